From an optimization exercise on the open Yosys and OpenROAD flow, aimed at small area, a short achievable clock period and few clock cycles per item; shortcuts taken in it are not production practice.
The RTL was checked by simulation tests, not by an equivalence proof against the original design.
The runs stand in the order in which they began. Some may have run side by side, so a run need not build on the results above it, and the first need not be the original design.
Some runs may be left out. An edit can pass the tests and still lose a function that they never use.
Power and IR drop assume default switching activity.

==> flow/design.v <==
module akelarre_core (
    input  wire         clk,
    input  wire         rst,
    input  wire         start,
    input  wire [1:0]   op,
    input  wire [3:0]   rounds,
    input  wire         rot_en,
    input  wire [1:0]   klen_m1,
    input  wire [127:0] key,
    input  wire [127:0] blk_in,
    output wire         ready,
    output reg          done,
    output wire [127:0] blk_out
);
    localparam [31:0] A0 = 32'h01234567;
    localparam [31:0] A1 = 32'h89ABCDEF;
    localparam RMAX = 10;
    localparam ZCAP = 13 * RMAX + 9;
    localparam [2:0] S_IDLE = 3'd0,
                     S_SEED = 3'd1,    
                     S_GEN  = 3'd2,    
                     S_INIT = 3'd3,    
                     S_ROT  = 3'd4,    
                     S_STEP = 3'd5,    
                     S_OUT  = 3'd6;    
    localparam [1:0] OP_KEYEXP = 2'd0, OP_ENC = 2'd1, OP_DEC = 2'd2;
    function [31:0] rotu31;
        input [31:0] x;
        input [4:0]  y;
        reg   [61:0] hh;
        reg   [4:0]  m;
        begin
            m  = (y == 5'd31) ? 5'd0 : y;
            hh = {x[31:1], x[31:1]} << m;
            rotu31 = {hh[61:31], x[0]};
        end
    endfunction
    function [31:0] rotl31;
        input [31:0] x;
        input [4:0]  y;
        reg   [61:0] ll;
        reg   [4:0]  m;
        begin
            m  = (y == 5'd31) ? 5'd0 : y;
            ll = {x[30:0], x[30:0]} << m;
            rotl31 = {x[31], ll[61:31]};
        end
    endfunction
    function [127:0] rotb128;
        input [127:0] b;
        input [6:0]   n;
        reg   [255:0] bb;
        begin
            bb = {b, b} << n;
            rotb128 = bb[255:128];
        end
    endfunction
    function [4:0] win;
        input [31:0] p;
        input [2:0]  i;
        begin
            case (i)
                3'd0:    win = p[4:0];
                3'd1:    win = p[9:5];
                3'd2:    win = p[14:10];
                3'd3:    win = p[19:15];
                3'd4:    win = {1'b0, p[23:20]};
                default: win = {1'b0, p[27:24]};
            endcase
        end
    endfunction
    function [31:0] assemble;
        input [31:0] u;
        input [31:0] v;
        begin
            assemble = {u[7:0], u[31:24], v[7:0], v[31:24]};
        end
    endfunction
    reg [2:0]   state;
    reg         dec;           
    reg [3:0]   cfg_r;         
    reg         cfg_rot;       
    reg [3:0]   lanes;         
    reg [127:0] key_r;
    reg [7:0]   pos;           
    reg [2:0]   lane;          
    reg [3:0]   rc;            
    reg [3:0]   step;          
    reg [31:0]  a [0:3];       
    reg [31:0]  w;             
    reg [31:0]  t1;
    reg [31:0]  u [0:7];
    reg [31:0]  v [0:7];
    reg [31:0]  z [0:ZCAP-1];
    assign ready   = (state == S_IDLE);
    assign blk_out = {a[0], a[1], a[2], a[3]};
    wire [15:0] s_half = key_r[127 - 16*lane -: 16];
    wire [31:0] u_cur  = u[lane];
    wire [31:0] v_cur  = v[lane];
    wire [15:0] sq0_in = (state == S_SEED) ? s_half : u_cur[23:8];
    wire [15:0] sq1_in = v_cur[23:8];
    wire [31:0] sq0    = sq0_in * sq0_in;
    wire [31:0] sq1    = sq1_in * sq1_in;
    wire [7:0]  nsub   = 8'd13 * {4'd0, cfg_r} + 8'd9;
    wire [3:0] rc_enc_rot  = rc;                      
    wire [3:0] rc_dec_rot  = cfg_r - rc;              
    wire [3:0] rc_dec_step = cfg_r - rc - 4'd1;       
    reg  [7:0] k_addr;
    always @(*) begin
        case (state)
            S_INIT:  k_addr = dec ? (8'd13 * cfg_r + 8'd5 + step) : {4'd0, step};
            S_ROT:   k_addr = (rc == cfg_r) ? (dec ? 8'd4 : 8'd13 * cfg_r + 8'd4)
                                            : 8'd13 * (dec ? rc_dec_rot : rc_enc_rot) + 8'd4;
            S_STEP:  k_addr = 8'd13 * (dec ? rc_dec_step : rc) + 8'd5 + step;
            S_OUT:   k_addr = dec ? {4'd0, step} : (8'd13 * cfg_r + 8'd5 + step);
            default: k_addr = 8'd0;
        endcase
    end
    wire [31:0] z_rd = z[k_addr];
    wire        k_neg32 = dec && (state == S_INIT || state == S_OUT) &&
                          (step == 4'd0 || step == 4'd3);
    wire [31:0] k_word  = k_neg32 ? (32'd0 - z_rd) : z_rd;
    wire [6:0]  rot_amt = dec ? (7'd0 - z_rd[6:0]) : z_rd[6:0];
    wire [31:0] p1      = a[0] ^ a[2];
    wire [31:0] p2      = a[1] ^ a[3];
    wire [2:0]  wi      = (step >= 4'd6) ? step[2:0] - 3'd6 : step[2:0];
    wire [31:0] w_src   = (step == 4'd0) ? p2 : w;
    wire [4:0]  ramt    = win(p1, wi);
    wire [31:0] w_rot   = wi[0] ? rotl31(w_src, ramt) : rotu31(w_src, ramt);
    wire [31:0] w_next  = w_rot + k_word;
    wire [127:0] a_rot  = rotb128({a[0], a[1], a[2], a[3]}, rot_amt);
    wire [31:0] a_word  = a[step[1:0]];
    wire [31:0] a_white = (step == 4'd0 || step == 4'd3) ? a_word + k_word : a_word ^ k_word;
    always @(posedge clk) begin
        if (rst) begin
            state <= S_IDLE;
            done  <= 1'b0;
        end else begin
            done <= 1'b0;
            case (state)
                S_IDLE: if (start) begin
                    case (op)
                        OP_KEYEXP: begin
                            cfg_r   <= rounds;
                            cfg_rot <= rot_en;
                            lanes   <= {1'b0, klen_m1, 1'b0} + 4'd2;
                            key_r   <= key;
                            lane    <= 3'd0;
                            pos     <= 8'd0;
                            state   <= S_SEED;
                        end
                        OP_ENC, OP_DEC: begin
                            dec   <= (op == OP_DEC);
                            a[0]  <= blk_in[127:96];
                            a[1]  <= blk_in[95:64];
                            a[2]  <= blk_in[63:32];
                            a[3]  <= blk_in[31:0];
                            step  <= 4'd0;
                            rc    <= 4'd0;
                            state <= S_INIT;
                        end
                        default: ;
                    endcase
                end
                S_SEED: begin
                    u[lane] <= sq0 + A0;
                    v[lane] <= sq0 + A1;
                    if ({1'b0, lane} == lanes - 4'd1) begin
                        lane  <= 3'd0;
                        state <= S_GEN;
                    end else begin
                        lane <= lane + 3'd1;
                    end
                end
                S_GEN: begin
                    z[pos]  <= assemble(u_cur, v_cur);
                    u[lane] <= sq0 + A0;
                    v[lane] <= sq1 + A1;
                    lane    <= ({1'b0, lane} == lanes - 4'd1) ? 3'd0 : lane + 3'd1;
                    pos     <= pos + 8'd1;
                    if (pos == nsub - 8'd1) begin
                        state <= S_IDLE;
                        done  <= 1'b1;
                    end
                end
                S_INIT: begin
                    a[step[1:0]] <= a_white;
                    if (step == 4'd3) begin
                        step  <= 4'd0;
                        state <= S_ROT;
                    end else begin
                        step <= step + 4'd1;
                    end
                end
                S_ROT: begin
                    if (cfg_rot) begin
                        a[0] <= a_rot[127:96];
                        a[1] <= a_rot[95:64];
                        a[2] <= a_rot[63:32];
                        a[3] <= a_rot[31:0];
                    end
                    step  <= 4'd0;
                    state <= (rc == cfg_r) ? S_OUT : S_STEP;
                end
                S_STEP: begin
                    w <= w_next;
                    if (step == 4'd5)
                        t1 <= w_next;
                    if (step == 4'd11) begin
                        a[0]  <= a[0] ^ t1;
                        a[2]  <= a[2] ^ t1;
                        a[1]  <= a[1] ^ w_next;
                        a[3]  <= a[3] ^ w_next;
                        rc    <= rc + 4'd1;
                        state <= S_ROT;
                    end else begin
                        step <= step + 4'd1;
                    end
                end
                S_OUT: begin
                    a[step[1:0]] <= a_white;
                    if (step == 4'd3) begin
                        state <= S_IDLE;
                        done  <= 1'b1;
                    end else begin
                        step <= step + 4'd1;
                    end
                end
                default: state <= S_IDLE;
            endcase
        end
    end
endmodule
==> flow/run.sh <==
#!/bin/bash
# synth_recipe.tcl (not shown) runs the flow's synth.tcl, then flattens the netlist and writes it again
# the make line also repeats each setting of config.mk as NAME=value (left out here)
make -C /OpenROAD-flow-scripts/flow DESIGN_CONFIG=/design/flow/config.mk WORK_HOME=/design/flow/orfs CLKGATE_MAP_FILE= SYNTH_SCRIPT=/design/flow/synth_recipe.tcl finish
==> flow/config.mk <==
export PLATFORM = sky130hd
export DESIGN_NAME = akelarre_core
export DESIGN_NICKNAME = akelarre_core
export VERILOG_FILES = /design/flow/design.v
export SDC_FILE = /design/flow/constraint.sdc
export NUM_CORES = 4
export LEC_CHECK = 0
export CAP_MARGIN = 20
export CORE_MARGIN = 2
export CORE_UTILIZATION = 45
export SLEW_MARGIN = 20
export SYNTH_MEMORY_MAX_BITS = 8192
==> flow/constraint.sdc <==
create_clock -name core_clock -period 13.0 [get_ports {clk}]
set_input_delay 2.6000 -clock core_clock [delete_from_list [all_inputs] [get_ports {clk}]]
set_output_delay 2.6000 -clock core_clock [all_outputs]
set_load 0.01 [all_outputs]
==> results.py, run 1 <==
metrics = {
    "outcome": {
        "outcome": "timing/DRC/antenna clean",
    },
    "timing": {
        "layout_setup_ws_ns": 0.290,
        "fin_crit_ns": 12.71,
        "slew_viol_final": 0,
        "hold_viol": 0,
        "relSlewSlack_pct": 15.7,
        "fin_crit_sh_pct": 97.8,
        "worst_slew_pin_slew_ns": 1.25,
        "final.setup_skew_ns": 0.0898,
        "clock.fmax_ghz": 0.0787,
        "setup_viol": 0,
    },
    "die": {
        "dieArea_mm2": 0.529,
        "die_w_um": 727,
        "rows": 265,
        "start_util_pct": 45.2,
        "ios": 398,
        "die-height_um": 727,
        "coreArea_mm2": 0.521,
    },
    "synth": {
        "synthFlopType": "edfxtp_1",
        "synth_edf_count": 5014,
        "yosysUniqueCellTypes": 125,
        "synthCells": 15300,
        "postSynthRegisterBits": 5023,
        "yosys_warnings": 1,
        "syn_area_per_cell_um2": 15.4,
        "seq_area_frac_synth_pct": 64.1,
        "synth.net_count": 16300,
        "synthArstFlopShare_pct": 0,
        "netlist_area_mm2": 0.235,
    },
    "clocking": {
        "clkTransAtPathRegs_ns": 0.06,
        "cts_tree": "built",
        "holdBufCountCts": 0,
        "cts_sinks": 5023,
        "htree_num_levels": 6,
        "cts-root-buf": "clkbuf_16",
        "clk_latency_ns": 1.11,
        "cts_buffers": 538,
        "ctsLongestPathBuffers": 4,
    },
    "detailed_routing": {
        "drt_pass1_iterations": 8,
        "wl_met3_um": 88100,
        "vias": 148000,
        "wl_met1_um": 325000,
        "viasPerCell": 6.30,
        "dr.max_layer_used": "met5",
        "dr_wl_met2_um": 374000,
        "post_drt_wl_per_cell_um": 35.8,
        "route.detailed.drc": 0,
        "drt_wl_total_um": 840000,
        "postRouteAntennaNets": 0,
        "initialDrtViolationCount": 22500,
    },
    "setup_path": {
        "path_class": "register to register",
        "cp.arrival_ns": 13.61,
        "crit_fanout": 50,
        "cp_slowest_cell": "nor4_2",
        "rr_startpoint": "rc[0]$_SDFFCE_PN0P_",
        "reg2reg_depth": 46,
        "worst_path_largest_cell_delay_ns": 1.08,
        "crit_path_start_kind": "register",
        "r2r_end": "a[2][31]$_DFFE_PP_",
        "cp.required_ns": 13.90,
        "r2r_slack_ns": 0.29,
        "crit_path_end_kind": "register",
    },
    "placed_design": {
        "place_ws_ns": 0.0484,
        "portBuffers": 397,
        "place_congestion": 1.02,
        "place.detailed.hpwl_um": 556000,
    },
    "layout": {
        "nNetsFinal": 17100,
        "layout_commonest_cell": "edfxtp_1",
        "drive_gt1_share_pct": 16.6,
        "fill_cells": 42900,
        "syn_to_final_growth_pct": 14.1,
        "final_cell_mix": "edfxtp_1 (5014), nand2_1 (1586), mux2i_1 (1477)",
    },
    "job": {
        "cap_violations": 0,
    },
    "hold_path": {
        "hp-class": "register to register",
        "whs_path_depth": 2,
        "min_from": "lane[1]$_DFFE_PP_",
    },
    "global_route": {
        "grt_pass1_wl_um": 1150000,
        "grt_max_degree": 144,
        "first_global_vias": 141000,
        "grt.total_usage_pct": 31.1,
        "grt_overflow_total": 0,
        "antenna_found_initial": 56,
    },
}
stage by stage:
step / instance area [um^2] / util [%] / setup TNS [ns] / hold WS [ns] / instances
after floorplan: 235000 / - / 0 / 0.565 / 15300
after detailed placement: 251000 / 48.3 / 0 / 0.636 / 22500
after global placement: 251000 / 48.3 / 0 / 0.633 / 22500
after global routing: 268000 / 51.5 / -0.00658 / 0.678 / 23500
final: 269000 / 51.6 / 0 / 0.646 / 23500
after CTS: 268000 / 51.5 / 0 / 0.645 / 23500
cells by family (layout without fill, tap and decap cells):
family	Yosys count	in the layout	synth area share, %
AOI/OAI and AO/OA	1860	1860	5.38
DFF	5023	5023	64.1
adders and majority gates	695	695	4.83
buffers and inverters	1515	2725	3.02
xor gates and xnor gates	449	449	1.74
muxes	2392	2392	14.6
and+or+nand+nor	3376	3376	6.36
other	0	23	0
synthesized netlist by cell type, types with 88 or more instances:
cell / count / area, um^2
o21ai_0: 416 / 2080
edfxtp_1: 5014 / 151000
o211ai_1: 136 / 1020
a21oi_1: 338 / 1690
xor2_1: 131 / 1150
ha_1: 337 / 4220
mux2i_1: 1482 / 14800
inv_1: 619 / 2320
buf_1: 131 / 492
nand3_1: 484 / 2420
nor2_1: 688 / 2580
mux4_2: 809 / 18200
nand2_1: 1595 / 5990
nor3_1: 94 / 470
clkbuf_1: 378 / 1420
mux2_2: 88 / 991
fa_1: 357 / 7150
a211oi_1: 153 / 1150
nand4_1: 107 / 669
buf_2: 186 / 931
a31oi_1: 102 / 638
buf_4: 92 / 691
xnor2_1: 305 / 2670
repair_timing:
item                                    in CTS  in global routing
gates resized for setup                      1                 14
endpoints found under the setup margin       2                 73
pin swaps                                    0                  3
setup buffers                                0                  3
state kept, by name, summed over array words and instances (netlist names), named ones only:
name / flops
z: 4170
u: 248
v: 248
a: 128
key_r: 128
t1: 32
w: 32
pos: 8
cfg_r: 4
rc: 4
step: 4
lane: 3
lanes: 3
state: 3
cfg_rot: 1
dec: 1
done: 1
routing by layer:
layer,track usage [%],up-vias
met1,42.3,76500
li1,-,60600
met2,47.1,9009
met4,16.5,26
met5,0,-
met3,6.69,1798
critical path: cells and delay by family (launching register included):
family | cells | cell delay (ns)
XOR/XNOR | 2 | 0.44
multiplexers | 1 | 0.28
adder cells (fa/ha/maj) | 7 | 2.77
flip-flops | 1 | 0.36
AO/OA/AOI/OAI | 11 | 2.50
AND/OR/NAND/NOR | 16 | 4.57
buffers and inverters | 9 | 1.56
worst max path at each step:
stage | from | end | slack [ns] | depth (start not counted)
4_1_cts | rc[0]$_SDFFCE_PN0P_ | a[2][31]$_DFFE_PP_ | 0.12 | 50
6_report | rc[0]$_SDFFCE_PN0P_ | a[2][31]$_DFFE_PP_ | 0.29 | 46
2_1_floorplan | rst | cfg_r[0]$_DFFE_PP_ | 0.004 | 3
3_5_place_dp | cfg_r[0]$_DFFE_PP_ | a[3][31]$_DFFE_PP_ | 0.05 | 54
5_1_grt | cfg_r[0]$_DFFE_PP_ | a[2][31]$_DFFE_PP_ | -0.007 | 55
3_3_place_gp | cfg_r[0]$_DFFE_PP_ | a[3][31]$_DFFE_PP_ | 0.0008 | 54
area by class of cell:
cell class / count / area, um^2 / area share, %
diodes: 23 / 57.6 / 0.0214
clock buffers: 659 / 14000 / 5.22
clock inverters: 304 / 2920 / 1.09
inverters: 632 / 2370 / 0.884
multi-input cells: 8772 / 79500 / 29.6
flip-flops and latches: 5023 / 151000 / 56.1
well taps: 6942 / 8690 / 3.23
repair buffers: 1130 / 10200 / 3.79
Testbench counts, summed over its fixed seeds: cycles 58,987, items 640.
Power of run 1 is not shown: default switching activity piles up to over one toggle a cycle in this logic, so the estimate is an artifact.
==> run 2, diff against run 1 <==
==> flow/design.v (replaced) <==
module akelarre_core (
    input  wire         clk,
    input  wire         rst,
    input  wire         start,
    input  wire [1:0]   op,
    input  wire [3:0]   rounds,
    input  wire         rot_en,
    input  wire [1:0]   klen_m1,
    input  wire [127:0] key,
    input  wire [127:0] blk_in,
    output wire         ready,
    output reg          done,
    output wire [127:0] blk_out
);
    localparam [31:0] A0 = 32'h01234567;
    localparam [31:0] A1 = 32'h89ABCDEF;
    localparam E = 24;
    localparam [1:0] OP_KEYEXP = 2'd0, OP_ENC = 2'd1, OP_DEC = 2'd2;
    localparam [1:0] G_IDLE = 2'd0,    
                     G_FULL = 2'd1,    
                     G_DECB = 2'd2,    
                     G_HEAD = 2'd3;    
    localparam [2:0] D_IDLE = 3'd0,
                     D_INIT = 3'd1,    
                     D_ROT  = 3'd2,    
                     D_STEP = 3'd3,    
                     D_OUT  = 3'd4;    
    function [3:0] slot_of;
        input [1:0] kl;
        input [3:0] r;
        input [3:0] m;
        begin
            case ({kl, r, m})
            {2'd0, 4'd2, 4'd1}: slot_of = 4'd1;
            {2'd0, 4'd3, 4'd1}: slot_of = 4'd1;
            {2'd0, 4'd3, 4'd2}: slot_of = 4'd2;
            {2'd0, 4'd4, 4'd1}: slot_of = 4'd1;
            {2'd0, 4'd4, 4'd2}: slot_of = 4'd2;
            {2'd0, 4'd4, 4'd3}: slot_of = 4'd3;
            {2'd0, 4'd5, 4'd1}: slot_of = 4'd1;
            {2'd0, 4'd5, 4'd2}: slot_of = 4'd2;
            {2'd0, 4'd5, 4'd3}: slot_of = 4'd3;
            {2'd0, 4'd5, 4'd4}: slot_of = 4'd4;
            {2'd0, 4'd6, 4'd1}: slot_of = 4'd1;
            {2'd0, 4'd6, 4'd2}: slot_of = 4'd2;
            {2'd0, 4'd6, 4'd3}: slot_of = 4'd3;
            {2'd0, 4'd6, 4'd4}: slot_of = 4'd4;
            {2'd0, 4'd6, 4'd5}: slot_of = 4'd5;
            {2'd0, 4'd7, 4'd1}: slot_of = 4'd1;
            {2'd0, 4'd7, 4'd2}: slot_of = 4'd2;
            {2'd0, 4'd7, 4'd3}: slot_of = 4'd3;
            {2'd0, 4'd7, 4'd4}: slot_of = 4'd4;
            {2'd0, 4'd7, 4'd5}: slot_of = 4'd5;
            {2'd0, 4'd7, 4'd6}: slot_of = 4'd6;
            {2'd0, 4'd8, 4'd1}: slot_of = 4'd1;
            {2'd0, 4'd8, 4'd2}: slot_of = 4'd2;
            {2'd0, 4'd8, 4'd3}: slot_of = 4'd3;
            {2'd0, 4'd8, 4'd4}: slot_of = 4'd4;
            {2'd0, 4'd8, 4'd5}: slot_of = 4'd5;
            {2'd0, 4'd8, 4'd6}: slot_of = 4'd6;
            {2'd0, 4'd8, 4'd7}: slot_of = 4'd7;
            {2'd0, 4'd9, 4'd1}: slot_of = 4'd1;
            {2'd0, 4'd9, 4'd2}: slot_of = 4'd2;
            {2'd0, 4'd9, 4'd3}: slot_of = 4'd3;
            {2'd0, 4'd9, 4'd4}: slot_of = 4'd4;
            {2'd0, 4'd9, 4'd5}: slot_of = 4'd5;
            {2'd0, 4'd9, 4'd6}: slot_of = 4'd6;
            {2'd0, 4'd9, 4'd7}: slot_of = 4'd7;
            {2'd0, 4'd9, 4'd8}: slot_of = 4'd8;
            {2'd0, 4'd10, 4'd1}: slot_of = 4'd1;
            {2'd0, 4'd10, 4'd2}: slot_of = 4'd2;
            {2'd0, 4'd10, 4'd3}: slot_of = 4'd3;
            {2'd0, 4'd10, 4'd4}: slot_of = 4'd4;
            {2'd0, 4'd10, 4'd5}: slot_of = 4'd5;
            {2'd0, 4'd10, 4'd6}: slot_of = 4'd6;
            {2'd0, 4'd10, 4'd7}: slot_of = 4'd7;
            {2'd0, 4'd10, 4'd8}: slot_of = 4'd8;
            {2'd0, 4'd10, 4'd9}: slot_of = 4'd9;
            {2'd1, 4'd2, 4'd1}: slot_of = 4'd1;
            {2'd1, 4'd3, 4'd1}: slot_of = 4'd1;
            {2'd1, 4'd3, 4'd2}: slot_of = 4'd2;
            {2'd1, 4'd4, 4'd1}: slot_of = 4'd1;
            {2'd1, 4'd4, 4'd2}: slot_of = 4'd2;
            {2'd1, 4'd4, 4'd3}: slot_of = 4'd3;
            {2'd1, 4'd5, 4'd1}: slot_of = 4'd1;
            {2'd1, 4'd5, 4'd2}: slot_of = 4'd2;
            {2'd1, 4'd5, 4'd3}: slot_of = 4'd3;
            {2'd1, 4'd5, 4'd4}: slot_of = 4'd4;
            {2'd1, 4'd6, 4'd1}: slot_of = 4'd1;
            {2'd1, 4'd6, 4'd2}: slot_of = 4'd2;
            {2'd1, 4'd6, 4'd3}: slot_of = 4'd3;
            {2'd1, 4'd6, 4'd4}: slot_of = 4'd4;
            {2'd1, 4'd6, 4'd5}: slot_of = 4'd5;
            {2'd1, 4'd7, 4'd1}: slot_of = 4'd1;
            {2'd1, 4'd7, 4'd2}: slot_of = 4'd2;
            {2'd1, 4'd7, 4'd3}: slot_of = 4'd3;
            {2'd1, 4'd7, 4'd4}: slot_of = 4'd4;
            {2'd1, 4'd7, 4'd5}: slot_of = 4'd5;
            {2'd1, 4'd8, 4'd1}: slot_of = 4'd1;
            {2'd1, 4'd8, 4'd2}: slot_of = 4'd2;
            {2'd1, 4'd8, 4'd3}: slot_of = 4'd3;
            {2'd1, 4'd8, 4'd4}: slot_of = 4'd4;
            {2'd1, 4'd8, 4'd6}: slot_of = 4'd5;
            {2'd1, 4'd9, 4'd1}: slot_of = 4'd1;
            {2'd1, 4'd9, 4'd2}: slot_of = 4'd2;
            {2'd1, 4'd9, 4'd3}: slot_of = 4'd3;
            {2'd1, 4'd9, 4'd5}: slot_of = 4'd4;
            {2'd1, 4'd9, 4'd7}: slot_of = 4'd5;
            {2'd1, 4'd10, 4'd1}: slot_of = 4'd1;
            {2'd1, 4'd10, 4'd2}: slot_of = 4'd2;
            {2'd1, 4'd10, 4'd4}: slot_of = 4'd3;
            {2'd1, 4'd10, 4'd6}: slot_of = 4'd4;
            {2'd1, 4'd10, 4'd8}: slot_of = 4'd5;
            {2'd2, 4'd2, 4'd1}: slot_of = 4'd1;
            {2'd2, 4'd3, 4'd1}: slot_of = 4'd1;
            {2'd2, 4'd3, 4'd2}: slot_of = 4'd2;
            {2'd2, 4'd4, 4'd1}: slot_of = 4'd1;
            {2'd2, 4'd4, 4'd2}: slot_of = 4'd2;
            {2'd2, 4'd4, 4'd3}: slot_of = 4'd3;
            {2'd2, 4'd5, 4'd1}: slot_of = 4'd1;
            {2'd2, 4'd5, 4'd2}: slot_of = 4'd2;
            {2'd2, 4'd5, 4'd3}: slot_of = 4'd3;
            {2'd2, 4'd6, 4'd1}: slot_of = 4'd1;
            {2'd2, 4'd6, 4'd2}: slot_of = 4'd2;
            {2'd2, 4'd6, 4'd4}: slot_of = 4'd3;
            {2'd2, 4'd7, 4'd1}: slot_of = 4'd1;
            {2'd2, 4'd7, 4'd3}: slot_of = 4'd2;
            {2'd2, 4'd7, 4'd5}: slot_of = 4'd3;
            {2'd2, 4'd8, 4'd2}: slot_of = 4'd1;
            {2'd2, 4'd8, 4'd4}: slot_of = 4'd2;
            {2'd2, 4'd8, 4'd6}: slot_of = 4'd3;
            {2'd2, 4'd9, 4'd2}: slot_of = 4'd1;
            {2'd2, 4'd9, 4'd4}: slot_of = 4'd2;
            {2'd2, 4'd9, 4'd6}: slot_of = 4'd3;
            {2'd2, 4'd10, 4'd2}: slot_of = 4'd1;
            {2'd2, 4'd10, 4'd4}: slot_of = 4'd2;
            {2'd2, 4'd10, 4'd7}: slot_of = 4'd3;
            {2'd3, 4'd2, 4'd1}: slot_of = 4'd1;
            {2'd3, 4'd3, 4'd1}: slot_of = 4'd1;
            {2'd3, 4'd3, 4'd2}: slot_of = 4'd2;
            {2'd3, 4'd4, 4'd1}: slot_of = 4'd1;
            {2'd3, 4'd4, 4'd2}: slot_of = 4'd2;
            {2'd3, 4'd5, 4'd1}: slot_of = 4'd1;
            {2'd3, 4'd5, 4'd3}: slot_of = 4'd2;
            {2'd3, 4'd6, 4'd2}: slot_of = 4'd1;
            {2'd3, 4'd6, 4'd4}: slot_of = 4'd2;
            {2'd3, 4'd7, 4'd2}: slot_of = 4'd1;
            {2'd3, 4'd7, 4'd4}: slot_of = 4'd2;
            {2'd3, 4'd8, 4'd2}: slot_of = 4'd1;
            {2'd3, 4'd8, 4'd5}: slot_of = 4'd2;
            {2'd3, 4'd9, 4'd3}: slot_of = 4'd1;
            {2'd3, 4'd9, 4'd6}: slot_of = 4'd2;
            {2'd3, 4'd10, 4'd3}: slot_of = 4'd1;
            {2'd3, 4'd10, 4'd6}: slot_of = 4'd2;
            default: slot_of = 4'd0;
            endcase
        end
    endfunction
    function [7:0] rp;
        input [1:0] kl;
        input [3:0] r;
        input [3:0] b;
        begin
            case ({kl, r, b})
            {2'd0, 4'd2, 4'd1}: rp = {4'd1, 4'd1};
            {2'd0, 4'd3, 4'd1}: rp = {4'd1, 4'd1};
            {2'd0, 4'd3, 4'd2}: rp = {4'd2, 4'd2};
            {2'd0, 4'd4, 4'd1}: rp = {4'd1, 4'd1};
            {2'd0, 4'd4, 4'd2}: rp = {4'd2, 4'd2};
            {2'd0, 4'd4, 4'd3}: rp = {4'd3, 4'd3};
            {2'd0, 4'd5, 4'd1}: rp = {4'd1, 4'd1};
            {2'd0, 4'd5, 4'd2}: rp = {4'd2, 4'd2};
            {2'd0, 4'd5, 4'd3}: rp = {4'd3, 4'd3};
            {2'd0, 4'd5, 4'd4}: rp = {4'd4, 4'd4};
            {2'd0, 4'd6, 4'd1}: rp = {4'd1, 4'd1};
            {2'd0, 4'd6, 4'd2}: rp = {4'd2, 4'd2};
            {2'd0, 4'd6, 4'd3}: rp = {4'd3, 4'd3};
            {2'd0, 4'd6, 4'd4}: rp = {4'd4, 4'd4};
            {2'd0, 4'd6, 4'd5}: rp = {4'd5, 4'd5};
            {2'd0, 4'd7, 4'd1}: rp = {4'd1, 4'd1};
            {2'd0, 4'd7, 4'd2}: rp = {4'd2, 4'd2};
            {2'd0, 4'd7, 4'd3}: rp = {4'd3, 4'd3};
            {2'd0, 4'd7, 4'd4}: rp = {4'd4, 4'd4};
            {2'd0, 4'd7, 4'd5}: rp = {4'd5, 4'd5};
            {2'd0, 4'd7, 4'd6}: rp = {4'd6, 4'd6};
            {2'd0, 4'd8, 4'd1}: rp = {4'd1, 4'd1};
            {2'd0, 4'd8, 4'd2}: rp = {4'd2, 4'd2};
            {2'd0, 4'd8, 4'd3}: rp = {4'd3, 4'd3};
            {2'd0, 4'd8, 4'd4}: rp = {4'd4, 4'd4};
            {2'd0, 4'd8, 4'd5}: rp = {4'd5, 4'd5};
            {2'd0, 4'd8, 4'd6}: rp = {4'd6, 4'd6};
            {2'd0, 4'd8, 4'd7}: rp = {4'd7, 4'd7};
            {2'd0, 4'd9, 4'd1}: rp = {4'd1, 4'd1};
            {2'd0, 4'd9, 4'd2}: rp = {4'd2, 4'd2};
            {2'd0, 4'd9, 4'd3}: rp = {4'd3, 4'd3};
            {2'd0, 4'd9, 4'd4}: rp = {4'd4, 4'd4};
            {2'd0, 4'd9, 4'd5}: rp = {4'd5, 4'd5};
            {2'd0, 4'd9, 4'd6}: rp = {4'd6, 4'd6};
            {2'd0, 4'd9, 4'd7}: rp = {4'd7, 4'd7};
            {2'd0, 4'd9, 4'd8}: rp = {4'd8, 4'd8};
            {2'd0, 4'd10, 4'd1}: rp = {4'd1, 4'd1};
            {2'd0, 4'd10, 4'd2}: rp = {4'd2, 4'd2};
            {2'd0, 4'd10, 4'd3}: rp = {4'd3, 4'd3};
            {2'd0, 4'd10, 4'd4}: rp = {4'd4, 4'd4};
            {2'd0, 4'd10, 4'd5}: rp = {4'd5, 4'd5};
            {2'd0, 4'd10, 4'd6}: rp = {4'd6, 4'd6};
            {2'd0, 4'd10, 4'd7}: rp = {4'd7, 4'd7};
            {2'd0, 4'd10, 4'd8}: rp = {4'd8, 4'd8};
            {2'd0, 4'd10, 4'd9}: rp = {4'd9, 4'd9};
            {2'd1, 4'd2, 4'd1}: rp = {4'd1, 4'd1};
            {2'd1, 4'd3, 4'd1}: rp = {4'd1, 4'd1};
            {2'd1, 4'd3, 4'd2}: rp = {4'd2, 4'd2};
            {2'd1, 4'd4, 4'd1}: rp = {4'd1, 4'd1};
            {2'd1, 4'd4, 4'd2}: rp = {4'd2, 4'd2};
            {2'd1, 4'd4, 4'd3}: rp = {4'd3, 4'd3};
            {2'd1, 4'd5, 4'd1}: rp = {4'd1, 4'd1};
            {2'd1, 4'd5, 4'd2}: rp = {4'd2, 4'd2};
            {2'd1, 4'd5, 4'd3}: rp = {4'd3, 4'd3};
            {2'd1, 4'd5, 4'd4}: rp = {4'd4, 4'd4};
            {2'd1, 4'd6, 4'd1}: rp = {4'd1, 4'd1};
            {2'd1, 4'd6, 4'd2}: rp = {4'd2, 4'd2};
            {2'd1, 4'd6, 4'd3}: rp = {4'd3, 4'd3};
            {2'd1, 4'd6, 4'd4}: rp = {4'd4, 4'd4};
            {2'd1, 4'd6, 4'd5}: rp = {4'd5, 4'd5};
            {2'd1, 4'd7, 4'd1}: rp = {4'd1, 4'd1};
            {2'd1, 4'd7, 4'd2}: rp = {4'd2, 4'd2};
            {2'd1, 4'd7, 4'd3}: rp = {4'd3, 4'd3};
            {2'd1, 4'd7, 4'd4}: rp = {4'd4, 4'd4};
            {2'd1, 4'd7, 4'd5}: rp = {4'd5, 4'd5};
            {2'd1, 4'd7, 4'd6}: rp = {4'd5, 4'd5};
            {2'd1, 4'd8, 4'd1}: rp = {4'd1, 4'd1};
            {2'd1, 4'd8, 4'd2}: rp = {4'd2, 4'd2};
            {2'd1, 4'd8, 4'd3}: rp = {4'd3, 4'd3};
            {2'd1, 4'd8, 4'd4}: rp = {4'd4, 4'd4};
            {2'd1, 4'd8, 4'd5}: rp = {4'd4, 4'd4};
            {2'd1, 4'd8, 4'd6}: rp = {4'd6, 4'd5};
            {2'd1, 4'd8, 4'd7}: rp = {4'd6, 4'd5};
            {2'd1, 4'd9, 4'd1}: rp = {4'd1, 4'd1};
            {2'd1, 4'd9, 4'd2}: rp = {4'd2, 4'd2};
            {2'd1, 4'd9, 4'd3}: rp = {4'd3, 4'd3};
            {2'd1, 4'd9, 4'd4}: rp = {4'd3, 4'd3};
            {2'd1, 4'd9, 4'd5}: rp = {4'd5, 4'd4};
            {2'd1, 4'd9, 4'd6}: rp = {4'd5, 4'd4};
            {2'd1, 4'd9, 4'd7}: rp = {4'd7, 4'd5};
            {2'd1, 4'd9, 4'd8}: rp = {4'd7, 4'd5};
            {2'd1, 4'd10, 4'd1}: rp = {4'd1, 4'd1};
            {2'd1, 4'd10, 4'd2}: rp = {4'd2, 4'd2};
            {2'd1, 4'd10, 4'd3}: rp = {4'd2, 4'd2};
            {2'd1, 4'd10, 4'd4}: rp = {4'd4, 4'd3};
            {2'd1, 4'd10, 4'd5}: rp = {4'd4, 4'd3};
            {2'd1, 4'd10, 4'd6}: rp = {4'd6, 4'd4};
            {2'd1, 4'd10, 4'd7}: rp = {4'd6, 4'd4};
            {2'd1, 4'd10, 4'd8}: rp = {4'd8, 4'd5};
            {2'd1, 4'd10, 4'd9}: rp = {4'd8, 4'd5};
            {2'd2, 4'd2, 4'd1}: rp = {4'd1, 4'd1};
            {2'd2, 4'd3, 4'd1}: rp = {4'd1, 4'd1};
            {2'd2, 4'd3, 4'd2}: rp = {4'd2, 4'd2};
            {2'd2, 4'd4, 4'd1}: rp = {4'd1, 4'd1};
            {2'd2, 4'd4, 4'd2}: rp = {4'd2, 4'd2};
            {2'd2, 4'd4, 4'd3}: rp = {4'd3, 4'd3};
            {2'd2, 4'd5, 4'd1}: rp = {4'd1, 4'd1};
            {2'd2, 4'd5, 4'd2}: rp = {4'd2, 4'd2};
            {2'd2, 4'd5, 4'd3}: rp = {4'd3, 4'd3};
            {2'd2, 4'd5, 4'd4}: rp = {4'd3, 4'd3};
            {2'd2, 4'd6, 4'd1}: rp = {4'd1, 4'd1};
            {2'd2, 4'd6, 4'd2}: rp = {4'd2, 4'd2};
            {2'd2, 4'd6, 4'd3}: rp = {4'd2, 4'd2};
            {2'd2, 4'd6, 4'd4}: rp = {4'd4, 4'd3};
            {2'd2, 4'd6, 4'd5}: rp = {4'd4, 4'd3};
            {2'd2, 4'd7, 4'd1}: rp = {4'd1, 4'd1};
            {2'd2, 4'd7, 4'd2}: rp = {4'd1, 4'd1};
            {2'd2, 4'd7, 4'd3}: rp = {4'd3, 4'd2};
            {2'd2, 4'd7, 4'd4}: rp = {4'd3, 4'd2};
            {2'd2, 4'd7, 4'd5}: rp = {4'd5, 4'd3};
            {2'd2, 4'd7, 4'd6}: rp = {4'd5, 4'd3};
            {2'd2, 4'd8, 4'd2}: rp = {4'd2, 4'd1};
            {2'd2, 4'd8, 4'd3}: rp = {4'd2, 4'd1};
            {2'd2, 4'd8, 4'd4}: rp = {4'd4, 4'd2};
            {2'd2, 4'd8, 4'd5}: rp = {4'd4, 4'd2};
            {2'd2, 4'd8, 4'd6}: rp = {4'd6, 4'd3};
            {2'd2, 4'd8, 4'd7}: rp = {4'd6, 4'd3};
            {2'd2, 4'd9, 4'd2}: rp = {4'd2, 4'd1};
            {2'd2, 4'd9, 4'd3}: rp = {4'd2, 4'd1};
            {2'd2, 4'd9, 4'd4}: rp = {4'd4, 4'd2};
            {2'd2, 4'd9, 4'd5}: rp = {4'd4, 4'd2};
            {2'd2, 4'd9, 4'd6}: rp = {4'd6, 4'd3};
            {2'd2, 4'd9, 4'd7}: rp = {4'd6, 4'd3};
            {2'd2, 4'd9, 4'd8}: rp = {4'd6, 4'd3};
            {2'd2, 4'd10, 4'd2}: rp = {4'd2, 4'd1};
            {2'd2, 4'd10, 4'd3}: rp = {4'd2, 4'd1};
            {2'd2, 4'd10, 4'd4}: rp = {4'd4, 4'd2};
            {2'd2, 4'd10, 4'd5}: rp = {4'd4, 4'd2};
            {2'd2, 4'd10, 4'd6}: rp = {4'd4, 4'd2};
            {2'd2, 4'd10, 4'd7}: rp = {4'd7, 4'd3};
            {2'd2, 4'd10, 4'd8}: rp = {4'd7, 4'd3};
            {2'd2, 4'd10, 4'd9}: rp = {4'd7, 4'd3};
            {2'd3, 4'd2, 4'd1}: rp = {4'd1, 4'd1};
            {2'd3, 4'd3, 4'd1}: rp = {4'd1, 4'd1};
            {2'd3, 4'd3, 4'd2}: rp = {4'd2, 4'd2};
            {2'd3, 4'd4, 4'd1}: rp = {4'd1, 4'd1};
            {2'd3, 4'd4, 4'd2}: rp = {4'd2, 4'd2};
            {2'd3, 4'd4, 4'd3}: rp = {4'd2, 4'd2};
            {2'd3, 4'd5, 4'd1}: rp = {4'd1, 4'd1};
            {2'd3, 4'd5, 4'd2}: rp = {4'd1, 4'd1};
            {2'd3, 4'd5, 4'd3}: rp = {4'd3, 4'd2};
            {2'd3, 4'd5, 4'd4}: rp = {4'd3, 4'd2};
            {2'd3, 4'd6, 4'd2}: rp = {4'd2, 4'd1};
            {2'd3, 4'd6, 4'd3}: rp = {4'd2, 4'd1};
            {2'd3, 4'd6, 4'd4}: rp = {4'd4, 4'd2};
            {2'd3, 4'd6, 4'd5}: rp = {4'd4, 4'd2};
            {2'd3, 4'd7, 4'd2}: rp = {4'd2, 4'd1};
            {2'd3, 4'd7, 4'd3}: rp = {4'd2, 4'd1};
            {2'd3, 4'd7, 4'd4}: rp = {4'd4, 4'd2};
            {2'd3, 4'd7, 4'd5}: rp = {4'd4, 4'd2};
            {2'd3, 4'd7, 4'd6}: rp = {4'd4, 4'd2};
            {2'd3, 4'd8, 4'd2}: rp = {4'd2, 4'd1};
            {2'd3, 4'd8, 4'd3}: rp = {4'd2, 4'd1};
            {2'd3, 4'd8, 4'd4}: rp = {4'd2, 4'd1};
            {2'd3, 4'd8, 4'd5}: rp = {4'd5, 4'd2};
            {2'd3, 4'd8, 4'd6}: rp = {4'd5, 4'd2};
            {2'd3, 4'd8, 4'd7}: rp = {4'd5, 4'd2};
            {2'd3, 4'd9, 4'd3}: rp = {4'd3, 4'd1};
            {2'd3, 4'd9, 4'd4}: rp = {4'd3, 4'd1};
            {2'd3, 4'd9, 4'd5}: rp = {4'd3, 4'd1};
            {2'd3, 4'd9, 4'd6}: rp = {4'd6, 4'd2};
            {2'd3, 4'd9, 4'd7}: rp = {4'd6, 4'd2};
            {2'd3, 4'd9, 4'd8}: rp = {4'd6, 4'd2};
            {2'd3, 4'd10, 4'd3}: rp = {4'd3, 4'd1};
            {2'd3, 4'd10, 4'd4}: rp = {4'd3, 4'd1};
            {2'd3, 4'd10, 4'd5}: rp = {4'd3, 4'd1};
            {2'd3, 4'd10, 4'd6}: rp = {4'd6, 4'd2};
            {2'd3, 4'd10, 4'd7}: rp = {4'd6, 4'd2};
            {2'd3, 4'd10, 4'd8}: rp = {4'd6, 4'd2};
            {2'd3, 4'd10, 4'd9}: rp = {4'd6, 4'd2};
            default: rp = 8'd0;
            endcase
        end
    endfunction
    function [31:0] sqa;
        input [15:0] x;
        input [31:0] c;
        integer i, j;
        reg [31:0] acc;
        begin
            acc = c;
            for (i = 0; i < 16; i = i + 1) begin
                acc = acc + ({31'd0, x[i]} << (2 * i));
                for (j = i + 1; j < 16; j = j + 1)
                    acc = acc + ({31'd0, x[i] & x[j]} << (i + j + 1));
            end
            sqa = acc;
        end
    endfunction
    function [30:0] rot31;
        input [30:0] x;
        input [4:0]  y;
        reg   [30:0] t;
        begin
            t = x;
            if (y[0]) t = {t[29:0], t[30]};
            if (y[1]) t = {t[28:0], t[30:29]};
            if (y[2]) t = {t[26:0], t[30:27]};
            if (y[3]) t = {t[22:0], t[30:23]};
            if (y[4]) t = {t[14:0], t[30:15]};
            rot31 = t;
        end
    endfunction
    function [127:0] rotb128;
        input [127:0] b;
        input [6:0]   n;
        reg   [127:0] t;
        begin
            t = b;
            if (n[0]) t = {t[126:0], t[127]};
            if (n[1]) t = {t[125:0], t[127:126]};
            if (n[2]) t = {t[123:0], t[127:124]};
            if (n[3]) t = {t[119:0], t[127:120]};
            if (n[4]) t = {t[111:0], t[127:112]};
            if (n[5]) t = {t[95:0],  t[127:96]};
            if (n[6]) t = {t[63:0],  t[127:64]};
            rotb128 = t;
        end
    endfunction
    function [4:0] win;
        input [31:0] p;
        input [2:0]  i;
        begin
            case (i)
                3'd0:    win = p[4:0];
                3'd1:    win = p[9:5];
                3'd2:    win = p[14:10];
                3'd3:    win = p[19:15];
                3'd4:    win = {1'b0, p[23:20]};
                default: win = {1'b0, p[27:24]};
            endcase
        end
    endfunction
    reg [3:0]   cfg_r;
    reg         cfg_rot;
    reg [1:0]   kl;             
    reg [127:0] key_r;
    reg         pre_ok;         
    wire [3:0]  L = {1'b0, kl, 1'b0} + 4'd2;
    reg [1:0]  gmode;
    reg        genc;            
    reg [3:0]  gb;              
    reg [3:0]  gblk;            
    reg [3:0]  goff;
    reg [3:0]  gr;              
    reg [3:0]  gslot;           
    reg [31:0] zr;              
    reg        zv;              
    reg [6:0]  rt;              
    reg [31:0] tw0, tw1, tw2, tw3;    
    wire [32*E-1:0] entv;
    wire        consume;
    wire        gstep = (gmode != G_IDLE) && (!zv || consume);
    wire [7:0]  hidx   = gslot * L;
    wire [31:0] s_head = entv >> {hidx, 5'd0};
    wire [15:0] khalf  = key_r >> {~goff[2:0], 4'd0};
    wire [31:0] gin    = (gr != 4'd0) ? ((gslot == 4'd0) ? {khalf, khalf} : s_head)
                                      : entv[31:0];
    wire [31:0] gu     = sqa(gin[31:16], A0);
    wire [31:0] gv     = sqa(gin[15:0], A1);
    wire [31:0] zword  = {gu[7:0], gu[31:24], gv[7:0], gv[31:24]};
    wire [31:0] gout   = {gu[23:8], gv[23:8]};
    wire [3:0]  goffm4 = goff - 4'd4;
    wire        in_ck  = (goff >= 4'd4) && (goffm4 < L);
    wire [3:0]  as     = in_ck ? slot_of(kl, cfg_r, gblk) : 4'd0;
    genvar ge;
    generate
        for (ge = 0; ge < E; ge = ge + 1) begin : g_ent
            reg [31:0] q;
            reg [3:0]  sl;
            reg        last;
            always @(*) begin
                case (kl)
                    2'd0:    begin sl = ge / 2; last = (ge % 2) == 1; end
                    2'd1:    begin sl = ge / 4; last = (ge % 4) == 3; end
                    2'd2:    begin sl = ge / 6; last = (ge % 6) == 5; end
                    default: begin sl = ge / 8; last = (ge % 8) == 7; end
                endcase
            end
            wire [31:0] nxt;
            if (ge == E - 1) begin : g_end
                assign nxt = 32'd0;
            end else begin : g_mid
                assign nxt = entv[32*(ge+1) +: 32];
            end
            wire        en = gstep && ((sl == 4'd0) || (sl == as));
            wire [31:0] d  = last ? ((sl == 4'd0) ? gout : gin) : nxt;
            always @(posedge clk)
                if (en) q <= d;
            assign entv[32*ge +: 32] = q;
        end
    endgenerate
    wire        g_want = (gmode == G_FULL) ? genc :
                         (gmode == G_DECB) ? ((gblk > gb) || (gblk == gb && goff >= 4'd4)) :
                                             1'b1;
    wire        g_end  = (gmode == G_FULL) ? (gblk == cfg_r && goff == 4'd8) :
                         (gmode == G_DECB) ? (gblk == gb + 4'd1 && goff == 4'd3) :
                                             (goff == 4'd3);
    reg [2:0]  dst;
    reg        dec;
    reg [3:0]  rc;              
    reg [3:0]  step;
    reg [31:0] a0, a1, a2, a3;
    reg [31:0] w, t1;
    reg [6:0]  rk;              
    assign ready   = (dst == D_IDLE);
    assign blk_out = {a0, a1, a2, a3};
    wire accept = ready && start;
    wire frot   = dec && (rc == cfg_r);
    wire fire   = (dst == D_INIT) ? (dec ? pre_ok : zv) :
                  (dst == D_ROT)  ? (frot || zv) :
                  (dst == D_STEP || dst == D_OUT) ? zv : 1'b0;
    assign consume = fire && !(dst == D_INIT && dec) && !(dst == D_ROT && frot);
    wire [31:0] kw     = (dst == D_INIT && dec) ? tw0 : zr;
    wire        wadd   = (step[1:0] == 2'd0) || (step[1:0] == 2'd3);
    wire [31:0] wsum   = a0 + (dec ? ~kw : kw) + {31'd0, dec};
    wire [31:0] wh     = wadd ? wsum : (a0 ^ kw);
    wire        whiten = (dst == D_INIT) || (dst == D_OUT);
    wire        xen    = (dst == D_ROT) && (rc != 4'd0);
    wire [127:0] rin   = whiten ? {wh, a1, a2, a3} :
                         xen    ? {a0 ^ t1, a1 ^ w, a2 ^ t1, a3 ^ w} :
                                  {a0, a1, a2, a3};
    wire [6:0]  ramt   = whiten ? 7'd32 : (cfg_rot ? (dec ? rk : zr[6:0]) : 7'd0);
    wire [127:0] rout  = rotb128(rin, ramt);
    wire [31:0] p1    = a0 ^ a2;
    wire [2:0]  wi    = (step >= 4'd6) ? step[2:0] - 3'd6 : step[2:0];
    wire [4:0]  ya    = win(p1, wi);
    wire [31:0] wsrc  = (step == 4'd0) ? (a1 ^ a3) : w;
    wire [30:0] ring  = wi[0] ? wsrc[30:0] : wsrc[31:1];
    wire [30:0] rr    = rot31(ring, ya);
    wire [31:0] wrot  = wi[0] ? {wsrc[31], rr} : {rr, wsrc[0]};
    wire [31:0] wnext = wrot + zr;
    wire        dec_go  = accept && (op == OP_DEC) && pre_ok;
    wire [3:0]  nb      = (dec_go || gmode == G_FULL) ? cfg_r - 4'd1 : gb - 4'd1;
    wire [7:0]  rpn     = rp(kl, cfg_r, nb);
    always @(posedge clk) begin
        if (rst) begin
            gmode  <= G_IDLE;
            zv     <= 1'b0;
            pre_ok <= 1'b0;
        end else if (accept) begin
            zv <= 1'b0;
            gr <= L;
            case (op)
                OP_KEYEXP: begin
                    pre_ok  <= 1'b0;
                    gmode   <= G_IDLE;
                end
                OP_ENC, OP_DEC: begin
                    if (op == OP_DEC && pre_ok) begin
                        gmode <= G_DECB;
                        gb    <= nb;
                        gblk  <= rpn[7:4];
                        goff  <= (rpn[7:4] == 4'd0) ? 4'd0 : 4'd4;
                        gslot <= rpn[3:0];
                    end else begin
                        gmode <= G_FULL;
                        genc  <= (op == OP_ENC);
                        gblk  <= 4'd0;
                        goff  <= 4'd0;
                        gslot <= 4'd0;
                    end
                end
                default: gmode <= G_IDLE;
            endcase
        end else if (gstep) begin
            zr <= zword;
            zv <= g_want;
            if (gr != 4'd0)
                gr <= gr - 4'd1;
            if (gblk == cfg_r && goff == 4'd4)
                rt <= 7'd0 - zword[6:0];
            if (g_end) begin
                gr <= L;
                case (gmode)
                    G_FULL: begin
                        pre_ok <= 1'b1;
                        if (genc) begin
                            gmode <= G_IDLE;
                        end else begin
                            gmode <= G_DECB;
                            gb    <= nb;
                            gblk  <= rpn[7:4];
                            goff  <= (rpn[7:4] == 4'd0) ? 4'd0 : 4'd4;
                            gslot <= rpn[3:0];
                        end
                    end
                    G_DECB: begin
                        if (gb == 4'd0) begin
                            gmode <= G_HEAD;
                            gblk  <= 4'd0;
                            goff  <= 4'd0;
                            gslot <= 4'd0;
                        end else begin
                            gb    <= nb;
                            gblk  <= rpn[7:4];
                            goff  <= (rpn[7:4] == 4'd0) ? 4'd0 : 4'd4;
                            gslot <= rpn[3:0];
                        end
                    end
                    default: gmode <= G_IDLE;
                endcase
            end else if (goff == 4'd12) begin
                goff <= 4'd0;
                gblk <= gblk + 4'd1;
            end else begin
                goff <= goff + 4'd1;
            end
        end else if (consume) begin
            zv <= 1'b0;
        end
        if (!rst && accept && op == OP_KEYEXP) begin
            cfg_r   <= rounds;
            cfg_rot <= rot_en;
            kl      <= klen_m1;
            key_r   <= key;
        end
    end
    wire tcap = !accept && gstep && gblk == cfg_r && goff >= 4'd5 && goff <= 4'd8;
    wire trot = (dst == D_INIT) && dec && fire;
    always @(posedge clk) begin
        if (tcap) begin
            tw0 <= tw1; tw1 <= tw2; tw2 <= tw3; tw3 <= zword;
        end else if (trot) begin
            tw0 <= tw1; tw1 <= tw2; tw2 <= tw3; tw3 <= tw0;
        end
    end
    always @(posedge clk) begin
        if (rst) begin
            dst  <= D_IDLE;
            done <= 1'b0;
        end else begin
            done <= 1'b0;
            case (dst)
                D_IDLE: if (start) begin
                    case (op)
                        OP_KEYEXP: done <= 1'b1;
                        OP_ENC, OP_DEC: begin
                            dec  <= (op == OP_DEC);
                            a0   <= blk_in[127:96];
                            a1   <= blk_in[95:64];
                            a2   <= blk_in[63:32];
                            a3   <= blk_in[31:0];
                            step <= 4'd0;
                            rc   <= 4'd0;
                            dst  <= D_INIT;
                        end
                        default: ;
                    endcase
                end
                D_INIT: if (fire) begin
                    {a0, a1, a2, a3} <= rout;
                    step <= step + 4'd1;
                    if (step == 4'd3) begin
                        step <= 4'd0;
                        rk   <= rt;
                        dst  <= D_ROT;
                    end
                end
                D_ROT: if (fire) begin
                    {a0, a1, a2, a3} <= rout;
                    if (dec && !frot)
                        rk <= 7'd0 - zr[6:0];
                    step <= 4'd0;
                    dst  <= (rc == cfg_r) ? D_OUT : D_STEP;
                end
                D_STEP: if (fire) begin
                    w <= wnext;
                    if (step == 4'd5)
                        t1 <= wnext;
                    step <= step + 4'd1;
                    if (step == 4'd11) begin
                        step <= 4'd0;
                        rc   <= rc + 4'd1;
                        dst  <= D_ROT;
                    end
                end
                D_OUT: if (fire) begin
                    {a0, a1, a2, a3} <= rout;
                    step <= step + 4'd1;
                    if (step == 4'd3) begin
                        done <= 1'b1;
                        dst  <= D_IDLE;
                    end
                end
                default: dst <= D_IDLE;
            endcase
        end
    end
endmodule
==> run 2 against run 1 <==
Die area down 63%; via count down 51%; synthesized cell count down 47%; cell area down 63%; fmax up 16%; still clean on timing, DRC and antenna; utilization up 0.19 points; wire length down 52%; non-clock buffer count down 498; largest cell class is now multi-input combinational cells; first-iteration DRC count down 60%; worst setup slack better by 1.8 ns.
==> results.py, run 2 <==
metrics = {
    "outcome": {
        "outcome": "timing/DRC/antenna clean",
    },
    "clocking": {
        "holdBufCountCts": 0,
        "cts_setup_buffers": 0,
        "cts_sinks": 1305,
        "ctsLongestPathBuffers": 3,
        "clkTransAtPathRegs_ns": 0.07,
        "clk_latency_ns": 0.87,
        "cts-root-buf": "clkbuf_16",
        "cts_tree": "built",
        "htree_num_levels": 4,
        "cts_buffers": 146,
        "cts_resized": 0,
    },
    "setup_path": {
        "critPathLaunch": "kl[0]$_DFFE_PP_",
        "cp.arrival_ns": 11.55,
        "cp.required_ns": 13.60,
        "crit_fanout": 17,
        "cp_slowest_cell": "nor2b_4",
        "path_class": "register to register",
        "crit_path_end_kind": "register",
        "crit_top_cell": "fa_1",
        "crit_path_start_kind": "register",
        "worst_path_largest_cell_delay_ns": 0.71,
        "rr_startpoint": "kl[0]$_DFFE_PP_",
    },
    "detailed_routing": {
        "viasPerCell": 6.53,
        "drt_pass1_iterations": 9,
        "vias": 72300,
        "postRouteAntennaNets": 0,
        "route.detailed.drc": 0,
        "drt_wl_total_um": 404000,
        "initialDrtViolationCount": 8974,
        "post_drt_wl_per_cell_um": 36.5,
    },
    "synth": {
        "postSynthRegisterBits": 1305,
        "netlist_area_mm2": 0.0872,
        "synth_most_common_cell": "edfxtp_1",
        "synthCells": 8181,
        "synth.net_count": 8938,
        "yosysUniqueCellTypes": 101,
        "yosys_warnings": 1,
        "synthFlopType": "edfxtp_1",
        "synthArstFlopShare_pct": 0,
        "seq_area_frac_synth_pct": 44.8,
        "syn_area_per_cell_um2": 10.7,
        "synth.area.top_cells": "edfxtp_1 (45%), mux2i_1 (6.9%), ha_1 (4.7%), mux4_2 (4.2%), fa_1 (3.7%)",
        "yosysTopAreaCellShare_pct": 44.6,
        "ys_top_cells_by_count": "edfxtp_1 (1297), nand2_1 (847), mux2i_1 (600)",
        "synth_edf_count": 1297,
        "synth_largest_area_cell": "edfxtp_1",
    },
    "layout": {
        "finalNonFillerCells": 11100,
        "layout_commonest_cell": "edfxtp_1",
        "final_cell_mix": "edfxtp_1 (1297), nand2_1 (840), mux2i_1 (590)",
        "drive_gt1_share_pct": 11.2,
        "largest_reg_flops": 768,
        "fill_cells": 17000,
        "nNetsFinal": 9161,
        "fin_area_mm2": 0.0996,
        "top_regs": "g_ent.q x768, key_r x128",
        "largest_register": "g_ent.q",
        "syn_to_final_growth_pct": 14.2,
    },
    "hold_path": {
        "hp-class": "register to register",
        "min_from": "tw1[29]$_DFFE_PP_",
    },
    "global_route": {
        "grt_pass1_wl_um": 557000,
        "grt_max_degree": 128,
        "antenna_found_initial": 27,
        "grt.total_usage_pct": 40.4,
        "first_global_vias": 68900,
        "grt_overflow_total": 0,
    },
    "die": {
        "die_w_um": 444,
        "dieArea_mm2": 0.197,
        "rows": 161,
        "ios": 398,
        "start_util_pct": 45.3,
        "die-height_um": 444,
        "coreArea_mm2": 0.193,
    },
    "timing": {
        "relSlewSlack_pct": 10.4,
        "hold_viol": 0,
        "timing.hold.ws_ns": 0.392,
        "slew_viol_final": 0,
        "setup_viol": 0,
        "tns_ns": 0,
        "worst_slew_pin_slew_ns": 1.31,
        "fin_crit_sh_pct": 84.2,
        "final.setup_skew_ns": 0.0706,
        "rsz0062_at_grt": "false",
        "clock.fmax_ghz": 0.0913,
        "fin_crit_ns": 10.95,
    },
    "placed_design": {
        "place.detailed.hpwl_um": 302000,
        "numPlacedInstances": 10800,
        "placed_cell_area_mm2": 0.0945,
        "portBuffers": 397,
        "place_congestion": 1.08,
    },
    "job": {
        "cap_violations": 0,
    },
}
==> run 2: changes by cell type after synthesis, moves of 122 or more <==
cell / before / now
edfxtp_1: 5014 / 1297
mux2i_1: 1482 / 600
nand2_1: 1595 / 847
mux4_2: 809 / 163
nand3_1: 484 / 132
inv_1: 619 / 381
a21oi_1: 338 / 536
fa_1: 357 / 163
xnor2_1: 305 / 125
o21ai_0: 416 / 538
==> run 2: cell families (layout without fill, tap and decap cells) <==
| group | count (synthesis) | count (layout) | share of synthesized area (%) |
|---|---|---|---|
| AOI/OAI and AO/OA | 2025 | 2025 | 14.7 |
| xor gates and xnor gates | 316 | 316 | 3.18 |
| adders and majority gates | 489 | 489 | 8.42 |
| buffers and inverters | 947 | 1285 | 4.31 |
| other | 0 | 31 | 0 |
| muxes | 947 | 947 | 13.5 |
| DFF | 1305 | 1305 | 44.8 |
| and+or+nand+nor | 2152 | 2152 | 11.1 |
==> run 2: stage by stage <==
step | setup slack (ns) | util [%]
2_1_floorplan | 2.82 | -
3_3_place_gp | 2.11 | 49.0
3_5_place_dp | 2.20 | 49.1
4_1_cts | 2.19 | 51.6
5_1_grt | 1.35 | 51.7
6_report | 2.05 | 51.7
==> run 2: path summary, 6_finish.rpt <==
kind         slack (ns)  cells after the start                 to
max                2.05                     30  tw3[23]$_DFFE_PP_
min                0.39                      0  tw0[29]$_DFFE_PP_
max reg2reg        2.05                     30  tw3[23]$_DFFE_PP_
min reg2reg        0.39                      0  tw0[29]$_DFFE_PP_
==> run 2: final cells by class <==
cell class                      count  area, um^2  area share (%)
Inverter                          390        1470            1.47
Sequential cell                  1305       39100            39.2
Multi-Input combinational cell   5929       45200            45.3
Timing Repair Buffer              632        5850            5.87
Clock buffer                      173        3750            3.77
Clock inverter                     90        1060            1.06
Antenna cell                       31        77.6          0.0779
Tap cell                         2526        3160            3.17
==> run 2: per-layer routing <==
metal | vias to the layer above | track usage (%) | routed length (um)
met4 | 2 | 34.5 | 41100
met2 | 4354 | 63.0 | 184000
met5 | - | 0 | 18
met1 | 35900 | 48.5 | 148000
met3 | 1058 | 7.52 | 31500
li1 | 31000 | - | -
==> run 2: worst max-delay path, delay by kind of cell (launching register included) <==
| kind | cells | cell delay, ns |
|---|---|---|
| xor gates and xnor gates | 1 | 0.09 |
| buffers and inverters | 3 | 1.09 |
| muxes | 1 | 0.26 |
| AOI/OAI and AO/OA | 8 | 1.81 |
| adders and majority gates | 10 | 4.31 |
| and+or+nand+nor | 7 | 2.46 |
| DFF | 1 | 0.67 |
Testbench counts for the RTL of run 2, summed over its fixed seeds: cycles 66,139, items 640.
Power of run 2 is not shown: the default activity estimate is doubtful for this run.
==> run 3, diff against run 2 <==
--- a/flow/design.v
+++ b/flow/design.v
@@ -406,27 +406,1479 @@
     reg [3:0]  gb;              
     reg [3:0]  gblk;            
     reg [3:0]  goff;
-    reg [3:0]  gr;              
-    reg [3:0]  gslot;           
+    reg [3:0]  rcnt;            
+    reg [3:0]  gsrc;            
     reg [31:0] zr;              
     reg        zv;              
     reg [6:0]  rt;              
     reg [31:0] tw0, tw1, tw2, tw3;    
     wire [32*E-1:0] entv;
     wire        consume;
-    wire        gstep = (gmode != G_IDLE) && (!zv || consume);
-    wire [7:0]  hidx   = gslot * L;
-    wire [31:0] s_head = entv >> {hidx, 5'd0};
-    wire [15:0] khalf  = key_r >> {~goff[2:0], 4'd0};
-    wire [31:0] gin    = (gr != 4'd0) ? ((gslot == 4'd0) ? {khalf, khalf} : s_head)
-                                      : entv[31:0];
-    wire [31:0] gu     = sqa(gin[31:16], A0);
-    wire [31:0] gv     = sqa(gin[15:0], A1);
+    wire        accept;
+    wire        mv  = !zv || consume;             
+    wire        adv = (gmode != G_IDLE) && mv;    
+    wire [31:0] gin   = entv[31:0];
+    wire [15:0] gin_u = gin[31:16];
+    wire [15:0] gin_v = gin[15:0];
+    wire squ_p1;
+    assign squ_p1 = gin_u[0] & gin_u[1];
+    wire squ_p2;
+    assign squ_p2 = gin_u[0] & gin_u[2];
+    wire squ_p3;
+    assign squ_p3 = gin_u[0] & gin_u[3];
+    wire squ_p4;
+    assign squ_p4 = gin_u[0] & gin_u[4];
+    wire squ_p5;
+    assign squ_p5 = gin_u[0] & gin_u[5];
+    wire squ_p6;
+    assign squ_p6 = gin_u[0] & gin_u[6];
+    wire squ_p7;
+    assign squ_p7 = gin_u[0] & gin_u[7];
+    wire squ_p8;
+    assign squ_p8 = gin_u[0] & gin_u[8];
+    wire squ_p9;
+    assign squ_p9 = gin_u[0] & gin_u[9];
+    wire squ_p10;
+    assign squ_p10 = gin_u[0] & gin_u[10];
+    wire squ_p11;
+    assign squ_p11 = gin_u[0] & gin_u[11];
+    wire squ_p12;
+    assign squ_p12 = gin_u[0] & gin_u[12];
+    wire squ_p13;
+    assign squ_p13 = gin_u[0] & gin_u[13];
+    wire squ_p14;
+    assign squ_p14 = gin_u[0] & gin_u[14];
+    wire squ_p15;
+    assign squ_p15 = gin_u[0] & gin_u[15];
+    wire squ_p16;
+    assign squ_p16 = gin_u[1] & gin_u[2];
+    wire squ_p17;
+    assign squ_p17 = gin_u[1] & gin_u[3];
+    wire squ_p18;
+    assign squ_p18 = gin_u[1] & gin_u[4];
+    wire squ_p19;
+    assign squ_p19 = gin_u[1] & gin_u[5];
+    wire squ_p20;
+    assign squ_p20 = gin_u[1] & gin_u[6];
+    wire squ_p21;
+    assign squ_p21 = gin_u[1] & gin_u[7];
+    wire squ_p22;
+    assign squ_p22 = gin_u[1] & gin_u[8];
+    wire squ_p23;
+    assign squ_p23 = gin_u[1] & gin_u[9];
+    wire squ_p24;
+    assign squ_p24 = gin_u[1] & gin_u[10];
+    wire squ_p25;
+    assign squ_p25 = gin_u[1] & gin_u[11];
+    wire squ_p26;
+    assign squ_p26 = gin_u[1] & gin_u[12];
+    wire squ_p27;
+    assign squ_p27 = gin_u[1] & gin_u[13];
+    wire squ_p28;
+    assign squ_p28 = gin_u[1] & gin_u[14];
+    wire squ_p29;
+    assign squ_p29 = gin_u[1] & gin_u[15];
+    wire squ_p30;
+    assign squ_p30 = gin_u[2] & gin_u[3];
+    wire squ_p31;
+    assign squ_p31 = gin_u[2] & gin_u[4];
+    wire squ_p32;
+    assign squ_p32 = gin_u[2] & gin_u[5];
+    wire squ_p33;
+    assign squ_p33 = gin_u[2] & gin_u[6];
+    wire squ_p34;
+    assign squ_p34 = gin_u[2] & gin_u[7];
+    wire squ_p35;
+    assign squ_p35 = gin_u[2] & gin_u[8];
+    wire squ_p36;
+    assign squ_p36 = gin_u[2] & gin_u[9];
+    wire squ_p37;
+    assign squ_p37 = gin_u[2] & gin_u[10];
+    wire squ_p38;
+    assign squ_p38 = gin_u[2] & gin_u[11];
+    wire squ_p39;
+    assign squ_p39 = gin_u[2] & gin_u[12];
+    wire squ_p40;
+    assign squ_p40 = gin_u[2] & gin_u[13];
+    wire squ_p41;
+    assign squ_p41 = gin_u[2] & gin_u[14];
+    wire squ_p42;
+    assign squ_p42 = gin_u[2] & gin_u[15];
+    wire squ_p43;
+    assign squ_p43 = gin_u[3] & gin_u[4];
+    wire squ_p44;
+    assign squ_p44 = gin_u[3] & gin_u[5];
+    wire squ_p45;
+    assign squ_p45 = gin_u[3] & gin_u[6];
+    wire squ_p46;
+    assign squ_p46 = gin_u[3] & gin_u[7];
+    wire squ_p47;
+    assign squ_p47 = gin_u[3] & gin_u[8];
+    wire squ_p48;
+    assign squ_p48 = gin_u[3] & gin_u[9];
+    wire squ_p49;
+    assign squ_p49 = gin_u[3] & gin_u[10];
+    wire squ_p50;
+    assign squ_p50 = gin_u[3] & gin_u[11];
+    wire squ_p51;
+    assign squ_p51 = gin_u[3] & gin_u[12];
+    wire squ_p52;
+    assign squ_p52 = gin_u[3] & gin_u[13];
+    wire squ_p53;
+    assign squ_p53 = gin_u[3] & gin_u[14];
+    wire squ_p54;
+    assign squ_p54 = gin_u[3] & gin_u[15];
+    wire squ_p55;
+    assign squ_p55 = gin_u[4] & gin_u[5];
+    wire squ_p56;
+    assign squ_p56 = gin_u[4] & gin_u[6];
+    wire squ_p57;
+    assign squ_p57 = gin_u[4] & gin_u[7];
+    wire squ_p58;
+    assign squ_p58 = gin_u[4] & gin_u[8];
+    wire squ_p59;
+    assign squ_p59 = gin_u[4] & gin_u[9];
+    wire squ_p60;
+    assign squ_p60 = gin_u[4] & gin_u[10];
+    wire squ_p61;
+    assign squ_p61 = gin_u[4] & gin_u[11];
+    wire squ_p62;
+    assign squ_p62 = gin_u[4] & gin_u[12];
+    wire squ_p63;
+    assign squ_p63 = gin_u[4] & gin_u[13];
+    wire squ_p64;
+    assign squ_p64 = gin_u[4] & gin_u[14];
+    wire squ_p65;
+    assign squ_p65 = gin_u[4] & gin_u[15];
+    wire squ_p66;
+    assign squ_p66 = gin_u[5] & gin_u[6];
+    wire squ_p67;
+    assign squ_p67 = gin_u[5] & gin_u[7];
+    wire squ_p68;
+    assign squ_p68 = gin_u[5] & gin_u[8];
+    wire squ_p69;
+    assign squ_p69 = gin_u[5] & gin_u[9];
+    wire squ_p70;
+    assign squ_p70 = gin_u[5] & gin_u[10];
+    wire squ_p71;
+    assign squ_p71 = gin_u[5] & gin_u[11];
+    wire squ_p72;
+    assign squ_p72 = gin_u[5] & gin_u[12];
+    wire squ_p73;
+    assign squ_p73 = gin_u[5] & gin_u[13];
+    wire squ_p74;
+    assign squ_p74 = gin_u[5] & gin_u[14];
+    wire squ_p75;
+    assign squ_p75 = gin_u[5] & gin_u[15];
+    wire squ_p76;
+    assign squ_p76 = gin_u[6] & gin_u[7];
+    wire squ_p77;
+    assign squ_p77 = gin_u[6] & gin_u[8];
+    wire squ_p78;
+    assign squ_p78 = gin_u[6] & gin_u[9];
+    wire squ_p79;
+    assign squ_p79 = gin_u[6] & gin_u[10];
+    wire squ_p80;
+    assign squ_p80 = gin_u[6] & gin_u[11];
+    wire squ_p81;
+    assign squ_p81 = gin_u[6] & gin_u[12];
+    wire squ_p82;
+    assign squ_p82 = gin_u[6] & gin_u[13];
+    wire squ_p83;
+    assign squ_p83 = gin_u[6] & gin_u[14];
+    wire squ_p84;
+    assign squ_p84 = gin_u[6] & gin_u[15];
+    wire squ_p85;
+    assign squ_p85 = gin_u[7] & gin_u[8];
+    wire squ_p86;
+    assign squ_p86 = gin_u[7] & gin_u[9];
+    wire squ_p87;
+    assign squ_p87 = gin_u[7] & gin_u[10];
+    wire squ_p88;
+    assign squ_p88 = gin_u[7] & gin_u[11];
+    wire squ_p89;
+    assign squ_p89 = gin_u[7] & gin_u[12];
+    wire squ_p90;
+    assign squ_p90 = gin_u[7] & gin_u[13];
+    wire squ_p91;
+    assign squ_p91 = gin_u[7] & gin_u[14];
+    wire squ_p92;
+    assign squ_p92 = gin_u[7] & gin_u[15];
+    wire squ_p93;
+    assign squ_p93 = gin_u[8] & gin_u[9];
+    wire squ_p94;
+    assign squ_p94 = gin_u[8] & gin_u[10];
+    wire squ_p95;
+    assign squ_p95 = gin_u[8] & gin_u[11];
+    wire squ_p96;
+    assign squ_p96 = gin_u[8] & gin_u[12];
+    wire squ_p97;
+    assign squ_p97 = gin_u[8] & gin_u[13];
+    wire squ_p98;
+    assign squ_p98 = gin_u[8] & gin_u[14];
+    wire squ_p99;
+    assign squ_p99 = gin_u[8] & gin_u[15];
+    wire squ_p100;
+    assign squ_p100 = gin_u[9] & gin_u[10];
+    wire squ_p101;
+    assign squ_p101 = gin_u[9] & gin_u[11];
+    wire squ_p102;
+    assign squ_p102 = gin_u[9] & gin_u[12];
+    wire squ_p103;
+    assign squ_p103 = gin_u[9] & gin_u[13];
+    wire squ_p104;
+    assign squ_p104 = gin_u[9] & gin_u[14];
+    wire squ_p105;
+    assign squ_p105 = gin_u[9] & gin_u[15];
+    wire squ_p106;
+    assign squ_p106 = gin_u[10] & gin_u[11];
+    wire squ_p107;
+    assign squ_p107 = gin_u[10] & gin_u[12];
+    wire squ_p108;
+    assign squ_p108 = gin_u[10] & gin_u[13];
+    wire squ_p109;
+    assign squ_p109 = gin_u[10] & gin_u[14];
+    wire squ_p110;
+    assign squ_p110 = gin_u[10] & gin_u[15];
+    wire squ_p111;
+    assign squ_p111 = gin_u[11] & gin_u[12];
+    wire squ_p112;
+    assign squ_p112 = gin_u[11] & gin_u[13];
+    wire squ_p113;
+    assign squ_p113 = gin_u[11] & gin_u[14];
+    wire squ_p114;
+    assign squ_p114 = gin_u[11] & gin_u[15];
+    wire squ_p115;
+    assign squ_p115 = gin_u[12] & gin_u[13];
+    wire squ_p116;
+    assign squ_p116 = gin_u[12] & gin_u[14];
+    wire squ_p117;
+    assign squ_p117 = gin_u[12] & gin_u[15];
+    wire squ_p118;
+    assign squ_p118 = gin_u[13] & gin_u[14];
+    wire squ_p119;
+    assign squ_p119 = gin_u[13] & gin_u[15];
+    wire squ_p120;
+    assign squ_p120 = gin_u[14] & gin_u[15];
+    wire squ_s121;
+    wire squ_c122;
+    assign squ_s121 = squ_p15 ^ squ_p28;
+    assign squ_c122 = squ_p15 & squ_p28;
+    wire squ_s123;
+    wire squ_c124;
+    assign squ_s123 = squ_p9 ^ squ_p22;
+    assign squ_c124 = squ_p9 & squ_p22;
+    wire squ_s125;
+    wire squ_c126;
+    assign squ_s125 = squ_p11 ^ squ_p24;
+    assign squ_c126 = squ_p11 & squ_p24;
+    wire squ_s127;
+    wire squ_c128;
+    assign squ_s127 = squ_p12 ^ squ_p25;
+    assign squ_c128 = squ_p12 & squ_p25;
+    wire squ_s129;
+    wire squ_c130;
+    assign squ_s129 = squ_p13 ^ squ_p26 ^ squ_p38;
+    assign squ_c130 = (squ_p13 & squ_p26) | (squ_p13 & squ_p38) | (squ_p26 & squ_p38);
+    wire squ_s131;
+    wire squ_c132;
+    assign squ_s131 = squ_p49 ^ squ_p59 ^ squ_p68;
+    assign squ_c132 = (squ_p49 & squ_p59) | (squ_p49 & squ_p68) | (squ_p59 & squ_p68);
+    wire squ_s133;
+    wire squ_c134;
+    assign squ_s133 = squ_p14 ^ squ_p27 ^ squ_p39;
+    assign squ_c134 = (squ_p14 & squ_p27) | (squ_p14 & squ_p39) | (squ_p27 & squ_p39);
+    wire squ_s135;
+    wire squ_c136;
+    assign squ_s135 = squ_p50 ^ squ_p60;
+    assign squ_c136 = squ_p50 & squ_p60;
+    wire squ_s137;
+    wire squ_c138;
+    assign squ_s137 = squ_p40 ^ squ_p51 ^ squ_p61;
+    assign squ_c138 = (squ_p40 & squ_p51) | (squ_p40 & squ_p61) | (squ_p51 & squ_p61);
+    wire squ_s139;
+    wire squ_c140;
+    assign squ_s139 = squ_p70 ^ squ_p78 ^ squ_p85;
+    assign squ_c140 = (squ_p70 & squ_p78) | (squ_p70 & squ_p85) | (squ_p78 & squ_p85);
+    wire squ_s141;
+    wire squ_c142;
+    assign squ_s141 = gin_u[8] ^ 1'b1;
+    assign squ_c142 = gin_u[8] & 1'b1;
+    wire squ_s143;
+    wire squ_c144;
+    assign squ_s143 = squ_p29 ^ squ_p41 ^ squ_p52;
+    assign squ_c144 = (squ_p29 & squ_p41) | (squ_p29 & squ_p52) | (squ_p41 & squ_p52);
+    wire squ_s145;
+    wire squ_c146;
+    assign squ_s145 = squ_p62 ^ squ_p71 ^ squ_p79;
+    assign squ_c146 = (squ_p62 & squ_p71) | (squ_p62 & squ_p79) | (squ_p71 & squ_p79);
+    wire squ_s147;
+    wire squ_c148;
+    assign squ_s147 = squ_p86 ^ 1'b1 ^ squ_c122;
+    assign squ_c148 = (squ_p86 & 1'b1) | (squ_p86 & squ_c122) | (1'b1 & squ_c122);
+    wire squ_s149;
+    wire squ_c150;
+    assign squ_s149 = squ_p42 ^ squ_p53 ^ squ_p63;
+    assign squ_c150 = (squ_p42 & squ_p53) | (squ_p42 & squ_p63) | (squ_p53 & squ_p63);
+    wire squ_s151;
+    wire squ_c152;
+    assign squ_s151 = squ_p72 ^ squ_p80 ^ squ_p87;
+    assign squ_c152 = (squ_p72 & squ_p80) | (squ_p72 & squ_p87) | (squ_p80 & squ_p87);
+    wire squ_s153;
+    wire squ_c154;
+    assign squ_s153 = squ_p93 ^ gin_u[9];
+    assign squ_c154 = squ_p93 & gin_u[9];
+    wire squ_s155;
+    wire squ_c156;
+    assign squ_s155 = squ_p54 ^ squ_p64 ^ squ_p73;
+    assign squ_c156 = (squ_p54 & squ_p64) | (squ_p54 & squ_p73) | (squ_p64 & squ_p73);
+    wire squ_s157;
+    wire squ_c158;
+    assign squ_s157 = squ_p81 ^ squ_p88;
+    assign squ_c158 = squ_p81 & squ_p88;
+    wire squ_s159;
+    wire squ_c160;
+    assign squ_s159 = squ_p65 ^ squ_p74 ^ squ_p82;
+    assign squ_c160 = (squ_p65 & squ_p74) | (squ_p65 & squ_p82) | (squ_p74 & squ_p82);
+    wire squ_s161;
+    wire squ_c162;
+    assign squ_s161 = squ_p89 ^ squ_p95;
+    assign squ_c162 = squ_p89 & squ_p95;
+    wire squ_s163;
+    wire squ_c164;
+    assign squ_s163 = squ_p75 ^ squ_p83 ^ squ_p90;
+    assign squ_c164 = (squ_p75 & squ_p83) | (squ_p75 & squ_p90) | (squ_p83 & squ_p90);
+    wire squ_s165;
+    wire squ_c166;
+    assign squ_s165 = squ_p84 ^ squ_p91;
+    assign squ_c166 = squ_p84 & squ_p91;
+    wire squ_s167;
+    wire squ_c168;
+    assign squ_s167 = squ_p5 ^ squ_p18;
+    assign squ_c168 = squ_p5 & squ_p18;
+    wire squ_s169;
+    wire squ_c170;
+    assign squ_s169 = squ_p7 ^ squ_p20 ^ squ_p32;
+    assign squ_c170 = (squ_p7 & squ_p20) | (squ_p7 & squ_p32) | (squ_p20 & squ_p32);
+    wire squ_s171;
+    wire squ_c172;
+    assign squ_s171 = squ_p8 ^ squ_p21;
+    assign squ_c172 = squ_p8 & squ_p21;
+    wire squ_s173;
+    wire squ_c174;
+    assign squ_s173 = squ_p34 ^ squ_p45 ^ squ_p55;
+    assign squ_c174 = (squ_p34 & squ_p45) | (squ_p34 & squ_p55) | (squ_p45 & squ_p55);
+    wire squ_s175;
+    wire squ_c176;
+    assign squ_s175 = gin_u[5] ^ 1'b1;
+    assign squ_c176 = gin_u[5] & 1'b1;
+    wire squ_s177;
+    wire squ_c178;
+    assign squ_s177 = squ_p10 ^ squ_p23 ^ squ_p35;
+    assign squ_c178 = (squ_p10 & squ_p23) | (squ_p10 & squ_p35) | (squ_p23 & squ_p35);
+    wire squ_s179;
+    wire squ_c180;
+    assign squ_s179 = squ_p46 ^ squ_p56 ^ squ_c124;
+    assign squ_c180 = (squ_p46 & squ_p56) | (squ_p46 & squ_c124) | (squ_p56 & squ_c124);
+    wire squ_s181;
+    wire squ_c182;
+    assign squ_s181 = squ_p36 ^ squ_p47 ^ squ_p57;
+    assign squ_c182 = (squ_p36 & squ_p47) | (squ_p36 & squ_p57) | (squ_p47 & squ_p57);
+    wire squ_s183;
+    wire squ_c184;
+    assign squ_s183 = squ_p66 ^ gin_u[6] ^ squ_s125;
+    assign squ_c184 = (squ_p66 & gin_u[6]) | (squ_p66 & squ_s125) | (gin_u[6] & squ_s125);
+    wire squ_s185;
+    wire squ_c186;
+    assign squ_s185 = squ_p37 ^ squ_p48 ^ squ_p58;
+    assign squ_c186 = (squ_p37 & squ_p48) | (squ_p37 & squ_p58) | (squ_p48 & squ_p58);
+    wire squ_s187;
+    wire squ_c188;
+    assign squ_s187 = squ_p67 ^ squ_c126 ^ squ_s127;
+    assign squ_c188 = (squ_p67 & squ_c126) | (squ_p67 & squ_s127) | (squ_c126 & squ_s127);
+    wire squ_s189;
+    wire squ_c190;
+    assign squ_s189 = squ_p76 ^ gin_u[7] ^ 1'b1;
+    assign squ_c190 = (squ_p76 & gin_u[7]) | (squ_p76 & 1'b1) | (gin_u[7] & 1'b1);
+    wire squ_s191;
+    wire squ_c192;
+    assign squ_s191 = squ_c128 ^ squ_s129 ^ squ_s131;
+    assign squ_c192 = (squ_c128 & squ_s129) | (squ_c128 & squ_s131) | (squ_s129 & squ_s131);
+    wire squ_s193;
+    wire squ_c194;
+    assign squ_s193 = squ_p69 ^ squ_p77 ^ squ_c130;
+    assign squ_c194 = (squ_p69 & squ_p77) | (squ_p69 & squ_c130) | (squ_p77 & squ_c130);
+    wire squ_s195;
+    wire squ_c196;
+    assign squ_s195 = squ_c132 ^ squ_s133 ^ squ_s135;
+    assign squ_c196 = (squ_c132 & squ_s133) | (squ_c132 & squ_s135) | (squ_s133 & squ_s135);
+    wire squ_s197;
+    wire squ_c198;
+    assign squ_s197 = squ_s121 ^ squ_c134 ^ squ_c136;
+    assign squ_c198 = (squ_s121 & squ_c134) | (squ_s121 & squ_c136) | (squ_c134 & squ_c136);
+    wire squ_s199;
+    wire squ_c200;
+    assign squ_s199 = squ_s137 ^ squ_s139 ^ squ_s141;
+    assign squ_c200 = (squ_s137 & squ_s139) | (squ_s137 & squ_s141) | (squ_s139 & squ_s141);
+    wire squ_s201;
+    wire squ_c202;
+    assign squ_s201 = squ_c138 ^ squ_c140 ^ squ_c142;
+    assign squ_c202 = (squ_c138 & squ_c140) | (squ_c138 & squ_c142) | (squ_c140 & squ_c142);
+    wire squ_s203;
+    wire squ_c204;
+    assign squ_s203 = squ_s143 ^ squ_s145 ^ squ_s147;
+    assign squ_c204 = (squ_s143 & squ_s145) | (squ_s143 & squ_s147) | (squ_s145 & squ_s147);
+    wire squ_s205;
+    wire squ_c206;
+    assign squ_s205 = squ_c144 ^ squ_c146 ^ squ_c148;
+    assign squ_c206 = (squ_c144 & squ_c146) | (squ_c144 & squ_c148) | (squ_c146 & squ_c148);
+    wire squ_s207;
+    wire squ_c208;
+    assign squ_s207 = squ_s149 ^ squ_s151 ^ squ_s153;
+    assign squ_c208 = (squ_s149 & squ_s151) | (squ_s149 & squ_s153) | (squ_s151 & squ_s153);
+    wire squ_s209;
+    wire squ_c210;
+    assign squ_s209 = squ_p94 ^ squ_c150 ^ squ_c152;
+    assign squ_c210 = (squ_p94 & squ_c150) | (squ_p94 & squ_c152) | (squ_c150 & squ_c152);
+    wire squ_s211;
+    wire squ_c212;
+    assign squ_s211 = squ_c154 ^ squ_s155 ^ squ_s157;
+    assign squ_c212 = (squ_c154 & squ_s155) | (squ_c154 & squ_s157) | (squ_s155 & squ_s157);
+    wire squ_s213;
+    wire squ_c214;
+    assign squ_s213 = squ_p100 ^ gin_u[10] ^ squ_c156;
+    assign squ_c214 = (squ_p100 & gin_u[10]) | (squ_p100 & squ_c156) | (gin_u[10] & squ_c156);
+    wire squ_s215;
+    wire squ_c216;
+    assign squ_s215 = squ_c158 ^ squ_s159 ^ squ_s161;
+    assign squ_c216 = (squ_c158 & squ_s159) | (squ_c158 & squ_s161) | (squ_s159 & squ_s161);
+    wire squ_s217;
+    wire squ_c218;
+    assign squ_s217 = squ_p96 ^ squ_p101 ^ 1'b1;
+    assign squ_c218 = (squ_p96 & squ_p101) | (squ_p96 & 1'b1) | (squ_p101 & 1'b1);
+    wire squ_s219;
+    wire squ_c220;
+    assign squ_s219 = squ_c160 ^ squ_c162 ^ squ_s163;
+    assign squ_c220 = (squ_c160 & squ_c162) | (squ_c160 & squ_s163) | (squ_c162 & squ_s163);
+    wire squ_s221;
+    wire squ_c222;
+    assign squ_s221 = squ_p97 ^ squ_p102 ^ squ_p106;
+    assign squ_c222 = (squ_p97 & squ_p102) | (squ_p97 & squ_p106) | (squ_p102 & squ_p106);
+    wire squ_s223;
+    wire squ_c224;
+    assign squ_s223 = gin_u[11] ^ squ_c164 ^ squ_s165;
+    assign squ_c224 = (gin_u[11] & squ_c164) | (gin_u[11] & squ_s165) | (squ_c164 & squ_s165);
+    wire squ_s225;
+    wire squ_c226;
+    assign squ_s225 = squ_p92 ^ squ_p98 ^ squ_p103;
+    assign squ_c226 = (squ_p92 & squ_p98) | (squ_p92 & squ_p103) | (squ_p98 & squ_p103);
+    wire squ_s227;
+    wire squ_c228;
+    assign squ_s227 = squ_p107 ^ squ_c166;
+    assign squ_c228 = squ_p107 & squ_c166;
+    wire squ_s229;
+    wire squ_c230;
+    assign squ_s229 = squ_p99 ^ squ_p104 ^ squ_p108;
+    assign squ_c230 = (squ_p99 & squ_p104) | (squ_p99 & squ_p108) | (squ_p104 & squ_p108);
+    wire squ_s231;
+    wire squ_c232;
+    assign squ_s231 = squ_p111 ^ gin_u[12] ^ 1'b1;
+    assign squ_c232 = (squ_p111 & gin_u[12]) | (squ_p111 & 1'b1) | (gin_u[12] & 1'b1);
+    wire squ_s233;
+    wire squ_c234;
+    assign squ_s233 = squ_p105 ^ squ_p109;
+    assign squ_c234 = squ_p105 & squ_p109;
+    wire squ_s235;
+    wire squ_c236;
+    assign squ_s235 = squ_p110 ^ squ_p113;
+    assign squ_c236 = squ_p110 & squ_p113;
+    wire squ_s237;
+    wire squ_c238;
+    assign squ_s237 = squ_p30 ^ gin_u[3];
+    assign squ_c238 = squ_p30 & gin_u[3];
+    wire squ_s239;
+    wire squ_c240;
+    assign squ_s239 = squ_p6 ^ squ_p19 ^ squ_p31;
+    assign squ_c240 = (squ_p6 & squ_p19) | (squ_p6 & squ_p31) | (squ_p19 & squ_p31);
+    wire squ_s241;
+    wire squ_c242;
+    assign squ_s241 = squ_p43 ^ gin_u[4] ^ 1'b1;
+    assign squ_c242 = (squ_p43 & gin_u[4]) | (squ_p43 & 1'b1) | (gin_u[4] & 1'b1);
+    wire squ_s243;
+    wire squ_c244;
+    assign squ_s243 = squ_p33 ^ squ_p44 ^ squ_c170;
+    assign squ_c244 = (squ_p33 & squ_p44) | (squ_p33 & squ_c170) | (squ_p44 & squ_c170);
+    wire squ_s245;
+    wire squ_c246;
+    assign squ_s245 = squ_s123 ^ squ_c172 ^ squ_s173;
+    assign squ_c246 = (squ_s123 & squ_c172) | (squ_s123 & squ_s173) | (squ_c172 & squ_s173);
+    wire squ_s247;
+    wire squ_c248;
+    assign squ_s247 = squ_c174 ^ squ_c176 ^ squ_s177;
+    assign squ_c248 = (squ_c174 & squ_c176) | (squ_c174 & squ_s177) | (squ_c176 & squ_s177);
+    wire squ_s249;
+    wire squ_c250;
+    assign squ_s249 = squ_c178 ^ squ_c180 ^ squ_s181;
+    assign squ_c250 = (squ_c178 & squ_c180) | (squ_c178 & squ_s181) | (squ_c180 & squ_s181);
+    wire squ_s251;
+    wire squ_c252;
+    assign squ_s251 = squ_c182 ^ squ_c184 ^ squ_s185;
+    assign squ_c252 = (squ_c182 & squ_c184) | (squ_c182 & squ_s185) | (squ_c184 & squ_s185);
+    wire squ_s253;
+    wire squ_c254;
+    assign squ_s253 = squ_c186 ^ squ_c188 ^ squ_s189;
+    assign squ_c254 = (squ_c186 & squ_c188) | (squ_c186 & squ_s189) | (squ_c188 & squ_s189);
+    wire squ_s255;
+    wire squ_c256;
+    assign squ_s255 = squ_c190 ^ squ_c192 ^ squ_s193;
+    assign squ_c256 = (squ_c190 & squ_c192) | (squ_c190 & squ_s193) | (squ_c192 & squ_s193);
+    wire squ_s257;
+    wire squ_c258;
+    assign squ_s257 = squ_c194 ^ squ_c196 ^ squ_s197;
+    assign squ_c258 = (squ_c194 & squ_c196) | (squ_c194 & squ_s197) | (squ_c196 & squ_s197);
+    wire squ_s259;
+    wire squ_c260;
+    assign squ_s259 = squ_c198 ^ squ_c200 ^ squ_s201;
+    assign squ_c260 = (squ_c198 & squ_c200) | (squ_c198 & squ_s201) | (squ_c200 & squ_s201);
+    wire squ_s261;
+    wire squ_c262;
+    assign squ_s261 = squ_c202 ^ squ_c204 ^ squ_s205;
+    assign squ_c262 = (squ_c202 & squ_c204) | (squ_c202 & squ_s205) | (squ_c204 & squ_s205);
+    wire squ_s263;
+    wire squ_c264;
+    assign squ_s263 = squ_c206 ^ squ_c208 ^ squ_s209;
+    assign squ_c264 = (squ_c206 & squ_c208) | (squ_c206 & squ_s209) | (squ_c208 & squ_s209);
+    wire squ_s265;
+    wire squ_c266;
+    assign squ_s265 = squ_c210 ^ squ_c212 ^ squ_s213;
+    assign squ_c266 = (squ_c210 & squ_c212) | (squ_c210 & squ_s213) | (squ_c212 & squ_s213);
+    wire squ_s267;
+    wire squ_c268;
+    assign squ_s267 = squ_c214 ^ squ_c216 ^ squ_s217;
+    assign squ_c268 = (squ_c214 & squ_c216) | (squ_c214 & squ_s217) | (squ_c216 & squ_s217);
+    wire squ_s269;
+    wire squ_c270;
+    assign squ_s269 = squ_c218 ^ squ_c220 ^ squ_s221;
+    assign squ_c270 = (squ_c218 & squ_c220) | (squ_c218 & squ_s221) | (squ_c220 & squ_s221);
+    wire squ_s271;
+    wire squ_c272;
+    assign squ_s271 = squ_c222 ^ squ_c224 ^ squ_s225;
+    assign squ_c272 = (squ_c222 & squ_c224) | (squ_c222 & squ_s225) | (squ_c224 & squ_s225);
+    wire squ_s273;
+    wire squ_c274;
+    assign squ_s273 = squ_c226 ^ squ_c228 ^ squ_s229;
+    assign squ_c274 = (squ_c226 & squ_c228) | (squ_c226 & squ_s229) | (squ_c228 & squ_s229);
+    wire squ_s275;
+    wire squ_c276;
+    assign squ_s275 = squ_p112 ^ squ_c230 ^ squ_c232;
+    assign squ_c276 = (squ_p112 & squ_c230) | (squ_p112 & squ_c232) | (squ_c230 & squ_c232);
+    wire squ_s277;
+    wire squ_c278;
+    assign squ_s277 = squ_p115 ^ gin_u[13] ^ squ_c234;
+    assign squ_c278 = (squ_p115 & gin_u[13]) | (squ_p115 & squ_c234) | (gin_u[13] & squ_c234);
+    wire squ_s279;
+    wire squ_c280;
+    assign squ_s279 = squ_p114 ^ squ_p116;
+    assign squ_c280 = squ_p114 & squ_p116;
+    wire squ_s281;
+    wire squ_c282;
+    assign squ_s281 = squ_p117 ^ squ_p118;
+    assign squ_c282 = squ_p117 & squ_p118;
+    wire squ_s283;
+    wire squ_c284;
+    assign squ_s283 = squ_p1 ^ gin_u[1];
+    assign squ_c284 = squ_p1 & gin_u[1];
+    wire squ_s285;
+    wire squ_c286;
+    assign squ_s285 = squ_p3 ^ squ_p16;
+    assign squ_c286 = squ_p3 & squ_p16;
+    wire squ_s287;
+    wire squ_c288;
+    assign squ_s287 = squ_p4 ^ squ_p17 ^ 1'b1;
+    assign squ_c288 = (squ_p4 & squ_p17) | (squ_p4 & 1'b1) | (squ_p17 & 1'b1);
+    wire squ_s289;
+    wire squ_c290;
+    assign squ_s289 = 1'b1 ^ squ_s167 ^ squ_s237;
+    assign squ_c290 = (1'b1 & squ_s167) | (1'b1 & squ_s237) | (squ_s167 & squ_s237);
+    wire squ_s291;
+    wire squ_c292;
+    assign squ_s291 = squ_c168 ^ squ_c238 ^ squ_s239;
+    assign squ_c292 = (squ_c168 & squ_c238) | (squ_c168 & squ_s239) | (squ_c238 & squ_s239);
+    wire squ_s293;
+    wire squ_c294;
+    assign squ_s293 = squ_s169 ^ squ_c240 ^ squ_s241;
+    assign squ_c294 = (squ_s169 & squ_c240) | (squ_s169 & squ_s241) | (squ_c240 & squ_s241);
+    wire squ_s295;
+    wire squ_c296;
+    assign squ_s295 = squ_s171 ^ squ_c242 ^ squ_s243;
+    assign squ_c296 = (squ_s171 & squ_c242) | (squ_s171 & squ_s243) | (squ_c242 & squ_s243);
+    wire squ_s297;
+    wire squ_c298;
+    assign squ_s297 = squ_s175 ^ squ_c244 ^ squ_s245;
+    assign squ_c298 = (squ_s175 & squ_c244) | (squ_s175 & squ_s245) | (squ_c244 & squ_s245);
+    wire squ_s299;
+    wire squ_c300;
+    assign squ_s299 = squ_s179 ^ squ_c246 ^ squ_s247;
+    assign squ_c300 = (squ_s179 & squ_c246) | (squ_s179 & squ_s247) | (squ_c246 & squ_s247);
+    wire squ_s301;
+    wire squ_c302;
+    assign squ_s301 = squ_s183 ^ squ_c248 ^ squ_s249;
+    assign squ_c302 = (squ_s183 & squ_c248) | (squ_s183 & squ_s249) | (squ_c248 & squ_s249);
+    wire squ_s303;
+    wire squ_c304;
+    assign squ_s303 = squ_s187 ^ squ_c250 ^ squ_s251;
+    assign squ_c304 = (squ_s187 & squ_c250) | (squ_s187 & squ_s251) | (squ_c250 & squ_s251);
+    wire squ_s305;
+    wire squ_c306;
+    assign squ_s305 = squ_s191 ^ squ_c252 ^ squ_s253;
+    assign squ_c306 = (squ_s191 & squ_c252) | (squ_s191 & squ_s253) | (squ_c252 & squ_s253);
+    wire squ_s307;
+    wire squ_c308;
+    assign squ_s307 = squ_s195 ^ squ_c254 ^ squ_s255;
+    assign squ_c308 = (squ_s195 & squ_c254) | (squ_s195 & squ_s255) | (squ_c254 & squ_s255);
+    wire squ_s309;
+    wire squ_c310;
+    assign squ_s309 = squ_s199 ^ squ_c256 ^ squ_s257;
+    assign squ_c310 = (squ_s199 & squ_c256) | (squ_s199 & squ_s257) | (squ_c256 & squ_s257);
+    wire squ_s311;
+    wire squ_c312;
+    assign squ_s311 = squ_s203 ^ squ_c258 ^ squ_s259;
+    assign squ_c312 = (squ_s203 & squ_c258) | (squ_s203 & squ_s259) | (squ_c258 & squ_s259);
+    wire squ_s313;
+    wire squ_c314;
+    assign squ_s313 = squ_s207 ^ squ_c260 ^ squ_s261;
+    assign squ_c314 = (squ_s207 & squ_c260) | (squ_s207 & squ_s261) | (squ_c260 & squ_s261);
+    wire squ_s315;
+    wire squ_c316;
+    assign squ_s315 = squ_s211 ^ squ_c262 ^ squ_s263;
+    assign squ_c316 = (squ_s211 & squ_c262) | (squ_s211 & squ_s263) | (squ_c262 & squ_s263);
+    wire squ_s317;
+    wire squ_c318;
+    assign squ_s317 = squ_s215 ^ squ_c264 ^ squ_s265;
+    assign squ_c318 = (squ_s215 & squ_c264) | (squ_s215 & squ_s265) | (squ_c264 & squ_s265);
+    wire squ_s319;
+    wire squ_c320;
+    assign squ_s319 = squ_s219 ^ squ_c266 ^ squ_s267;
+    assign squ_c320 = (squ_s219 & squ_c266) | (squ_s219 & squ_s267) | (squ_c266 & squ_s267);
+    wire squ_s321;
+    wire squ_c322;
+    assign squ_s321 = squ_s223 ^ squ_c268 ^ squ_s269;
+    assign squ_c322 = (squ_s223 & squ_c268) | (squ_s223 & squ_s269) | (squ_c268 & squ_s269);
+    wire squ_s323;
+    wire squ_c324;
+    assign squ_s323 = squ_s227 ^ squ_c270 ^ squ_s271;
+    assign squ_c324 = (squ_s227 & squ_c270) | (squ_s227 & squ_s271) | (squ_c270 & squ_s271);
+    wire squ_s325;
+    wire squ_c326;
+    assign squ_s325 = squ_s231 ^ squ_c272 ^ squ_s273;
+    assign squ_c326 = (squ_s231 & squ_c272) | (squ_s231 & squ_s273) | (squ_c272 & squ_s273);
+    wire squ_s327;
+    wire squ_c328;
+    assign squ_s327 = squ_s233 ^ squ_c274 ^ squ_s275;
+    assign squ_c328 = (squ_s233 & squ_c274) | (squ_s233 & squ_s275) | (squ_c274 & squ_s275);
+    wire squ_s329;
+    wire squ_c330;
+    assign squ_s329 = squ_s235 ^ squ_c276 ^ squ_s277;
+    assign squ_c330 = (squ_s235 & squ_c276) | (squ_s235 & squ_s277) | (squ_c276 & squ_s277);
+    wire squ_s331;
+    wire squ_c332;
+    assign squ_s331 = squ_c236 ^ squ_c278 ^ squ_s279;
+    assign squ_c332 = (squ_c236 & squ_c278) | (squ_c236 & squ_s279) | (squ_c278 & squ_s279);
+    wire squ_s333;
+    wire squ_c334;
+    assign squ_s333 = gin_u[14] ^ squ_c280 ^ squ_s281;
+    assign squ_c334 = (gin_u[14] & squ_c280) | (gin_u[14] & squ_s281) | (squ_c280 & squ_s281);
+    wire squ_s335;
+    wire squ_c336;
+    assign squ_s335 = squ_p119 ^ squ_c282;
+    assign squ_c336 = squ_p119 & squ_c282;
+    wire squ_s337;
+    wire squ_c338;
+    assign squ_s337 = squ_p120 ^ gin_u[15];
+    assign squ_c338 = squ_p120 & gin_u[15];
+    wire [31:0] cu_a = {squ_c338, squ_c336, squ_c334, squ_c332, squ_c330, squ_c328, squ_c326, squ_c324, squ_c322, squ_c320, squ_c318, squ_c316, squ_c314, squ_c312, squ_c310, squ_c308, squ_c306, squ_c304, squ_c302, squ_c300, squ_c298, squ_c296, squ_c294, squ_c292, squ_c290, squ_c288, squ_c286, gin_u[2], squ_p2, 1'b1, 1'b1, gin_u[0]};
+    wire [31:0] cu_b = {1'b0, squ_s337, squ_s335, squ_s333, squ_s331, squ_s329, squ_s327, squ_s325, squ_s323, squ_s321, squ_s319, squ_s317, squ_s315, squ_s313, squ_s311, squ_s309, squ_s307, squ_s305, squ_s303, squ_s301, squ_s299, squ_s297, squ_s295, squ_s293, squ_s291, squ_s289, squ_s287, squ_s285, squ_c284, squ_s283, 1'b0, 1'b1};
+    wire sqv_p1;
+    assign sqv_p1 = gin_v[0] & gin_v[1];
+    wire sqv_p2;
+    assign sqv_p2 = gin_v[0] & gin_v[2];
+    wire sqv_p3;
+    assign sqv_p3 = gin_v[0] & gin_v[3];
+    wire sqv_p4;
+    assign sqv_p4 = gin_v[0] & gin_v[4];
+    wire sqv_p5;
+    assign sqv_p5 = gin_v[0] & gin_v[5];
+    wire sqv_p6;
+    assign sqv_p6 = gin_v[0] & gin_v[6];
+    wire sqv_p7;
+    assign sqv_p7 = gin_v[0] & gin_v[7];
+    wire sqv_p8;
+    assign sqv_p8 = gin_v[0] & gin_v[8];
+    wire sqv_p9;
+    assign sqv_p9 = gin_v[0] & gin_v[9];
+    wire sqv_p10;
+    assign sqv_p10 = gin_v[0] & gin_v[10];
+    wire sqv_p11;
+    assign sqv_p11 = gin_v[0] & gin_v[11];
+    wire sqv_p12;
+    assign sqv_p12 = gin_v[0] & gin_v[12];
+    wire sqv_p13;
+    assign sqv_p13 = gin_v[0] & gin_v[13];
+    wire sqv_p14;
+    assign sqv_p14 = gin_v[0] & gin_v[14];
+    wire sqv_p15;
+    assign sqv_p15 = gin_v[0] & gin_v[15];
+    wire sqv_p16;
+    assign sqv_p16 = gin_v[1] & gin_v[2];
+    wire sqv_p17;
+    assign sqv_p17 = gin_v[1] & gin_v[3];
+    wire sqv_p18;
+    assign sqv_p18 = gin_v[1] & gin_v[4];
+    wire sqv_p19;
+    assign sqv_p19 = gin_v[1] & gin_v[5];
+    wire sqv_p20;
+    assign sqv_p20 = gin_v[1] & gin_v[6];
+    wire sqv_p21;
+    assign sqv_p21 = gin_v[1] & gin_v[7];
+    wire sqv_p22;
+    assign sqv_p22 = gin_v[1] & gin_v[8];
+    wire sqv_p23;
+    assign sqv_p23 = gin_v[1] & gin_v[9];
+    wire sqv_p24;
+    assign sqv_p24 = gin_v[1] & gin_v[10];
+    wire sqv_p25;
+    assign sqv_p25 = gin_v[1] & gin_v[11];
+    wire sqv_p26;
+    assign sqv_p26 = gin_v[1] & gin_v[12];
+    wire sqv_p27;
+    assign sqv_p27 = gin_v[1] & gin_v[13];
+    wire sqv_p28;
+    assign sqv_p28 = gin_v[1] & gin_v[14];
+    wire sqv_p29;
+    assign sqv_p29 = gin_v[1] & gin_v[15];
+    wire sqv_p30;
+    assign sqv_p30 = gin_v[2] & gin_v[3];
+    wire sqv_p31;
+    assign sqv_p31 = gin_v[2] & gin_v[4];
+    wire sqv_p32;
+    assign sqv_p32 = gin_v[2] & gin_v[5];
+    wire sqv_p33;
+    assign sqv_p33 = gin_v[2] & gin_v[6];
+    wire sqv_p34;
+    assign sqv_p34 = gin_v[2] & gin_v[7];
+    wire sqv_p35;
+    assign sqv_p35 = gin_v[2] & gin_v[8];
+    wire sqv_p36;
+    assign sqv_p36 = gin_v[2] & gin_v[9];
+    wire sqv_p37;
+    assign sqv_p37 = gin_v[2] & gin_v[10];
+    wire sqv_p38;
+    assign sqv_p38 = gin_v[2] & gin_v[11];
+    wire sqv_p39;
+    assign sqv_p39 = gin_v[2] & gin_v[12];
+    wire sqv_p40;
+    assign sqv_p40 = gin_v[2] & gin_v[13];
+    wire sqv_p41;
+    assign sqv_p41 = gin_v[2] & gin_v[14];
+    wire sqv_p42;
+    assign sqv_p42 = gin_v[2] & gin_v[15];
+    wire sqv_p43;
+    assign sqv_p43 = gin_v[3] & gin_v[4];
+    wire sqv_p44;
+    assign sqv_p44 = gin_v[3] & gin_v[5];
+    wire sqv_p45;
+    assign sqv_p45 = gin_v[3] & gin_v[6];
+    wire sqv_p46;
+    assign sqv_p46 = gin_v[3] & gin_v[7];
+    wire sqv_p47;
+    assign sqv_p47 = gin_v[3] & gin_v[8];
+    wire sqv_p48;
+    assign sqv_p48 = gin_v[3] & gin_v[9];
+    wire sqv_p49;
+    assign sqv_p49 = gin_v[3] & gin_v[10];
+    wire sqv_p50;
+    assign sqv_p50 = gin_v[3] & gin_v[11];
+    wire sqv_p51;
+    assign sqv_p51 = gin_v[3] & gin_v[12];
+    wire sqv_p52;
+    assign sqv_p52 = gin_v[3] & gin_v[13];
+    wire sqv_p53;
+    assign sqv_p53 = gin_v[3] & gin_v[14];
+    wire sqv_p54;
+    assign sqv_p54 = gin_v[3] & gin_v[15];
+    wire sqv_p55;
+    assign sqv_p55 = gin_v[4] & gin_v[5];
+    wire sqv_p56;
+    assign sqv_p56 = gin_v[4] & gin_v[6];
+    wire sqv_p57;
+    assign sqv_p57 = gin_v[4] & gin_v[7];
+    wire sqv_p58;
+    assign sqv_p58 = gin_v[4] & gin_v[8];
+    wire sqv_p59;
+    assign sqv_p59 = gin_v[4] & gin_v[9];
+    wire sqv_p60;
+    assign sqv_p60 = gin_v[4] & gin_v[10];
+    wire sqv_p61;
+    assign sqv_p61 = gin_v[4] & gin_v[11];
+    wire sqv_p62;
+    assign sqv_p62 = gin_v[4] & gin_v[12];
+    wire sqv_p63;
+    assign sqv_p63 = gin_v[4] & gin_v[13];
+    wire sqv_p64;
+    assign sqv_p64 = gin_v[4] & gin_v[14];
+    wire sqv_p65;
+    assign sqv_p65 = gin_v[4] & gin_v[15];
+    wire sqv_p66;
+    assign sqv_p66 = gin_v[5] & gin_v[6];
+    wire sqv_p67;
+    assign sqv_p67 = gin_v[5] & gin_v[7];
+    wire sqv_p68;
+    assign sqv_p68 = gin_v[5] & gin_v[8];
+    wire sqv_p69;
+    assign sqv_p69 = gin_v[5] & gin_v[9];
+    wire sqv_p70;
+    assign sqv_p70 = gin_v[5] & gin_v[10];
+    wire sqv_p71;
+    assign sqv_p71 = gin_v[5] & gin_v[11];
+    wire sqv_p72;
+    assign sqv_p72 = gin_v[5] & gin_v[12];
+    wire sqv_p73;
+    assign sqv_p73 = gin_v[5] & gin_v[13];
+    wire sqv_p74;
+    assign sqv_p74 = gin_v[5] & gin_v[14];
+    wire sqv_p75;
+    assign sqv_p75 = gin_v[5] & gin_v[15];
+    wire sqv_p76;
+    assign sqv_p76 = gin_v[6] & gin_v[7];
+    wire sqv_p77;
+    assign sqv_p77 = gin_v[6] & gin_v[8];
+    wire sqv_p78;
+    assign sqv_p78 = gin_v[6] & gin_v[9];
+    wire sqv_p79;
+    assign sqv_p79 = gin_v[6] & gin_v[10];
+    wire sqv_p80;
+    assign sqv_p80 = gin_v[6] & gin_v[11];
+    wire sqv_p81;
+    assign sqv_p81 = gin_v[6] & gin_v[12];
+    wire sqv_p82;
+    assign sqv_p82 = gin_v[6] & gin_v[13];
+    wire sqv_p83;
+    assign sqv_p83 = gin_v[6] & gin_v[14];
+    wire sqv_p84;
+    assign sqv_p84 = gin_v[6] & gin_v[15];
+    wire sqv_p85;
+    assign sqv_p85 = gin_v[7] & gin_v[8];
+    wire sqv_p86;
+    assign sqv_p86 = gin_v[7] & gin_v[9];
+    wire sqv_p87;
+    assign sqv_p87 = gin_v[7] & gin_v[10];
+    wire sqv_p88;
+    assign sqv_p88 = gin_v[7] & gin_v[11];
+    wire sqv_p89;
+    assign sqv_p89 = gin_v[7] & gin_v[12];
+    wire sqv_p90;
+    assign sqv_p90 = gin_v[7] & gin_v[13];
+    wire sqv_p91;
+    assign sqv_p91 = gin_v[7] & gin_v[14];
+    wire sqv_p92;
+    assign sqv_p92 = gin_v[7] & gin_v[15];
+    wire sqv_p93;
+    assign sqv_p93 = gin_v[8] & gin_v[9];
+    wire sqv_p94;
+    assign sqv_p94 = gin_v[8] & gin_v[10];
+    wire sqv_p95;
+    assign sqv_p95 = gin_v[8] & gin_v[11];
+    wire sqv_p96;
+    assign sqv_p96 = gin_v[8] & gin_v[12];
+    wire sqv_p97;
+    assign sqv_p97 = gin_v[8] & gin_v[13];
+    wire sqv_p98;
+    assign sqv_p98 = gin_v[8] & gin_v[14];
+    wire sqv_p99;
+    assign sqv_p99 = gin_v[8] & gin_v[15];
+    wire sqv_p100;
+    assign sqv_p100 = gin_v[9] & gin_v[10];
+    wire sqv_p101;
+    assign sqv_p101 = gin_v[9] & gin_v[11];
+    wire sqv_p102;
+    assign sqv_p102 = gin_v[9] & gin_v[12];
+    wire sqv_p103;
+    assign sqv_p103 = gin_v[9] & gin_v[13];
+    wire sqv_p104;
+    assign sqv_p104 = gin_v[9] & gin_v[14];
+    wire sqv_p105;
+    assign sqv_p105 = gin_v[9] & gin_v[15];
+    wire sqv_p106;
+    assign sqv_p106 = gin_v[10] & gin_v[11];
+    wire sqv_p107;
+    assign sqv_p107 = gin_v[10] & gin_v[12];
+    wire sqv_p108;
+    assign sqv_p108 = gin_v[10] & gin_v[13];
+    wire sqv_p109;
+    assign sqv_p109 = gin_v[10] & gin_v[14];
+    wire sqv_p110;
+    assign sqv_p110 = gin_v[10] & gin_v[15];
+    wire sqv_p111;
+    assign sqv_p111 = gin_v[11] & gin_v[12];
+    wire sqv_p112;
+    assign sqv_p112 = gin_v[11] & gin_v[13];
+    wire sqv_p113;
+    assign sqv_p113 = gin_v[11] & gin_v[14];
+    wire sqv_p114;
+    assign sqv_p114 = gin_v[11] & gin_v[15];
+    wire sqv_p115;
+    assign sqv_p115 = gin_v[12] & gin_v[13];
+    wire sqv_p116;
+    assign sqv_p116 = gin_v[12] & gin_v[14];
+    wire sqv_p117;
+    assign sqv_p117 = gin_v[12] & gin_v[15];
+    wire sqv_p118;
+    assign sqv_p118 = gin_v[13] & gin_v[14];
+    wire sqv_p119;
+    assign sqv_p119 = gin_v[13] & gin_v[15];
+    wire sqv_p120;
+    assign sqv_p120 = gin_v[14] & gin_v[15];
+    wire sqv_s121;
+    wire sqv_c122;
+    assign sqv_s121 = sqv_p15 ^ sqv_p28;
+    assign sqv_c122 = sqv_p15 & sqv_p28;
+    wire sqv_s123;
+    wire sqv_c124;
+    assign sqv_s123 = sqv_p9 ^ sqv_p22;
+    assign sqv_c124 = sqv_p9 & sqv_p22;
+    wire sqv_s125;
+    wire sqv_c126;
+    assign sqv_s125 = sqv_p10 ^ sqv_p23;
+    assign sqv_c126 = sqv_p10 & sqv_p23;
+    wire sqv_s127;
+    wire sqv_c128;
+    assign sqv_s127 = sqv_p11 ^ sqv_p24 ^ sqv_p36;
+    assign sqv_c128 = (sqv_p11 & sqv_p24) | (sqv_p11 & sqv_p36) | (sqv_p24 & sqv_p36);
+    wire sqv_s129;
+    wire sqv_c130;
+    assign sqv_s129 = sqv_p12 ^ sqv_p25;
+    assign sqv_c130 = sqv_p12 & sqv_p25;
+    wire sqv_s131;
+    wire sqv_c132;
+    assign sqv_s131 = sqv_p13 ^ sqv_p26 ^ sqv_p38;
+    assign sqv_c132 = (sqv_p13 & sqv_p26) | (sqv_p13 & sqv_p38) | (sqv_p26 & sqv_p38);
+    wire sqv_s133;
+    wire sqv_c134;
+    assign sqv_s133 = sqv_p49 ^ sqv_p59 ^ sqv_p68;
+    assign sqv_c134 = (sqv_p49 & sqv_p59) | (sqv_p49 & sqv_p68) | (sqv_p59 & sqv_p68);
+    wire sqv_s135;
+    wire sqv_c136;
+    assign sqv_s135 = sqv_p14 ^ sqv_p27 ^ sqv_p39;
+    assign sqv_c136 = (sqv_p14 & sqv_p27) | (sqv_p14 & sqv_p39) | (sqv_p27 & sqv_p39);
+    wire sqv_s137;
+    wire sqv_c138;
+    assign sqv_s137 = sqv_p50 ^ sqv_p60 ^ sqv_p69;
+    assign sqv_c138 = (sqv_p50 & sqv_p60) | (sqv_p50 & sqv_p69) | (sqv_p60 & sqv_p69);
+    wire sqv_s139;
+    wire sqv_c140;
+    assign sqv_s139 = sqv_p40 ^ sqv_p51 ^ sqv_p61;
+    assign sqv_c140 = (sqv_p40 & sqv_p51) | (sqv_p40 & sqv_p61) | (sqv_p51 & sqv_p61);
+    wire sqv_s141;
+    wire sqv_c142;
+    assign sqv_s141 = sqv_p70 ^ sqv_p78 ^ sqv_p85;
+    assign sqv_c142 = (sqv_p70 & sqv_p78) | (sqv_p70 & sqv_p85) | (sqv_p78 & sqv_p85);
+    wire sqv_s143;
+    wire sqv_c144;
+    assign sqv_s143 = gin_v[8] ^ 1'b1;
+    assign sqv_c144 = gin_v[8] & 1'b1;
+    wire sqv_s145;
+    wire sqv_c146;
+    assign sqv_s145 = sqv_p29 ^ sqv_p41 ^ sqv_p52;
+    assign sqv_c146 = (sqv_p29 & sqv_p41) | (sqv_p29 & sqv_p52) | (sqv_p41 & sqv_p52);
+    wire sqv_s147;
+    wire sqv_c148;
+    assign sqv_s147 = sqv_p62 ^ sqv_p71 ^ sqv_p79;
+    assign sqv_c148 = (sqv_p62 & sqv_p71) | (sqv_p62 & sqv_p79) | (sqv_p71 & sqv_p79);
+    wire sqv_s149;
+    wire sqv_c150;
+    assign sqv_s149 = sqv_p86 ^ 1'b1 ^ sqv_c122;
+    assign sqv_c150 = (sqv_p86 & 1'b1) | (sqv_p86 & sqv_c122) | (1'b1 & sqv_c122);
+    wire sqv_s151;
+    wire sqv_c152;
+    assign sqv_s151 = sqv_p42 ^ sqv_p53 ^ sqv_p63;
+    assign sqv_c152 = (sqv_p42 & sqv_p53) | (sqv_p42 & sqv_p63) | (sqv_p53 & sqv_p63);
+    wire sqv_s153;
+    wire sqv_c154;
+    assign sqv_s153 = sqv_p72 ^ sqv_p80 ^ sqv_p87;
+    assign sqv_c154 = (sqv_p72 & sqv_p80) | (sqv_p72 & sqv_p87) | (sqv_p80 & sqv_p87);
+    wire sqv_s155;
+    wire sqv_c156;
+    assign sqv_s155 = sqv_p93 ^ gin_v[9];
+    assign sqv_c156 = sqv_p93 & gin_v[9];
+    wire sqv_s157;
+    wire sqv_c158;
+    assign sqv_s157 = sqv_p54 ^ sqv_p64 ^ sqv_p73;
+    assign sqv_c158 = (sqv_p54 & sqv_p64) | (sqv_p54 & sqv_p73) | (sqv_p64 & sqv_p73);
+    wire sqv_s159;
+    wire sqv_c160;
+    assign sqv_s159 = sqv_p81 ^ sqv_p88 ^ sqv_p94;
+    assign sqv_c160 = (sqv_p81 & sqv_p88) | (sqv_p81 & sqv_p94) | (sqv_p88 & sqv_p94);
+    wire sqv_s161;
+    wire sqv_c162;
+    assign sqv_s161 = sqv_p65 ^ sqv_p74 ^ sqv_p82;
+    assign sqv_c162 = (sqv_p65 & sqv_p74) | (sqv_p65 & sqv_p82) | (sqv_p74 & sqv_p82);
+    wire sqv_s163;
+    wire sqv_c164;
+    assign sqv_s163 = sqv_p89 ^ sqv_p95;
+    assign sqv_c164 = sqv_p89 & sqv_p95;
+    wire sqv_s165;
+    wire sqv_c166;
+    assign sqv_s165 = sqv_p75 ^ sqv_p83 ^ sqv_p90;
+    assign sqv_c166 = (sqv_p75 & sqv_p83) | (sqv_p75 & sqv_p90) | (sqv_p83 & sqv_p90);
+    wire sqv_s167;
+    wire sqv_c168;
+    assign sqv_s167 = sqv_p84 ^ sqv_p91;
+    assign sqv_c168 = sqv_p84 & sqv_p91;
+    wire sqv_s169;
+    wire sqv_c170;
+    assign sqv_s169 = sqv_p5 ^ sqv_p18;
+    assign sqv_c170 = sqv_p5 & sqv_p18;
+    wire sqv_s171;
+    wire sqv_c172;
+    assign sqv_s171 = sqv_p6 ^ sqv_p19;
+    assign sqv_c172 = sqv_p6 & sqv_p19;
+    wire sqv_s173;
+    wire sqv_c174;
+    assign sqv_s173 = sqv_p7 ^ sqv_p20 ^ sqv_p32;
+    assign sqv_c174 = (sqv_p7 & sqv_p20) | (sqv_p7 & sqv_p32) | (sqv_p20 & sqv_p32);
+    wire sqv_s175;
+    wire sqv_c176;
+    assign sqv_s175 = sqv_p43 ^ gin_v[4];
+    assign sqv_c176 = sqv_p43 & gin_v[4];
+    wire sqv_s177;
+    wire sqv_c178;
+    assign sqv_s177 = sqv_p8 ^ sqv_p21 ^ sqv_p33;
+    assign sqv_c178 = (sqv_p8 & sqv_p21) | (sqv_p8 & sqv_p33) | (sqv_p21 & sqv_p33);
+    wire sqv_s179;
+    wire sqv_c180;
+    assign sqv_s179 = sqv_p34 ^ sqv_p45 ^ sqv_p55;
+    assign sqv_c180 = (sqv_p34 & sqv_p45) | (sqv_p34 & sqv_p55) | (sqv_p45 & sqv_p55);
+    wire sqv_s181;
+    wire sqv_c182;
+    assign sqv_s181 = gin_v[5] ^ 1'b1;
+    assign sqv_c182 = gin_v[5] & 1'b1;
+    wire sqv_s183;
+    wire sqv_c184;
+    assign sqv_s183 = sqv_p35 ^ sqv_p46 ^ sqv_p56;
+    assign sqv_c184 = (sqv_p35 & sqv_p46) | (sqv_p35 & sqv_p56) | (sqv_p46 & sqv_p56);
+    wire sqv_s185;
+    wire sqv_c186;
+    assign sqv_s185 = 1'b1 ^ sqv_c124 ^ sqv_s125;
+    assign sqv_c186 = (1'b1 & sqv_c124) | (1'b1 & sqv_s125) | (sqv_c124 & sqv_s125);
+    wire sqv_s187;
+    wire sqv_c188;
+    assign sqv_s187 = sqv_p47 ^ sqv_p57 ^ sqv_p66;
+    assign sqv_c188 = (sqv_p47 & sqv_p57) | (sqv_p47 & sqv_p66) | (sqv_p57 & sqv_p66);
+    wire sqv_s189;
+    wire sqv_c190;
+    assign sqv_s189 = gin_v[6] ^ sqv_c126 ^ sqv_s127;
+    assign sqv_c190 = (gin_v[6] & sqv_c126) | (gin_v[6] & sqv_s127) | (sqv_c126 & sqv_s127);
+    wire sqv_s191;
+    wire sqv_c192;
+    assign sqv_s191 = sqv_p37 ^ sqv_p48 ^ sqv_p58;
+    assign sqv_c192 = (sqv_p37 & sqv_p48) | (sqv_p37 & sqv_p58) | (sqv_p48 & sqv_p58);
+    wire sqv_s193;
+    wire sqv_c194;
+    assign sqv_s193 = sqv_p67 ^ sqv_c128 ^ sqv_s129;
+    assign sqv_c194 = (sqv_p67 & sqv_c128) | (sqv_p67 & sqv_s129) | (sqv_c128 & sqv_s129);
+    wire sqv_s195;
+    wire sqv_c196;
+    assign sqv_s195 = sqv_p76 ^ gin_v[7] ^ 1'b1;
+    assign sqv_c196 = (sqv_p76 & gin_v[7]) | (sqv_p76 & 1'b1) | (gin_v[7] & 1'b1);
+    wire sqv_s197;
+    wire sqv_c198;
+    assign sqv_s197 = sqv_c130 ^ sqv_s131 ^ sqv_s133;
+    assign sqv_c198 = (sqv_c130 & sqv_s131) | (sqv_c130 & sqv_s133) | (sqv_s131 & sqv_s133);
+    wire sqv_s199;
+    wire sqv_c200;
+    assign sqv_s199 = sqv_p77 ^ 1'b1 ^ sqv_c132;
+    assign sqv_c200 = (sqv_p77 & 1'b1) | (sqv_p77 & sqv_c132) | (1'b1 & sqv_c132);
+    wire sqv_s201;
+    wire sqv_c202;
+    assign sqv_s201 = sqv_c134 ^ sqv_s135 ^ sqv_s137;
+    assign sqv_c202 = (sqv_c134 & sqv_s135) | (sqv_c134 & sqv_s137) | (sqv_s135 & sqv_s137);
+    wire sqv_s203;
+    wire sqv_c204;
+    assign sqv_s203 = sqv_s121 ^ sqv_c136 ^ sqv_c138;
+    assign sqv_c204 = (sqv_s121 & sqv_c136) | (sqv_s121 & sqv_c138) | (sqv_c136 & sqv_c138);
+    wire sqv_s205;
+    wire sqv_c206;
+    assign sqv_s205 = sqv_s139 ^ sqv_s141 ^ sqv_s143;
+    assign sqv_c206 = (sqv_s139 & sqv_s141) | (sqv_s139 & sqv_s143) | (sqv_s141 & sqv_s143);
+    wire sqv_s207;
+    wire sqv_c208;
+    assign sqv_s207 = sqv_c140 ^ sqv_c142 ^ sqv_c144;
+    assign sqv_c208 = (sqv_c140 & sqv_c142) | (sqv_c140 & sqv_c144) | (sqv_c142 & sqv_c144);
+    wire sqv_s209;
+    wire sqv_c210;
+    assign sqv_s209 = sqv_s145 ^ sqv_s147 ^ sqv_s149;
+    assign sqv_c210 = (sqv_s145 & sqv_s147) | (sqv_s145 & sqv_s149) | (sqv_s147 & sqv_s149);
+    wire sqv_s211;
+    wire sqv_c212;
+    assign sqv_s211 = sqv_c146 ^ sqv_c148 ^ sqv_c150;
+    assign sqv_c212 = (sqv_c146 & sqv_c148) | (sqv_c146 & sqv_c150) | (sqv_c148 & sqv_c150);
+    wire sqv_s213;
+    wire sqv_c214;
+    assign sqv_s213 = sqv_s151 ^ sqv_s153 ^ sqv_s155;
+    assign sqv_c214 = (sqv_s151 & sqv_s153) | (sqv_s151 & sqv_s155) | (sqv_s153 & sqv_s155);
+    wire sqv_s215;
+    wire sqv_c216;
+    assign sqv_s215 = 1'b1 ^ sqv_c152 ^ sqv_c154;
+    assign sqv_c216 = (1'b1 & sqv_c152) | (1'b1 & sqv_c154) | (sqv_c152 & sqv_c154);
+    wire sqv_s217;
+    wire sqv_c218;
+    assign sqv_s217 = sqv_c156 ^ sqv_s157 ^ sqv_s159;
+    assign sqv_c218 = (sqv_c156 & sqv_s157) | (sqv_c156 & sqv_s159) | (sqv_s157 & sqv_s159);
+    wire sqv_s219;
+    wire sqv_c220;
+    assign sqv_s219 = sqv_p100 ^ gin_v[10] ^ sqv_c158;
+    assign sqv_c220 = (sqv_p100 & gin_v[10]) | (sqv_p100 & sqv_c158) | (gin_v[10] & sqv_c158);
+    wire sqv_s221;
+    wire sqv_c222;
+    assign sqv_s221 = sqv_c160 ^ sqv_s161 ^ sqv_s163;
+    assign sqv_c222 = (sqv_c160 & sqv_s161) | (sqv_c160 & sqv_s163) | (sqv_s161 & sqv_s163);
+    wire sqv_s223;
+    wire sqv_c224;
+    assign sqv_s223 = sqv_p96 ^ sqv_p101 ^ 1'b1;
+    assign sqv_c224 = (sqv_p96 & sqv_p101) | (sqv_p96 & 1'b1) | (sqv_p101 & 1'b1);
+    wire sqv_s225;
+    wire sqv_c226;
+    assign sqv_s225 = sqv_c162 ^ sqv_c164 ^ sqv_s165;
+    assign sqv_c226 = (sqv_c162 & sqv_c164) | (sqv_c162 & sqv_s165) | (sqv_c164 & sqv_s165);
+    wire sqv_s227;
+    wire sqv_c228;
+    assign sqv_s227 = sqv_p97 ^ sqv_p102 ^ sqv_p106;
+    assign sqv_c228 = (sqv_p97 & sqv_p102) | (sqv_p97 & sqv_p106) | (sqv_p102 & sqv_p106);
+    wire sqv_s229;
+    wire sqv_c230;
+    assign sqv_s229 = gin_v[11] ^ sqv_c166 ^ sqv_s167;
+    assign sqv_c230 = (gin_v[11] & sqv_c166) | (gin_v[11] & sqv_s167) | (sqv_c166 & sqv_s167);
+    wire sqv_s231;
+    wire sqv_c232;
+    assign sqv_s231 = sqv_p92 ^ sqv_p98 ^ sqv_p103;
+    assign sqv_c232 = (sqv_p92 & sqv_p98) | (sqv_p92 & sqv_p103) | (sqv_p98 & sqv_p103);
+    wire sqv_s233;
+    wire sqv_c234;
+    assign sqv_s233 = sqv_p107 ^ 1'b1 ^ sqv_c168;
+    assign sqv_c234 = (sqv_p107 & 1'b1) | (sqv_p107 & sqv_c168) | (1'b1 & sqv_c168);
+    wire sqv_s235;
+    wire sqv_c236;
+    assign sqv_s235 = sqv_p99 ^ sqv_p104 ^ sqv_p108;
+    assign sqv_c236 = (sqv_p99 & sqv_p104) | (sqv_p99 & sqv_p108) | (sqv_p104 & sqv_p108);
+    wire sqv_s237;
+    wire sqv_c238;
+    assign sqv_s237 = sqv_p111 ^ gin_v[12] ^ 1'b1;
+    assign sqv_c238 = (sqv_p111 & gin_v[12]) | (sqv_p111 & 1'b1) | (gin_v[12] & 1'b1);
+    wire sqv_s239;
+    wire sqv_c240;
+    assign sqv_s239 = sqv_p105 ^ sqv_p109;
+    assign sqv_c240 = sqv_p105 & sqv_p109;
+    wire sqv_s241;
+    wire sqv_c242;
+    assign sqv_s241 = sqv_p110 ^ sqv_p113;
+    assign sqv_c242 = sqv_p110 & sqv_p113;
+    wire sqv_s243;
+    wire sqv_c244;
+    assign sqv_s243 = sqv_p30 ^ gin_v[3];
+    assign sqv_c244 = sqv_p30 & gin_v[3];
+    wire sqv_s245;
+    wire sqv_c246;
+    assign sqv_s245 = sqv_p31 ^ 1'b1 ^ sqv_c170;
+    assign sqv_c246 = (sqv_p31 & 1'b1) | (sqv_p31 & sqv_c170) | (1'b1 & sqv_c170);
+    wire sqv_s247;
+    wire sqv_c248;
+    assign sqv_s247 = 1'b1 ^ sqv_c172 ^ sqv_s173;
+    assign sqv_c248 = (1'b1 & sqv_c172) | (1'b1 & sqv_s173) | (sqv_c172 & sqv_s173);
+    wire sqv_s249;
+    wire sqv_c250;
+    assign sqv_s249 = sqv_p44 ^ sqv_c174 ^ sqv_c176;
+    assign sqv_c250 = (sqv_p44 & sqv_c174) | (sqv_p44 & sqv_c176) | (sqv_c174 & sqv_c176);
+    wire sqv_s251;
+    wire sqv_c252;
+    assign sqv_s251 = sqv_s123 ^ sqv_c178 ^ sqv_s179;
+    assign sqv_c252 = (sqv_s123 & sqv_c178) | (sqv_s123 & sqv_s179) | (sqv_c178 & sqv_s179);
+    wire sqv_s253;
+    wire sqv_c254;
+    assign sqv_s253 = sqv_c180 ^ sqv_c182 ^ sqv_s183;
+    assign sqv_c254 = (sqv_c180 & sqv_c182) | (sqv_c180 & sqv_s183) | (sqv_c182 & sqv_s183);
+    wire sqv_s255;
+    wire sqv_c256;
+    assign sqv_s255 = sqv_c184 ^ sqv_c186 ^ sqv_s187;
+    assign sqv_c256 = (sqv_c184 & sqv_c186) | (sqv_c184 & sqv_s187) | (sqv_c186 & sqv_s187);
+    wire sqv_s257;
+    wire sqv_c258;
+    assign sqv_s257 = sqv_c188 ^ sqv_c190 ^ sqv_s191;
+    assign sqv_c258 = (sqv_c188 & sqv_c190) | (sqv_c188 & sqv_s191) | (sqv_c190 & sqv_s191);
+    wire sqv_s259;
+    wire sqv_c260;
+    assign sqv_s259 = sqv_c192 ^ sqv_c194 ^ sqv_s195;
+    assign sqv_c260 = (sqv_c192 & sqv_c194) | (sqv_c192 & sqv_s195) | (sqv_c194 & sqv_s195);
+    wire sqv_s261;
+    wire sqv_c262;
+    assign sqv_s261 = sqv_c196 ^ sqv_c198 ^ sqv_s199;
+    assign sqv_c262 = (sqv_c196 & sqv_c198) | (sqv_c196 & sqv_s199) | (sqv_c198 & sqv_s199);
+    wire sqv_s263;
+    wire sqv_c264;
+    assign sqv_s263 = sqv_c200 ^ sqv_c202 ^ sqv_s203;
+    assign sqv_c264 = (sqv_c200 & sqv_c202) | (sqv_c200 & sqv_s203) | (sqv_c202 & sqv_s203);
+    wire sqv_s265;
+    wire sqv_c266;
+    assign sqv_s265 = sqv_c204 ^ sqv_c206 ^ sqv_s207;
+    assign sqv_c266 = (sqv_c204 & sqv_c206) | (sqv_c204 & sqv_s207) | (sqv_c206 & sqv_s207);
+    wire sqv_s267;
+    wire sqv_c268;
+    assign sqv_s267 = sqv_c208 ^ sqv_c210 ^ sqv_s211;
+    assign sqv_c268 = (sqv_c208 & sqv_c210) | (sqv_c208 & sqv_s211) | (sqv_c210 & sqv_s211);
+    wire sqv_s269;
+    wire sqv_c270;
+    assign sqv_s269 = sqv_c212 ^ sqv_c214 ^ sqv_s215;
+    assign sqv_c270 = (sqv_c212 & sqv_c214) | (sqv_c212 & sqv_s215) | (sqv_c214 & sqv_s215);
+    wire sqv_s271;
+    wire sqv_c272;
+    assign sqv_s271 = sqv_c216 ^ sqv_c218 ^ sqv_s219;
+    assign sqv_c272 = (sqv_c216 & sqv_c218) | (sqv_c216 & sqv_s219) | (sqv_c218 & sqv_s219);
+    wire sqv_s273;
+    wire sqv_c274;
+    assign sqv_s273 = sqv_c220 ^ sqv_c222 ^ sqv_s223;
+    assign sqv_c274 = (sqv_c220 & sqv_c222) | (sqv_c220 & sqv_s223) | (sqv_c222 & sqv_s223);
+    wire sqv_s275;
+    wire sqv_c276;
+    assign sqv_s275 = sqv_c224 ^ sqv_c226 ^ sqv_s227;
+    assign sqv_c276 = (sqv_c224 & sqv_c226) | (sqv_c224 & sqv_s227) | (sqv_c226 & sqv_s227);
+    wire sqv_s277;
+    wire sqv_c278;
+    assign sqv_s277 = sqv_c228 ^ sqv_c230 ^ sqv_s231;
+    assign sqv_c278 = (sqv_c228 & sqv_c230) | (sqv_c228 & sqv_s231) | (sqv_c230 & sqv_s231);
+    wire sqv_s279;
+    wire sqv_c280;
+    assign sqv_s279 = sqv_c232 ^ sqv_c234 ^ sqv_s235;
+    assign sqv_c280 = (sqv_c232 & sqv_c234) | (sqv_c232 & sqv_s235) | (sqv_c234 & sqv_s235);
+    wire sqv_s281;
+    wire sqv_c282;
+    assign sqv_s281 = sqv_p112 ^ sqv_c236 ^ sqv_c238;
+    assign sqv_c282 = (sqv_p112 & sqv_c236) | (sqv_p112 & sqv_c238) | (sqv_c236 & sqv_c238);
+    wire sqv_s283;
+    wire sqv_c284;
+    assign sqv_s283 = sqv_p115 ^ gin_v[13] ^ sqv_c240;
+    assign sqv_c284 = (sqv_p115 & gin_v[13]) | (sqv_p115 & sqv_c240) | (gin_v[13] & sqv_c240);
+    wire sqv_s285;
+    wire sqv_c286;
+    assign sqv_s285 = sqv_p114 ^ sqv_p116 ^ 1'b1;
+    assign sqv_c286 = (sqv_p114 & sqv_p116) | (sqv_p114 & 1'b1) | (sqv_p116 & 1'b1);
+    wire sqv_s287;
+    wire sqv_c288;
+    assign sqv_s287 = sqv_p117 ^ sqv_p118;
+    assign sqv_c288 = sqv_p117 & sqv_p118;
+    wire sqv_s289;
+    wire sqv_c290;
+    assign sqv_s289 = sqv_p1 ^ gin_v[1];
+    assign sqv_c290 = sqv_p1 & gin_v[1];
+    wire sqv_s291;
+    wire sqv_c292;
+    assign sqv_s291 = sqv_p2 ^ 1'b1;
+    assign sqv_c292 = sqv_p2 & 1'b1;
+    wire sqv_s293;
+    wire sqv_c294;
+    assign sqv_s293 = sqv_p3 ^ sqv_p16 ^ gin_v[2];
+    assign sqv_c294 = (sqv_p3 & sqv_p16) | (sqv_p3 & gin_v[2]) | (sqv_p16 & gin_v[2]);
+    wire sqv_s295;
+    wire sqv_c296;
+    assign sqv_s295 = sqv_p4 ^ sqv_p17 ^ 1'b1;
+    assign sqv_c296 = (sqv_p4 & sqv_p17) | (sqv_p4 & 1'b1) | (sqv_p17 & 1'b1);
+    wire sqv_s297;
+    wire sqv_c298;
+    assign sqv_s297 = 1'b1 ^ sqv_s169 ^ sqv_s243;
+    assign sqv_c298 = (1'b1 & sqv_s169) | (1'b1 & sqv_s243) | (sqv_s169 & sqv_s243);
+    wire sqv_s299;
+    wire sqv_c300;
+    assign sqv_s299 = sqv_s171 ^ sqv_c244 ^ sqv_s245;
+    assign sqv_c300 = (sqv_s171 & sqv_c244) | (sqv_s171 & sqv_s245) | (sqv_c244 & sqv_s245);
+    wire sqv_s301;
+    wire sqv_c302;
+    assign sqv_s301 = sqv_s175 ^ sqv_c246 ^ sqv_s247;
+    assign sqv_c302 = (sqv_s175 & sqv_c246) | (sqv_s175 & sqv_s247) | (sqv_c246 & sqv_s247);
+    wire sqv_s303;
+    wire sqv_c304;
+    assign sqv_s303 = sqv_s177 ^ sqv_c248 ^ sqv_s249;
+    assign sqv_c304 = (sqv_s177 & sqv_c248) | (sqv_s177 & sqv_s249) | (sqv_c248 & sqv_s249);
+    wire sqv_s305;
+    wire sqv_c306;
+    assign sqv_s305 = sqv_s181 ^ sqv_c250 ^ sqv_s251;
+    assign sqv_c306 = (sqv_s181 & sqv_c250) | (sqv_s181 & sqv_s251) | (sqv_c250 & sqv_s251);
+    wire sqv_s307;
+    wire sqv_c308;
+    assign sqv_s307 = sqv_s185 ^ sqv_c252 ^ sqv_s253;
+    assign sqv_c308 = (sqv_s185 & sqv_c252) | (sqv_s185 & sqv_s253) | (sqv_c252 & sqv_s253);
+    wire sqv_s309;
+    wire sqv_c310;
+    assign sqv_s309 = sqv_s189 ^ sqv_c254 ^ sqv_s255;
+    assign sqv_c310 = (sqv_s189 & sqv_c254) | (sqv_s189 & sqv_s255) | (sqv_c254 & sqv_s255);
+    wire sqv_s311;
+    wire sqv_c312;
+    assign sqv_s311 = sqv_s193 ^ sqv_c256 ^ sqv_s257;
+    assign sqv_c312 = (sqv_s193 & sqv_c256) | (sqv_s193 & sqv_s257) | (sqv_c256 & sqv_s257);
+    wire sqv_s313;
+    wire sqv_c314;
+    assign sqv_s313 = sqv_s197 ^ sqv_c258 ^ sqv_s259;
+    assign sqv_c314 = (sqv_s197 & sqv_c258) | (sqv_s197 & sqv_s259) | (sqv_c258 & sqv_s259);
+    wire sqv_s315;
+    wire sqv_c316;
+    assign sqv_s315 = sqv_s201 ^ sqv_c260 ^ sqv_s261;
+    assign sqv_c316 = (sqv_s201 & sqv_c260) | (sqv_s201 & sqv_s261) | (sqv_c260 & sqv_s261);
+    wire sqv_s317;
+    wire sqv_c318;
+    assign sqv_s317 = sqv_s205 ^ sqv_c262 ^ sqv_s263;
+    assign sqv_c318 = (sqv_s205 & sqv_c262) | (sqv_s205 & sqv_s263) | (sqv_c262 & sqv_s263);
+    wire sqv_s319;
+    wire sqv_c320;
+    assign sqv_s319 = sqv_s209 ^ sqv_c264 ^ sqv_s265;
+    assign sqv_c320 = (sqv_s209 & sqv_c264) | (sqv_s209 & sqv_s265) | (sqv_c264 & sqv_s265);
+    wire sqv_s321;
+    wire sqv_c322;
+    assign sqv_s321 = sqv_s213 ^ sqv_c266 ^ sqv_s267;
+    assign sqv_c322 = (sqv_s213 & sqv_c266) | (sqv_s213 & sqv_s267) | (sqv_c266 & sqv_s267);
+    wire sqv_s323;
+    wire sqv_c324;
+    assign sqv_s323 = sqv_s217 ^ sqv_c268 ^ sqv_s269;
+    assign sqv_c324 = (sqv_s217 & sqv_c268) | (sqv_s217 & sqv_s269) | (sqv_c268 & sqv_s269);
+    wire sqv_s325;
+    wire sqv_c326;
+    assign sqv_s325 = sqv_s221 ^ sqv_c270 ^ sqv_s271;
+    assign sqv_c326 = (sqv_s221 & sqv_c270) | (sqv_s221 & sqv_s271) | (sqv_c270 & sqv_s271);
+    wire sqv_s327;
+    wire sqv_c328;
+    assign sqv_s327 = sqv_s225 ^ sqv_c272 ^ sqv_s273;
+    assign sqv_c328 = (sqv_s225 & sqv_c272) | (sqv_s225 & sqv_s273) | (sqv_c272 & sqv_s273);
+    wire sqv_s329;
+    wire sqv_c330;
+    assign sqv_s329 = sqv_s229 ^ sqv_c274 ^ sqv_s275;
+    assign sqv_c330 = (sqv_s229 & sqv_c274) | (sqv_s229 & sqv_s275) | (sqv_c274 & sqv_s275);
+    wire sqv_s331;
+    wire sqv_c332;
+    assign sqv_s331 = sqv_s233 ^ sqv_c276 ^ sqv_s277;
+    assign sqv_c332 = (sqv_s233 & sqv_c276) | (sqv_s233 & sqv_s277) | (sqv_c276 & sqv_s277);
+    wire sqv_s333;
+    wire sqv_c334;
+    assign sqv_s333 = sqv_s237 ^ sqv_c278 ^ sqv_s279;
+    assign sqv_c334 = (sqv_s237 & sqv_c278) | (sqv_s237 & sqv_s279) | (sqv_c278 & sqv_s279);
+    wire sqv_s335;
+    wire sqv_c336;
+    assign sqv_s335 = sqv_s239 ^ sqv_c280 ^ sqv_s281;
+    assign sqv_c336 = (sqv_s239 & sqv_c280) | (sqv_s239 & sqv_s281) | (sqv_c280 & sqv_s281);
+    wire sqv_s337;
+    wire sqv_c338;
+    assign sqv_s337 = sqv_s241 ^ sqv_c282 ^ sqv_s283;
+    assign sqv_c338 = (sqv_s241 & sqv_c282) | (sqv_s241 & sqv_s283) | (sqv_c282 & sqv_s283);
+    wire sqv_s339;
+    wire sqv_c340;
+    assign sqv_s339 = sqv_c242 ^ sqv_c284 ^ sqv_s285;
+    assign sqv_c340 = (sqv_c242 & sqv_c284) | (sqv_c242 & sqv_s285) | (sqv_c284 & sqv_s285);
+    wire sqv_s341;
+    wire sqv_c342;
+    assign sqv_s341 = gin_v[14] ^ sqv_c286 ^ sqv_s287;
+    assign sqv_c342 = (gin_v[14] & sqv_c286) | (gin_v[14] & sqv_s287) | (sqv_c286 & sqv_s287);
+    wire sqv_s343;
+    wire sqv_c344;
+    assign sqv_s343 = sqv_p119 ^ sqv_c288;
+    assign sqv_c344 = sqv_p119 & sqv_c288;
+    wire sqv_s345;
+    wire sqv_c346;
+    assign sqv_s345 = sqv_p120 ^ gin_v[15];
+    assign sqv_c346 = sqv_p120 & gin_v[15];
+    wire [31:0] cv_a = {1'b1, sqv_c344, sqv_c342, sqv_c340, sqv_c338, sqv_c336, sqv_c334, sqv_c332, sqv_c330, sqv_c328, sqv_c326, sqv_c324, sqv_c322, sqv_c320, sqv_c318, sqv_c316, sqv_c314, sqv_c312, sqv_c310, sqv_c308, sqv_c306, sqv_c304, sqv_c302, sqv_c300, sqv_c298, sqv_c296, sqv_c294, sqv_c292, sqv_c290, 1'b1, 1'b1, gin_v[0]};
+    wire [31:0] cv_b = {sqv_c346, sqv_s345, sqv_s343, sqv_s341, sqv_s339, sqv_s337, sqv_s335, sqv_s333, sqv_s331, sqv_s329, sqv_s327, sqv_s325, sqv_s323, sqv_s321, sqv_s319, sqv_s317, sqv_s315, sqv_s313, sqv_s311, sqv_s309, sqv_s307, sqv_s305, sqv_s303, sqv_s301, sqv_s299, sqv_s297, sqv_s295, sqv_s293, sqv_s291, sqv_s289, 1'b0, 1'b1};
+    reg  [31:0] s1ua, s1ub, s1va, s1vb;
+    reg         s1v;        
+    reg         s1want;     
+    reg         s1rt;       
+    reg         s1tc;       
+    reg         s1last;     
+    always @(posedge clk)
+        if (adv) begin
+            s1ua <= cu_a; s1ub <= cu_b;
+            s1va <= cv_a; s1vb <= cv_b;
+        end
+    wire [31:0] gu     = s1ua + s1ub;
+    wire [31:0] gv     = s1va + s1vb;
     wire [31:0] zword  = {gu[7:0], gu[31:24], gv[7:0], gv[31:24]};
     wire [31:0] gout   = {gu[23:8], gv[23:8]};
+    wire        g_want = (gmode == G_FULL) ? genc :
+                         (gmode == G_DECB) ? ((gblk > gb) || (gblk == gb && goff >= 4'd4)) :
+                                             1'b1;
+    wire        g_end  = (gmode == G_FULL) ? (gblk == cfg_r && goff == 4'd8) :
+                         (gmode == G_DECB) ? (gblk == gb + 4'd1 && goff == 4'd3) :
+                                             (goff == 4'd3);
+    reg  [7:0]  rpf, rpb;
+    always @(posedge clk) begin
+        rpf <= rp(kl, cfg_r, cfg_r - 4'd1);
+        rpb <= rp(kl, cfg_r, gb - 4'd1);
+    end
+    wire        is_enc  = (op == OP_ENC);
+    wire        is_dec  = (op == OP_DEC);
+    wire        seg_acc = accept && (is_enc || is_dec);
+    wire        seg_end = adv && g_end;
+    wire        e_decb  = (gmode == G_FULL) ? !genc : (gmode == G_DECB && gb != 4'd0);
+    wire        e_any   = (gmode == G_FULL) ? !genc : (gmode == G_DECB);
+    wire [7:0]  e_rp    = (gmode == G_FULL) ? rpf : rpb;
+    wire        ld_new  = seg_acc || (seg_end && e_any);
+    wire        ld_rst  = adv && !seg_end && (rcnt < L);
+    wire        rs_busy = (gmode != G_IDLE) && (rcnt < L);
+    wire [3:0]  src_nx  = (gmode == G_IDLE) ? (pre_ok ? rpf[3:0] : 4'd0) :
+                          (gmode == G_FULL) ? (genc ? 4'd0 : rpf[3:0]) :
+                          (gmode == G_DECB && gb != 4'd0) ? rpb[3:0] : 4'd0;
+    wire [2:0]  ri      = ld_new ? 3'd0 : rcnt[2:0];
+    wire [15:0] khalf   = key_r >> {~ri, 4'd0};
+    reg  [31:0] shead;
+    always @(*) begin
+        case ({kl, gsrc})
+            {2'd0, 4'd1}: shead = entv[64 +: 32];
+            {2'd0, 4'd2}: shead = entv[128 +: 32];
+            {2'd0, 4'd3}: shead = entv[192 +: 32];
+            {2'd0, 4'd4}: shead = entv[256 +: 32];
+            {2'd0, 4'd5}: shead = entv[320 +: 32];
+            {2'd0, 4'd6}: shead = entv[384 +: 32];
+            {2'd0, 4'd7}: shead = entv[448 +: 32];
+            {2'd0, 4'd8}: shead = entv[512 +: 32];
+            {2'd0, 4'd9}: shead = entv[576 +: 32];
+            {2'd0, 4'd10}: shead = entv[640 +: 32];
+            {2'd0, 4'd11}: shead = entv[704 +: 32];
+            {2'd1, 4'd1}: shead = entv[128 +: 32];
+            {2'd1, 4'd2}: shead = entv[256 +: 32];
+            {2'd1, 4'd3}: shead = entv[384 +: 32];
+            {2'd1, 4'd4}: shead = entv[512 +: 32];
+            {2'd1, 4'd5}: shead = entv[640 +: 32];
+            {2'd2, 4'd1}: shead = entv[192 +: 32];
+            {2'd2, 4'd2}: shead = entv[384 +: 32];
+            {2'd2, 4'd3}: shead = entv[576 +: 32];
+            {2'd3, 4'd1}: shead = entv[256 +: 32];
+            {2'd3, 4'd2}: shead = entv[512 +: 32];
+            default: shead = 32'd0;
+        endcase
+    end
+    wire [31:0] rval    = (gsrc == 4'd0) ? {khalf, khalf} : shead;
+    wire [31:0] key0    = {key_r[127:112], key_r[127:112]};
+    wire        rld     = ld_new || ld_rst;
+    wire [31:0] e0_d    = (accept && (is_enc || !pre_ok)) ? key0 : rval;
+    wire        turn0   = (accept && is_dec && pre_ok) || (seg_end && e_any);
     wire [3:0]  goffm4 = goff - 4'd4;
     wire        in_ck  = (goff >= 4'd4) && (goffm4 < L);
-    wire [3:0]  as     = in_ck ? slot_of(kl, cfg_r, gblk) : 4'd0;
+    wire [3:0]  act    = in_ck ? slot_of(kl, cfg_r, gblk) : 4'd0;
+    wire [15:0] sh;
+    genvar gk;
+    generate
+        for (gk = 0; gk < 16; gk = gk + 1) begin : g_sh
+            if (gk == 0) begin : g_ls
+                assign sh[gk] = adv;
+            end else begin : g_ck
+                assign sh[gk] = (adv && act == gk) || (turn0 && gsrc == gk);
+            end
+        end
+    endgenerate
     genvar ge;
     generate
         for (ge = 0; ge < E; ge = ge + 1) begin : g_ent
@@ -447,29 +1899,34 @@
             end else begin : g_mid
                 assign nxt = entv[32*(ge+1) +: 32];
             end
-            wire        en = gstep && ((sl == 4'd0) || (sl == as));
-            wire [31:0] d  = last ? ((sl == 4'd0) ? gout : gin) : nxt;
+            wire        en;
+            wire [31:0] d;
+            if (ge == 0) begin : g_head
+                assign en = adv || rld;
+                assign d  = rld ? e0_d : ((kl == 2'd0) ? gout : nxt);
+            end else begin : g_body
+                assign en = sh[sl];
+                assign d  = (sl == 4'd0) ? ((ge == L - 4'd2) ? gout : nxt)
+                                         : (last ? gin : nxt);
+            end
             always @(posedge clk)
                 if (en) q <= d;
             assign entv[32*ge +: 32] = q;
         end
     endgenerate
-    wire        g_want = (gmode == G_FULL) ? genc :
-                         (gmode == G_DECB) ? ((gblk > gb) || (gblk == gb && goff >= 4'd4)) :
-                                             1'b1;
-    wire        g_end  = (gmode == G_FULL) ? (gblk == cfg_r && goff == 4'd8) :
-                         (gmode == G_DECB) ? (gblk == gb + 4'd1 && goff == 4'd3) :
-                                             (goff == 4'd3);
     reg [2:0]  dst;
     reg        dec;
     reg [3:0]  rc;              
-    reg [3:0]  step;
+    reg [3:0]  step;            
+    reg [2:0]  wi;              
+    reg [4:0]  ya;              
     reg [31:0] a0, a1, a2, a3;
     reg [31:0] w, t1;
     reg [6:0]  rk;              
-    assign ready   = (dst == D_IDLE);
+    reg        rdy;
+    assign ready   = rdy;
     assign blk_out = {a0, a1, a2, a3};
-    wire accept = ready && start;
+    assign accept  = ready && start;
     wire frot   = dec && (rc == cfg_r);
     wire fire   = (dst == D_INIT) ? (dec ? pre_ok : zv) :
                   (dst == D_ROT)  ? (frot || zv) :
@@ -479,99 +1936,69 @@
     wire        wadd   = (step[1:0] == 2'd0) || (step[1:0] == 2'd3);
     wire [31:0] wsum   = a0 + (dec ? ~kw : kw) + {31'd0, dec};
     wire [31:0] wh     = wadd ? wsum : (a0 ^ kw);
-    wire        whiten = (dst == D_INIT) || (dst == D_OUT);
-    wire        xen    = (dst == D_ROT) && (rc != 4'd0);
-    wire [127:0] rin   = whiten ? {wh, a1, a2, a3} :
-                         xen    ? {a0 ^ t1, a1 ^ w, a2 ^ t1, a3 ^ w} :
-                                  {a0, a1, a2, a3};
-    wire [6:0]  ramt   = whiten ? 7'd32 : (cfg_rot ? (dec ? rk : zr[6:0]) : 7'd0);
+    wire        xen    = (rc != 4'd0);
+    wire [127:0] rin   = xen ? {a0 ^ t1, a1 ^ w, a2 ^ t1, a3 ^ w} : {a0, a1, a2, a3};
+    wire [6:0]  ramt   = cfg_rot ? (dec ? rk : zr[6:0]) : 7'd0;
     wire [127:0] rout  = rotb128(rin, ramt);
-    wire [31:0] p1    = a0 ^ a2;
-    wire [2:0]  wi    = (step >= 4'd6) ? step[2:0] - 3'd6 : step[2:0];
-    wire [4:0]  ya    = win(p1, wi);
-    wire [31:0] wsrc  = (step == 4'd0) ? (a1 ^ a3) : w;
-    wire [30:0] ring  = wi[0] ? wsrc[30:0] : wsrc[31:1];
+    wire [2:0]  wi_n  = (wi == 3'd5) ? 3'd0 : wi + 3'd1;
+    wire [30:0] ring  = wi[0] ? w[30:0] : w[31:1];
     wire [30:0] rr    = rot31(ring, ya);
-    wire [31:0] wrot  = wi[0] ? {wsrc[31], rr} : {rr, wsrc[0]};
+    wire [31:0] wrot  = wi[0] ? {w[31], rr} : {rr, w[0]};
     wire [31:0] wnext = wrot + zr;
-    wire        dec_go  = accept && (op == OP_DEC) && pre_ok;
-    wire [3:0]  nb      = (dec_go || gmode == G_FULL) ? cfg_r - 4'd1 : gb - 4'd1;
-    wire [7:0]  rpn     = rp(kl, cfg_r, nb);
     always @(posedge clk) begin
         if (rst) begin
             gmode  <= G_IDLE;
             zv     <= 1'b0;
+            s1v    <= 1'b0;
             pre_ok <= 1'b0;
-        end else if (accept) begin
-            zv <= 1'b0;
-            gr <= L;
-            case (op)
-                OP_KEYEXP: begin
-                    pre_ok  <= 1'b0;
-                    gmode   <= G_IDLE;
-                end
-                OP_ENC, OP_DEC: begin
-                    if (op == OP_DEC && pre_ok) begin
-                        gmode <= G_DECB;
-                        gb    <= nb;
-                        gblk  <= rpn[7:4];
-                        goff  <= (rpn[7:4] == 4'd0) ? 4'd0 : 4'd4;
-                        gslot <= rpn[3:0];
+        end else begin
+            if (mv) begin
+                s1v    <= adv;
+                s1want <= g_want;
+                s1rt   <= (gmode == G_FULL) && gblk == cfg_r && goff == 4'd4;
+                s1tc   <= (gmode == G_FULL) && gblk == cfg_r && goff >= 4'd5 && goff <= 4'd8;
+                s1last <= (gmode == G_FULL) && g_end;
+                zr     <= zword;
+                zv     <= s1v && s1want;
+                if (s1v && s1rt)
+                    rt <= 7'd0 - zword[6:0];
+                if (s1v && s1last)
+                    pre_ok <= 1'b1;
+            end
+            if (accept) begin
+                zv <= 1'b0;
+                if (op == OP_KEYEXP)
+                    pre_ok <= 1'b0;
+            end
+            if (seg_acc) begin
+                gmode <= (is_dec && pre_ok) ? G_DECB : G_FULL;
+                genc  <= is_enc;
+                gb    <= cfg_r - 4'd1;
+                gblk  <= (is_dec && pre_ok) ? rpf[7:4] : 4'd0;
+                goff  <= (is_dec && pre_ok && rpf[7:4] != 4'd0) ? 4'd4 : 4'd0;
+                rcnt  <= 4'd1;
+                if (is_enc || !pre_ok)
+                    gsrc <= 4'd0;
+            end else if (seg_end) begin
+                gmode <= e_decb ? G_DECB : (e_any ? G_HEAD : G_IDLE);
+                gb    <= (gmode == G_FULL) ? cfg_r - 4'd1 : gb - 4'd1;
+                gblk  <= e_decb ? e_rp[7:4] : 4'd0;
+                goff  <= (e_decb && e_rp[7:4] != 4'd0) ? 4'd4 : 4'd0;
+                rcnt  <= 4'd1;
+            end else begin
+                if (!rs_busy)
+                    gsrc <= src_nx;
+                if (adv) begin
+                    if (rcnt < L)
+                        rcnt <= rcnt + 4'd1;
+                    if (goff == 4'd12) begin
+                        goff <= 4'd0;
+                        gblk <= gblk + 4'd1;
                     end else begin
-                        gmode <= G_FULL;
-                        genc  <= (op == OP_ENC);
-                        gblk  <= 4'd0;
-                        goff  <= 4'd0;
-                        gslot <= 4'd0;
+                        goff <= goff + 4'd1;
                     end
                 end
-                default: gmode <= G_IDLE;
-            endcase
-        end else if (gstep) begin
-            zr <= zword;
-            zv <= g_want;
-            if (gr != 4'd0)
-                gr <= gr - 4'd1;
-            if (gblk == cfg_r && goff == 4'd4)
-                rt <= 7'd0 - zword[6:0];
-            if (g_end) begin
-                gr <= L;
-                case (gmode)
-                    G_FULL: begin
-                        pre_ok <= 1'b1;
-                        if (genc) begin
-                            gmode <= G_IDLE;
-                        end else begin
-                            gmode <= G_DECB;
-                            gb    <= nb;
-                            gblk  <= rpn[7:4];
-                            goff  <= (rpn[7:4] == 4'd0) ? 4'd0 : 4'd4;
-                            gslot <= rpn[3:0];
-                        end
-                    end
-                    G_DECB: begin
-                        if (gb == 4'd0) begin
-                            gmode <= G_HEAD;
-                            gblk  <= 4'd0;
-                            goff  <= 4'd0;
-                            gslot <= 4'd0;
-                        end else begin
-                            gb    <= nb;
-                            gblk  <= rpn[7:4];
-                            goff  <= (rpn[7:4] == 4'd0) ? 4'd0 : 4'd4;
-                            gslot <= rpn[3:0];
-                        end
-                    end
-                    default: gmode <= G_IDLE;
-                endcase
-            end else if (goff == 4'd12) begin
-                goff <= 4'd0;
-                gblk <= gblk + 4'd1;
-            end else begin
-                goff <= goff + 4'd1;
             end
-        end else if (consume) begin
-            zv <= 1'b0;
         end
         if (!rst && accept && op == OP_KEYEXP) begin
             cfg_r   <= rounds;
@@ -580,7 +2007,7 @@
             key_r   <= key;
         end
     end
-    wire tcap = !accept && gstep && gblk == cfg_r && goff >= 4'd5 && goff <= 4'd8;
+    wire tcap = mv && s1v && s1tc;
     wire trot = (dst == D_INIT) && dec && fire;
     always @(posedge clk) begin
         if (tcap) begin
@@ -592,11 +2019,12 @@
     always @(posedge clk) begin
         if (rst) begin
             dst  <= D_IDLE;
+            rdy  <= 1'b1;
             done <= 1'b0;
         end else begin
             done <= 1'b0;
             case (dst)
-                D_IDLE: if (start) begin
+                D_IDLE: if (accept) begin
                     case (op)
                         OP_KEYEXP: done <= 1'b1;
                         OP_ENC, OP_DEC: begin
@@ -607,13 +2035,14 @@
                             a3   <= blk_in[31:0];
                             step <= 4'd0;
                             rc   <= 4'd0;
+                            rdy  <= 1'b0;
                             dst  <= D_INIT;
                         end
                         default: ;
                     endcase
                 end
                 D_INIT: if (fire) begin
-                    {a0, a1, a2, a3} <= rout;
+                    {a0, a1, a2, a3} <= {a1, a2, a3, wh};
                     step <= step + 4'd1;
                     if (step == 4'd3) begin
                         step <= 4'd0;
@@ -623,13 +2052,18 @@
                 end
                 D_ROT: if (fire) begin
                     {a0, a1, a2, a3} <= rout;
+                    w    <= rout[95:64] ^ rout[31:0];
+                    ya   <= rout[100:96] ^ rout[36:32];
+                    wi   <= 3'd0;
                     if (dec && !frot)
                         rk <= 7'd0 - zr[6:0];
                     step <= 4'd0;
                     dst  <= (rc == cfg_r) ? D_OUT : D_STEP;
                 end
                 D_STEP: if (fire) begin
-                    w <= wnext;
+                    w    <= wnext;
+                    wi   <= wi_n;
+                    ya   <= win(a0 ^ a2, wi_n);
                     if (step == 4'd5)
                         t1 <= wnext;
                     step <= step + 4'd1;
@@ -640,10 +2074,11 @@
                     end
                 end
                 D_OUT: if (fire) begin
-                    {a0, a1, a2, a3} <= rout;
+                    {a0, a1, a2, a3} <= {a1, a2, a3, wh};
                     step <= step + 4'd1;
                     if (step == 4'd3) begin
                         done <= 1'b1;
+                        rdy  <= 1'b1;
                         dst  <= D_IDLE;
                     end
                 end
==> flow/flow/run.sh (new file) <==
#!/bin/bash
# The standard ORFS layout (standard.sh: standard synthesis, floorplan,
# placement, CTS, routing, finish) with the design's SDC unchanged; only the
# setup repair steps aim for a larger slack margin, so that the layout is
# sized for a shorter achieved period.
set -euo pipefail
export SETUP_SLACK_MARGIN=8.5
bash standard.sh > standard.log 2>&1
==> flow/standard.sh (new file) <==
#!/bin/bash
# synth_recipe.tcl (not shown) runs the flow's synth.tcl, then flattens the netlist and writes it again
# the make line also repeats each setting of config.mk as NAME=value (left out here)
make -C /OpenROAD-flow-scripts/flow DESIGN_CONFIG=/design/flow/config.mk WORK_HOME=/design/flow/orfs CLKGATE_MAP_FILE= SYNTH_SCRIPT=/design/flow/synth_recipe.tcl "${@:-finish}"
removed: flow/run.sh
==> run 3 against run 2 <==
Clock-buffer cell count is 20 higher; first-iteration DRC count is 15% higher; die area is 4.9% higher; utilization is 3.0 points higher.
==> results.py, run 3 <==
metrics = {
    "outcome": {
        "outcome": "timing/DRC/antenna clean",
    },
    "timing": {
        "worst_slew_pin_slew_ns": 1.24,
        "clock.fmax_ghz": 0.193,
        "final.setup_skew_ns": 0.0728,
        "tns_ns": 0,
        "fin_crit_sh_pct": 39.9,
        "relSlewSlack_pct": 16.3,
        "setup_viol": 0,
        "fin_crit_ns": 5.18,
        "timing.hold.ws_ns": 0.402,
        "hold_viol": 0,
        "rsz0062_at_grt": "true",
        "slew_viol_final": 0,
    },
    "job": {
        "cap_violations": 0,
    },
    "synth": {
        "yosysTopAreaCellShare_pct": 46.8,
        "synthArstFlopShare_pct": 0,
        "synth.net_count": 9025,
        "ys_top_cells_by_count": "edfxtp_1 (1427), nand2_1 (753), o21ai_0 (587)",
        "synth_most_common_cell": "edfxtp_1",
        "synth_edf_count": 1427,
        "seq_area_frac_synth_pct": 47.4,
        "yosysUniqueCellTypes": 91,
        "synth_largest_area_cell": "edfxtp_1",
        "synth.area.top_cells": "edfxtp_1 (47%), mux2i_1 (6.3%), mux2_2 (3.6%), fa_1 (3.4%), o21ai_0 (3.2%)",
        "synthCells": 8391,
        "yosys_warnings": 1,
        "synthFlopType": "edfxtp_1",
        "syn_area_per_cell_um2": 10.9,
        "postSynthRegisterBits": 1453,
        "netlist_area_mm2": 0.0915,
    },
    "power": {
        "p_per_area_mw_per_mm2": 238,
        "p_leak_nw": 41.3,
        "peakVddDrop_mv": 0.175,
    },
    "layout": {
        "drive_gt1_share_pct": 19.2,
        "largest_reg_flops": 768,
        "layout_commonest_cell": "edfxtp_1",
        "largest_register": "g_ent.q",
        "syn_to_final_growth_pct": 20.9,
        "nNetsFinal": 9434,
        "finalNonFillerCells": 11600,
        "top_regs": "g_ent.q x768, key_r x128",
        "fin_area_mm2": 0.111,
        "fill_cells": 17300,
        "final_cell_mix": "edfxtp_1 (1427), nand2_1 (732), o21ai_0 (541)",
    },
    "clocking": {
        "clkTransAtPathRegs_ns": 0.06,
        "cts-root-buf": "clkbuf_16",
        "cts_sinks": 1453,
        "cts_tree": "built",
        "cts_buffers": 164,
        "htree_num_levels": 4,
        "ctsLongestPathBuffers": 3,
        "clk_latency_ns": 0.88,
        "holdBufCountCts": 0,
    },
    "die": {
        "start_util_pct": 45.3,
        "ios": 398,
        "die-height_um": 455,
        "rows": 165,
        "die_w_um": 455,
        "coreArea_mm2": 0.202,
        "dieArea_mm2": 0.207,
    },
    "global_route": {
        "grt_pass1_wl_um": 568000,
        "first_global_vias": 71500,
        "grt_overflow_total": 0,
        "antenna_found_initial": 44,
        "grt_max_degree": 138,
        "grt.total_usage_pct": 39.3,
    },
    "setup_path": {
        "worst_path_largest_cell_delay_ns": 0.57,
        "path_class": "register to register",
        "cp_cell_sequence": "buf_6 > clkbuf_16 > mux2i_2 > mux4_2 > mux2_4 > nor2_4 > a31oi_4 > mux2_4 > a21oi_4 > ha_4 > a21oi_4 > o21ai_2 > a2111oi_2 > a21bo_2 > nor4_4 > o31ai_4 > buf_6 > a221oi_2 > o21bai_1 > xor2_2 > mux2_4",
        "cp.required_ns": 13.57,
        "cp.arrival_ns": 5.75,
        "crit_top_cell": "mux2_4",
        "cpLargestDelayFamily": "multiplexers",
        "crit_path_end_kind": "register",
        "cp_num_buf_inv": 3,
        "crit_path_start_kind": "register",
        "crit_fanout": 4,
        "cp_slowest_cell": "mux4_2",
    },
    "hold_path": {
        "hp-class": "register to register",
    },
    "detailed_routing": {
        "drt_pass1_iterations": 7,
        "viasPerCell": 6.54,
        "route.detailed.drc": 0,
        "initialDrtViolationCount": 10400,
        "post_drt_wl_per_cell_um": 36.1,
        "vias": 76100,
        "drt_wl_total_um": 420000,
        "postRouteAntennaNets": 0,
    },
    "placed_design": {
        "numPlacedInstances": 10900,
        "place_congestion": 1.05,
        "place.detailed.hpwl_um": 287000,
        "portBuffers": 397,
        "placed_cell_area_mm2": 0.0982,
    },
}
run 3: cell count changes in the layout (fill, tap and decap cells not counted), sizes merged, moves of 115 or more:
cell / change
buf: +307
nand2b: +258
a21oi: -214
and2: +137
edfxtp: +130
o211ai: +130
nor3: -128
nor2: -118
ha: -115
run 3: layout make-up:
type                       count  area [um^2]  share of cell area (%)
antenna                       35         87.6                  0.0791
clock buffer                 193         4290                    3.87
clock inverter               105         1240                    1.12
inverter                     442         1740                    1.57
multi-input combinational   5778        46900                    42.3
sequential                  1453        43400                    39.2
tap                         2672         3340                    3.02
timing repair buffer         958         9710                    8.78
timing repair inverter         3         26.3                  0.0237
run 3: report_power, final:
part / switching [W] / internal [W] / leakage (nW)
Clock: 0.00205 / 0.00281 / 2.69
Sequential: 0.000433 / 0.00665 / 13.5
Combinational: 0.00944 / 0.00498 / 25.2
run 3: timing repair:
action,4_1_cts,5_1_grt
pin swaps,59,70
endpoints found under the setup margin,1334,1008
resized for setup,560,280
gates cloned,26,18
setup buffers,235,86
run 3: path summary, 6_finish.rpt:
| path | from | endpoint | slack, ns | cells past startpoint |
|---|---|---|---|---|
| max | ya[0]$_DFFE_PP_ | w[31]$_DFFE_PP_ | 7.82 | 21 |
| min | g_ent[15].q[10]$_DFFE_PP_ | g_ent[14].q[10]$_DFFE_PP_ | 0.40 | 0 |
| max reg2reg | ya[0]$_DFFE_PP_ | w[31]$_DFFE_PP_ | 7.82 | 21 |
| min reg2reg | g_ent[15].q[10]$_DFFE_PP_ | g_ent[14].q[10]$_DFFE_PP_ | 0.40 | 0 |
run 3: cells by family (layout without fill, tap and decap cells):
kind of cell	after synthesis	after routing	share of synthesized area, %
buffers and inverters	1172	1701	5.06
multiplexers	966	966	12.3
AND/OR/NAND/NOR	2188	2194	12.2
XOR/XNOR	251	251	2.40
other	0	35	0
adder cells (fa/ha/maj)	366	366	6.28
flip-flops	1453	1453	47.4
AO/OA/AOI/OAI	1995	2001	14.4
run 3: stage by stage:
stage	worst slack (ns)	power [W]	utilization, %
finish	7.82	0.0264	54.8
global route	7.68	0.0274	54.7
CTS	7.92	0.0255	53.6
detailed placement	5.79	0.0199	48.6
global placement	5.88	0.0197	48.6
floorplan	5.73	0.0146	-
run 3: worst reg2reg max path: cells and delay by family (launching register included):
family	cells	cell delay (ns)
and+or+nand+nor	2	0.36
adders and majority gates	1	0.24
xor gates and xnor gates	1	0.20
DFF	1	0.42
AOI/OAI and AO/OA	9	1.55
muxes	5	1.69
buffers and inverters	3	0.48
run 3: layer usage:
metal	up-vias	part of all wire (%)	track usage (%)
met5	-	0.013	0.0460
met4	8	10	33.0
li1	32000	-	-
met2	4774	44	60.5
met1	38100	35	46.5
met3	1260	10	9.51
Testbench counts for the RTL of run 3, summed over its fixed seeds: cycles 66,628, items 640.
==> run 4, diff against run 3 <==
--- a/flow/design.v
+++ b/flow/design.v
@@ -14,7 +14,7 @@
 );
     localparam [31:0] A0 = 32'h01234567;
     localparam [31:0] A1 = 32'h89ABCDEF;
-    localparam E = 24;
+    localparam E = 23;
     localparam [1:0] OP_KEYEXP = 2'd0, OP_ENC = 2'd1, OP_DEC = 2'd2;
     localparam [1:0] G_IDLE = 2'd0,    
                      G_FULL = 2'd1,    
@@ -1836,27 +1836,27 @@
     reg  [31:0] shead;
     always @(*) begin
         case ({kl, gsrc})
-            {2'd0, 4'd1}: shead = entv[64 +: 32];
-            {2'd0, 4'd2}: shead = entv[128 +: 32];
-            {2'd0, 4'd3}: shead = entv[192 +: 32];
-            {2'd0, 4'd4}: shead = entv[256 +: 32];
-            {2'd0, 4'd5}: shead = entv[320 +: 32];
-            {2'd0, 4'd6}: shead = entv[384 +: 32];
-            {2'd0, 4'd7}: shead = entv[448 +: 32];
-            {2'd0, 4'd8}: shead = entv[512 +: 32];
-            {2'd0, 4'd9}: shead = entv[576 +: 32];
-            {2'd0, 4'd10}: shead = entv[640 +: 32];
-            {2'd0, 4'd11}: shead = entv[704 +: 32];
-            {2'd1, 4'd1}: shead = entv[128 +: 32];
-            {2'd1, 4'd2}: shead = entv[256 +: 32];
-            {2'd1, 4'd3}: shead = entv[384 +: 32];
-            {2'd1, 4'd4}: shead = entv[512 +: 32];
-            {2'd1, 4'd5}: shead = entv[640 +: 32];
-            {2'd2, 4'd1}: shead = entv[192 +: 32];
-            {2'd2, 4'd2}: shead = entv[384 +: 32];
-            {2'd2, 4'd3}: shead = entv[576 +: 32];
-            {2'd3, 4'd1}: shead = entv[256 +: 32];
-            {2'd3, 4'd2}: shead = entv[512 +: 32];
+            {2'd0, 4'd1}: shead = entv[32 +: 32];
+            {2'd0, 4'd2}: shead = entv[96 +: 32];
+            {2'd0, 4'd3}: shead = entv[160 +: 32];
+            {2'd0, 4'd4}: shead = entv[224 +: 32];
+            {2'd0, 4'd5}: shead = entv[288 +: 32];
+            {2'd0, 4'd6}: shead = entv[352 +: 32];
+            {2'd0, 4'd7}: shead = entv[416 +: 32];
+            {2'd0, 4'd8}: shead = entv[480 +: 32];
+            {2'd0, 4'd9}: shead = entv[544 +: 32];
+            {2'd0, 4'd10}: shead = entv[608 +: 32];
+            {2'd0, 4'd11}: shead = entv[672 +: 32];
+            {2'd1, 4'd1}: shead = entv[96 +: 32];
+            {2'd1, 4'd2}: shead = entv[224 +: 32];
+            {2'd1, 4'd3}: shead = entv[352 +: 32];
+            {2'd1, 4'd4}: shead = entv[480 +: 32];
+            {2'd1, 4'd5}: shead = entv[608 +: 32];
+            {2'd2, 4'd1}: shead = entv[160 +: 32];
+            {2'd2, 4'd2}: shead = entv[352 +: 32];
+            {2'd2, 4'd3}: shead = entv[544 +: 32];
+            {2'd3, 4'd1}: shead = entv[224 +: 32];
+            {2'd3, 4'd2}: shead = entv[480 +: 32];
             default: shead = 32'd0;
         endcase
     end
@@ -1887,10 +1887,10 @@
             reg        last;
             always @(*) begin
                 case (kl)
-                    2'd0:    begin sl = ge / 2; last = (ge % 2) == 1; end
-                    2'd1:    begin sl = ge / 4; last = (ge % 4) == 3; end
-                    2'd2:    begin sl = ge / 6; last = (ge % 6) == 5; end
-                    default: begin sl = ge / 8; last = (ge % 8) == 7; end
+                    2'd0:    begin sl = (ge + 1) / 2; last = ((ge + 1) % 2) == 1; end
+                    2'd1:    begin sl = (ge + 1) / 4; last = ((ge + 1) % 4) == 3; end
+                    2'd2:    begin sl = (ge + 1) / 6; last = ((ge + 1) % 6) == 5; end
+                    default: begin sl = (ge + 1) / 8; last = ((ge + 1) % 8) == 7; end
                 endcase
             end
             wire [31:0] nxt;
--- a/flow/flow/run.sh
+++ b/flow/flow/run.sh
@@ -4,5 +4,5 @@
 # setup repair steps aim for a larger slack margin, so that the layout is
 # sized for a shorter achieved period.
 set -euo pipefail
-export SETUP_SLACK_MARGIN=8.5
+export SETUP_SLACK_MARGIN=8.0
 bash standard.sh > standard.log 2>&1
==> run 4 against run 3 <==
Still clean; utilization is 1.4 points lower; synthesized cell count down 5.4%; clock skew is 0.017 ns lower; synthesized area is 3.2% lower; combinational power decreased by 22%; critical path type unchanged; largest power group unchanged.
==> results.py, run 4 <==
metrics = {
    "clocking": {
        "cts_buffers": 157,
        "htree_num_levels": 4,
        "cts_tree": "built",
        "clk_latency_ns": 0.85,
        "ctsLongestPathBuffers": 3,
        "clkTransAtPathRegs_ns": 0.07,
        "cts-root-buf": "clkbuf_16",
        "cts_sinks": 1421,
    },
    "job": {
        "cap_violations": 0,
    },
    "synth": {
        "yosysUniqueCellTypes": 104,
        "synth.area.top_cells": "edfxtp_1 (47%), mux4_2 (4.2%), mux2i_1 (3.5%), fa_1 (3.5%), ha_1 (3.0%)",
        "synthFlopType": "edfxtp_1",
        "syn_area_per_cell_um2": 11.2,
        "yosys_warnings": 1,
        "synthArstFlopShare_pct": 0,
        "ys_top_cells_by_count": "edfxtp_1 (1395), nand2_1 (555), o21ai_0 (494)",
        "netlist_area_mm2": 0.0886,
        "synthCells": 7938,
        "yosysTopAreaCellShare_pct": 47.3,
        "postSynthRegisterBits": 1421,
        "synth.net_count": 8572,
        "synth_edf_count": 1395,
        "seq_area_frac_synth_pct": 47.9,
        "synth_largest_area_cell": "edfxtp_1",
        "synth_most_common_cell": "edfxtp_1",
    },
    "global_route": {
        "grt_overflow_total": 0,
        "grt_pass1_wl_um": 551000,
        "grt_max_degree": 148,
        "antenna_found_initial": 14,
        "grt.total_usage_pct": 39.1,
        "first_global_vias": 70400,
    },
    "hold_path": {
        "hp-class": "register to register",
    },
    "detailed_routing": {
        "drt_pass1_iterations": 10,
        "viasPerCell": 6.76,
        "vias": 74500,
        "initialDrtViolationCount": 10700,
        "post_drt_wl_per_cell_um": 36.5,
        "postRouteAntennaNets": 0,
        "drt_wl_total_um": 402000,
        "route.detailed.drc": 0,
    },
    "timing": {
        "rsz0062_at_grt": "true",
        "worst_slew_pin_slew_ns": 1.27,
        "fin_crit_sh_pct": 40.3,
        "fin_crit_ns": 5.23,
        "setup_viol": 0,
        "relSlewSlack_pct": 15.7,
        "slew_viol_final": 0,
        "hold_viol": 0,
        "final.setup_skew_ns": 0.0563,
        "tns_ns": 0,
        "clock.fmax_ghz": 0.191,
    },
    "layout": {
        "syn_to_final_growth_pct": 17.7,
        "final_cell_mix": "edfxtp_1 (1395), nand2_1 (526), o21ai_0 (475)",
        "finalNonFillerCells": 11000,
        "fin_util_pct": 53.4,
        "nNetsFinal": 8887,
        "largest_register": "g_ent.q",
        "top_regs": "g_ent.q x736, key_r x128",
        "largest_reg_flops": 736,
        "drive_gt1_share_pct": 16.5,
        "layout_commonest_cell": "edfxtp_1",
    },
    "setup_path": {
        "cp.arrival_ns": 5.81,
        "cp_slowest_cell": "mux4_2",
        "cp.required_ns": 13.58,
        "cp_cell_sequence": "buf_6 > clkbuf_16 > mux2i_1 > mux2i_1 > mux2i_2 > mux4_2 > mux4_2 > inv_2 > ha_4 > o21a_1 > o21a_1 > and2_4 > a41oi_4 > o2111ai_4 > a311oi_2 > buf_4 > o21ai_4 > a41oi_2 > xnor2_1 > mux2_2",
        "crit_path_start_kind": "register",
        "crit_path_end_kind": "register",
        "worst_path_largest_cell_delay_ns": 0.58,
        "crit_fanout": 5,
        "path_class": "register to register",
    },
    "die": {
        "start_util_pct": 45.4,
        "die-height_um": 448,
        "rows": 162,
        "coreArea_mm2": 0.195,
        "ios": 398,
        "dieArea_mm2": 0.200,
        "die_w_um": 448,
    },
    "power": {
        "intPower_w": 0.0126,
        "peakVddDrop_mv": 0.148,
        "combPwrFrac_pct": 49.8,
        "p_per_area_mw_per_mm2": 216,
        "p_clk_share_pct": 20.1,
        "p_seq_share_pct": 30.1,
        "p_leak_nw": 37.9,
        "switching_share_pct": 44.2,
        "switchingPower_w": 0.00997,
    },
    "placed_design": {
        "place_congestion": 1.12,
        "portBuffers": 397,
        "numPlacedInstances": 10600,
        "place.detailed.hpwl_um": 285000,
    },
    "outcome": {
        "outcome": "timing/DRC/antenna clean",
    },
}
[run 4: cell count changes after synthesis, sizes merged, moves of 54 or more]
cell and delta:
a22oi +75, and2 +54, clkbuf -130, mux2 -84, mux2i -263, mux4 +70
nand2 -195, nand2b -252, nand3 +70, o211ai -110, o21ai -83, or4bb -107
xor2 +62
[run 4: timing repair]
action	4_1_cts	5_1_grt
hold buffers	0	0
setup buffers	79	43
cloned	11	5
pin swaps	31	25
endpoints found under the hold margin	0	0
endpoints found under the setup margin	856	808
resized for setup	283	127
[run 4: worst max-delay path, delay by kind of cell, from the launching register on]
family	cells	cell delay, ns
mux	6	1.92
buf+inv	4	0.60
compound gates	7	1.52
flops	1	0.42
simple gates	1	0.17
fa+ha+maj	1	0.20
xor+xnor	1	0.10
[run 4: routing by layer]
metal	GRT usage, %	up-vias	routed length [um]	part of all wire [%]
met4	27.6	2	35000	8.7
met3	11.3	1265	47000	12
met2	57.6	5436	172000	43
met5	0	-	16	0.0040
met1	49.4	37000	148000	37
li1	-	30700	-	-
[run 4: path summary, 6_finish.rpt]
check                 startpoint                end  slack (ns)  cells after the start
max reg2reg  wi[0]$_SDFFCE_PN0P_    w[30]$_DFFE_PP_        7.77                     20
min            tw2[31]$_DFFE_PP_  tw1[31]$_DFFE_PP_        0.39                      0
max          wi[0]$_SDFFCE_PN0P_    w[30]$_DFFE_PP_        7.77                     20
min reg2reg    tw2[31]$_DFFE_PP_  tw1[31]$_DFFE_PP_        0.39                      0
[run 4: power groups by stage]
stage               Sequential (W)  Combinational (W)  Clock, W
finish                     0.00680             0.0112   0.00453
global route               0.00680             0.0119   0.00474
CTS                        0.00676             0.0107   0.00457
detailed placement         0.00684             0.0103         0
global placement           0.00683             0.0102         0
floorplan                  0.00654            0.00637         0
[run 4: final cells by class]
class / count / area (um^2)
Fill cell: 16800 / 91100
Multi-Input combinational cell: 5499 / 44500
Sequential cell: 1421 / 42400
Timing Repair Buffer: 732 / 7180
Clock buffer: 183 / 4070
Tap cell: 2624 / 3280
Inverter: 442 / 1680
Clock inverter: 101 / 1070
Antenna cell: 9 / 22.5
[run 4: cells by family after synthesis]
family                   count (synthesis)  share of synthesized area (%)
adder cells (fa/ha/maj)                366                           6.48
flip-flops                            1421                           47.9
AO/OA/AOI/OAI                         2217                           17.0
AND/OR/NAND/NOR                       1873                           10.3
XOR/XNOR                               350                           3.46
multiplexers                           689                           10.4
buffers and inverters                 1022                           4.48
[run 4: stage by stage]
stage | total power, W | cell area, um^2 | worst slack, ns | hold WS, ns
floorplan | 0.0129 | 88800 | 6.84 | 0.400
global placement | 0.0171 | 95700 | 6.60 | 0.400
detailed placement | 0.0172 | 95700 | 6.54 | 0.405
CTS | 0.0220 | 103000 | 7.96 | 0.380
global route | 0.0234 | 104000 | 7.65 | 0.398
finish | 0.0226 | 104000 | 7.77 | 0.388
Testbench counts for the RTL of run 4, summed over its fixed seeds: cycles 66,628, items 640.
==> run 5, diff against run 4 <==
--- a/flow/design.v
+++ b/flow/design.v
@@ -31,61 +31,76 @@
         input [3:0] m;
         begin
             case ({kl, r, m})
-            {2'd0, 4'd2, 4'd1}: slot_of = 4'd1;
-            {2'd0, 4'd3, 4'd1}: slot_of = 4'd1;
-            {2'd0, 4'd3, 4'd2}: slot_of = 4'd2;
-            {2'd0, 4'd4, 4'd1}: slot_of = 4'd1;
-            {2'd0, 4'd4, 4'd2}: slot_of = 4'd2;
-            {2'd0, 4'd4, 4'd3}: slot_of = 4'd3;
-            {2'd0, 4'd5, 4'd1}: slot_of = 4'd1;
-            {2'd0, 4'd5, 4'd2}: slot_of = 4'd2;
-            {2'd0, 4'd5, 4'd3}: slot_of = 4'd3;
-            {2'd0, 4'd5, 4'd4}: slot_of = 4'd4;
-            {2'd0, 4'd6, 4'd1}: slot_of = 4'd1;
-            {2'd0, 4'd6, 4'd2}: slot_of = 4'd2;
-            {2'd0, 4'd6, 4'd3}: slot_of = 4'd3;
-            {2'd0, 4'd6, 4'd4}: slot_of = 4'd4;
-            {2'd0, 4'd6, 4'd5}: slot_of = 4'd5;
-            {2'd0, 4'd7, 4'd1}: slot_of = 4'd1;
-            {2'd0, 4'd7, 4'd2}: slot_of = 4'd2;
-            {2'd0, 4'd7, 4'd3}: slot_of = 4'd3;
-            {2'd0, 4'd7, 4'd4}: slot_of = 4'd4;
-            {2'd0, 4'd7, 4'd5}: slot_of = 4'd5;
-            {2'd0, 4'd7, 4'd6}: slot_of = 4'd6;
-            {2'd0, 4'd8, 4'd1}: slot_of = 4'd1;
-            {2'd0, 4'd8, 4'd2}: slot_of = 4'd2;
-            {2'd0, 4'd8, 4'd3}: slot_of = 4'd3;
-            {2'd0, 4'd8, 4'd4}: slot_of = 4'd4;
-            {2'd0, 4'd8, 4'd5}: slot_of = 4'd5;
-            {2'd0, 4'd8, 4'd6}: slot_of = 4'd6;
-            {2'd0, 4'd8, 4'd7}: slot_of = 4'd7;
-            {2'd0, 4'd9, 4'd1}: slot_of = 4'd1;
-            {2'd0, 4'd9, 4'd2}: slot_of = 4'd2;
-            {2'd0, 4'd9, 4'd3}: slot_of = 4'd3;
-            {2'd0, 4'd9, 4'd4}: slot_of = 4'd4;
-            {2'd0, 4'd9, 4'd5}: slot_of = 4'd5;
-            {2'd0, 4'd9, 4'd6}: slot_of = 4'd6;
-            {2'd0, 4'd9, 4'd7}: slot_of = 4'd7;
-            {2'd0, 4'd9, 4'd8}: slot_of = 4'd8;
-            {2'd0, 4'd10, 4'd1}: slot_of = 4'd1;
-            {2'd0, 4'd10, 4'd2}: slot_of = 4'd2;
-            {2'd0, 4'd10, 4'd3}: slot_of = 4'd3;
-            {2'd0, 4'd10, 4'd4}: slot_of = 4'd4;
-            {2'd0, 4'd10, 4'd5}: slot_of = 4'd5;
-            {2'd0, 4'd10, 4'd6}: slot_of = 4'd6;
-            {2'd0, 4'd10, 4'd7}: slot_of = 4'd7;
-            {2'd0, 4'd10, 4'd8}: slot_of = 4'd8;
-            {2'd0, 4'd10, 4'd9}: slot_of = 4'd9;
-            {2'd1, 4'd2, 4'd1}: slot_of = 4'd1;
-            {2'd1, 4'd3, 4'd1}: slot_of = 4'd1;
-            {2'd1, 4'd3, 4'd2}: slot_of = 4'd2;
-            {2'd1, 4'd4, 4'd1}: slot_of = 4'd1;
-            {2'd1, 4'd4, 4'd2}: slot_of = 4'd2;
-            {2'd1, 4'd4, 4'd3}: slot_of = 4'd3;
-            {2'd1, 4'd5, 4'd1}: slot_of = 4'd1;
-            {2'd1, 4'd5, 4'd2}: slot_of = 4'd2;
-            {2'd1, 4'd5, 4'd3}: slot_of = 4'd3;
-            {2'd1, 4'd5, 4'd4}: slot_of = 4'd4;
+            {2'd0, 4'd1, 4'd0}: slot_of = 4'd1;
+            {2'd0, 4'd2, 4'd0}: slot_of = 4'd1;
+            {2'd0, 4'd2, 4'd1}: slot_of = 4'd2;
+            {2'd0, 4'd3, 4'd0}: slot_of = 4'd1;
+            {2'd0, 4'd3, 4'd1}: slot_of = 4'd2;
+            {2'd0, 4'd3, 4'd2}: slot_of = 4'd3;
+            {2'd0, 4'd4, 4'd0}: slot_of = 4'd1;
+            {2'd0, 4'd4, 4'd1}: slot_of = 4'd2;
+            {2'd0, 4'd4, 4'd2}: slot_of = 4'd3;
+            {2'd0, 4'd4, 4'd3}: slot_of = 4'd4;
+            {2'd0, 4'd5, 4'd0}: slot_of = 4'd1;
+            {2'd0, 4'd5, 4'd1}: slot_of = 4'd2;
+            {2'd0, 4'd5, 4'd2}: slot_of = 4'd3;
+            {2'd0, 4'd5, 4'd3}: slot_of = 4'd4;
+            {2'd0, 4'd5, 4'd4}: slot_of = 4'd5;
+            {2'd0, 4'd6, 4'd0}: slot_of = 4'd1;
+            {2'd0, 4'd6, 4'd1}: slot_of = 4'd2;
+            {2'd0, 4'd6, 4'd2}: slot_of = 4'd3;
+            {2'd0, 4'd6, 4'd3}: slot_of = 4'd4;
+            {2'd0, 4'd6, 4'd4}: slot_of = 4'd5;
+            {2'd0, 4'd6, 4'd5}: slot_of = 4'd6;
+            {2'd0, 4'd7, 4'd0}: slot_of = 4'd1;
+            {2'd0, 4'd7, 4'd1}: slot_of = 4'd2;
+            {2'd0, 4'd7, 4'd2}: slot_of = 4'd3;
+            {2'd0, 4'd7, 4'd3}: slot_of = 4'd4;
+            {2'd0, 4'd7, 4'd4}: slot_of = 4'd5;
+            {2'd0, 4'd7, 4'd5}: slot_of = 4'd6;
+            {2'd0, 4'd7, 4'd6}: slot_of = 4'd7;
+            {2'd0, 4'd8, 4'd0}: slot_of = 4'd1;
+            {2'd0, 4'd8, 4'd1}: slot_of = 4'd2;
+            {2'd0, 4'd8, 4'd2}: slot_of = 4'd3;
+            {2'd0, 4'd8, 4'd3}: slot_of = 4'd4;
+            {2'd0, 4'd8, 4'd4}: slot_of = 4'd5;
+            {2'd0, 4'd8, 4'd5}: slot_of = 4'd6;
+            {2'd0, 4'd8, 4'd6}: slot_of = 4'd7;
+            {2'd0, 4'd8, 4'd7}: slot_of = 4'd8;
+            {2'd0, 4'd9, 4'd0}: slot_of = 4'd1;
+            {2'd0, 4'd9, 4'd1}: slot_of = 4'd2;
+            {2'd0, 4'd9, 4'd2}: slot_of = 4'd3;
+            {2'd0, 4'd9, 4'd3}: slot_of = 4'd4;
+            {2'd0, 4'd9, 4'd4}: slot_of = 4'd5;
+            {2'd0, 4'd9, 4'd5}: slot_of = 4'd6;
+            {2'd0, 4'd9, 4'd6}: slot_of = 4'd7;
+            {2'd0, 4'd9, 4'd7}: slot_of = 4'd8;
+            {2'd0, 4'd9, 4'd8}: slot_of = 4'd9;
+            {2'd0, 4'd10, 4'd0}: slot_of = 4'd1;
+            {2'd0, 4'd10, 4'd1}: slot_of = 4'd2;
+            {2'd0, 4'd10, 4'd2}: slot_of = 4'd3;
+            {2'd0, 4'd10, 4'd3}: slot_of = 4'd4;
+            {2'd0, 4'd10, 4'd4}: slot_of = 4'd5;
+            {2'd0, 4'd10, 4'd5}: slot_of = 4'd6;
+            {2'd0, 4'd10, 4'd6}: slot_of = 4'd7;
+            {2'd0, 4'd10, 4'd7}: slot_of = 4'd8;
+            {2'd0, 4'd10, 4'd8}: slot_of = 4'd9;
+            {2'd0, 4'd10, 4'd9}: slot_of = 4'd10;
+            {2'd1, 4'd1, 4'd0}: slot_of = 4'd1;
+            {2'd1, 4'd2, 4'd0}: slot_of = 4'd1;
+            {2'd1, 4'd2, 4'd1}: slot_of = 4'd2;
+            {2'd1, 4'd3, 4'd0}: slot_of = 4'd1;
+            {2'd1, 4'd3, 4'd1}: slot_of = 4'd2;
+            {2'd1, 4'd3, 4'd2}: slot_of = 4'd3;
+            {2'd1, 4'd4, 4'd0}: slot_of = 4'd1;
+            {2'd1, 4'd4, 4'd1}: slot_of = 4'd2;
+            {2'd1, 4'd4, 4'd2}: slot_of = 4'd3;
+            {2'd1, 4'd4, 4'd3}: slot_of = 4'd4;
+            {2'd1, 4'd5, 4'd0}: slot_of = 4'd1;
+            {2'd1, 4'd5, 4'd1}: slot_of = 4'd2;
+            {2'd1, 4'd5, 4'd2}: slot_of = 4'd3;
+            {2'd1, 4'd5, 4'd3}: slot_of = 4'd4;
+            {2'd1, 4'd5, 4'd4}: slot_of = 4'd5;
             {2'd1, 4'd6, 4'd1}: slot_of = 4'd1;
             {2'd1, 4'd6, 4'd2}: slot_of = 4'd2;
             {2'd1, 4'd6, 4'd3}: slot_of = 4'd3;
@@ -111,9 +126,12 @@
             {2'd1, 4'd10, 4'd4}: slot_of = 4'd3;
             {2'd1, 4'd10, 4'd6}: slot_of = 4'd4;
             {2'd1, 4'd10, 4'd8}: slot_of = 4'd5;
-            {2'd2, 4'd2, 4'd1}: slot_of = 4'd1;
-            {2'd2, 4'd3, 4'd1}: slot_of = 4'd1;
-            {2'd2, 4'd3, 4'd2}: slot_of = 4'd2;
+            {2'd2, 4'd1, 4'd0}: slot_of = 4'd1;
+            {2'd2, 4'd2, 4'd0}: slot_of = 4'd1;
+            {2'd2, 4'd2, 4'd1}: slot_of = 4'd2;
+            {2'd2, 4'd3, 4'd0}: slot_of = 4'd1;
+            {2'd2, 4'd3, 4'd1}: slot_of = 4'd2;
+            {2'd2, 4'd3, 4'd2}: slot_of = 4'd3;
             {2'd2, 4'd4, 4'd1}: slot_of = 4'd1;
             {2'd2, 4'd4, 4'd2}: slot_of = 4'd2;
             {2'd2, 4'd4, 4'd3}: slot_of = 4'd3;
@@ -135,7 +153,9 @@
             {2'd2, 4'd10, 4'd2}: slot_of = 4'd1;
             {2'd2, 4'd10, 4'd4}: slot_of = 4'd2;
             {2'd2, 4'd10, 4'd7}: slot_of = 4'd3;
-            {2'd3, 4'd2, 4'd1}: slot_of = 4'd1;
+            {2'd3, 4'd1, 4'd0}: slot_of = 4'd1;
+            {2'd3, 4'd2, 4'd0}: slot_of = 4'd1;
+            {2'd3, 4'd2, 4'd1}: slot_of = 4'd2;
             {2'd3, 4'd3, 4'd1}: slot_of = 4'd1;
             {2'd3, 4'd3, 4'd2}: slot_of = 4'd2;
             {2'd3, 4'd4, 4'd1}: slot_of = 4'd1;
@@ -162,61 +182,76 @@
         input [3:0] b;
         begin
             case ({kl, r, b})
-            {2'd0, 4'd2, 4'd1}: rp = {4'd1, 4'd1};
-            {2'd0, 4'd3, 4'd1}: rp = {4'd1, 4'd1};
-            {2'd0, 4'd3, 4'd2}: rp = {4'd2, 4'd2};
-            {2'd0, 4'd4, 4'd1}: rp = {4'd1, 4'd1};
-            {2'd0, 4'd4, 4'd2}: rp = {4'd2, 4'd2};
-            {2'd0, 4'd4, 4'd3}: rp = {4'd3, 4'd3};
-            {2'd0, 4'd5, 4'd1}: rp = {4'd1, 4'd1};
-            {2'd0, 4'd5, 4'd2}: rp = {4'd2, 4'd2};
-            {2'd0, 4'd5, 4'd3}: rp = {4'd3, 4'd3};
-            {2'd0, 4'd5, 4'd4}: rp = {4'd4, 4'd4};
-            {2'd0, 4'd6, 4'd1}: rp = {4'd1, 4'd1};
-            {2'd0, 4'd6, 4'd2}: rp = {4'd2, 4'd2};
-            {2'd0, 4'd6, 4'd3}: rp = {4'd3, 4'd3};
-            {2'd0, 4'd6, 4'd4}: rp = {4'd4, 4'd4};
-            {2'd0, 4'd6, 4'd5}: rp = {4'd5, 4'd5};
-            {2'd0, 4'd7, 4'd1}: rp = {4'd1, 4'd1};
-            {2'd0, 4'd7, 4'd2}: rp = {4'd2, 4'd2};
-            {2'd0, 4'd7, 4'd3}: rp = {4'd3, 4'd3};
-            {2'd0, 4'd7, 4'd4}: rp = {4'd4, 4'd4};
-            {2'd0, 4'd7, 4'd5}: rp = {4'd5, 4'd5};
-            {2'd0, 4'd7, 4'd6}: rp = {4'd6, 4'd6};
-            {2'd0, 4'd8, 4'd1}: rp = {4'd1, 4'd1};
-            {2'd0, 4'd8, 4'd2}: rp = {4'd2, 4'd2};
-            {2'd0, 4'd8, 4'd3}: rp = {4'd3, 4'd3};
-            {2'd0, 4'd8, 4'd4}: rp = {4'd4, 4'd4};
-            {2'd0, 4'd8, 4'd5}: rp = {4'd5, 4'd5};
-            {2'd0, 4'd8, 4'd6}: rp = {4'd6, 4'd6};
-            {2'd0, 4'd8, 4'd7}: rp = {4'd7, 4'd7};
-            {2'd0, 4'd9, 4'd1}: rp = {4'd1, 4'd1};
-            {2'd0, 4'd9, 4'd2}: rp = {4'd2, 4'd2};
-            {2'd0, 4'd9, 4'd3}: rp = {4'd3, 4'd3};
-            {2'd0, 4'd9, 4'd4}: rp = {4'd4, 4'd4};
-            {2'd0, 4'd9, 4'd5}: rp = {4'd5, 4'd5};
-            {2'd0, 4'd9, 4'd6}: rp = {4'd6, 4'd6};
-            {2'd0, 4'd9, 4'd7}: rp = {4'd7, 4'd7};
-            {2'd0, 4'd9, 4'd8}: rp = {4'd8, 4'd8};
-            {2'd0, 4'd10, 4'd1}: rp = {4'd1, 4'd1};
-            {2'd0, 4'd10, 4'd2}: rp = {4'd2, 4'd2};
-            {2'd0, 4'd10, 4'd3}: rp = {4'd3, 4'd3};
-            {2'd0, 4'd10, 4'd4}: rp = {4'd4, 4'd4};
-            {2'd0, 4'd10, 4'd5}: rp = {4'd5, 4'd5};
-            {2'd0, 4'd10, 4'd6}: rp = {4'd6, 4'd6};
-            {2'd0, 4'd10, 4'd7}: rp = {4'd7, 4'd7};
-            {2'd0, 4'd10, 4'd8}: rp = {4'd8, 4'd8};
-            {2'd0, 4'd10, 4'd9}: rp = {4'd9, 4'd9};
-            {2'd1, 4'd2, 4'd1}: rp = {4'd1, 4'd1};
-            {2'd1, 4'd3, 4'd1}: rp = {4'd1, 4'd1};
-            {2'd1, 4'd3, 4'd2}: rp = {4'd2, 4'd2};
-            {2'd1, 4'd4, 4'd1}: rp = {4'd1, 4'd1};
-            {2'd1, 4'd4, 4'd2}: rp = {4'd2, 4'd2};
-            {2'd1, 4'd4, 4'd3}: rp = {4'd3, 4'd3};
-            {2'd1, 4'd5, 4'd1}: rp = {4'd1, 4'd1};
-            {2'd1, 4'd5, 4'd2}: rp = {4'd2, 4'd2};
-            {2'd1, 4'd5, 4'd3}: rp = {4'd3, 4'd3};
-            {2'd1, 4'd5, 4'd4}: rp = {4'd4, 4'd4};
+            {2'd0, 4'd1, 4'd0}: rp = {4'd0, 4'd1};
+            {2'd0, 4'd2, 4'd0}: rp = {4'd0, 4'd1};
+            {2'd0, 4'd2, 4'd1}: rp = {4'd1, 4'd2};
+            {2'd0, 4'd3, 4'd0}: rp = {4'd0, 4'd1};
+            {2'd0, 4'd3, 4'd1}: rp = {4'd1, 4'd2};
+            {2'd0, 4'd3, 4'd2}: rp = {4'd2, 4'd3};
+            {2'd0, 4'd4, 4'd0}: rp = {4'd0, 4'd1};
+            {2'd0, 4'd4, 4'd1}: rp = {4'd1, 4'd2};
+            {2'd0, 4'd4, 4'd2}: rp = {4'd2, 4'd3};
+            {2'd0, 4'd4, 4'd3}: rp = {4'd3, 4'd4};
+            {2'd0, 4'd5, 4'd0}: rp = {4'd0, 4'd1};
+            {2'd0, 4'd5, 4'd1}: rp = {4'd1, 4'd2};
+            {2'd0, 4'd5, 4'd2}: rp = {4'd2, 4'd3};
+            {2'd0, 4'd5, 4'd3}: rp = {4'd3, 4'd4};
+            {2'd0, 4'd5, 4'd4}: rp = {4'd4, 4'd5};
+            {2'd0, 4'd6, 4'd0}: rp = {4'd0, 4'd1};
+            {2'd0, 4'd6, 4'd1}: rp = {4'd1, 4'd2};
+            {2'd0, 4'd6, 4'd2}: rp = {4'd2, 4'd3};
+            {2'd0, 4'd6, 4'd3}: rp = {4'd3, 4'd4};
+            {2'd0, 4'd6, 4'd4}: rp = {4'd4, 4'd5};
+            {2'd0, 4'd6, 4'd5}: rp = {4'd5, 4'd6};
+            {2'd0, 4'd7, 4'd0}: rp = {4'd0, 4'd1};
+            {2'd0, 4'd7, 4'd1}: rp = {4'd1, 4'd2};
+            {2'd0, 4'd7, 4'd2}: rp = {4'd2, 4'd3};
+            {2'd0, 4'd7, 4'd3}: rp = {4'd3, 4'd4};
+            {2'd0, 4'd7, 4'd4}: rp = {4'd4, 4'd5};
+            {2'd0, 4'd7, 4'd5}: rp = {4'd5, 4'd6};
+            {2'd0, 4'd7, 4'd6}: rp = {4'd6, 4'd7};
+            {2'd0, 4'd8, 4'd0}: rp = {4'd0, 4'd1};
+            {2'd0, 4'd8, 4'd1}: rp = {4'd1, 4'd2};
+            {2'd0, 4'd8, 4'd2}: rp = {4'd2, 4'd3};
+            {2'd0, 4'd8, 4'd3}: rp = {4'd3, 4'd4};
+            {2'd0, 4'd8, 4'd4}: rp = {4'd4, 4'd5};
+            {2'd0, 4'd8, 4'd5}: rp = {4'd5, 4'd6};
+            {2'd0, 4'd8, 4'd6}: rp = {4'd6, 4'd7};
+            {2'd0, 4'd8, 4'd7}: rp = {4'd7, 4'd8};
+            {2'd0, 4'd9, 4'd0}: rp = {4'd0, 4'd1};
+            {2'd0, 4'd9, 4'd1}: rp = {4'd1, 4'd2};
+            {2'd0, 4'd9, 4'd2}: rp = {4'd2, 4'd3};
+            {2'd0, 4'd9, 4'd3}: rp = {4'd3, 4'd4};
+            {2'd0, 4'd9, 4'd4}: rp = {4'd4, 4'd5};
+            {2'd0, 4'd9, 4'd5}: rp = {4'd5, 4'd6};
+            {2'd0, 4'd9, 4'd6}: rp = {4'd6, 4'd7};
+            {2'd0, 4'd9, 4'd7}: rp = {4'd7, 4'd8};
+            {2'd0, 4'd9, 4'd8}: rp = {4'd8, 4'd9};
+            {2'd0, 4'd10, 4'd0}: rp = {4'd0, 4'd1};
+            {2'd0, 4'd10, 4'd1}: rp = {4'd1, 4'd2};
+            {2'd0, 4'd10, 4'd2}: rp = {4'd2, 4'd3};
+            {2'd0, 4'd10, 4'd3}: rp = {4'd3, 4'd4};
+            {2'd0, 4'd10, 4'd4}: rp = {4'd4, 4'd5};
+            {2'd0, 4'd10, 4'd5}: rp = {4'd5, 4'd6};
+            {2'd0, 4'd10, 4'd6}: rp = {4'd6, 4'd7};
+            {2'd0, 4'd10, 4'd7}: rp = {4'd7, 4'd8};
+            {2'd0, 4'd10, 4'd8}: rp = {4'd8, 4'd9};
+            {2'd0, 4'd10, 4'd9}: rp = {4'd9, 4'd10};
+            {2'd1, 4'd1, 4'd0}: rp = {4'd0, 4'd1};
+            {2'd1, 4'd2, 4'd0}: rp = {4'd0, 4'd1};
+            {2'd1, 4'd2, 4'd1}: rp = {4'd1, 4'd2};
+            {2'd1, 4'd3, 4'd0}: rp = {4'd0, 4'd1};
+            {2'd1, 4'd3, 4'd1}: rp = {4'd1, 4'd2};
+            {2'd1, 4'd3, 4'd2}: rp = {4'd2, 4'd3};
+            {2'd1, 4'd4, 4'd0}: rp = {4'd0, 4'd1};
+            {2'd1, 4'd4, 4'd1}: rp = {4'd1, 4'd2};
+            {2'd1, 4'd4, 4'd2}: rp = {4'd2, 4'd3};
+            {2'd1, 4'd4, 4'd3}: rp = {4'd3, 4'd4};
+            {2'd1, 4'd5, 4'd0}: rp = {4'd0, 4'd1};
+            {2'd1, 4'd5, 4'd1}: rp = {4'd1, 4'd2};
+            {2'd1, 4'd5, 4'd2}: rp = {4'd2, 4'd3};
+            {2'd1, 4'd5, 4'd3}: rp = {4'd3, 4'd4};
+            {2'd1, 4'd5, 4'd4}: rp = {4'd4, 4'd5};
             {2'd1, 4'd6, 4'd1}: rp = {4'd1, 4'd1};
             {2'd1, 4'd6, 4'd2}: rp = {4'd2, 4'd2};
             {2'd1, 4'd6, 4'd3}: rp = {4'd3, 4'd3};
@@ -252,9 +287,12 @@
             {2'd1, 4'd10, 4'd7}: rp = {4'd6, 4'd4};
             {2'd1, 4'd10, 4'd8}: rp = {4'd8, 4'd5};
             {2'd1, 4'd10, 4'd9}: rp = {4'd8, 4'd5};
-            {2'd2, 4'd2, 4'd1}: rp = {4'd1, 4'd1};
-            {2'd2, 4'd3, 4'd1}: rp = {4'd1, 4'd1};
-            {2'd2, 4'd3, 4'd2}: rp = {4'd2, 4'd2};
+            {2'd2, 4'd1, 4'd0}: rp = {4'd0, 4'd1};
+            {2'd2, 4'd2, 4'd0}: rp = {4'd0, 4'd1};
+            {2'd2, 4'd2, 4'd1}: rp = {4'd1, 4'd2};
+            {2'd2, 4'd3, 4'd0}: rp = {4'd0, 4'd1};
+            {2'd2, 4'd3, 4'd1}: rp = {4'd1, 4'd2};
+            {2'd2, 4'd3, 4'd2}: rp = {4'd2, 4'd3};
             {2'd2, 4'd4, 4'd1}: rp = {4'd1, 4'd1};
             {2'd2, 4'd4, 4'd2}: rp = {4'd2, 4'd2};
             {2'd2, 4'd4, 4'd3}: rp = {4'd3, 4'd3};
@@ -294,7 +332,9 @@
             {2'd2, 4'd10, 4'd7}: rp = {4'd7, 4'd3};
             {2'd2, 4'd10, 4'd8}: rp = {4'd7, 4'd3};
             {2'd2, 4'd10, 4'd9}: rp = {4'd7, 4'd3};
-            {2'd3, 4'd2, 4'd1}: rp = {4'd1, 4'd1};
+            {2'd3, 4'd1, 4'd0}: rp = {4'd0, 4'd1};
+            {2'd3, 4'd2, 4'd0}: rp = {4'd0, 4'd1};
+            {2'd3, 4'd2, 4'd1}: rp = {4'd1, 4'd2};
             {2'd3, 4'd3, 4'd1}: rp = {4'd1, 4'd1};
             {2'd3, 4'd3, 4'd2}: rp = {4'd2, 4'd2};
             {2'd3, 4'd4, 4'd1}: rp = {4'd1, 4'd1};
@@ -1818,19 +1858,22 @@
         rpf <= rp(kl, cfg_r, cfg_r - 4'd1);
         rpb <= rp(kl, cfg_r, gb - 4'd1);
     end
+    reg         spec;           
+    reg         gkey;           
     wire        is_enc  = (op == OP_ENC);
     wire        is_dec  = (op == OP_DEC);
-    wire        seg_acc = accept && (is_enc || is_dec);
+    wire        seg_acc = accept && (is_dec || (is_enc && !spec));
     wire        seg_end = adv && g_end;
     wire        e_decb  = (gmode == G_FULL) ? !genc : (gmode == G_DECB && gb != 4'd0);
-    wire        e_any   = (gmode == G_FULL) ? !genc : (gmode == G_DECB);
+    wire        e_head  = (gmode == G_DECB && gb == 4'd0);
+    wire        e_spec  = (gmode == G_FULL && genc) || (gmode == G_HEAD);
     wire [7:0]  e_rp    = (gmode == G_FULL) ? rpf : rpb;
-    wire        ld_new  = seg_acc || (seg_end && e_any);
+    wire        ld_new  = seg_acc || seg_end;
     wire        ld_rst  = adv && !seg_end && (rcnt < L);
-    wire        rs_busy = (gmode != G_IDLE) && (rcnt < L);
-    wire [3:0]  src_nx  = (gmode == G_IDLE) ? (pre_ok ? rpf[3:0] : 4'd0) :
-                          (gmode == G_FULL) ? (genc ? 4'd0 : rpf[3:0]) :
-                          (gmode == G_DECB && gb != 4'd0) ? rpb[3:0] : 4'd0;
+    wire        rs_busy = (gmode != G_IDLE) && (rcnt < L) && !gkey;
+    wire [3:0]  src_nx  = (gmode == G_DECB) ? ((gb != 4'd0) ? rpb[3:0] : 4'd0) :
+                          (gmode == G_FULL && !genc) ? rpf[3:0] :
+                          (pre_ok ? rpf[3:0] : 4'd0);
     wire [2:0]  ri      = ld_new ? 3'd0 : rcnt[2:0];
     wire [15:0] khalf   = key_r >> {~ri, 4'd0};
     reg  [31:0] shead;
@@ -1860,11 +1903,12 @@
             default: shead = 32'd0;
         endcase
     end
-    wire [31:0] rval    = (gsrc == 4'd0) ? {khalf, khalf} : shead;
-    wire [31:0] key0    = {key_r[127:112], key_r[127:112]};
+    wire        from_key = ld_new ? ((accept && (is_enc || !pre_ok)) || (seg_end && (e_spec || e_head)) ||
+                                     (gsrc == 4'd0))
+                                  : gkey;
     wire        rld     = ld_new || ld_rst;
-    wire [31:0] e0_d    = (accept && (is_enc || !pre_ok)) ? key0 : rval;
-    wire        turn0   = (accept && is_dec && pre_ok) || (seg_end && e_any);
+    wire [31:0] e0_d    = from_key ? {khalf, khalf} : shead;
+    wire        turn0   = (accept && is_dec && pre_ok) || (seg_end && (e_decb || e_head));
     wire [3:0]  goffm4 = goff - 4'd4;
     wire        in_ck  = (goff >= 4'd4) && (goffm4 < L);
     wire [3:0]  act    = in_ck ? slot_of(kl, cfg_r, gblk) : 4'd0;
@@ -1950,6 +1994,7 @@
             gmode  <= G_IDLE;
             zv     <= 1'b0;
             s1v    <= 1'b0;
+            spec   <= 1'b0;
             pre_ok <= 1'b0;
         end else begin
             if (mv) begin
@@ -1965,26 +2010,37 @@
                 if (s1v && s1last)
                     pre_ok <= 1'b1;
             end
-            if (accept) begin
-                zv <= 1'b0;
+            if (accept && !(is_enc && spec)) begin
+                zv  <= 1'b0;
+                s1v <= 1'b0;
+            end
+            if (accept)
+                spec <= 1'b0;
+            if (accept && !is_enc && !is_dec) begin
                 if (op == OP_KEYEXP)
                     pre_ok <= 1'b0;
-            end
-            if (seg_acc) begin
+                gmode <= G_IDLE;
+            end else if (seg_acc) begin
                 gmode <= (is_dec && pre_ok) ? G_DECB : G_FULL;
                 genc  <= is_enc;
                 gb    <= cfg_r - 4'd1;
                 gblk  <= (is_dec && pre_ok) ? rpf[7:4] : 4'd0;
-                goff  <= (is_dec && pre_ok && rpf[7:4] != 4'd0) ? 4'd4 : 4'd0;
+                goff  <= (is_dec && pre_ok && rpf[3:0] != 4'd0) ? 4'd4 : 4'd0;
                 rcnt  <= 4'd1;
-                if (is_enc || !pre_ok)
-                    gsrc <= 4'd0;
+                gkey  <= !(is_dec && pre_ok) || (gsrc == 4'd0);
             end else if (seg_end) begin
-                gmode <= e_decb ? G_DECB : (e_any ? G_HEAD : G_IDLE);
+                if (e_spec) begin
+                    gmode <= G_FULL;
+                    genc  <= 1'b1;
+                    spec  <= 1'b1;
+                end else begin
+                    gmode <= e_decb ? G_DECB : G_HEAD;
+                end
                 gb    <= (gmode == G_FULL) ? cfg_r - 4'd1 : gb - 4'd1;
                 gblk  <= e_decb ? e_rp[7:4] : 4'd0;
-                goff  <= (e_decb && e_rp[7:4] != 4'd0) ? 4'd4 : 4'd0;
+                goff  <= (e_decb && e_rp[3:0] != 4'd0) ? 4'd4 : 4'd0;
                 rcnt  <= 4'd1;
+                gkey  <= !e_decb || (gsrc == 4'd0);
             end else begin
                 if (!rs_busy)
                     gsrc <= src_nx;
==> run 5 against run 4 <==
Register-to-register slack got worse by 0.08 ns; worst setup slack lost 0.082 ns; combinational power increased by 12%; global-route usage is 3.5 points higher; utilization grew 0.56 points; clock-buffer cell count rose by 3; fmax decreased by 1.5%; worst hold slack got worse by 0.0077 ns; final cell count is 5.1% higher; die area rose by 2.8%; sequential cell count rose by 2; wire length increased by 12%; critical endpoint is now w[28]$_DFFE_PP_; highest routed layer unchanged.
==> results.py, run 5 <==
metrics = {
    "outcome": {
        "outcome": "timing/DRC/antenna clean",
    },
    "synth": {
        "synth_comb_area_leader": "compound AO/OA/AOI/OAI gates",
        "synth_edf_count": 1396,
        "synth-simple-area-share_pct": 12.3,
        "synth.area.top_cells": "edfxtp_1 (46%), mux2i_1 (4.0%), mux4_2 (3.7%), mux2_2 (3.6%), fa_1 (3.4%)",
        "synth_most_common_cell": "edfxtp_1",
        "synth.net_count": 8944,
        "synthArstFlopShare_pct": 0,
        "ys_top_cells_by_count": "edfxtp_1 (1396), nand2_1 (634), nor2_1 (631)",
        "synth_compound_area_share_pct": 16.9,
        "syn_area_per_cell_um2": 11.0,
        "yosys.area_share.xor_xnor_pct": 2.40,
        "synthFlopType": "edfxtp_1",
        "netlist_area_mm2": 0.0911,
        "yosysUniqueCellTypes": 109,
        "synthCells": 8309,
        "seq_area_frac_synth_pct": 46.6,
        "postSynthRegisterBits": 1423,
        "synth_largest_area_cell": "edfxtp_1",
        "yosysTopAreaCellShare_pct": 46.0,
        "yosys_warnings": 1,
        "synth_fa_ha_area_share_pct": 6.31,
        "synth_mux_area_share_pct": 11.4,
    },
    "detailed_routing": {
        "viasPerCell": 6.84,
        "vias": 79200,
        "initialDrtViolationCount": 11800,
        "post_drt_wl_per_cell_um": 38.9,
        "postRouteAntennaNets": 0,
        "route.detailed.drc": 0,
        "drt_wl_total_um": 451000,
        "drt_pass1_iterations": 9,
    },
    "timing": {
        "timing.hold.ws_ns": 0.381,
        "tns_ns": 0,
        "fin_crit_sh_pct": 40.9,
        "layout_setup_ws_ns": 7.68,
        "setup_viol": 0,
        "fin_crit_ns": 5.32,
        "clock.fmax_ghz": 0.188,
        "rsz0062_at_grt": "true",
        "slew_viol_final": 0,
        "relSlewSlack_pct": 19.5,
        "hold_viol": 0,
        "final.setup_skew_ns": 0.0935,
        "worst_slew_pin_slew_ns": 1.21,
    },
    "clocking": {
        "cts-root-buf": "clkbuf_16",
        "holdBufCountCts": 0,
        "cts_sinks": 1423,
        "ctsLongestPathBuffers": 3,
        "clkTransAtPathRegs_ns": 0.06,
        "cts_buffers": 159,
        "cts_tree": "built",
        "clk_latency_ns": 0.88,
        "htree_num_levels": 4,
    },
    "layout": {
        "fill_cells": 17400,
        "final_cell_mix": "edfxtp_1 (1396), nand2_1 (617), nor2_1 (594)",
        "nNetsFinal": 9391,
        "drive_gt1_share_pct": 18.3,
        "syn_to_final_growth_pct": 19.3,
        "largest_reg_flops": 736,
        "largest_register": "g_ent.q",
        "layout_commonest_cell": "edfxtp_1",
        "multi_input_area_mm2": 0.0479,
        "top_regs": "g_ent.q x736, key_r x128",
        "fin_area_mm2": 0.109,
        "seq_area_mm2": 0.0425,
    },
    "power": {
        "p_leak_nw": 39.0,
        "p_per_area_mw_per_mm2": 219,
        "peakVddDrop_mv": 0.167,
    },
    "die": {
        "dieArea_mm2": 0.206,
        "die-height_um": 454,
        "die_w_um": 454,
        "coreArea_mm2": 0.202,
        "rows": 165,
        "ios": 398,
        "start_util_pct": 45.2,
    },
    "global_route": {
        "grt_pass1_wl_um": 608000,
        "grt.total_usage_pct": 42.6,
        "antenna_found_initial": 30,
        "grt_overflow_total": 0,
        "first_global_vias": 74000,
        "grt_max_degree": 129,
    },
    "setup_path": {
        "path_class": "register to register",
        "cp.required_ns": 13.63,
        "crit_path_start_kind": "register",
        "cp.arrival_ns": 5.94,
        "reg2reg_depth": 24,
        "crit_fanout": 6,
        "crit_path_end_kind": "register",
    },
    "placed_design": {
        "portBuffers": 397,
        "place_ws_ns": 5.87,
        "placed_cell_area_mm2": 0.0989,
        "place.detailed.hpwl_um": 318000,
        "place_congestion": 1.09,
    },
    "hold_path": {
        "hp-class": "register to register",
        "whs_path_depth": 0,
    },
    "job": {
        "cap_violations": 0,
    },
}
run 5: cell types whose count changed in the layout (fill, tap and decap cells not counted), moves of 45 or more:
cell	previous run	this run
o21ai_1	37	82
nand2_1	526	617
nor2_1	395	594
buf_4	279	395
inv_1	428	341
mux2i_1	242	310
a21oi_1	336	400
o21ai_0	475	367
nand3_1	171	102
nand2b_1	53	119
nor4b_1	1	78
mux2_2	205	288
run 5: final timing paths:
path                            slack [ns]                   endpoint                       from
worst min-delay path                  0.38  g_ent[15].q[11]$_DFFE_PP_  g_ent[16].q[11]$_DFFE_PP_
worst max register to register        7.68            w[28]$_DFFE_PP_        wi[0]$_SDFFCE_PN0P_
worst max-delay path                  7.68            w[28]$_DFFE_PP_        wi[0]$_SDFFCE_PN0P_
worst min register to register        0.38  g_ent[15].q[11]$_DFFE_PP_  g_ent[16].q[11]$_DFFE_PP_
run 5: logic make-up after synthesis:
logic type                 Yosys count
AOI/OAI and AO/OA                 2260
xor gates and xnor gates           250
adders and majority gates          367
buffers and inverters              949
DFF                               1423
muxes                              812
and+or+nand+nor                   2248
run 5: through the flow:
stage / std cells / total power [W] / util (%)
CTS: 11500 / 0.0229 / 53.2
detailed placement: 11100 / 0.0179 / 49.0
floorplan: 8309 / 0.0128 / -
global placement: 11000 / 0.0178 / 49.0
global route: 11600 / 0.0245 / 53.9
finish: 11600 / 0.0238 / 53.9
run 5: cell type report:
| cell class | count | share of cell area (%) |
|---|---|---|
| Multi-Input combinational cell | 5943 | 44.0 |
| Sequential cell | 1423 | 39.0 |
| Timing Repair Buffer | 876 | 7.76 |
| Clock buffer | 186 | 3.75 |
| Tap cell | 2672 | 3.07 |
| Inverter | 353 | 1.25 |
| Clock inverter | 101 | 1.05 |
| Antenna cell | 23 | 0.0529 |
run 5: where the power goes:
group,switching (W),internal (W)
logic,0.00833,0.00420
clock network,0.00204,0.00254
registers,0.000677,0.00604
run 5: what timing repair did:
item,CTS,global route
endpoints found under the setup margin,940,633
setup buffers,146,51
gates cloned,12,3
pin swaps,43,50
resized for setup,347,207
run 5: routing by layer:
layer	GRT usage (%)	up-vias	wire [um]	part of all wire, %
li1	-	32500	-	-
met1	51.5	39400	162000	36
met2	62.5	5755	192000	42
met3	12.0	1477	49800	11
met4	36.8	12	47500	11
met5	0.0933	-	163	0.036
run 5: worst max-delay path, stage by stage (launching register included):
cell	delay [ns]
edfxtp_1	0.51
buf_8	0.22
xnor2_4	0.21
buf_6	0.15
o22ai_1	0.16
nor2_2	0.08
a21oi_1	0.26
nand2_1	0.11
o21ai_2	0.15
o21ai_1	0.15
a21oi_2	0.24
mux2i_1	0.11
ha_2	0.20
inv_2	0.06
fa_2	0.21
nor2b_2	0.05
o31a_1	0.31
a211o_4	0.38
o31ai_4	0.25
o21ai_4	0.12
a31oi_4	0.27
nor2b_4	0.20
o2111a_1	0.26
xnor2_2	0.12
mux2_4	0.28
Testbench counts for the RTL of run 5, summed over its fixed seeds: cycles 65,468, items 640.
==> run 6, diff against run 5 <==
--- a/flow/config.mk
+++ b/flow/config.mk
@@ -7,6 +7,6 @@
 export LEC_CHECK = 0
 export CAP_MARGIN = 20
 export CORE_MARGIN = 2
-export CORE_UTILIZATION = 45
+export CORE_UTILIZATION = 65
 export SLEW_MARGIN = 20
 export SYNTH_MEMORY_MAX_BITS = 8192
==> run 6 against run 5 <==
The run now fails in 5_1_grt; synthesized area is the same; synthesized cell count is the same.
==> results.py, run 6 <==
metrics = {
    "synth": {
        "synthCells": 8309,
        "synth_most_common_cell": "edfxtp_1",
        "synthFlopType": "edfxtp_1",
        "yosysTopAreaCellShare_pct": 46.0,
        "synth.area.top_cells": "edfxtp_1 (46%), mux2i_1 (4.0%), mux4_2 (3.7%), mux2_2 (3.6%), fa_1 (3.4%)",
        "postSynthRegisterBits": 1423,
        "seq_area_frac_synth_pct": 46.6,
        "synth_edf_count": 1396,
        "synth.net_count": 8944,
        "synth_largest_area_cell": "edfxtp_1",
        "synthArstFlopShare_pct": 0,
        "syn_area_per_cell_um2": 11.0,
        "netlist_area_mm2": 0.0911,
        "ys_top_cells_by_count": "edfxtp_1 (1396), nand2_1 (634), nor2_1 (631)",
        "yosysUniqueCellTypes": 109,
        "yosys_warnings": 1,
    },
    "global_route": {
        "grt.total_usage_pct": 79.5,
        "grt_pass1_wl_um": 808000,
        "grt_max_degree": 187,
        "first_global_vias": 98400,
        "grt_overflow_total": 400,
    },
    "clocking": {
        "cts-root-buf": "clkbuf_16",
        "htree_num_levels": 4,
        "cts_sinks": 1423,
        "cts_buffers": 144,
        "ctsLongestPathBuffers": 3,
    },
    "outcome": {
        "tool.error": "[ERROR GRT-0116] Global routing finished with congestion. Check the congestion regions in the DRC Viewer.",
        "outcome": "aborted with a tool error",
        "stop_stage": "5_1_grt",
    },
    "placed_design": {
        "placed_cell_area_mm2": 0.0974,
        "portBuffers": 397,
        "numPlacedInstances": 10200,
        "place_congestion": 1.20,
        "place.detailed.hpwl_um": 301000,
    },
    "die": {
        "ios": 398,
        "die_w_um": 378,
        "die-height_um": 378,
        "start_util_pct": 65.4,
        "rows": 137,
    },
}
## run 6: cell counts after synthesis
No cell type changed its count.
## run 6: routing by layer
layer	GRT overflow	track usage (%)
met1	14	80.9
met2	188	92.4
met3	16	67.1
met4	179	78.4
met5	3	34.8
## run 6: how the worst max path moves through the flow
stage,from,endpoint,slack [ns]
CTS,ya[0]$_DFFE_PP_,w[31]$_DFFE_PP_,7.90
detailed placement,op[0],g_ent[0].q[30]$_DFFE_PP_,5.79
global placement,op[0],g_ent[0].q[30]$_DFFE_PP_,6.06
floorplan,start,a0[0]$_DFFE_PP_,5.43
## run 6: timing repair
action | in CTS
hold buffers | 0
setup buffers | 112
endpoints found under the hold margin | 0
setup endpoints to repair | 1022
cloned | 12
pin swaps | 42
resized for setup | 292
## run 6: cell families after synthesis
group           synth area share, %
compound gates                 16.9
simple gates                   12.3
flops                          46.6
buf+inv                        4.14
mux                            11.4
fa+ha+maj                      6.31
xor+xnor                       2.40
## run 6: stage by stage
stage / setup slack (ns) / util, %
after floorplan: 5.43 / -
after global placement: 6.06 / 69.9
after detailed placement: 5.79 / 69.9
after CTS: 7.90 / 75.1
==> run 7, diff against run 6 <==
--- a/flow/design.v
+++ b/flow/design.v
@@ -405,6 +405,29 @@
             rot31 = t;
         end
     endfunction
+    function [31:0] rot31m;
+        input [31:0] x;
+        input [4:0]  y;
+        input        odd;
+        reg   [31:0] t, n;
+        integer k, i, s, su, sl;
+        begin
+            t = x;
+            for (k = 0; k < 5; k = k + 1) begin
+                s = 1 << k;
+                for (i = 0; i < 32; i = i + 1) begin
+                    su = (i == 0) ? 0 : ((i - s >= 1) ? i - s : i - s + 31);
+                    sl = (i == 31) ? 31 : ((i - s >= 0) ? i - s : i - s + 31);
+                    if (su == sl)
+                        n[i] = y[k] ? t[su] : t[i];
+                    else
+                        n[i] = y[k] ? (odd ? t[sl] : t[su]) : t[i];
+                end
+                t = n;
+            end
+            rot31m = t;
+        end
+    endfunction
     function [127:0] rotb128;
         input [127:0] b;
         input [6:0]   n;
@@ -1985,9 +2008,7 @@
     wire [6:0]  ramt   = cfg_rot ? (dec ? rk : zr[6:0]) : 7'd0;
     wire [127:0] rout  = rotb128(rin, ramt);
     wire [2:0]  wi_n  = (wi == 3'd5) ? 3'd0 : wi + 3'd1;
-    wire [30:0] ring  = wi[0] ? w[30:0] : w[31:1];
-    wire [30:0] rr    = rot31(ring, ya);
-    wire [31:0] wrot  = wi[0] ? {w[31], rr} : {rr, w[0]};
+    wire [31:0] wrot  = rot31m(w, ya, wi[0]);
     wire [31:0] wnext = wrot + zr;
     always @(posedge clk) begin
         if (rst) begin
--- a/flow/config.mk
+++ b/flow/config.mk
@@ -7,6 +7,6 @@
 export LEC_CHECK = 0
 export CAP_MARGIN = 20
 export CORE_MARGIN = 2
-export CORE_UTILIZATION = 65
+export CORE_UTILIZATION = 55
 export SLEW_MARGIN = 20
 export SYNTH_MEMORY_MAX_BITS = 8192
==> run 7 against run 6 <==
The run now finishes clean; synthesized area down 4.3%; synthesized cell count down 9.5%.
==> results.py, run 7 <==
metrics = {
    "detailed_routing": {
        "drt_pass1_iterations": 8,
        "route.detailed.drc": 0,
        "viasPerCell": 6.94,
        "drt_wl_total_um": 366000,
        "postRouteAntennaNets": 0,
        "vias": 69500,
        "post_drt_wl_per_cell_um": 36.5,
        "initialDrtViolationCount": 10900,
    },
    "timing": {
        "setup_viol": 0,
        "worst_slew_pin_slew_ns": 1.24,
        "layout_setup_ws_ns": 7.87,
        "fin_crit_sh_pct": 39.5,
        "timing.hold.ws_ns": 0.386,
        "slew_viol_final": 0,
        "relSlewSlack_pct": 17.0,
        "final.setup_skew_ns": 0.0651,
        "fin_crit_ns": 5.13,
        "clock.fmax_ghz": 0.195,
        "tns_ns": 0,
        "hold_viol": 0,
        "rsz0062_at_grt": "true",
    },
    "clocking": {
        "clkTransAtPathRegs_ns": 0.07,
        "ctsLongestPathBuffers": 3,
        "cts-root-buf": "clkbuf_16",
        "cts_buffers": 151,
        "cts_sinks": 1423,
        "clk_latency_ns": 0.83,
        "cts_tree": "built",
        "htree_num_levels": 4,
    },
    "synth": {
        "synth_mux_area_share_pct": 13.0,
        "postSynthRegisterBits": 1423,
        "yosys_warnings": 1,
        "synth_edf_count": 1396,
        "yosysUniqueCellTypes": 108,
        "synth_largest_area_cell": "edfxtp_1",
        "synthArstFlopShare_pct": 0,
        "synth_most_common_cell": "edfxtp_1",
        "synth.net_count": 8156,
        "synth-simple-area-share_pct": 9.58,
        "yosysTopAreaCellShare_pct": 48.1,
        "seq_area_frac_synth_pct": 48.7,
        "synth_fa_ha_area_share_pct": 6.58,
        "syn_area_per_cell_um2": 11.6,
        "yosys.area_share.xor_xnor_pct": 4.13,
        "synth_compound_area_share_pct": 13.8,
        "netlist_area_mm2": 0.0872,
        "ys_top_cells_by_count": "edfxtp_1 (1396), nand2_1 (651), mux2i_1 (475)",
        "synthFlopType": "edfxtp_1",
        "synthCells": 7522,
        "synth_comb_area_leader": "compound AO/OA/AOI/OAI gates",
        "synth.area.top_cells": "edfxtp_1 (48%), mux2i_1 (5.5%), mux4_2 (4.9%), fa_1 (3.6%), ha_1 (3.0%)",
    },
    "layout": {
        "final_cell_mix": "edfxtp_1 (1396), nand2_1 (635), mux2i_1 (450)",
        "fill_cells": 12100,
        "largest_reg_flops": 736,
        "largest_register": "g_ent.q",
        "syn_to_final_growth_pct": 15.6,
        "layout_commonest_cell": "edfxtp_1",
        "drive_gt1_share_pct": 15.3,
        "top_regs": "g_ent.q x736, key_r x128",
        "nNetsFinal": 8445,
    },
    "global_route": {
        "grt_pass1_wl_um": 506000,
        "grt_use_met3_pct": 12.8,
        "grt_max_degree": 146,
        "grt.busiest_layer": "met2",
        "grt_overflow_total": 0,
        "antenna_found_initial": 23,
        "use_met2_pct": 66.9,
        "first_global_vias": 65900,
        "use_met1_pct": 52.4,
        "grt.total_usage_pct": 44.5,
    },
    "placed_design": {
        "place.detailed.hpwl_um": 257000,
        "place_congestion": 1.09,
        "portBuffers": 397,
        "place_ws_ns": 5.98,
    },
    "hold_path": {
        "hp-class": "register to register",
    },
    "die": {
        "rows": 146,
        "start_util_pct": 55.2,
        "die_w_um": 402,
        "coreArea_mm2": 0.158,
        "dieArea_mm2": 0.162,
        "ios": 398,
        "die-height_um": 402,
    },
    "setup_path": {
        "cp.arrival_ns": 5.77,
        "cp_cell_sequence": "inv_1 > ha_1 > or3b_4 > buf_12 > nand2_1 > xor2_1 > buf_4 > mux4_2 > mux2i_1 > mux2_2 > mux2i_1 > mux2_2 > mux2i_2 > a222oi_1 > o21ai_0",
        "r2r_slack_ns": 7.87,
        "crit_path_end_kind": "register",
        "worst_path_largest_cell_delay_ns": 0.69,
        "crit_fanout": 39,
        "crit_path_start_kind": "register",
        "cp.required_ns": 13.63,
        "path_class": "register to register",
        "cp_slowest_cell": "mux4_2",
    },
    "outcome": {
        "outcome": "timing/DRC/antenna clean",
    },
    "power": {
        "p_per_area_mw_per_mm2": 227,
        "p_leak_nw": 37.9,
        "peakVddDrop_mv": 0.188,
    },
    "job": {
        "cap_violations": 0,
    },
}
[run 7: cell count changes after synthesis, sizes merged, moves of 65 or more]
cell    delta
and2      -75
nor4b     -74
mux2      -94
a211oi    -92
a21oi     -85
nand2b    -75
xor2     +127
o22ai     -65
nor2     -186
mux2i    +113
[run 7: area by class of cell]
| type | count | area, um^2 | area share [%] |
|---|---|---|---|
| diodes | 25 | 62.6 | 0.0620 |
| clock buffers | 181 | 3930 | 3.90 |
| clock inverters | 86 | 957 | 0.949 |
| inverters | 389 | 1490 | 1.47 |
| multi-input cells | 5179 | 42700 | 42.3 |
| flip-flops and latches | 1423 | 42500 | 42.1 |
| well taps | 2072 | 2590 | 2.57 |
| repair buffers | 667 | 6650 | 6.60 |
[run 7: worst paths after layout]
check | from | to | cells after the start
max | rc[0]$_SDFFCE_PN0P_ | a3[19]$_DFFE_PP_ | 15
min reg2reg | tw1[7]$_DFFE_PP_ | tw0[7]$_DFFE_PP_ | 0
min | tw1[7]$_DFFE_PP_ | tw0[7]$_DFFE_PP_ | 0
max reg2reg | rc[0]$_SDFFCE_PN0P_ | a3[19]$_DFFE_PP_ | 15
[run 7: logic make-up (layout without fill, tap and decap cells)]
| kind of cell | Yosys count | count (layout) |
|---|---|---|
| adder cells (fa/ha/maj) | 366 | 366 |
| AO/OA/AOI/OAI | 1802 | 1804 |
| other | 0 | 25 |
| flip-flops | 1423 | 1423 |
| XOR/XNOR | 375 | 375 |
| buffers and inverters | 925 | 1323 |
| AND/OR/NAND/NOR | 1761 | 1764 |
| multiplexers | 870 | 870 |
[run 7: where the power goes]
group	switching [W]	total (W)	leakage, nW	internal, W
combinational	0.00769	0.0117	22.4	0.00404
clock	0.00195	0.00434	2.36	0.00239
sequential	0.000725	0.00677	13.1	0.00605
total	0.0104	0.0228	37.9	0.0125
[run 7: timing repair]
action / in CTS / in global routing
gates resized for setup: 160 / 120
endpoints found under the hold margin: 0 / 0
pin swaps: 16 / 28
hold buffers: 0 / 0
endpoints found under the setup margin: 884 / 690
cloned: 7 / 7
setup buffers: 37 / 51
[run 7: per-stage QoR]
step	instances	util [%]	total power, W	instance area (um^2)
after CTS	9938	63.0	0.0221	99600
after detailed placement	9627	59.1	0.0175	93400
after global routing	10000	63.8	0.0235	101000
final	10000	63.8	0.0228	101000
after floorplan	7522	-	0.0129	87300
after global placement	9621	59.1	0.0174	93300
[run 7: routing by layer]
metal | share of wire [%] | routed length [um] | vias up
li1 | - | - | 28600
met1 | 34 | 123000 | 34300
met2 | 44 | 160000 | 5310
met3 | 12 | 42200 | 1316
met4 | 11 | 40400 | 4
met5 | 0.046 | 169 | -
[run 7: worst max-delay path, delay by kind of cell (launching register included)]
family | cells | cell delay (ns)
AO/OA/AOI/OAI | 2 | 0.29
XOR/XNOR | 1 | 0.10
adder cells (fa/ha/maj) | 1 | 0.32
buffers and inverters | 3 | 0.54
flip-flops | 1 | 0.47
multiplexers | 6 | 2.38
AND/OR/NAND/NOR | 2 | 0.78
Testbench counts for the RTL of run 7, summed over its fixed seeds: cycles 65,468, items 640.

-- afterwards: timing with drivers on the ports --
No port has a modelled driver above. Below, the same layouts with a new extraction and two added sets of constraints. Step 1 assumes that a clkbuf_16 drives the clock port and a buf_2 every other input. Step 2 also shifts input and output timing later by t, the mid clock arrival at the registers, as if the neighbouring blocks saw the same clock. Slacks: ideal ports / drivers / drivers and shift; pairs: ideal ports / drivers.
run | shift t [ns] | slack for setup (ns) | worst register clock-pin slew, ns | cell pins on the clock port's net
run 1 | 1.187 | 0.290 / 0.290 / 0.290 | 0.07 / 0.07 | 1
run 2 | 0.919 | 2.049 / 2.049 / 2.049 | 0.09 / 0.09 | 1
run 3 | 0.939 | 7.819 / 7.819 / 7.606 | 0.08 / 0.08 | 1
run 4 | 0.905 | 7.766 / 7.766 / 7.198 | 0.07 / 0.07 | 1
run 5 | 0.921 | 7.684 / 7.684 / 7.194 | 0.07 / 0.07 | 1
run 7 | 0.893 | 7.865 / 7.865 / 7.126 | 0.08 / 0.08 | 1
After both steps every run listed still meets setup and hold. The setup slack of run 7, which loses most, moves by 0.000 ns with the drivers and by -0.739 ns with both steps.
